What follows belongs to an exercise in optimizing a design on an open flow for small area, a short achievable clock period and few clock cycles; a production flow would make more cautious choices. Function was checked by simulation only, so behaviour that the tests miss may differ from the original. The runs stand in the order in which they began. Some may have run side by side, so a run need not build on the results above it, and the first need not be the original design. Some runs may be left out. An edit can pass the tests and still lose a function that they never use. Power is estimated from default activity; no workload was simulated.

### config.mk
export PLATFORM = sky130hd
export DESIGN_NAME = unthbuf_unit
export DESIGN_NICKNAME = unthbuf_unit
export VERILOG_FILES = /design/flow/design.v
export SDC_FILE = /design/flow/constraint.sdc
export NUM_CORES = 4
export LEC_CHECK = 0
export CAP_MARGIN = 20
export CORE_MARGIN = 2
export CORE_UTILIZATION = 30
export PLACE_DENSITY = 0.45
export SLEW_MARGIN = 20
### constraint.sdc
create_clock -name core_clock -period 100.0 [get_ports {clk}]
set_input_delay 20.0000 -clock core_clock [delete_from_list [all_inputs] [get_ports {clk}]]
set_output_delay 20.0000 -clock core_clock [all_outputs]
set_load 0.01 [all_outputs]
### design.v
module unthbuf_unit (
    input  wire        clk,
    input  wire        rst,         
    input  wire        cmd_valid,
    input  wire [7:0]  cmd_op,
    input  wire [63:0] cmd_a,
    input  wire [63:0] cmd_b,
    output reg         rsp_valid,
    output reg  [7:0]  rsp_status,
    output reg  [63:0] rsp_d0,
    output reg  [63:0] rsp_d1
);
    localparam MAX_CELLS = 8;        
    localparam CW        = 3;        
    localparam LW        = 10;       
    localparam IW        = 9;        
    localparam OP_CFGA = 8'h01;
    localparam OP_CFGP = 8'h02;
    localparam OP_GET  = 8'h03;
    localparam OP_SET  = 8'h04;
    localparam OP_LEN  = 8'h05;
    localparam OP_PAD  = 8'h06;
    localparam OP_CAP  = 8'h07;
    localparam OP_LOC  = 8'h08;
    localparam OP_RDC  = 8'h09;
    localparam ST_OK        = 8'h00;
    localparam ST_BADWIDTH  = 8'h01;
    localparam ST_INDEX     = 8'h02;
    localparam ST_TOOWIDE   = 8'h03;
    localparam ST_CAPACITY  = 8'h04;
    localparam ST_ILLEGAL   = 8'h05;
    localparam ST_NOTCFG    = 8'h06;
    localparam ST_CELLRANGE = 8'h07;
    reg          configured;
    reg          packed_lay;     
    reg  [6:0]   width;          
    reg  [LW-1:0] length;        
    reg  [63:0]  cells [0:MAX_CELLS-1];
    wire [6:0]  epc     = 7'd64 / width;                  
    wire [6:0]  ppc     = 7'd64 - epc * width;            
    wire [63:0] wmask   = ~({64{1'b1}} << width);         
    wire [15:0] len_bits = length * width;
    wire [LW-1:0] cap_aligned = (length + epc - 1) / epc;
    wire [LW-1:0] cap_packed  = (len_bits + 16'd63) >> 6;
    wire [LW-1:0] capacity    = packed_lay ? cap_packed : cap_aligned;
    wire [15:0] padding       = packed_lay ? 16'd0 : ppc * capacity;
    wire          idx_oob = (|cmd_a[63:LW]) || (cmd_a[LW-1:0] >= length);
    wire [IW-1:0] idx     = cmd_a[IW-1:0];
    wire [15:0] start_bit  = idx * width;
    wire [IW-1:0] al_cell  = idx / epc;
    wire [IW-1:0] al_slot  = idx % epc;
    wire [15:0] al_off     = al_slot * width;
    wire [CW-1:0] loc_cell = packed_lay ? start_bit[6+CW-1:6] : al_cell[CW-1:0];
    wire [5:0]    loc_off  = packed_lay ? start_bit[5:0]      : al_off[5:0];
    wire [7:0]    off_end  = {2'b00, loc_off} + {1'b0, width};
    wire          spanning = packed_lay && (off_end > 8'd64);
    wire [6:0]    low_bits  = spanning ? (7'd64 - {1'b0, loc_off}) : width;
    wire [6:0]    high_bits = spanning ? (width - low_bits) : 7'd0;
    wire [CW-1:0] rd_idx  = (cmd_op == OP_RDC) ? cmd_a[CW-1:0] : loc_cell;
    wire [CW-1:0] rd_idx1 = loc_cell + 1'b1;
    wire [63:0]   c0      = cells[rd_idx];
    wire [63:0]   c1      = cells[rd_idx1];
    wire [63:0] get_val = ((c0 >> loc_off) | (spanning ? (c1 << low_bits) : 64'd0)) & wmask;
    wire        too_wide = |(cmd_b >> width);
    wire [63:0] new_c0   = (c0 & ~(wmask << loc_off)) | (cmd_b << loc_off);
    wire [63:0] new_c1   = (c1 & ~(wmask >> low_bits)) | (cmd_b >> low_bits);
    wire        cell_oob = (|cmd_a[63:LW]) || (cmd_a[LW-1:0] >= capacity);
    wire        cfg_width_ok = (cmd_b != 64'd0) && (cmd_b <= 64'd64);
    wire [6:0]  cfg_w        = cmd_b[6:0];
    wire [6:0]  cfg_epc      = 7'd64 / cfg_w;
    wire [17:0] cfg_bits     = cmd_a[LW-1:0] * cfg_w;
    wire        cfg_big      = |cmd_a[63:LW];
    wire        cfg_over_a   = cfg_big || (cmd_a[LW-1:0] > MAX_CELLS * cfg_epc);
    wire        cfg_over_p   = cfg_big || (cfg_bits > 64 * MAX_CELLS);
    wire        cfg_over     = (cmd_op == OP_CFGP) ? cfg_over_p : cfg_over_a;
    reg  [7:0]  status;
    reg  [63:0] d0, d1;
    reg         do_cfg, do_set;
    always @(*) begin
        status = ST_OK;
        d0     = 64'd0;
        d1     = 64'd0;
        do_cfg = 1'b0;
        do_set = 1'b0;
        case (cmd_op)
            OP_CFGA, OP_CFGP: begin
                if (!cfg_width_ok)   status = ST_BADWIDTH;
                else if (cfg_over)   status = ST_CAPACITY;
                else                 do_cfg = 1'b1;
            end
            OP_GET: begin
                if (!configured)     status = ST_NOTCFG;
                else if (idx_oob)    status = ST_INDEX;
                else                 d0 = get_val;
            end
            OP_SET: begin
                if (!configured)     status = ST_NOTCFG;
                else if (idx_oob)    status = ST_INDEX;
                else if (too_wide)   status = ST_TOOWIDE;
                else                 do_set = 1'b1;
            end
            OP_LEN: begin
                if (!configured)     status = ST_NOTCFG;
                else                 d0 = {{(64-LW){1'b0}}, length};
            end
            OP_PAD: begin
                if (!configured)     status = ST_NOTCFG;
                else                 d0 = {48'd0, padding};
            end
            OP_CAP: begin
                if (!configured)     status = ST_NOTCFG;
                else                 d0 = {{(64-LW){1'b0}}, capacity};
            end
            OP_LOC: begin
                if (!configured)     status = ST_NOTCFG;
                else if (idx_oob)    status = ST_INDEX;
                else begin
                    d0 = {{(64-CW){1'b0}}, loc_cell};
                    d1 = {41'd0, high_bits, 1'b0, low_bits, 1'b0, spanning, loc_off};
                end
            end
            OP_RDC: begin
                if (!configured)     status = ST_NOTCFG;
                else if (cell_oob)   status = ST_CELLRANGE;
                else                 d0 = c0;
            end
            default:                 status = ST_ILLEGAL;
        endcase
    end
    wire accept = cmd_valid && !rst;
    always @(posedge clk) begin
        if (rst) begin
            configured <= 1'b0;
            rsp_valid  <= 1'b0;
        end else begin
            rsp_valid <= cmd_valid;
            if (cmd_valid && do_cfg)
                configured <= 1'b1;
        end
    end
    always @(posedge clk) begin
        if (cmd_valid) begin
            rsp_status <= status;
            rsp_d0     <= d0;
            rsp_d1     <= d1;
        end
        if (accept && do_cfg) begin
            packed_lay <= (cmd_op == OP_CFGP);
            width      <= cfg_w;
            length     <= cmd_a[LW-1:0];
        end
    end
    integer k;
    always @(posedge clk) begin
        for (k = 0; k < MAX_CELLS; k = k + 1) begin
            if (accept && do_cfg)
                cells[k] <= 64'd0;
            else if (accept && do_set && loc_cell == k)
                cells[k] <= new_c0;
            else if (accept && do_set && spanning && rd_idx1 == k)
                cells[k] <= new_c1;
        end
    end
endmodule
### run.sh
#!/bin/bash
# synth_recipe.tcl (not shown) runs the flow's synth.tcl, then flattens the netlist and writes it again
# the make line also repeats each setting of config.mk as NAME=value (left out here)
make -C /OpenROAD-flow-scripts/flow DESIGN_CONFIG=/design/flow/config.mk WORK_HOME=/design/flow/orfs CLKGATE_MAP_FILE= SYNTH_SCRIPT=/design/flow/synth_recipe.tcl finish
==> results.ini, run 1 <==
[yosys]
ys_seq_area_share_pct=15.14
async_flop_share_pct=0
ys_types=144
synthesis.area_um2=89010
ys_seq_elements=620
synth_edf_count=106
postSynthCellCount=13166
yosysWarnings=2
ys.flop_type=dfxtp_1
syn_area_per_cell_um2=6.761

[clock_tree]
cts_buffers=78
cts_tree=built
clkSlewWorstSetupHoldPaths_ns=0.06
clk_latency_ns=0.77
clock_sinks=620
cts_root_buf=clkbuf_16
cts_max_path_buffers=3
htreeDepth=3

[placement]
port-buffer-count=227
dp_hpwl_mm=396.9
gp_congestion=1.045
placed_cells=16935

[finish]
seqCellArea_um2=13470
fin_nets=13941
multi_input_area_um2=71890
fillers=32193
final_cells=17180
area_growth_syn_to_layout_pct=13.71
drive_above_1_share_pct=9.629

[detailed_routing]
wl_per_cell_um=31.42
drt_iter0_drc=14514
dr.pass1.iters=6
via_count=106115
finalWirelength_mm=539.8
drc=0
via_per_inst=6.177
antenna_left=0

[critical_path]
cp_slowest_cell=or4b_4
path_class=flip-flop to flip-flop
worstPathArrival_ns=93.94
critPathMaxStageDelay_ns=0.59
critPathRequiredTime_ns=100.44
reg2reg_from=width[5]
crit_fanout=13
critPathLaunchType=flip-flop
worst_path_most_repeated_cell=o21a_1
critPathCaptureType=flip-flop
rrSetupSlack_ns=6.50
cp-startpoint=width[5]

[floorplan]
num_rows=199
initial_core_util_pct=30.22
dieArea_um2=301100
ioPinCount=276
core_region_area_um2=294600
fp.dieH_um=548.7
die_x_um=548.7

[global_route]
track_usage_pct=34.24
grt_pass1_vias=96529
grt_overflow=0
grt_max_degree=116
grt_pass1_wl_mm=751.7
antenna_found_initial=66

[timing]
relSlewSlack_pct=14.29
hold_slack_ns=0.5196
setup-tns-final_ns=0
clock_skew_ns=0.04554
hold_violations=0
finalCritPeriodShare_pct=93.50
maxSlewViolCount=0
max_freq_ghz=0.01069
finalSetupViolCount=0
worstMarginPinSlew_ns=1.268
layout_min_cycle_time_ns=93.50

[worst_hold_path]
hp-class=flip-flop to flip-flop
hp-start=cells[3][53]

[outcome]
outcome=finished clean

[run]
max_cap_violations=0

-- cells in the final DEF, fill, tap and decap left out, types with 63 or more instances in the layout --
| cell type | synthesis | routed |
|---|---|---|
| a211oi_1 | 192 | 189 |
| a21o_1 | 99 | 96 |
| a21oi_1 | 1059 | 1018 |
| a221oi_1 | 232 | 230 |
| a22oi_1 | 168 | 168 |
| a31oi_1 | 148 | 139 |
| and2_1 | 103 | 99 |
| buf_4 | 51 | 614 |
| clkbuf_16 | 0 | 78 |
| clkdlybuf4s50_1 | 0 | 226 |
| dfxtp_1 | 514 | 514 |
| edfxtp_1 | 106 | 106 |
| fa_1 | 154 | 154 |
| ha_1 | 482 | 480 |
| inv_1 | 332 | 323 |
| mux2_2 | 86 | 80 |
| mux2i_1 | 752 | 745 |
| nand2_1 | 2095 | 2081 |
| nand2b_1 | 74 | 72 |
| nand3_1 | 403 | 394 |
| nor2_1 | 2087 | 2042 |
| nor2b_1 | 98 | 88 |
| nor3_1 | 330 | 318 |
| nor4_1 | 64 | 63 |
| o211ai_1 | 148 | 148 |
| o21a_1 | 209 | 205 |
| o21ai_0 | 722 | 675 |
| o21ai_1 | 64 | 96 |
| o22ai_1 | 91 | 89 |
| o31ai_1 | 117 | 114 |
| xnor2_1 | 183 | 183 |
| xor2_1 | 67 | 67 |
-- cells in the mapped netlist (24+ instances only) --
| cell type | n | area, um^2 |
|---|---|---|
| nand2_1 | 2095 | 7864 |
| nor2_1 | 2087 | 7834 |
| a21oi_1 | 1059 | 5300 |
| mux2i_1 | 752 | 7527 |
| clkbuf_1 | 739 | 2774 |
| o21ai_0 | 722 | 3613 |
| dfxtp_1 | 514 | 10290 |
| ha_1 | 482 | 6031 |
| nand3_1 | 403 | 2017 |
| inv_1 | 332 | 1246 |
| nor3_1 | 330 | 1652 |
| a221oi_1 | 232 | 2032 |
| o21a_1 | 209 | 1569 |
| a211oi_1 | 192 | 1441 |
| xnor2_1 | 183 | 1603 |
| a22oi_1 | 168 | 1261 |
| buf_1 | 166 | 623.1 |
| fa_1 | 154 | 3083 |
| a31oi_1 | 148 | 925.9 |
| o211ai_1 | 148 | 1111 |
| o31ai_1 | 117 | 878.3 |
| edfxtp_1 | 106 | 3183 |
| and2_1 | 103 | 644.4 |
| a21o_1 | 99 | 743.2 |
| nor2b_1 | 98 | 613.1 |
| o22ai_1 | 91 | 569.3 |
| mux2_2 | 86 | 968.4 |
| nand2b_1 | 74 | 462.9 |
| xor2_1 | 67 | 586.8 |
| nor4_1 | 64 | 400.4 |
| o21ai_1 | 64 | 320.3 |
| or3_1 | 63 | 394.1 |
| and3_1 | 60 | 375.4 |
| nand4_1 | 57 | 356.6 |
| mux4_2 | 55 | 1239 |
| buf_4 | 51 | 382.9 |
| a2111oi_0 | 48 | 420.4 |
| o21bai_1 | 43 | 322.8 |
| a311oi_1 | 41 | 359.1 |
| or2_2 | 38 | 237.7 |
| o221ai_1 | 36 | 315.3 |
| o32ai_1 | 34 | 297.8 |
| a21boi_0 | 27 | 202.7 |
| a31o_2 | 24 | 210.2 |
-- final cells by class --
| class | instances | share of cell area, % |
|---|---|---|
| Inverter | 352 | 1.352 |
| Sequential cell | 620 | 13.31 |
| Antenna cell | 40 | 0.09890 |
| Clock buffer | 113 | 2.147 |
| Tap cell | 3919 | 4.845 |
| Clock inverter | 22 | 0.2386 |
| Timing Repair Buffer | 851 | 6.980 |
| Multi-Input combinational cell | 11263 | 71.03 |
-- routing by layer --
layer,track usage [%],up-vias,routed length (um),part of all wire [%]
met1,47.14,51312,233600,43
met4,17.40,24,31950,5.9
met5,0.2691,-,166,0.031
li1,-,47455,-,-
met2,49.01,6148,216900,40
met3,8.465,1176,57210,11
-- critical path: cells and delay by family (launching register included) --
family,cells,cell delay (ns)
xor gates and xnor gates,2,0.29
AOI/OAI and AO/OA,254,46.40
buffers and inverters,17,1.68
and+or+nand+nor,161,27.67
adders and majority gates,46,14.53
DFF,1,0.46
muxes,7,1.87
-- stage by stage --
step	instance area (um^2)	utilization [%]	setup WS, ns
floorplan	89300	-	0.0005471
global placement	97380	33.06	-1.424
detailed placement	97480	33.09	-2.620
CTS	100000	33.96	0.1128
global route	101200	34.35	-0.4144
finish	101200	34.36	6.497
-- sequential cells by signal (all words and copies together) (netlist names) --
name and count:
rsp_d0 64, rsp_status 3, length 10, rsp_d1 21, rsp_valid 1, configured 1, cells 512, width 7
packed_lay 1
-- worst paths after layout --
check | endpoint | cells past startpoint
worst max-delay path | rsp_d0[15] | 487
worst min-delay path | cells[3][53] | 2
worst max register to register | rsp_d0[15] | 487
worst min register to register | cells[3][53] | 2
-- timing repair --
item                                    4_1_cts  5_1_grt
hold buffers                                  0        0
gates cloned                                  0        0
pin swaps                                     5       31
gates resized for setup                      18      155
setup buffers                                 8       60
endpoints found under the setup margin       67       67
-- kinds of logic after synthesis --
logic type                 synth area share, %
DFF                                      15.14
xor gates and xnor gates                 2.460
buffers and inverters                    5.886
and+or+nand+nor                          27.20
AOI/OAI and AO/OA                        27.98
adders and majority gates                10.26
muxes                                    11.06
other                                 0.008437
Testbench counts, summed over its fixed seeds: cycles 12,000.
Power of run 1 is left out: the tool's default activity adds up to more than one toggle a clock period on the data nets, which glitch-free logic cannot reach.
==> inputs of run 2 (changes only) <==
==> design.v (replaced) <==
module unthbuf_unit (
    input  wire        clk,
    input  wire        rst,         
    input  wire        cmd_valid,
    input  wire [7:0]  cmd_op,
    input  wire [63:0] cmd_a,
    input  wire [63:0] cmd_b,
    output reg         rsp_valid,
    output wire [7:0]  rsp_status,
    output wire [63:0] rsp_d0,
    output wire [63:0] rsp_d1
);
    localparam MAX_CELLS = 8;
    localparam ST_OK        = 3'h0;
    localparam ST_BADWIDTH  = 3'h1;
    localparam ST_INDEX     = 3'h2;
    localparam ST_TOOWIDE   = 3'h3;
    localparam ST_CAPACITY  = 3'h4;
    localparam ST_ILLEGAL   = 3'h5;
    localparam ST_NOTCFG    = 3'h6;
    localparam ST_CELLRANGE = 3'h7;
    integer k;
    function [6:0] epc_of(input [6:0] x);
        integer n;
        begin
            epc_of = 7'd0;
            for (n = 1; n <= 64; n = n + 1)
                if (x == n) epc_of = 64 / n;
        end
    endfunction
    function [6:0] ew_of(input [6:0] x);
        integer n;
        begin
            ew_of = 7'd0;
            for (n = 1; n <= 64; n = n + 1)
                if (x == n) ew_of = (64 / n) * n;
        end
    endfunction
    reg        configured;
    reg        packed_lay;
    reg [6:0]  width;
    reg [9:0]  length;
    reg [9:0]  len_bits;         
    wire [6:0] epc = epc_of(width);
    wire [6:0] cell_bits = packed_lay ? 7'd64 : ew_of(width);
    wire [9:0] em [0:7];
    genvar gi;
    generate
        for (gi = 0; gi < 8; gi = gi + 1) begin : g_em
            assign em[gi] = epc * gi;
        end
    endgenerate
    reg  [3:0] cap_al;
    always @(*) begin
        cap_al = 4'd0;
        for (k = 0; k < 8; k = k + 1)
            if (em[k] < length) cap_al = k + 1;
    end
    wire [3:0] cap_pk = len_bits[9:6] + {3'd0, |len_bits[5:0]};
    wire [3:0] capacity = packed_lay ? cap_pk : cap_al;
    reg  [63:0] wmask;
    always @(*)
        for (k = 0; k < 64; k = k + 1)
            wmask[k] = (k < width);
    wire is_cfga = (cmd_op == 8'h01);
    wire is_cfgp = (cmd_op == 8'h02);
    wire is_cfg  = is_cfga | is_cfgp;
    wire is_get  = (cmd_op == 8'h03);
    wire is_set  = (cmd_op == 8'h04);
    wire is_len  = (cmd_op == 8'h05);
    wire is_pad  = (cmd_op == 8'h06);
    wire is_cap  = (cmd_op == 8'h07);
    wire is_loc  = (cmd_op == 8'h08);
    wire is_rdc  = (cmd_op == 8'h09);
    wire illegal = ~(is_cfg | is_get | is_set | is_len | is_pad | is_cap | is_loc | is_rdc);
    wire       a_hi  = |cmd_a[63:10];
    wire [9:0] ai    = cmd_a[9:0];
    wire [6:0]  mul_w = is_cfg ? cmd_b[6:0] : width;
    wire [16:0] prod  = ai * mul_w;
    wire idx_oob  = a_hi | (ai >= length);
    wire too_wide = |(cmd_b & ~wmask);
    reg  [2:0] cell_al;
    always @(*) begin
        cell_al = 3'd0;
        for (k = 1; k < 8; k = k + 1)
            if (ai >= em[k]) cell_al = k;
    end
    wire       cell_oob = (|cmd_a[63:3]) | ({1'b0, cmd_a[2:0]} >= capacity);
    wire [9:0] rdc_pos  = cmd_a[2:0] * cell_bits;
    wire       cfg_w_ok  = ~(|cmd_b[63:7]) & (cmd_b[6:0] != 7'd0) & (cmd_b[6:0] <= 7'd64);
    wire [6:0] cfg_cb    = is_cfgp ? 7'd64 : ew_of(cmd_b[6:0]);
    wire       cfg_cap_ok = ~a_hi & (prod <= {7'd0, cfg_cb, 3'd0});
    reg [2:0] status;
    always @(*) begin
        if (illegal)              status = ST_ILLEGAL;
        else if (is_cfg) begin
            if (!cfg_w_ok)        status = ST_BADWIDTH;
            else if (!cfg_cap_ok) status = ST_CAPACITY;
            else                  status = ST_OK;
        end
        else if (!configured)     status = ST_NOTCFG;
        else if (is_get | is_loc) status = idx_oob ? ST_INDEX : ST_OK;
        else if (is_set)          status = idx_oob ? ST_INDEX : too_wide ? ST_TOOWIDE : ST_OK;
        else if (is_rdc)          status = cell_oob ? ST_CELLRANGE : ST_OK;
        else                      status = ST_OK;
    end
    wire ok     = (status == ST_OK);
    wire accept = cmd_valid & ~rst;
    reg [2:0]  st_r;
    reg        k_ext, k_rdc, k_len, k_pad, k_cap, k_loc;
    reg        set_r, clr_r;
    reg [8:0]  s_r;               
    reg [2:0]  cal_r;             
    reg [63:0] b_r;
    reg [3:0]  cap_r;
    reg [8:0]  pad_r;
    always @(posedge clk) begin
        if (rst) begin
            rsp_valid  <= 1'b0;
            configured <= 1'b0;
            set_r      <= 1'b0;
            clr_r      <= 1'b0;
        end else begin
            rsp_valid <= cmd_valid;
            set_r     <= cmd_valid & ok & is_set;
            clr_r     <= cmd_valid & ok & is_cfg;
            if (cmd_valid & ok & is_cfg)
                configured <= 1'b1;
        end
    end
    always @(posedge clk) begin
        st_r  <= status;
        k_ext <= ok & (is_get | is_rdc);
        k_rdc <= is_rdc;
        k_len <= ok & is_len;
        k_pad <= ok & is_pad;
        k_cap <= ok & is_cap;
        k_loc <= ok & is_loc;
        s_r   <= is_rdc ? rdc_pos[8:0] : prod[8:0];
        cal_r <= cell_al;
        b_r   <= cmd_b;
        cap_r <= capacity;
        pad_r <= packed_lay ? 9'd0 : (7'd64 - cell_bits) * capacity;
        if (accept & ok & is_cfg) begin
            packed_lay <= is_cfgp;
            width      <= cmd_b[6:0];
            length     <= ai;
            len_bits   <= prod[9:0];
        end
    end
    reg [63:0] cells [0:MAX_CELLS-1];
    wire [2:0] rc  = s_r[8:6];
    wire [5:0] ro  = s_r[5:0];
    wire [2:0] eix = (rc + 3'd1) >> 1;     
    wire       ehit = ~(rc[2] & rc[1] & rc[0]);
    wire [1:0] oix = rc[2:1];              
    reg  [63:0] ge_o;                      
    always @(*)
        for (k = 0; k < 64; k = k + 1)
            ge_o[k] = (k >= ro);
    wire [63:0] ev  = ehit ? cells[{eix[1:0], 1'b0}] : 64'd0;
    wire [63:0] od  = cells[{oix, 1'b1}];
    wire [63:0] esel = ge_o ^ {64{rc[0]}};
    wire [63:0] z   = (esel & ev) | (~esel & od);
    wire [63:0]  rin  = set_r ? {b_r[0], b_r[63:1]} : z;
    wire [5:0]   amt  = ro ^ {6{set_r}};
    wire [127:0] rdbl = {rin, rin} >> amt;
    wire [63:0]  rot  = rdbl[63:0];
    wire [6:0] mw = k_rdc ? cell_bits : width;
    reg  [63:0] xmask;
    always @(*)
        for (k = 0; k < 64; k = k + 1)
            xmask[k] = k_ext & (k < mw);
    wire [63:0] ext = rot & xmask;
    wire [6:0] endv    = {1'b0, ro} + width;
    wire       span    = packed_lay & (endv > 7'd64);
    wire [9:0] al_base = cal_r * cell_bits;
    wire [5:0] loc_off = packed_lay ? ro : (ro - al_base[5:0]);
    wire [2:0] loc_cell = packed_lay ? rc : cal_r;
    wire [6:0] low_bits  = span ? (7'd64 - {1'b0, ro}) : width;
    wire [6:0] high_bits = span ? (endv - 7'd64) : 7'd0;
    assign rsp_status = {5'd0, st_r};
    assign rsp_d0 = ext
                  | (k_len ? {54'd0, length} : 64'd0)
                  | (k_cap ? {60'd0, cap_r} : 64'd0)
                  | (k_pad ? {55'd0, pad_r} : 64'd0)
                  | (k_loc ? {61'd0, loc_cell} : 64'd0);
    assign rsp_d1 = k_loc ? {41'd0, high_bits, 1'b0, low_bits, 1'b0, span, loc_off} : 64'd0;
    wire        end_h = endv[6];
    reg  [63:0] lt_e;
    always @(*)
        for (k = 0; k < 64; k = k + 1)
            lt_e[k] = (k < endv[5:0]);
    wire [63:0] hi_win = (ge_o & (lt_e | {64{end_h}})) | {64{clr_r}};
    wire [63:0] lo_win = lt_e & {64{end_h}};
    wire [63:0] wdata  = rot & {64{~clr_r}};
    wire [3:0]  rc1    = {1'b0, rc} + 4'd1;
    generate
        for (gi = 0; gi < MAX_CELLS; gi = gi + 1) begin : g_wr
            wire        hsel = clr_r | (set_r & (rc == gi));
            wire        lsel = set_r & (rc1 == gi);
            wire [63:0] we   = (hi_win & {64{hsel}}) | (lo_win & {64{lsel}});
            always @(posedge clk)
                cells[gi] <= (wdata & we) | (cells[gi] & ~we);
        end
    endgenerate
endmodule
==> run 2 against run 1 <==
Compared with the run above:
- clock skew up 0.041 ns
- area after synthesis is 45% lower
- setup slack better by 65 ns
- synthesized cell count fell by 63%
- clock-buffer cell count decreased by 17
- global-route usage is 5.6 points lower
- wire length fell by 55%
- sequential share of layout area rose by 19 points
- core utilization increased by 0.49 points
- via count down 58%
- register-to-register slack better by 84 ns
- flip-flop and latch count rose by 22
- largest cell class unchanged
==> results.ini, run 2 <==
[floorplan]
initial_core_util_pct=30.24
ioPinCount=276
die_x_um=406.6
dieArea_um2=165300
fp.dieH_um=406.6
core_region_area_um2=160800
num_rows=147

[power]
switching_share_pct=50.22
internal-power_uw=830.8
power_density_nw_per_um2=29.79
p_leak_uw=0.01992
power_frac_comb_pct=59.3
switching_power_uw=838.2
pwr-share-clk_pct=18.7
ir_worst_vdd_v=0.00001994
seq_power_share_pct=22.0

[timing]
maxSlewViolCount=0
finalSetupViolCount=0
rsz0062_at_grt=false
worstMarginPinSlew_ns=1.270
relSlewSlack_pct=14.74
clock_skew_ns=0.08662
hold_violations=0
max_freq_ghz=0.03532
setup-tns-final_ns=0
finalCritPeriodShare_pct=28.31
layout_min_cycle_time_ns=28.31

[yosys]
synthTopCellsByCount=edfxtp_1, o22ai_1, nand2_1, nor2_1, a21oi_1
synth_edf_count=540
postSynthCellCount=4871
async_flop_share_pct=0
ys_seq_area_share_pct=37.56
synth.most_common_cell=edfxtp_1
ys.flop_type=edfxtp_1
synthTopCellsByArea=edfxtp_1, mux4_2, o22ai_1
syn_area_per_cell_um2=9.980
synth_top_area_share_pct=33.36
ys_types=106
synthesis.area_um2=48610
yosys.area.top_type=edfxtp_1
ys_seq_elements=642
yosysWarnings=2

[critical_path]
critPathRequiredTime_ns=80.00
critical_path.top_delay_family=buffers and inverters
crit_fanout=23
critPathCaptureType=output port
critPathLaunchType=flip-flop
cp.depth=18
worstPathArrival_ns=8.31
crit_buf_inv=7
critPathMaxStageDelay_ns=0.88
timing.critical_path.cells=buf_4, clkinv_1, buf_4, ha_4, buf_4, buf_4, mux4_2, nand2_1, o31ai_1, a221oi_1, a22oi_1, mux2i_1, mux2_2, mux2_2, mux2i_1, buf_4, a21o_1, clkdlybuf4s50_1
path_class=flip-flop to output port
ff2ff_path_depth=37
cp_slowest_cell=o31ai_1
worst_path_most_repeated_cell=buf_4

[worst_hold_path]
hp-class=flip-flop to flip-flop
min_delay_path_depth=1

[clock_tree]
cts_repair_resize_count=0
cts_root_buf=clkbuf_16
holdBufCountCts=0
clock_sinks=642
postCtsSetupRepairBufs=0
clkSlewWorstSetupHoldPaths_ns=0.05
cts_tree=built
clk_latency_ns=0.75
htreeDepth=3
cts_buffers=80
cts_max_path_buffers=3

[detailed_routing]
via_per_inst=6.220
via_count=44644
antenna_left=0
maxUsedRoutingLayer=met5
dr.pass1.iters=9
drc=0
met2WireLength_mm=104.8
wl_met1_mm=97.30
wl_per_cell_um=33.83
wl_met3_mm=26.27
finalWirelength_mm=242.8
drt_iter0_drc=5781

[placement]
dp_hpwl_mm=173.1
gp_congestion=1.005
port-buffer-count=226
placed_cells=7023

[outcome]
outcome=finished clean

[global_route]
grt_pass1_wl_mm=336.3
grt_max_degree=69
grt_pass1_vias=42957
track_usage_pct=28.59
antenna_found_initial=6
grt_overflow=0

[finish]
fillers=16454
final_cell_mix=edfxtp_1, o22ai_1, nand2_1
layout_commonest_cell=edfxtp_1
drive_above_1_share_pct=12.33
fin_nets=5385
area_growth_syn_to_layout_pct=15.23
final_cells=7177

[run]
max_cap_violations=0

-- run 2: cell count changes in the layout (fill, tap and decap cells not counted), moves of 165 or more --
cell / before / now
mux2i_1: 745 / 186
a21oi_1: 1018 / 230
nand2_1: 2081 / 379
nor2_1: 2042 / 326
o22ai_1: 89 / 523
ha_1: 480 / 225
edfxtp_1: 106 / 540
nand3_1: 394 / 73
nor3_1: 318 / 82
a221oi_1: 230 / 19
o21ai_0: 675 / 212
buf_4: 614 / 140
o21a_1: 205 / 40
dfxtp_1: 514 / 91
-- run 2: worst paths after layout --
path,from,to,slack [ns]
worst max-delay path,s_r[6],rsp_d0[2],71.69
worst min-delay path,configured,configured,0.57
worst max register to register,width[2],pad_r[8],90.22
worst min register to register,configured,configured,0.57
-- run 2: kinds of logic (layout without fill, tap and decap cells) --
logic type | after synthesis | after routing | synth area share, %
flip-flops | 642 | 642 | 37.56
adder cells (fa/ha/maj) | 301 | 301 | 8.848
AO/OA/AOI/OAI | 1575 | 1575 | 21.07
XOR/XNOR | 118 | 118 | 2.126
other | 2 | 57 | 0.01545
buffers and inverters | 594 | 685 | 5.531
AND/OR/NAND/NOR | 1209 | 1209 | 11.65
multiplexers | 430 | 430 | 13.21
-- run 2: power by group through the flow --
stage          Clock [uW]  Sequential, uW  Combinational (uW)
6_report              311             368                 990
5_1_grt               324             368                1010
4_1_cts               314             368                 955
3_5_place_dp            0             373                 952
3_3_place_gp            0             373                 953
2_1_floorplan           0             369                 535
-- run 2: per-stage QoR --
stage / cell area (um^2) / total power, uW / util, % / hold WS (ns) / worst slack [ns]
final: 56020 / 1669 / 34.85 / 0.5717 / 71.69
after global routing: 56010 / 1701 / 34.84 / 0.5872 / 71.37
after detailed placement: 53200 / 1325 / 33.09 / 0.5685 / 72.17
after global placement: 53110 / 1326 / 33.04 / 0.5634 / 72.20
after CTS: 55980 / 1637 / 34.83 / 0.5783 / 71.52
after floorplan: 48810 / 903.8 / - / 0.4497 / 70.55
-- run 2: cell type report --
class	count	area (um^2)	share of cell area [%]
well taps	2160	2703	4.825
repair buffers	371	3383	6.040
flip-flops and latches	642	18290	32.64
clock inverters	52	668.1	1.193
clock buffers	96	2115	3.775
diodes	4	10.01	0.01787
inverters	166	623.1	1.112
multi-input cells	3686	28230	50.39
-- run 2: layer usage --
layer | vias to the layer above | GRT usage (%)
met5 | - | 0
met4 | 4 | 15.02
met3 | 473 | 7.356
met2 | 2802 | 42.74
met1 | 22524 | 37.87
li1 | 18841 | -
-- run 2: worst reg2reg max path: cells and delay by family, from the launching register on --
| family | cells | cell delay, ns |
|---|---|---|
| xor gates and xnor gates | 2 | 0.39 |
| buffers and inverters | 6 | 1.87 |
| and+or+nand+nor | 7 | 1.53 |
| AOI/OAI and AO/OA | 16 | 2.79 |
| DFF | 1 | 0.32 |
| adders and majority gates | 6 | 2.81 |
Testbench counts for the RTL of run 2, summed over its fixed seeds: cycles 12,000.
==> inputs of run 3 (changes only) <==
--- a/design.v
+++ b/design.v
@@ -40,24 +40,8 @@
     reg        packed_lay;
     reg [6:0]  width;
     reg [9:0]  length;
-    reg [9:0]  len_bits;         
-    wire [6:0] epc = epc_of(width);
+    reg [3:0]  cap_r;            
     wire [6:0] cell_bits = packed_lay ? 7'd64 : ew_of(width);
-    wire [9:0] em [0:7];
-    genvar gi;
-    generate
-        for (gi = 0; gi < 8; gi = gi + 1) begin : g_em
-            assign em[gi] = epc * gi;
-        end
-    endgenerate
-    reg  [3:0] cap_al;
-    always @(*) begin
-        cap_al = 4'd0;
-        for (k = 0; k < 8; k = k + 1)
-            if (em[k] < length) cap_al = k + 1;
-    end
-    wire [3:0] cap_pk = len_bits[9:6] + {3'd0, |len_bits[5:0]};
-    wire [3:0] capacity = packed_lay ? cap_pk : cap_al;
     reg  [63:0] wmask;
     always @(*)
         for (k = 0; k < 64; k = k + 1)
@@ -77,19 +61,31 @@
     wire [9:0] ai    = cmd_a[9:0];
     wire [6:0]  mul_w = is_cfg ? cmd_b[6:0] : width;
     wire [16:0] prod  = ai * mul_w;
+    wire [6:0] epc = epc_of(mul_w);
+    wire [9:0] em [0:8];
+    genvar gi;
+    generate
+        for (gi = 0; gi <= 8; gi = gi + 1) begin : g_em
+            assign em[gi] = epc * gi;
+        end
+    endgenerate
+    wire [9:0] xq = is_cfg ? (ai - 10'd1) : ai;
+    reg  [2:0] cell_al;
+    always @(*) begin
+        cell_al = 3'd0;
+        for (k = 1; k < 8; k = k + 1)
+            if (xq >= em[k]) cell_al = k;
+    end
+    wire xq_ge8 = (xq >= em[8]);
+    wire a_zero = (ai == 10'd0);
     wire idx_oob  = a_hi | (ai >= length);
     wire too_wide = |(cmd_b & ~wmask);
-    reg  [2:0] cell_al;
-    always @(*) begin
-        cell_al = 3'd0;
-        for (k = 1; k < 8; k = k + 1)
-            if (ai >= em[k]) cell_al = k;
-    end
-    wire       cell_oob = (|cmd_a[63:3]) | ({1'b0, cmd_a[2:0]} >= capacity);
+    wire       cell_oob = (|cmd_a[63:3]) | ({1'b0, cmd_a[2:0]} >= cap_r);
     wire [9:0] rdc_pos  = cmd_a[2:0] * cell_bits;
     wire       cfg_w_ok  = ~(|cmd_b[63:7]) & (cmd_b[6:0] != 7'd0) & (cmd_b[6:0] <= 7'd64);
-    wire [6:0] cfg_cb    = is_cfgp ? 7'd64 : ew_of(cmd_b[6:0]);
-    wire       cfg_cap_ok = ~a_hi & (prod <= {7'd0, cfg_cb, 3'd0});
+    wire       cfg_cap_ok = ~a_hi & (is_cfgp ? (prod <= 17'd512) : (a_zero | ~xq_ge8));
+    wire [3:0] cfg_cap    = is_cfgp ? (prod[9:6] + {3'd0, |prod[5:0]})
+                                    : (a_zero ? 4'd0 : {1'b0, cell_al} + 4'd1);
     reg [2:0] status;
     always @(*) begin
         if (illegal)              status = ST_ILLEGAL;
@@ -105,14 +101,18 @@
         else                      status = ST_OK;
     end
     wire ok     = (status == ST_OK);
+    wire [8:0] s_in  = is_rdc ? rdc_pos[8:0] : prod[8:0];
+    wire [3:0] c_in1 = {1'b0, s_in[8:6]} + 4'd1;
     wire accept = cmd_valid & ~rst;
     reg [2:0]  st_r;
     reg        k_ext, k_rdc, k_len, k_pad, k_cap, k_loc;
     reg        set_r, clr_r;
     reg [8:0]  s_r;               
+    reg [3:0]  esel_r;            
+    reg [3:0]  osel_r;            
+    reg [5:0]  amt_r;             
     reg [2:0]  cal_r;             
     reg [63:0] b_r;
-    reg [3:0]  cap_r;
     reg [8:0]  pad_r;
     always @(posedge clk) begin
         if (rst) begin
@@ -136,36 +136,47 @@
         k_pad <= ok & is_pad;
         k_cap <= ok & is_cap;
         k_loc <= ok & is_loc;
-        s_r   <= is_rdc ? rdc_pos[8:0] : prod[8:0];
+        s_r   <= s_in;
+        amt_r <= s_in[5:0] ^ {6{is_set}};
+        for (k = 0; k < 4; k = k + 1) begin
+            esel_r[k] <= (c_in1[3:1] == k);
+            osel_r[k] <= (s_in[8:7] == k);
+        end
         cal_r <= cell_al;
         b_r   <= cmd_b;
-        cap_r <= capacity;
-        pad_r <= packed_lay ? 9'd0 : (7'd64 - cell_bits) * capacity;
+        pad_r <= packed_lay ? 9'd0 : (7'd64 - cell_bits) * cap_r;
         if (accept & ok & is_cfg) begin
             packed_lay <= is_cfgp;
             width      <= cmd_b[6:0];
             length     <= ai;
-            len_bits   <= prod[9:0];
+            cap_r      <= cfg_cap;
         end
     end
     reg [63:0] cells [0:MAX_CELLS-1];
     wire [2:0] rc  = s_r[8:6];
     wire [5:0] ro  = s_r[5:0];
-    wire [2:0] eix = (rc + 3'd1) >> 1;     
-    wire       ehit = ~(rc[2] & rc[1] & rc[0]);
-    wire [1:0] oix = rc[2:1];              
     reg  [63:0] ge_o;                      
     always @(*)
         for (k = 0; k < 64; k = k + 1)
             ge_o[k] = (k >= ro);
-    wire [63:0] ev  = ehit ? cells[{eix[1:0], 1'b0}] : 64'd0;
-    wire [63:0] od  = cells[{oix, 1'b1}];
-    wire [63:0] esel = ge_o ^ {64{rc[0]}};
-    wire [63:0] z   = (esel & ev) | (~esel & od);
+    reg  [63:0] ev, od;
+    always @(*) begin
+        ev = 64'd0;
+        od = 64'd0;
+        for (k = 0; k < 4; k = k + 1) begin
+            ev = ev | (cells[2*k]   & {64{esel_r[k]}});
+            od = od | (cells[2*k+1] & {64{osel_r[k]}});
+        end
+    end
+    wire [63:0] in_ev = ge_o ^ {64{rc[0]}};
+    wire [63:0] z     = (in_ev & ev) | (~in_ev & od);
     wire [63:0]  rin  = set_r ? {b_r[0], b_r[63:1]} : z;
-    wire [5:0]   amt  = ro ^ {6{set_r}};
-    wire [127:0] rdbl = {rin, rin} >> amt;
-    wire [63:0]  rot  = rdbl[63:0];
+    reg  [63:0]  rot;
+    always @(*) begin
+        rot = rin;
+        for (k = 0; k < 6; k = k + 1)
+            if (amt_r[k]) rot = (rot >> (1 << k)) | (rot << (64 - (1 << k)));
+    end
     wire [6:0] mw = k_rdc ? cell_bits : width;
     reg  [63:0] xmask;
     always @(*)
@@ -191,17 +202,19 @@
     always @(*)
         for (k = 0; k < 64; k = k + 1)
             lt_e[k] = (k < endv[5:0]);
-    wire [63:0] hi_win = (ge_o & (lt_e | {64{end_h}})) | {64{clr_r}};
-    wire [63:0] lo_win = lt_e & {64{end_h}};
-    wire [63:0] wdata  = rot & {64{~clr_r}};
-    wire [3:0]  rc1    = {1'b0, rc} + 4'd1;
+    wire [63:0] win   = (ge_o & (lt_e | {64{end_h}})) | (lt_e & {64{end_h}});
+    wire [63:0] wr_ev = win & in_ev;
+    wire [63:0] wr_od = win & ~in_ev;
+    wire [63:0] new_ev = {64{~clr_r}} & ((wr_ev & rot) | (~wr_ev & ev));
+    wire [63:0] new_od = {64{~clr_r}} & ((wr_od & rot) | (~wr_od & od));
     generate
-        for (gi = 0; gi < MAX_CELLS; gi = gi + 1) begin : g_wr
-            wire        hsel = clr_r | (set_r & (rc == gi));
-            wire        lsel = set_r & (rc1 == gi);
-            wire [63:0] we   = (hi_win & {64{hsel}}) | (lo_win & {64{lsel}});
-            always @(posedge clk)
-                cells[gi] <= (wdata & we) | (cells[gi] & ~we);
+        for (gi = 0; gi < 4; gi = gi + 1) begin : g_wr
+            wire we_ev = clr_r | (set_r & esel_r[gi]);
+            wire we_od = clr_r | (set_r & osel_r[gi]);
+            always @(posedge clk) begin
+                if (we_ev) cells[2*gi]   <= new_ev;
+                if (we_od) cells[2*gi+1] <= new_od;
+            end
         end
     endgenerate
 endmodule
==> run 3 against run 2 <==
Compared with the run above:
- register-to-register slack improved by 1.8 ns
- combinational power about the same
- clock skew decreased by 0.030 ns
- die area decreased by 1.5%
- non-clock buffer count increased by 38
- critical path depth decreased by 6
- wire length increased by 15%
- setup slack about the same
==> results.ini, run 3 <==
[floorplan]
num_rows=146
initial_core_util_pct=30.22
core_region_area_um2=158400
fp.dieH_um=403.4
die_x_um=403.4
dieArea_um2=162700
ioPinCount=276

[finish]
final_cells=7400
largest_reg_flops=512
multi_input_area_um2=27480
drive_above_1_share_pct=9.619
area_growth_syn_to_layout_pct=15.42
seqCellArea_um2=18340
fillers=16246
largest_register=cells
final_cell_mix=edfxtp_1, nand2_1, nor2_1
layout_commonest_cell=edfxtp_1
reg_top3=cells: 512 flops, b_r: 64 flops, length: 10 flops
fin_nets=5643

[timing]
finalSetupViolCount=0
max_freq_ghz=0.03532
finalCritPeriodShare_pct=28.31
maxSlewViolCount=0
relSlewSlack_pct=11.13
hold_violations=0
rsz0062_at_grt=false
layout_min_cycle_time_ns=28.31
worstMarginPinSlew_ns=1.333
setup-tns-final_ns=0
clock_skew_ns=0.05703

[power]
power_frac_comb_pct=59.6
switching_share_pct=52.79
p_leak_uw=0.01975
pwr-share-clk_pct=17.2
switching_power_uw=888.9
seq_power_share_pct=23.3
ir_worst_vdd_v=0.00001600
internal-power_uw=795.0
power_density_nw_per_um2=30.49

[placement]
placed_cells=7260
dp_hpwl_mm=213.2
port-buffer-count=226
gp_congestion=1.057

[yosys]
ys_types=121
ys_seq_elements=646
synth_xor_area_share_pct=2.073
yosysWarnings=2
postSynthCellCount=5133
ys.flop_type=edfxtp_1
syn_area_per_cell_um2=9.323
synth_comb_area_leader=compound AO/OA/AOI/OAI gates
synthTopCellsByCount=edfxtp_1, nand2_1, nor2_1, a21oi_1, a22oi_1
yosys.area.top_type=edfxtp_1
synth_edf_count=534
ys_seq_area_share_pct=38.19
async_flop_share_pct=0
synthTopCellsByArea=edfxtp_1, dfxtp_1, ha_1
synth-compound-area-share_pct=25.79
synth.area.mux_share_pct=5.232
yosys.area_share.simple_pct=15.93
synth_top_area_share_pct=33.51
synth.most_common_cell=edfxtp_1
synthesis.area_um2=47860
synthAdderAreaFrac_pct=7.493

[detailed_routing]
via_per_inst=6.433
dr.pass1.iters=6
antenna_left=0
drt_iter0_drc=6538
drc=0
via_count=47603
finalWirelength_mm=280.3
wl_per_cell_um=37.88

[critical_path]
critPathRequiredTime_ns=80.00
worstPathArrival_ns=8.31
reg2reg_from=width[3]
ff2ff_path_depth=21
critPathLaunchType=flip-flop
rrSetupSlack_ns=92.07
r2r_end=length[2]
crit_fanout=49
path_class=flip-flop to output port
critPathCaptureType=output port

[clock_tree]
cts_root_buf=clkbuf_16
cts_repair_resize_count=0
cts_max_path_buffers=3
cts_buffers=76
clkSlewWorstSetupHoldPaths_ns=0.06
postCtsSetupRepairBufs=0
clk_latency_ns=0.72
cts_tree=built
htreeDepth=3
holdBufCountCts=0
clock_sinks=646

[global_route]
grt_overflow=0
track_usage_pct=33.44
grt_pass1_vias=44220
grt_pass1_wl_mm=378.6
antenna_found_initial=15
grt_max_degree=66

[worst_hold_path]
min_delay_path_depth=1
hp-class=flip-flop to flip-flop
hp-start=configured
min_to=configured

[outcome]
outcome=finished clean

[run]
max_cap_violations=0

run 3: cell types whose count changed after synthesis, moves of 62 or more:
cell      change
nand2_1     +134
mux4_2      -138
a22oi_1     +210
nand3_1      +71
a211oi_1     +76
ha_1         -62
o22ai_1     -449
run 3: power by group through the flow:
| stage | logic [uW] | clock network [uW] | registers, uW |
|---|---|---|---|
| 2_1_floorplan | 518 | 0 | 365 |
| 3_3_place_gp | 944 | 0 | 396 |
| 3_5_place_dp | 943 | 0 | 396 |
| 4_1_cts | 946 | 294 | 391 |
| 5_1_grt | 1010 | 304 | 391 |
| 6_report | 1000 | 289 | 392 |
run 3: final cells by class:
class                      count  share of cell area, %
multi-input combinational   3957                  49.74
antenna                        5                0.02265
inverter                     177                  1.203
sequential                   646                  33.20
timing repair buffer         409                  6.601
clock buffer                  95                  3.665
clock inverter                39                 0.8721
tap                         2072                  4.693
run 3: worst max-delay path by stage:
stage,from,endpoint,slack (ns),cells past startpoint
finish,s_r[6],rsp_d0[46],71.69,12
global route,set_r,rsp_d0[46],71.90,12
CTS,set_r,rsp_d0[46],72.16,12
detailed placement,cmd_op[5],length[0],71.55,21
global placement,cmd_op[5],length[0],71.64,21
floorplan,cmd_op[5],cap_r[0],73.24,23
run 3: through the flow:
step	util, %	power, uW	worst slack [ns]	cell area, um^2	hold WS [ns]
6_report	34.88	1684	71.69	55240	0.4987
3_5_place_dp	33.27	1339	71.55	52700	0.4731
3_3_place_gp	33.26	1341	71.64	52680	0.4738
5_1_grt	34.87	1709	71.90	55220	0.5238
2_1_floorplan	-	882.6	73.24	48050	0.4487
4_1_cts	34.85	1631	72.16	55200	0.4945
run 3: logic make-up (layout without fill, tap and decap cells):
group | after synthesis | count (layout)
other | 2 | 59
adder cells (fa/ha/maj) | 245 | 245
buffers and inverters | 582 | 720
XOR/XNOR | 110 | 110
multiplexers | 214 | 214
flip-flops | 646 | 646
AO/OA/AOI/OAI | 1729 | 1729
AND/OR/NAND/NOR | 1605 | 1605
run 3: per-layer routing:
| layer | GRT usage (%) | vias to the layer above | share of wire (%) |
|---|---|---|---|
| met5 | 0 | - | 0.019 |
| li1 | - | 20012 | - |
| met1 | 43.93 | 23778 | 41 |
| met2 | 48.24 | 3074 | 41 |
| met3 | 9.717 | 729 | 11 |
| met4 | 20.34 | 10 | 7.2 |
run 3: worst max-delay path, stage by stage, from the launching register on:
cell and delay (ns):
dfxtp_4 0.67, buf_4 0.59, buf_4 0.63, xnor2_1 0.21
mux2i_1 0.90, a221oi_1 0.39, a22oi_1 0.61, a222oi_1 0.34
a221oi_1 0.69, mux2i_1 0.44, mux2i_1 1.08, nor2_1 0.38
clkdlybuf4s50_1 0.60
Testbench counts for the RTL of run 3, summed over its fixed seeds: cycles 12,000.
==> inputs of run 4 (changes only) <==
--- a/design.v
+++ b/design.v
@@ -20,12 +20,76 @@
     localparam ST_NOTCFG    = 3'h6;
     localparam ST_CELLRANGE = 3'h7;
     integer k;
-    function [6:0] epc_of(input [6:0] x);
-        integer n;
-        begin
-            epc_of = 7'd0;
-            for (n = 1; n <= 64; n = n + 1)
-                if (x == n) epc_of = 64 / n;
+    genvar  gi;
+    function [9:0] add10(input [9:0] x, input [9:0] y);
+        reg [9:0] g, p, gn, pn;
+        integer i, d;
+        begin
+            g = x & y;
+            p = x ^ y;
+            for (d = 1; d < 10; d = d * 2) begin
+                gn = g;
+                pn = p;
+                for (i = d; i < 10; i = i + 1) begin
+                    gn[i] = g[i] | (p[i] & g[i-d]);
+                    pn[i] = p[i] & p[i-d];
+                end
+                g = gn;
+                p = pn;
+            end
+            add10 = (x ^ y) ^ {g[8:0], 1'b0};
+        end
+    endfunction
+    function [9:0] sub10(input [9:0] x, input [9:0] y);
+        reg [10:0] s;
+        begin
+            s = add11({x, 1'b1}, {~y, 1'b1});
+            sub10 = s[10:1];
+        end
+    endfunction
+    function ge10(input [9:0] x, input [9:0] y);
+        reg [15:0] gt, eq, gtn, eqn;
+        integer i, n;
+        begin
+            gt = {6'd0, x & ~y};
+            eq = {6'h3f, ~(x ^ y)};
+            for (n = 8; n >= 1; n = n / 2) begin
+                gtn = 16'd0;
+                eqn = 16'd0;
+                for (i = 0; i < n; i = i + 1) begin
+                    gtn[i] = gt[2*i+1] | (eq[2*i+1] & gt[2*i]);
+                    eqn[i] = eq[2*i+1] & eq[2*i];
+                end
+                gt = gtn;
+                eq = eqn;
+            end
+            ge10 = gt[0] | eq[0];
+        end
+    endfunction
+    function [10:0] add11(input [10:0] x, input [10:0] y);
+        reg [10:0] g, p, gn, pn;
+        integer i, d;
+        begin
+            g = x & y;
+            p = x ^ y;
+            for (d = 1; d < 11; d = d * 2) begin
+                gn = g;
+                pn = p;
+                for (i = d; i < 11; i = i + 1) begin
+                    gn[i] = g[i] | (p[i] & g[i-d]);
+                    pn[i] = p[i] & p[i-d];
+                end
+                g = gn;
+                p = pn;
+            end
+            add11 = (x ^ y) ^ {g[9:0], 1'b0};
+        end
+    endfunction
+    function [19:0] csa10(input [9:0] x, input [9:0] y, input [9:0] z);
+        reg [9:0] c;
+        begin
+            c = (x & y) | (x & z) | (y & z);
+            csa10 = {c[8:0], 1'b0, x ^ y ^ z};
         end
     endfunction
     function [6:0] ew_of(input [6:0] x);
@@ -34,14 +98,22 @@
             ew_of = 7'd0;
             for (n = 1; n <= 64; n = n + 1)
                 if (x == n) ew_of = (64 / n) * n;
+        end
+    endfunction
+    function [9:0] maxlen_of(input pk, input [6:0] x);
+        integer n;
+        begin
+            maxlen_of = 10'd0;
+            for (n = 1; n <= 64; n = n + 1)
+                if (x == n) maxlen_of = pk ? (512 / n) : 8 * (64 / n);
         end
     endfunction
     reg        configured;
     reg        packed_lay;
     reg [6:0]  width;
     reg [9:0]  length;
+    reg [6:0]  cell_bits;        
     reg [3:0]  cap_r;            
-    wire [6:0] cell_bits = packed_lay ? 7'd64 : ew_of(width);
     reg  [63:0] wmask;
     always @(*)
         for (k = 0; k < 64; k = k + 1)
@@ -57,35 +129,29 @@
     wire is_loc  = (cmd_op == 8'h08);
     wire is_rdc  = (cmd_op == 8'h09);
     wire illegal = ~(is_cfg | is_get | is_set | is_len | is_pad | is_cap | is_loc | is_rdc);
+    wire op_cfg_lo = (cmd_op[0] ^ cmd_op[1]) & ~cmd_op[2] & ~cmd_op[3];
     wire       a_hi  = |cmd_a[63:10];
     wire [9:0] ai    = cmd_a[9:0];
-    wire [6:0]  mul_w = is_cfg ? cmd_b[6:0] : width;
-    wire [16:0] prod  = ai * mul_w;
-    wire [6:0] epc = epc_of(mul_w);
-    wire [9:0] em [0:8];
-    genvar gi;
-    generate
-        for (gi = 0; gi <= 8; gi = gi + 1) begin : g_em
-            assign em[gi] = epc * gi;
-        end
-    endgenerate
-    wire [9:0] xq = is_cfg ? (ai - 10'd1) : ai;
-    reg  [2:0] cell_al;
-    always @(*) begin
-        cell_al = 3'd0;
-        for (k = 1; k < 8; k = k + 1)
-            if (xq >= em[k]) cell_al = k;
-    end
-    wire xq_ge8 = (xq >= em[8]);
-    wire a_zero = (ai == 10'd0);
-    wire idx_oob  = a_hi | (ai >= length);
+    wire [6:0] mul_w = op_cfg_lo ? cmd_b[6:0] : width;
+    reg  [9:0] pp [0:6];
+    always @(*)
+        for (k = 0; k < 7; k = k + 1)
+            pp[k] = (ai << k) & {10{mul_w[k]}};
+    wire [19:0] m1 = csa10(pp[0], pp[1], pp[2]);
+    wire [19:0] m2 = csa10(pp[3], pp[4], pp[5]);
+    wire [19:0] m3 = csa10(m1[9:0], m1[19:10], m2[9:0]);
+    wire [19:0] m4 = csa10(m2[19:10], pp[6], m3[9:0]);
+    wire [19:0] m5 = csa10(m3[19:10], m4[9:0], m4[19:10]);
+    wire [9:0]  prod = add10(m5[9:0], m5[19:10]);
+    wire idx_oob  = a_hi | ge10(ai, length);
     wire too_wide = |(cmd_b & ~wmask);
-    wire       cell_oob = (|cmd_a[63:3]) | ({1'b0, cmd_a[2:0]} >= cap_r);
-    wire [9:0] rdc_pos  = cmd_a[2:0] * cell_bits;
-    wire       cfg_w_ok  = ~(|cmd_b[63:7]) & (cmd_b[6:0] != 7'd0) & (cmd_b[6:0] <= 7'd64);
-    wire       cfg_cap_ok = ~a_hi & (is_cfgp ? (prod <= 17'd512) : (a_zero | ~xq_ge8));
-    wire [3:0] cfg_cap    = is_cfgp ? (prod[9:6] + {3'd0, |prod[5:0]})
-                                    : (a_zero ? 4'd0 : {1'b0, cell_al} + 4'd1);
+    wire [9:0] cb10     = {3'd0, cell_bits};
+    wire       cell_oob = (|cmd_a[63:3]) | ({1'b0, cmd_a[2:0]} >= cap_cur);
+    wire [19:0] r1      = csa10(cb10 & {10{cmd_a[0]}}, (cb10 << 1) & {10{cmd_a[1]}},
+                                (cb10 << 2) & {10{cmd_a[2]}});
+    wire [9:0] rdc_pos  = add10(r1[9:0], r1[19:10]);
+    wire       cfg_w_ok   = ~(|cmd_b[63:7]) & (cmd_b[6:0] != 7'd0) & (cmd_b[6:0] <= 7'd64);
+    wire       cfg_cap_ok = ~a_hi & ge10(maxlen_of(is_cfgp, cmd_b[6:0]), ai);
     reg [2:0] status;
     always @(*) begin
         if (illegal)              status = ST_ILLEGAL;
@@ -101,17 +167,16 @@
         else                      status = ST_OK;
     end
     wire ok     = (status == ST_OK);
-    wire [8:0] s_in  = is_rdc ? rdc_pos[8:0] : prod[8:0];
+    wire accept = cmd_valid & ~rst;
+    wire [9:0] s_in  = is_rdc ? {1'b0, rdc_pos[8:0]} : prod;
     wire [3:0] c_in1 = {1'b0, s_in[8:6]} + 4'd1;
-    wire accept = cmd_valid & ~rst;
     reg [2:0]  st_r;
     reg        k_ext, k_rdc, k_len, k_pad, k_cap, k_loc;
     reg        set_r, clr_r;
-    reg [8:0]  s_r;               
+    reg [9:0]  s_r;               
     reg [3:0]  esel_r;            
     reg [3:0]  osel_r;            
     reg [5:0]  amt_r;             
-    reg [2:0]  cal_r;             
     reg [63:0] b_r;
     reg [8:0]  pad_r;
     always @(posedge clk) begin
@@ -142,14 +207,14 @@
             esel_r[k] <= (c_in1[3:1] == k);
             osel_r[k] <= (s_in[8:7] == k);
         end
-        cal_r <= cell_al;
         b_r   <= cmd_b;
-        pad_r <= packed_lay ? 9'd0 : (7'd64 - cell_bits) * cap_r;
+        cap_r <= cap_cur;
+        pad_r <= packed_lay ? 9'd0 : (7'd64 - cell_bits) * cap_cur;
         if (accept & ok & is_cfg) begin
             packed_lay <= is_cfgp;
             width      <= cmd_b[6:0];
             length     <= ai;
-            cap_r      <= cfg_cap;
+            cell_bits  <= is_cfgp ? 7'd64 : ew_of(cmd_b[6:0]);
         end
     end
     reg [63:0] cells [0:MAX_CELLS-1];
@@ -169,14 +234,21 @@
         end
     end
     wire [63:0] in_ev = ge_o ^ {64{rc[0]}};
-    wire [63:0] z     = (in_ev & ev) | (~in_ev & od);
-    wire [63:0]  rin  = set_r ? {b_r[0], b_r[63:1]} : z;
-    reg  [63:0]  rot;
-    always @(*) begin
-        rot = rin;
-        for (k = 0; k < 6; k = k + 1)
-            if (amt_r[k]) rot = (rot >> (1 << k)) | (rot << (64 - (1 << k)));
-    end
+    wire [63:0] g_ev = in_ev & {64{~set_r}};
+    wire [63:0] g_od = ~in_ev & {64{~set_r}};
+    wire [63:0] rin  = (ev & g_ev) | (od & g_od) | ({b_r[0], b_r[63:1]} & {64{set_r}});
+    wire [63:0]  rot;
+    unthbuf_rot64 u_rot (.x(rin), .amt(amt_r), .y(rot));
+    wire [2:0] dv_q;
+    wire [9:0] dv_x1, dv_x2, dv_r;
+    assign dv_q[2] = ge10(s_r, cb10 << 2);
+    assign dv_x1   = dv_q[2] ? sub10(s_r, cb10 << 2) : s_r;
+    assign dv_q[1] = ge10(dv_x1, cb10 << 1);
+    assign dv_x2   = dv_q[1] ? sub10(dv_x1, cb10 << 1) : dv_x1;
+    assign dv_q[0] = ge10(dv_x2, cb10);
+    assign dv_r    = dv_q[0] ? sub10(dv_x2, cb10) : dv_x2;
+    wire [3:0] cap_new = {1'b0, dv_q} + {3'd0, |dv_r};
+    wire [3:0] cap_cur = clr_r ? cap_new : cap_r;
     wire [6:0] mw = k_rdc ? cell_bits : width;
     reg  [63:0] xmask;
     always @(*)
@@ -185,9 +257,8 @@
     wire [63:0] ext = rot & xmask;
     wire [6:0] endv    = {1'b0, ro} + width;
     wire       span    = packed_lay & (endv > 7'd64);
-    wire [9:0] al_base = cal_r * cell_bits;
-    wire [5:0] loc_off = packed_lay ? ro : (ro - al_base[5:0]);
-    wire [2:0] loc_cell = packed_lay ? rc : cal_r;
+    wire [5:0] loc_off  = dv_r[5:0];
+    wire [2:0] loc_cell = dv_q;
     wire [6:0] low_bits  = span ? (7'd64 - {1'b0, ro}) : width;
     wire [6:0] high_bits = span ? (endv - 7'd64) : 7'd0;
     assign rsp_status = {5'd0, st_r};
@@ -202,11 +273,12 @@
     always @(*)
         for (k = 0; k < 64; k = k + 1)
             lt_e[k] = (k < endv[5:0]);
-    wire [63:0] win   = (ge_o & (lt_e | {64{end_h}})) | (lt_e & {64{end_h}});
-    wire [63:0] wr_ev = win & in_ev;
-    wire [63:0] wr_od = win & ~in_ev;
-    wire [63:0] new_ev = {64{~clr_r}} & ((wr_ev & rot) | (~wr_ev & ev));
-    wire [63:0] new_od = {64{~clr_r}} & ((wr_od & rot) | (~wr_od & od));
+    wire [63:0] win    = (ge_o & (lt_e | {64{end_h}})) | (lt_e & {64{end_h}});
+    wire [63:0] wr_ev  = win & in_ev;
+    wire [63:0] wr_od  = win & ~in_ev;
+    wire [63:0] new_ev, new_od;
+    unthbuf_merge u_mev (.old(ev), .ins(rot), .sel(wr_ev), .clr(clr_r), .y(new_ev));
+    unthbuf_merge u_mod (.old(od), .ins(rot), .sel(wr_od), .clr(clr_r), .y(new_od));
     generate
         for (gi = 0; gi < 4; gi = gi + 1) begin : g_wr
             wire we_ev = clr_r | (set_r & esel_r[gi]);
@@ -218,3 +290,24 @@
         end
     endgenerate
 endmodule
+module unthbuf_rot64 (
+    input  wire [63:0] x,
+    input  wire [5:0]  amt,
+    output reg  [63:0] y
+);
+    integer k;
+    always @(*) begin
+        y = x;
+        for (k = 0; k < 6; k = k + 1)
+            if (amt[k]) y = (y >> (1 << k)) | (y << (64 - (1 << k)));
+    end
+endmodule
+module unthbuf_merge (
+    input  wire [63:0] old,
+    input  wire [63:0] ins,
+    input  wire [63:0] sel,
+    input  wire        clr,
+    output wire [63:0] y
+);
+    assign y = {64{~clr}} & ((sel & ins) | (~sel & old));
+endmodule
==> flow/run.sh (new file) <==
#!/bin/bash
# The standard layout (standard.sh: ORFS synthesis to finish), with one
# change: the ports are buffered with sky130_fd_sc_hd__buf_1 instead of the
# buffer buffer_ports picks on its own. Every port still gets a buffer.
set -euo pipefail
export BUFFER_PORTS_ARGS="-buffer_cell sky130_fd_sc_hd__buf_1"
bash standard.sh > standard_flow.log 2>&1
==> standard.sh (new file) <==
#!/bin/bash
# synth_recipe.tcl (not shown) runs the flow's synth.tcl, then flattens the netlist and writes it again
# the make line also repeats each setting of config.mk as NAME=value (left out here)
make -C /OpenROAD-flow-scripts/flow DESIGN_CONFIG=/design/flow/config.mk WORK_HOME=/design/flow/orfs CLKGATE_MAP_FILE= SYNTH_SCRIPT=/design/flow/synth_recipe.tcl "${@:-finish}"
--- a/config.mk
+++ b/config.mk
@@ -10,3 +10,4 @@
 export CORE_UTILIZATION = 30
 export PLACE_DENSITY = 0.45
 export SLEW_MARGIN = 20
+export SYNTH_HIERARCHICAL = 1
removed: run.sh
==> run 4 against run 3 <==
Compared with the run above:
- largest cell class unchanged
- wire length fell by 36%
- final cell count fell by 23%
- non-clock buffer count fell by 112
- highest routed layer unchanged
- combinational power rose by 4%
- cell area fell by 17%
- total power rose by 2.5%
- still clean
- worst hold slack improved by 0.085 ns
- sequential share of layout area rose by 6.9 points
- flip-flop and latch count rose by 5
- first-iteration DRC count fell by 34%
- critical path depth rose by 13
- register-to-register slack got worse by 3.0 ns
==> results.ini, run 4 <==
[outcome]
outcome=finished clean

[placement]
port-buffer-count=226
dp_hpwl_mm=132.3
gp_congestion=1.037

[finish]
area_growth_syn_to_layout_pct=12.20
fin_nets=4152
reg_top3=cells: 512 flops, b_r: 64 flops
drive_above_1_share_pct=11.70
final_cell_mix=edfxtp_1, nand2_1, nor2_1
largest_register=cells
layout_commonest_cell=edfxtp_1
diodes=0
fin_util_pct=33.94
largest_reg_flops=512

[critical_path]
reg2reg_from=cell_bits[0]
path_class=flip-flop to output port
ff2ff_path_depth=41
critPathCaptureType=output port
critPathLaunchType=flip-flop
cp-startpoint=cell_bits[0]
critPathRequiredTime_ns=80.00
endpoint=rsp_d1[1]
crit_fanout=14
r2r_end=pad_r[8]
worstPathArrival_ns=7.31
rrSetupSlack_ns=89.11

[floorplan]
fp.dieH_um=373.8
num_rows=135
core_region_area_um2=135600
ioPinCount=276
die_x_um=373.8
initial_core_util_pct=30.25
dieArea_um2=139800

[power]
power_density_nw_per_um2=37.51
pwr-share-clk_pct=16.3
power_frac_comb_pct=60.4
switching_power_uw=829.6
seq_power_share_pct=23.4
switching_share_pct=48.04
internal-power_uw=897.2
ir_worst_vdd_v=0.00002186
p_leak_uw=0.01620

[worst_hold_path]
hp-class=flip-flop to flip-flop
min_delay_path_depth=1

[yosys]
syn_area_per_cell_um2=10.93
ys_seq_elements=651
postSynthCellCount=3754
ys_types=93
ys_seq_area_share_pct=44.86
yosysWarnings=10
synthTopCellsByArea=edfxtp_1, mux4_2, dfxtp_1
synth_top_area_share_pct=39.30
synthesis.area_um2=41030
synth_edf_count=537
ys.flop_type=edfxtp_1
synth.most_common_cell=edfxtp_1
yosys.area.top_type=edfxtp_1
synthTopCellsByCount=edfxtp_1, nand2_1, nor2_1, a22oi_1, mux2i_1
async_flop_share_pct=0

[timing]
finalCritPeriodShare_pct=27.31
max_freq_ghz=0.03662
setup-tns-final_ns=0
finalSetupViolCount=0
relSlewSlack_pct=8.693
worstMarginPinSlew_ns=1.360
maxSlewViolCount=0
layout_min_cycle_time_ns=27.31
clock_skew_ns=0.03818
rsz0062_at_grt=false
hold_violations=0

[clock_tree]
cts_repair_resize_count=0
cts_root_buf=clkbuf_16
clkSlewWorstSetupHoldPaths_ns=0.06
cts_tree=built
holdBufCountCts=0
cts_max_path_buffers=3
postCtsSetupRepairBufs=0
htreeDepth=3
clk_latency_ns=0.68
clock_sinks=651
cts_buffers=76

[detailed_routing]
finalWirelength_mm=178.7
via_count=33914
via_per_inst=5.928
dr.pass1.iters=7
drt_iter0_drc=4313
drc=0
antenna_left=0
wl_per_cell_um=31.24

[global_route]
antenna_found_initial=7
grt_max_degree=106
grt_pass1_wl_mm=249.2
track_usage_pct=24.85
grt_overflow=0
grt_pass1_vias=31870

[run]
max_cap_violations=0

==> run 4: changes by cell type after synthesis, sizes merged, moves of 93 or more <==
cell	delta
mux4	+169
a21oi	-128
nand3	-93
nand2	-94
a211oi	-124
nor3	-100
==> run 4: kinds of logic after synthesis <==
group                      count (synthesis)  share of synthesized area, %
and+or+nand+nor                         1100                         11.79
other                                      1                      0.009139
xor gates and xnor gates                 134                         2.860
AOI/OAI and AO/OA                        928                         15.16
adders and majority gates                136                         4.903
DFF                                      651                         44.86
muxes                                    404                         15.77
buffers and inverters                    400                         4.644
==> run 4: how the worst min path moves through the flow <==
stage | slack (ns) | from | to
after CTS | 0.58 | configured | configured
after global routing | 0.61 | configured | configured
after floorplan | 0.52 | cap_r[1] | cap_r[1]
after global placement | 0.57 | configured | configured
final | 0.58 | configured | configured
after detailed placement | 0.57 | configured | configured
==> run 4: area by class of cell <==
class | instances | area, um^2
Inverter | 102 | 385.4
Tap cell | 1781 | 2228
Clock buffer | 94 | 2021
Sequential cell | 651 | 18470
Clock inverter | 45 | 466.7
Multi-Input combinational cell | 2751 | 21080
Fill cell | 13753 | 89600
Timing Repair Buffer | 297 | 1390
==> run 4: power by group through the flow <==
stage	Sequential, uW	Clock [uW]	Combinational [uW]
after global routing	405	295	1080
after detailed placement	409	0	998
after CTS	403	286	1000
after floorplan	380	0	647
after global placement	409	0	999
final	403	281	1040
==> run 4: metal layers <==
metal | track usage, % | routed length (um) | vias to the layer above
met5 | 0 | 13 | -
met3 | 5.664 | 16940 | 342
li1 | - | - | 14450
met2 | 37.50 | 77860 | 1945
met1 | 34.24 | 75770 | 17175
met4 | 10.27 | 8131 | 2
==> run 4: critical path: stages (launching register included) <==
cell and delay, ns:
edfxtp_1 0.56, inv_1 0.29, ha_1 0.42, o211ai_2 0.12
a21boi_1 0.26, a211o_1 0.43, nor2_1 0.07, a21oi_1 0.21
ha_1 0.28, o21a_1 0.15, o31a_1 0.32, o2111ai_1 0.27
and3_1 0.31, nand2_2 0.19, a21oi_1 0.27, ha_1 0.30
o21a_1 0.13, nor4_1 0.33, o41ai_1 0.19, a21oi_1 0.30
o211a_4 0.25, a21boi_4 0.33, inv_2 0.08, mux2_4 0.31
and2_1 0.16, buf_1 0.12
==> run 4: per-stage QoR <==
stage	hold slack [ns]	setup slack, ns	total power [uW]	instances	instance area (um^2)
after detailed placement	0.5727	73.52	1406	5582	43540
final	0.5837	72.69	1727	5721	46040
after global placement	0.5723	73.60	1407	5582	43530
after floorplan	0.5234	74.40	1027	3802	41210
after CTS	0.5818	72.76	1690	5721	46020
after global routing	0.6139	72.16	1775	5721	46040
==> run 4: per-module statistics from Yosys, one instance, submodules excluded <==
module,times used,flip-flops and latches,area (um^2),cells inside
unthbuf_rot64,1,0,4608,234
unthbuf_unit,1,651,34510,3250
unthbuf_merge,2,0,959.7,135
Testbench counts for the RTL of run 4, summed over its fixed seeds: cycles 12,000.
==> inputs of run 5 (changes only) <==
--- a/design.v
+++ b/design.v
@@ -92,6 +92,14 @@
             csa10 = {c[8:0], 1'b0, x ^ y ^ z};
         end
     endfunction
+    function [6:0] epc_of(input [6:0] x);
+        integer n;
+        begin
+            epc_of = 7'd0;
+            for (n = 1; n <= 64; n = n + 1)
+                if (x == n) epc_of = 64 / n;
+        end
+    endfunction
     function [6:0] ew_of(input [6:0] x);
         integer n;
         begin
@@ -114,6 +122,7 @@
     reg [9:0]  length;
     reg [6:0]  cell_bits;        
     reg [3:0]  cap_r;            
+    reg        cap_new;          
     reg  [63:0] wmask;
     always @(*)
         for (k = 0; k < 64; k = k + 1)
@@ -143,10 +152,26 @@
     wire [19:0] m4 = csa10(m2[19:10], pp[6], m3[9:0]);
     wire [19:0] m5 = csa10(m3[19:10], m4[9:0], m4[19:10]);
     wire [9:0]  prod = add10(m5[9:0], m5[19:10]);
+    wire [9:0] e10 = {3'd0, epc_of(width)};
+    wire [2:0] cell_al;
+    wire [9:0] dq_x1, dq_x2;
+    assign cell_al[2] = ge10(ai, e10 << 2);
+    assign dq_x1      = cell_al[2] ? sub10(ai, e10 << 2) : ai;
+    assign cell_al[1] = ge10(dq_x1, e10 << 1);
+    assign dq_x2      = cell_al[1] ? sub10(dq_x1, e10 << 1) : dq_x1;
+    assign cell_al[0] = ge10(dq_x2, e10);
+    wire [2:0] lq;
+    wire [9:0] lx1, lx2, lr;
+    assign lq[2] = (length >= (e10 << 2));
+    assign lx1   = lq[2] ? length - (e10 << 2) : length;
+    assign lq[1] = (lx1 >= (e10 << 1));
+    assign lx2   = lq[1] ? lx1 - (e10 << 1) : lx1;
+    assign lq[0] = (lx2 >= e10);
+    assign lr    = lq[0] ? lx2 - e10 : lx2;
+    wire [3:0] cap_al = {1'b0, lq} + {3'd0, |lr};
     wire idx_oob  = a_hi | ge10(ai, length);
     wire too_wide = |(cmd_b & ~wmask);
     wire [9:0] cb10     = {3'd0, cell_bits};
-    wire       cell_oob = (|cmd_a[63:3]) | ({1'b0, cmd_a[2:0]} >= cap_cur);
     wire [19:0] r1      = csa10(cb10 & {10{cmd_a[0]}}, (cb10 << 1) & {10{cmd_a[1]}},
                                 (cb10 << 2) & {10{cmd_a[2]}});
     wire [9:0] rdc_pos  = add10(r1[9:0], r1[19:10]);
@@ -163,40 +188,58 @@
         else if (!configured)     status = ST_NOTCFG;
         else if (is_get | is_loc) status = idx_oob ? ST_INDEX : ST_OK;
         else if (is_set)          status = idx_oob ? ST_INDEX : too_wide ? ST_TOOWIDE : ST_OK;
-        else if (is_rdc)          status = cell_oob ? ST_CELLRANGE : ST_OK;
         else                      status = ST_OK;
     end
     wire ok     = (status == ST_OK);
     wire accept = cmd_valid & ~rst;
     wire [9:0] s_in  = is_rdc ? {1'b0, rdc_pos[8:0]} : prod;
+    reg  [7:0] th_gt, th_eq, th_ge;
+    always @(*)
+        for (k = 0; k < 8; k = k + 1) begin
+            th_gt[k] = (k > s_in[5:3]);
+            th_eq[k] = (k == s_in[5:3]);
+            th_ge[k] = (k >= s_in[2:0]);
+        end
     wire [3:0] c_in1 = {1'b0, s_in[8:6]} + 4'd1;
     reg [2:0]  st_r;
     reg        k_ext, k_rdc, k_len, k_pad, k_cap, k_loc;
     reg        set_r, clr_r;
     reg [9:0]  s_r;               
+    reg        rdc_r;             
+    reg [2:0]  ra_r;              
+    reg        ra_big;            
+    reg [7:0]  gt_r, eq_r, ge_r;  
+    reg [2:0]  cal_r;             
     reg [3:0]  esel_r;            
     reg [3:0]  osel_r;            
     reg [5:0]  amt_r;             
     reg [63:0] b_r;
-    reg [8:0]  pad_r;
     always @(posedge clk) begin
         if (rst) begin
             rsp_valid  <= 1'b0;
             configured <= 1'b0;
             set_r      <= 1'b0;
             clr_r      <= 1'b0;
+            cap_new    <= 1'b0;
         end else begin
             rsp_valid <= cmd_valid;
             set_r     <= cmd_valid & ok & is_set;
             clr_r     <= cmd_valid & ok & is_cfg;
             if (cmd_valid & ok & is_cfg)
                 configured <= 1'b1;
+            cap_new <= cmd_valid & ok & is_cfg;
         end
     end
+    always @(posedge clk)
+        if (cap_new)
+            cap_r <= packed_lay ? (s_r[9:6] + {3'd0, |s_r[5:0]}) : cap_al;
     always @(posedge clk) begin
         st_r  <= status;
         k_ext <= ok & (is_get | is_rdc);
         k_rdc <= is_rdc;
+        rdc_r <= is_rdc & configured;
+        ra_r  <= cmd_a[2:0];
+        ra_big <= |cmd_a[63:3];
         k_len <= ok & is_len;
         k_pad <= ok & is_pad;
         k_cap <= ok & is_cap;
@@ -208,8 +251,10 @@
             osel_r[k] <= (s_in[8:7] == k);
         end
         b_r   <= cmd_b;
-        cap_r <= cap_cur;
-        pad_r <= packed_lay ? 9'd0 : (7'd64 - cell_bits) * cap_cur;
+        gt_r  <= th_gt;
+        eq_r  <= th_eq;
+        ge_r  <= th_ge;
+        cal_r <= cell_al;
         if (accept & ok & is_cfg) begin
             packed_lay <= is_cfgp;
             width      <= cmd_b[6:0];
@@ -223,7 +268,7 @@
     reg  [63:0] ge_o;                      
     always @(*)
         for (k = 0; k < 64; k = k + 1)
-            ge_o[k] = (k >= ro);
+            ge_o[k] = gt_r[k / 8] | (eq_r[k / 8] & ge_r[k % 8]);
     reg  [63:0] ev, od;
     always @(*) begin
         ev = 64'd0;
@@ -239,33 +284,26 @@
     wire [63:0] rin  = (ev & g_ev) | (od & g_od) | ({b_r[0], b_r[63:1]} & {64{set_r}});
     wire [63:0]  rot;
     unthbuf_rot64 u_rot (.x(rin), .amt(amt_r), .y(rot));
-    wire [2:0] dv_q;
-    wire [9:0] dv_x1, dv_x2, dv_r;
-    assign dv_q[2] = ge10(s_r, cb10 << 2);
-    assign dv_x1   = dv_q[2] ? sub10(s_r, cb10 << 2) : s_r;
-    assign dv_q[1] = ge10(dv_x1, cb10 << 1);
-    assign dv_x2   = dv_q[1] ? sub10(dv_x1, cb10 << 1) : dv_x1;
-    assign dv_q[0] = ge10(dv_x2, cb10);
-    assign dv_r    = dv_q[0] ? sub10(dv_x2, cb10) : dv_x2;
-    wire [3:0] cap_new = {1'b0, dv_q} + {3'd0, |dv_r};
-    wire [3:0] cap_cur = clr_r ? cap_new : cap_r;
+    wire [8:0] pad = packed_lay ? 9'd0 : (7'd64 - cell_bits) * cap_r;
+    wire       rdc_oob = rdc_r & (ra_big | ({1'b0, ra_r} >= cap_r));
     wire [6:0] mw = k_rdc ? cell_bits : width;
     reg  [63:0] xmask;
     always @(*)
         for (k = 0; k < 64; k = k + 1)
-            xmask[k] = k_ext & (k < mw);
+            xmask[k] = k_ext & ~rdc_oob & (k < mw);
     wire [63:0] ext = rot & xmask;
     wire [6:0] endv    = {1'b0, ro} + width;
     wire       span    = packed_lay & (endv > 7'd64);
-    wire [5:0] loc_off  = dv_r[5:0];
-    wire [2:0] loc_cell = dv_q;
+    wire [9:0] al_base  = cal_r * cell_bits;
+    wire [5:0] loc_off  = packed_lay ? ro : (ro - al_base[5:0]);
+    wire [2:0] loc_cell = packed_lay ? rc : cal_r;
     wire [6:0] low_bits  = span ? (7'd64 - {1'b0, ro}) : width;
     wire [6:0] high_bits = span ? (endv - 7'd64) : 7'd0;
-    assign rsp_status = {5'd0, st_r};
+    assign rsp_status = {5'd0, rdc_oob ? ST_CELLRANGE : st_r};
     assign rsp_d0 = ext
                   | (k_len ? {54'd0, length} : 64'd0)
                   | (k_cap ? {60'd0, cap_r} : 64'd0)
-                  | (k_pad ? {55'd0, pad_r} : 64'd0)
+                  | (k_pad ? {55'd0, pad} : 64'd0)
                   | (k_loc ? {61'd0, loc_cell} : 64'd0);
     assign rsp_d1 = k_loc ? {41'd0, high_bits, 1'b0, low_bits, 1'b0, span, loc_off} : 64'd0;
     wire        end_h = endv[6];
==> run 5 against run 4 <==
Compared with the run above:
- still clean on timing, DRC and antenna
- clock skew grew 0.0031 ns
- worst hold slack gained 0.021 ns
- clock-buffer cell count grew 1
- total power shrank 1.1%
- final cell count grew 6.6%
- first-iteration DRC count grew 4.8%
- largest cell class unchanged
==> results.ini, run 5 <==
[timing]
clock_skew_ns=0.04131
hold_violations=0
finalSetupViolCount=0
max_freq_ghz=0.03797
maxSlewViolCount=0
fin_ws_ns=73.66
rsz0062_at_grt=false
finalCritPeriodShare_pct=26.34
relSlewSlack_pct=16.02
worstMarginPinSlew_ns=1.246
layout_min_cycle_time_ns=26.34
setup-tns-final_ns=0

[clock_tree]
cts_max_path_buffers=3
holdBufCountCts=0
cts_tree=built
cts_buffers=76
clk_latency_ns=0.71
clkSlewWorstSetupHoldPaths_ns=0.07
htreeDepth=3
clock_sinks=673
cts_repair_resize_count=0
postCtsSetupRepairBufs=0
cts_root_buf=clkbuf_16

[finish]
layout_commonest_cell=edfxtp_1
largest_reg_flops=512
largest_register=cells
area_growth_syn_to_layout_pct=11.65
reg_top3=cells: 512 flops, b_r: 64 flops
drive_above_1_share_pct=11.41
fin_nets=4439
design_area_um2=48480
final_cell_mix=edfxtp_1, nor2_1, nand2_1

[detailed_routing]
wl_per_cell_um=30.25
drc=0
drt_iter0_drc=4521
via_count=35817
wl_met1_mm=80.78
dr.pass1.iters=25
finalWirelength_mm=184.5
antenna_left=0
wl_met3_mm=17.56
via_per_inst=5.873
met2WireLength_mm=79.56
maxUsedRoutingLayer=met4

[global_route]
grt_pass1_wl_mm=258.8
grt_overflow=0
grt_max_degree=72
track_usage_pct=24.44
grt_pass1_vias=33632
antenna_found_initial=12

[yosys]
synthTopCellsByCount=edfxtp_1, nor2_1, nand2_1, a22oi_1, o21ai_0
ys_types=93
synthesis.area_um2=43420
ys.flop_type=edfxtp_1
async_flop_share_pct=0
yosys.area.top_type=edfxtp_1
syn_area_per_cell_um2=10.80
postSynthCellCount=4021
ys_seq_area_share_pct=43.50
yosysWarnings=10
synthTopCellsByArea=edfxtp_1, mux4_2, dfxtp_1
synth_top_area_share_pct=37.42
synth_edf_count=541
ys_seq_elements=673
synth.most_common_cell=edfxtp_1

[floorplan]
core_region_area_um2=143700
initial_core_util_pct=30.22
die_x_um=384.4
fp.dieH_um=384.4
dieArea_um2=147800
num_rows=139
ioPinCount=276

[critical_path]
worstPathArrival_ns=6.34
cp_slowest_cell=mux2i_1
crit_fanout=52
critPathLaunchType=flip-flop
path_class=flip-flop to output port
reg2reg_from=width[6]
critPathCaptureType=output port
r2r_end=cap_r[1]
timing.critical_path.cells=buf_4, inv_4, buf_4, xnor2_1, mux2i_1, o21ai_0, mux4_2, mux4_2, mux4_2, o21ai_0, o21ai_0, buf_1
rrSetupSlack_ns=90.71
critPathMaxStageDelay_ns=0.64
critPathRequiredTime_ns=80.00
ff2ff_path_depth=33

[outcome]
outcome=finished clean

[power]
p_total_uw=1708
internal-power_uw=894.3
p_leak_uw=0.01691
seq_power_share_pct=24.2
power_density_nw_per_um2=35.23
pwr-share-clk_pct=16.4
power_frac_comb_pct=59.4
switching_share_pct=47.63
ir_worst_vdd_v=0.00002064
switching_power_uw=813.3

[worst_hold_path]
hp-class=flip-flop to flip-flop
hp-start=configured
min_to=rdc_r
min_delay_path_depth=1

[placement]
port-buffer-count=226
dpl_worst_slack_ns=73.97
gp_congestion=1.048
dp_hpwl_mm=135.8
postPlaceCellArea_um2=46020

[run]
max_cap_violations=0

## run 5: worst max-delay path by stage
stage,from,end,slack [ns],cells past startpoint
after floorplan,cmd_b[6],cell_bits[0],74.58,13
after global placement,cmd_op[0],esel_r[2],74.03,24
after detailed placement,cmd_op[0],esel_r[2],73.97,24
after CTS,s_r[6],rsp_d0[8],73.82,12
after global routing,s_r[6],rsp_d0[8],73.64,12
final,s_r[6],rsp_d0[6],73.66,12
## run 5: power groups by stage
stage,clock (uW),combinational [uW],sequential (uW)
3_5_place_dp,0,973,418
2_1_floorplan,0,623,394
4_1_cts,286,976,413
6_report,281,1010,413
5_1_grt,297,1040,414
3_3_place_gp,0,975,418
## run 5: layer usage
metal	vias up	track usage, %
met1	18189	34.92
li1	15432	-
met4	0	8.001
met3	290	5.725
met5	-	0
met2	1906	36.24
## run 5: layout make-up
| type | instances | area, um^2 |
|---|---|---|
| clock inverter | 43 | 402.9 |
| antenna | 5 | 12.51 |
| multi-input combinational | 2940 | 22730 |
| timing repair buffer | 309 | 1488 |
| tap | 1903 | 2381 |
| clock buffer | 95 | 2036 |
| fill | 14688 | 95180 |
| sequential | 673 | 18930 |
| inverter | 131 | 494.2 |
## run 5: modules after synthesis, one instance, submodules excluded
module / area (um^2) / cells inside / times used
unthbuf_unit: 36890 / 3517 / 1
unthbuf_merge: 959.7 / 135 / 2
unthbuf_rot64: 4608 / 234 / 1
## run 5: kinds of logic after synthesis
| kind of cell | after synthesis | synth area share (%) |
|---|---|---|
| AO/OA/AOI/OAI | 1062 | 16.47 |
| XOR/XNOR | 146 | 2.945 |
| adder cells (fa/ha/maj) | 173 | 5.847 |
| buffers and inverters | 457 | 4.945 |
| flip-flops | 673 | 43.50 |
| multiplexers | 417 | 15.23 |
| other | 1 | 0.008637 |
| AND/OR/NAND/NOR | 1092 | 11.05 |
## run 5: through the flow
stage          util (%)  hold slack, ns  instances
2_1_floorplan         -          0.4825       4070
3_3_place_gp      32.03          0.5854       5955
3_5_place_dp      32.04          0.5903       5956
4_1_cts           33.73          0.6005       6094
5_1_grt           33.74          0.6375       6097
6_report          33.74          0.6048       6099
## run 5: worst max-delay path: cells and delay by family (launching register included)
| family | cells | cell delay [ns] |
|---|---|---|
| mux | 4 | 2.48 |
| compound gates | 3 | 1.01 |
| buf+inv | 4 | 1.45 |
| xor+xnor | 1 | 0.30 |
| flops | 1 | 0.31 |
Testbench counts for the RTL of run 5, summed over its fixed seeds: cycles 12,000.
==> inputs of run 6 (changes only) <==
==> flow/run.sh (replaced) <==
#!/bin/bash
# The standard layout (standard.sh: ORFS synthesis to finish), with two
# changes:
#  * the ports are buffered with sky130_fd_sc_hd__buf_1 instead of the
#    buffer buffer_ports picks on its own (every port still gets a buffer);
#  * ORFS's repair_timing steps aim for more setup slack than the clock
#    period needs, so that they shorten the worst paths.
# The clock, the SDC and everything else are the standard flow's.
set -euo pipefail
export BUFFER_PORTS_ARGS="-buffer_cell sky130_fd_sc_hd__buf_1"
export SETUP_SLACK_MARGIN=76
bash standard.sh > standard_flow.log 2>&1
==> run 6 against run 5 <==
Compared with the run above:
- still clean on timing, DRC and antenna
- worst hold slack lost 0.025 ns
- sequential power grew 1%
- clock skew grew 0.0036 ns
- die area is the same
- clock-buffer cell count grew 13
- sequential share of layout area shrank 4.6 points
- cell area grew 14%
- synthesized cell count is the same
- maximum frequency grew 7.0%
- clock power grew 6%
- largest cell class unchanged
- highest routed layer is now met5
==> results.ini, run 6 <==
[outcome]
outcome=finished clean

[detailed_routing]
finalWirelength_mm=200.5
antenna_left=0
drc=0
wl_per_cell_um=31.70
drt_iter0_drc=4890
dr.pass1.iters=25
via_per_inst=5.978
via_count=37802

[timing]
max_freq_ghz=0.04062
hold_violations=0
worstMarginPinSlew_ns=1.141
relSlewSlack_pct=23.14
clock_skew_ns=0.04491
layout_min_cycle_time_ns=24.62
rsz0062_at_grt=true
maxSlewViolCount=0
finalCritPeriodShare_pct=24.62
setup-tns-final_ns=0
fin_ws_ns=75.38
finalSetupViolCount=0

[run]
max_cap_violations=0

[yosys]
async_flop_share_pct=0
postSynthCellCount=4021
yosys.area.top_type=edfxtp_1
synthesis.area_um2=43420
yosysWarnings=10
ys_seq_elements=673
ys_types=93
synth.most_common_cell=edfxtp_1
synth_top_area_share_pct=37.42
synthTopCellsByArea=edfxtp_1, mux4_2, dfxtp_1
synthTopCellsByCount=edfxtp_1, nor2_1, nand2_1, a22oi_1, o21ai_0
synth_edf_count=541
ys.flop_type=edfxtp_1
ys_seq_area_share_pct=43.50
syn_area_per_cell_um2=10.80

[finish]
design_area_um2=55180
area_growth_syn_to_layout_pct=27.08
largest_reg_flops=512
fin_nets=4665
layout_commonest_cell=edfxtp_1
drive_above_1_share_pct=28.30
largest_register=cells
fin_util_pct=38.41
fillers=14162
final_cell_mix=edfxtp_1, nor2_1, nand2_1
reg_top3=cells: 512 flops, b_r: 64 flops

[critical_path]
critPathCaptureType=output port
critPathRequiredTime_ns=80.00
crit_fanout=11
path_class=flip-flop to output port
worstPathArrival_ns=4.62
critPathLaunchType=flip-flop

[floorplan]
num_rows=139
die_x_um=384.4
fp.dieH_um=384.4
initial_core_util_pct=30.22
core_region_area_um2=143700
ioPinCount=276
dieArea_um2=147800

[worst_hold_path]
hp-class=flip-flop to flip-flop

[power]
p_leak_uw=0.01942
power_density_nw_per_um2=37.72
ir_worst_vdd_v=0.00002254

[global_route]
antenna_found_initial=7
grt_overflow=0
track_usage_pct=25.99
grt_pass1_wl_mm=273.9
grt_pass1_vias=35701
grt_max_degree=90

[clock_tree]
cts_tree=built
clk_latency_ns=0.73
cts_max_path_buffers=3
htreeDepth=3
cts_root_buf=clkbuf_16
clock_sinks=673
clkSlewWorstSetupHoldPaths_ns=0.06
cts_buffers=81

[placement]
dpl_worst_slack_ns=73.97
port-buffer-count=226
gp_congestion=1.046
postPlaceCellArea_um2=46270
dp_hpwl_mm=139.1

## run 6: cell types whose count changed in the layout (fill, tap and decap cells not counted), sizes merged
cell      change
bufbuf        +4
clkinvlp      +2
diode         -2
clkinv       -13
buf         +181
inv           +5
clkbuf       +48
bufinv        -1
## run 6: logic make-up after synthesis
family | count (synthesis) | synth area share (%)
flip-flops | 673 | 43.50
XOR/XNOR | 146 | 2.945
other | 1 | 0.008637
buffers and inverters | 457 | 4.945
AO/OA/AOI/OAI | 1062 | 16.47
AND/OR/NAND/NOR | 1092 | 11.05
adder cells (fa/ha/maj) | 173 | 5.847
multiplexers | 417 | 15.23
## run 6: worst paths after layout
| kind | cells after the start | end | startpoint | slack [ns] |
|---|---|---|---|---|
| setup / recovery | 12 | rsp_d0[2] | s_r[6] | 75.38 |
| hold / removal | 1 | rdc_r | configured | 0.58 |
| setup reg to reg | 33 | cap_r[1] | width[6] | 90.51 |
| hold reg to reg | 1 | rdc_r | configured | 0.58 |
## run 6: per-module statistics from Yosys (local to each module, per instance)
module	cells inside	times used	flops+latches
unthbuf_merge	135	2	0
unthbuf_rot64	234	1	0
unthbuf_unit	3517	1	673
## run 6: cell type report
class	instances	area [um^2]	area share (%)
clock buffer	108	2211	4.007
inverter	131	536.8	0.9728
timing repair buffer	529	4501	8.157
tap	1903	2381	4.315
multi-input combinational	2940	26110	47.31
timing repair inverter	1	8.758	0.01587
sequential	673	19000	34.44
clock inverter	35	424.2	0.7687
antenna	3	7.507	0.01361
## run 6: what timing repair did
action	in CTS	in global routing
resized for setup	655	327
setup endpoints to repair	111	83
hold buffers	0	0
setup buffers	151	45
pin swaps	68	84
cloned	11	12
## run 6: through the flow
stage / cells / power, uW / hold slack (ns)
6_report: 6323 / 2081 / 0.5795
5_1_grt: 6323 / 2122 / 0.6103
4_1_cts: 6263 / 1939 / 0.5778
3_5_place_dp: 5958 / 1400 / 0.5626
3_3_place_gp: 5956 / 1399 / 0.5717
2_1_floorplan: 4070 / 1021 / 0.4834
## run 6: worst max-delay path, stage by stage, from the launching register on
cell      delay [ns]
dfxtp_4         0.45
inv_12          0.07
buf_12          0.13
buf_4           0.21
xnor2_1         0.22
mux2i_1         0.32
o21ai_1         0.20
mux4_2          0.56
mux4_2          0.59
mux4_2          0.62
o21ai_4         0.12
o211ai_1        0.19
buf_2           0.21
## run 6: report_power, final
part	leakage [uW]	total (uW)	internal [uW]	switching, uW
Clock	0.00127	297	170	127
Sequential	0.00600	418	388	29.2
Combinational	0.0122	1370	557	810
## run 6: layer usage
layer / track usage, % / share of wire, %
met1: 35.36 / 41
met2: 38.07 / 43
met3: 7.570 / 11
met4: 11.66 / 5.5
met5: 0 / 0.024
==> inputs of run 7 (changes only) <==
--- a/design.v
+++ b/design.v
@@ -193,12 +193,14 @@
     wire ok     = (status == ST_OK);
     wire accept = cmd_valid & ~rst;
     wire [9:0] s_in  = is_rdc ? {1'b0, rdc_pos[8:0]} : prod;
-    reg  [7:0] th_gt, th_eq, th_ge;
+    reg  [7:0] th_gt, th_eq, th_ge, th_a, th_b;
     always @(*)
         for (k = 0; k < 8; k = k + 1) begin
             th_gt[k] = (k > s_in[5:3]);
             th_eq[k] = (k == s_in[5:3]);
             th_ge[k] = (k >= s_in[2:0]);
+            th_a[k]  = s_in[6] ? (k < s_in[5:3]) : (k > s_in[5:3]);
+            th_b[k]  = s_in[6] ? (k < s_in[2:0]) : (k >= s_in[2:0]);
         end
     wire [3:0] c_in1 = {1'b0, s_in[8:6]} + 4'd1;
     reg [2:0]  st_r;
@@ -209,6 +211,7 @@
     reg [2:0]  ra_r;              
     reg        ra_big;            
     reg [7:0]  gt_r, eq_r, ge_r;  
+    reg [7:0]  ia_r, ib_r;        
     reg [2:0]  cal_r;             
     reg [3:0]  esel_r;            
     reg [3:0]  osel_r;            
@@ -254,6 +257,8 @@
         gt_r  <= th_gt;
         eq_r  <= th_eq;
         ge_r  <= th_ge;
+        ia_r  <= th_a;
+        ib_r  <= th_b;
         cal_r <= cell_al;
         if (accept & ok & is_cfg) begin
             packed_lay <= is_cfgp;
@@ -278,7 +283,10 @@
             od = od | (cells[2*k+1] & {64{osel_r[k]}});
         end
     end
-    wire [63:0] in_ev = ge_o ^ {64{rc[0]}};
+    reg  [63:0] in_ev;
+    always @(*)
+        for (k = 0; k < 64; k = k + 1)
+            in_ev[k] = ia_r[k / 8] | (eq_r[k / 8] & ib_r[k % 8]);
     wire [63:0] g_ev = in_ev & {64{~set_r}};
     wire [63:0] g_od = ~in_ev & {64{~set_r}};
     wire [63:0] rin  = (ev & g_ev) | (od & g_od) | ({b_r[0], b_r[63:1]} & {64{set_r}});
==> flow/run.sh (replaced) <==
#!/bin/bash
# The standard layout (standard.sh: ORFS synthesis to finish), with one
# change: the ports are buffered with sky130_fd_sc_hd__buf_1 instead of the
# buffer buffer_ports picks on its own. Every port still gets a buffer.
set -euo pipefail
export BUFFER_PORTS_ARGS="-buffer_cell sky130_fd_sc_hd__buf_1"
bash standard.sh > standard_flow.log 2>&1
--- a/config.mk
+++ b/config.mk
@@ -8,6 +8,7 @@
 export CAP_MARGIN = 20
 export CORE_MARGIN = 2
 export CORE_UTILIZATION = 30
+export CTS_BUF_LIST = sky130_fd_sc_hd__clkbuf_4 sky130_fd_sc_hd__clkbuf_8
 export PLACE_DENSITY = 0.45
 export SLEW_MARGIN = 20
 export SYNTH_HIERARCHICAL = 1
==> run 7 against run 6 <==
Compared with the run above:
- cell area down 12%
- sequential share of layout area up 5.3 points
- largest power group unchanged
- first-iteration DRC count down 3.4%
- highest routed layer unchanged
- clock power down 5%
- die area down 0.47%
- final cell count down 1.6%
- combinational power down 32%
- critical path type unchanged
- flip-flop and latch count up 16
- wire length down 8.4%
==> results.ini, run 7 <==
[outcome]
outcome=finished clean

[clock_tree]
clock_sinks=689
clk_latency_ns=0.87
postCtsSetupRepairBufs=0
holdBufCountCts=0
cts_root_buf=clkbuf_8
cts_buffers=118
cts_max_path_buffers=3
htreeDepth=3
cts_tree=built
cts_repair_resize_count=0
clkSlewWorstSetupHoldPaths_ns=0.07

[placement]
gp_congestion=1.043
port-buffer-count=226
dp_hpwl_mm=135.5
postPlaceCellArea_um2=45780

[worst_hold_path]
min_delay_path_depth=2
hp-class=flip-flop to flip-flop

[finish]
fin_nets=4514
largest_register=cells
fillers=14634
design_area_um2=48410
fin_util_pct=33.78
area_growth_syn_to_layout_pct=12.02
drive_above_1_share_pct=13.34
reg_top3=cells: 512 flops, b_r: 64 flops
final_cell_mix=edfxtp_1, nor2_1, nand2_1
layout_commonest_cell=edfxtp_1
largest_reg_flops=512
seqCellArea_um2=19240
multi_input_area_um2=22200

[timing]
setup-tns-final_ns=0
worstMarginPinSlew_ns=1.214
rsz0062_at_grt=false
max_freq_ghz=0.03779
hold_slack_ns=0.5242
finalCritPeriodShare_pct=26.46
layout_min_cycle_time_ns=26.46
maxSlewViolCount=0
clock_skew_ns=0.05159
relSlewSlack_pct=18.95
finalSetupViolCount=0
hold_violations=0

[power]
p_leak_uw=0.01712
power_density_nw_per_um2=34.14
ir_worst_vdd_v=0.00001452

[floorplan]
die_x_um=383.5
num_rows=139
core_region_area_um2=143300
initial_core_util_pct=30.15
ioPinCount=276
dieArea_um2=147100
fp.dieH_um=383.5

[detailed_routing]
drc=0
via_count=35631
via_per_inst=5.729
antenna_left=0
dr.pass1.iters=7
wl_per_cell_um=29.53
drt_iter0_drc=4722
finalWirelength_mm=183.7

[yosys]
synthTopCellsByCount=edfxtp_1, nor2_1, nand2_1, o21ai_0, a22oi_1
synth.area.mux_share_pct=13.99
ys.flop_type=edfxtp_1
syn_area_per_cell_um2=10.69
yosysWarnings=10
synth_edf_count=541
ys_seq_area_share_pct=44.45
synthTopCellsByArea=edfxtp_1, mux4_2, dfxtp_1
ys_seq_elements=689
postSynthCellCount=4043
async_flop_share_pct=0
synth_top_area_share_pct=37.60
synth-compound-area-share_pct=15.53
synth_comb_area_leader=compound AO/OA/AOI/OAI gates
ys_types=102
yosys.area_share.simple_pct=12.79
synth_xor_area_share_pct=1.763
synthesis.area_um2=43210
synth.most_common_cell=edfxtp_1
yosys.area.top_type=edfxtp_1
synthAdderAreaFrac_pct=6.590

[global_route]
grt_pass1_vias=33488
grt_pass1_wl_mm=256.0
antenna_found_initial=16
track_usage_pct=24.32
grt_max_degree=116
grt_overflow=0

[critical_path]
crit_fanout=39
critPathRequiredTime_ns=80.00
critPathCaptureType=output port
ff2ff_path_depth=34
critPathLaunchType=flip-flop
worstPathArrival_ns=6.46
path_class=flip-flop to output port

[run]
max_cap_violations=0

[run 7: cell type report]
type                    count  area share [%]
multi-input cells        2964           45.86
clock inverters            47          0.8737
well taps                1903           4.919
flip-flops and latches    689           39.76
repair buffers            312           3.164
inverters                 121          0.9383
diodes                      5         0.02585
clock buffers             178           4.467
[run 7: per-layer routing]
metal | part of all wire, % | routed length, um | track usage [%]
met5 | 0.027 | 49 | 0
met2 | 44 | 81140 | 37.08
met3 | 9.4 | 17240 | 5.375
met1 | 43 | 78120 | 33.86
met4 | 3.9 | 7129 | 8.598
[run 7: logic make-up after synthesis]
logic type                 after synthesis
buffers and inverters                  439
other                                    1
adders and majority gates              204
and+or+nand+nor                       1219
AOI/OAI and AO/OA                     1044
muxes                                  360
DFF                                    689
xor gates and xnor gates                87
[run 7: final timing paths]
check                                start   endpoint  slack, ns
worst min register to register  configured    st_r[2]       0.52
worst max-delay path             esel_r[0]  rsp_d0[8]      73.54
worst max register to register    width[2]   cap_r[1]      90.78
worst min-delay path            configured    st_r[2]       0.52
[run 7: worst max-delay path, cell delays in order, from the launching register on]
cell and delay [ns]:
dfxtp_2 0.34, buf_4 0.25, buf_4 0.34, a22oi_1 0.26, nand2_1 0.15, o21ai_0 0.87, o21ai_0 0.42, mux4_2 0.66
mux4_2 0.60, mux4_2 0.58, o21ai_0 0.44, o221ai_1 0.32, buf_1 0.23
[run 7: stage by stage]
stage	std cells	total power [uW]	setup WS, ns
2_1_floorplan	4092	967.0	74.99
3_3_place_gp	5988	1337	73.64
3_5_place_dp	5988	1340	73.62
4_1_cts	6213	1624	73.73
5_1_grt	6217	1703	73.56
6_report	6219	1652	73.54
[run 7: Yosys stat by module (local to each module, per instance)]
module	cells inside	area, um^2	flops+latches	copies in the design
unthbuf_unit	3539	36680	689	1
unthbuf_rot64	234	4608	0	1
unthbuf_merge	135	959.7	0	2
[run 7: power breakdown]
part	total [uW]	leakage, uW	internal [uW]	switching (uW)
logic	938	0.00962	310	629
clock network	282	0.00136	156	125
registers	432	0.00613	396	35.9
total	1650	0.0171	862	790
Testbench counts for the RTL of run 7, summed over its fixed seeds: cycles 12,000.
==> inputs of run 8 (changes only) <==
--- a/design.v
+++ b/design.v
@@ -142,16 +142,17 @@
     wire       a_hi  = |cmd_a[63:10];
     wire [9:0] ai    = cmd_a[9:0];
     wire [6:0] mul_w = op_cfg_lo ? cmd_b[6:0] : width;
-    reg  [9:0] pp [0:6];
-    always @(*)
-        for (k = 0; k < 7; k = k + 1)
+    reg  [9:0] pp [0:5];
+    always @(*) begin
+        for (k = 0; k < 6; k = k + 1)
             pp[k] = (ai << k) & {10{mul_w[k]}};
+        pp[0] = pp[0] | ((ai << 6) & {10{mul_w[6]}});
+    end
     wire [19:0] m1 = csa10(pp[0], pp[1], pp[2]);
     wire [19:0] m2 = csa10(pp[3], pp[4], pp[5]);
     wire [19:0] m3 = csa10(m1[9:0], m1[19:10], m2[9:0]);
-    wire [19:0] m4 = csa10(m2[19:10], pp[6], m3[9:0]);
-    wire [19:0] m5 = csa10(m3[19:10], m4[9:0], m4[19:10]);
-    wire [9:0]  prod = add10(m5[9:0], m5[19:10]);
+    wire [19:0] m4 = csa10(m3[9:0], m3[19:10], m2[19:10]);
+    wire [9:0]  prod = add10(m4[9:0], m4[19:10]);
     wire [9:0] e10 = {3'd0, epc_of(width)};
     wire [2:0] cell_al;
     wire [9:0] dq_x1, dq_x2;
==> flow/run.sh (replaced) <==
#!/bin/bash
# The standard layout (standard.sh: ORFS synthesis to finish), with two
# changes:
#  * the ports are buffered with sky130_fd_sc_hd__buf_1 instead of the
#    buffer buffer_ports picks on its own (every port still gets a buffer);
#  * the floorplan step's gate sizing (ORFS's repair_timing after
#    synthesis) aims for more setup slack than the clock period needs, so
#    that it sizes the gates of the worst paths up.
# The clock, the SDC and everything else are the standard flow's.
set -euo pipefail
export BUFFER_PORTS_ARGS="-buffer_cell sky130_fd_sc_hd__buf_1"
SETUP_SLACK_MARGIN=76 bash standard.sh synth floorplan > standard_flow_floorplan.log 2>&1
bash standard.sh > standard_flow.log 2>&1
==> run 8 against run 7 <==
Compared with the run above:
- total power about the same
- final cell count up 0.64%
- synthesized cell count up 0.99%
- core utilization up 0.13 points
- still clean on timing, DRC and antenna
- setup slack better by 0.17 ns
- maximum frequency up 0.66%
- clock-buffer cell count up 7
- non-clock buffer count down 6
- sequential share of layout area down 0.16 points
- largest cell class unchanged
==> results.ini, run 8 <==
[power]
p_total_uw=1652
ir_worst_vdd_v=0.00001838
power_density_nw_per_um2=34.00
p_leak_uw=0.01706

[global_route]
track_usage_pct=24.85
grt_overflow=0
grt_pass1_wl_mm=262.2
grt_pass1_vias=34352
grt_max_degree=77
antenna_found_initial=17

[floorplan]
fp.dieH_um=383.7
dieArea_um2=147200
initial_core_util_pct=30.18
num_rows=139
core_region_area_um2=143300
die_x_um=383.7
ioPinCount=276

[placement]
dp_hpwl_mm=140.2
gp_congestion=1.040
port-buffer-count=226

[worst_hold_path]
min_delay_path_depth=1
hp-class=flip-flop to flip-flop

[yosys]
synth.most_common_cell=edfxtp_1
synth_top_area_share_pct=37.57
ys_types=93
synth_edf_count=541
yosysWarnings=10
synthesis.area_um2=43250
synthTopCellsByCount=edfxtp_1, nor2_1, nand2_1, o21ai_0, a22oi_1
syn_area_per_cell_um2=10.59
ys_seq_area_share_pct=44.42
synthTopCellsByArea=edfxtp_1, mux4_2, dfxtp_1
ys.flop_type=edfxtp_1
postSynthCellCount=4083
async_flop_share_pct=0
ys_seq_elements=689
yosys.area.top_type=edfxtp_1

[clock_tree]
htreeDepth=3
holdBufCountCts=0
cts_buffers=121
cts_root_buf=clkbuf_8
cts_repair_resize_count=0
cts_tree=built
clkSlewWorstSetupHoldPaths_ns=0.06
postCtsSetupRepairBufs=0
clk_latency_ns=0.83
clock_sinks=689
cts_max_path_buffers=3

[detailed_routing]
drc=0
wl_per_cell_um=30.03
finalWirelength_mm=187.9
dr.pass1.iters=6
antenna_left=0
drt_iter0_drc=4321
via_per_inst=5.768
via_count=36104

[finish]
area_growth_syn_to_layout_pct=12.37
fin_nets=4544
final_cell_mix=edfxtp_1, nor2_1, nand2_1
fillers=14792
largest_reg_flops=512
largest_register=cells
layout_commonest_cell=edfxtp_1
reg_top3=cells: 512 flops, b_r: 64 flops
drive_above_1_share_pct=14.15

[timing]
finalCritPeriodShare_pct=26.29
max_freq_ghz=0.03804
setup-tns-final_ns=0
hold_violations=0
rsz0062_at_grt=false
worstMarginPinSlew_ns=1.212
finalSetupViolCount=0
clock_skew_ns=0.06119
maxSlewViolCount=0
relSlewSlack_pct=18.36
layout_min_cycle_time_ns=26.29

[critical_path]
critical_path.top_delay_family=compound AO/OA/AOI/OAI gates
path_class=flip-flop to output port
crit_buf_inv=2
worst_path_most_repeated_cell=o21ai_0
cp.depth=11
ff2ff_path_depth=31
critPathLaunchType=flip-flop
critPathMaxStageDelay_ns=0.91
timing.critical_path.cells=buf_4, a22oi_1, nand2_1, o21ai_0, o21ai_0, mux4_1, mux4_2, mux4_2, o21ai_0, o21ai_0, buf_1
cp_slowest_cell=o21ai_0
critPathCaptureType=output port
critPathRequiredTime_ns=80.00
crit_fanout=34
worstPathArrival_ns=6.29

[outcome]
outcome=finished clean

[run]
max_cap_violations=0

run 8: logic make-up after synthesis:
group / count (synthesis) / share of synthesized area, %
AND/OR/NAND/NOR: 1231 / 12.78
AO/OA/AOI/OAI: 1075 / 15.93
flip-flops: 689 / 44.42
buffers and inverters: 450 / 4.942
multiplexers: 357 / 13.89
adder cells (fa/ha/maj): 194 / 6.296
XOR/XNOR: 86 / 1.742
other: 1 / 0.008671
run 8: path summary, 6_finish.rpt:
kind / start / to / slack (ns)
setup / recovery: esel_r[1] / rsp_d0[4] / 73.71
hold / removal: configured / rdc_r / 0.65
setup reg to reg: width[1] / cap_r[1] / 90.44
hold reg to reg: configured / rdc_r / 0.65
run 8: area by class of cell:
cell class	instances	area, um^2	area share, %
multi-input cells	2993	22450	46.20
flip-flops and latches	689	19240	39.60
well taps	1903	2381	4.899
clock buffers	185	2221	4.570
repair buffers	306	1478	3.041
inverters	129	504.2	1.038
clock inverters	43	290.3	0.5973
diodes	11	27.53	0.05664
run 8: report_power, final:
| part | leakage, uW | internal [uW] | switching [uW] | total (uW) |
|---|---|---|---|---|
| Combinational | 0.00961 | 314 | 629 | 943 |
| Sequential | 0.00612 | 396 | 41.1 | 437 |
| Clock | 0.00134 | 147 | 125 | 272 |
run 8: per-module statistics from Yosys, one instance, submodules excluded:
| module | times used | cells inside | flops+latches | area (um^2) |
|---|---|---|---|---|
| unthbuf_rot64 | 1 | 234 | 0 | 4608 |
| unthbuf_merge | 2 | 135 | 0 | 959.7 |
| unthbuf_unit | 1 | 3579 | 689 | 36720 |
run 8: stage by stage:
| stage | utilization [%] | cell area [um^2] | worst slack, ns | std cells | hold WS (ns) |
|---|---|---|---|---|---|
| floorplan | - | 43700 | 74.80 | 4132 | 0.4707 |
| global placement | 32.11 | 46020 | 73.83 | 6018 | 0.6287 |
| detailed placement | 32.12 | 46030 | 73.71 | 6019 | 0.6251 |
| CTS | 33.87 | 48540 | 73.91 | 6247 | 0.6333 |
| global route | 33.90 | 48580 | 73.73 | 6253 | 0.6436 |
| finish | 33.91 | 48600 | 73.71 | 6259 | 0.6536 |
run 8: per-layer routing:
metal,GRT usage [%],share of wire (%),up-vias
li1,-,-,15665
met1,32.80,41,18198
met3,6.149,9.1,364
met4,11.62,5.2,4
met5,0,0.015,-
met2,38.22,44,1873
run 8: worst reg2reg max path, delay by kind of cell, from the launching register on:
kind            cells  cell delay (ns)
mux                 2             0.66
buf+inv             3             0.48
fa+ha+maj           6             1.84
compound gates     12             3.58
simple gates        8             2.34
flops               1             0.42
Testbench counts for the RTL of run 8, summed over its fixed seeds: cycles 12,000.
==> inputs of run 9 (changes only) <==
--- a/config.mk
+++ b/config.mk
@@ -7,8 +7,7 @@
 export LEC_CHECK = 0
 export CAP_MARGIN = 20
 export CORE_MARGIN = 2
-export CORE_UTILIZATION = 30
-export CTS_BUF_LIST = sky130_fd_sc_hd__clkbuf_4 sky130_fd_sc_hd__clkbuf_8
-export PLACE_DENSITY = 0.45
+export CORE_UTILIZATION = 40
+export PLACE_DENSITY = 0.6
 export SLEW_MARGIN = 20
 export SYNTH_HIERARCHICAL = 1
==> run 9 against run 8 <==
Compared with the run above:
- critical path depth decreased by 2
- largest power group unchanged
- clock power is 5% higher
- combinational power shrank 2.9%
- maximum frequency up 1.3%
- highest routed layer unchanged
- final cell count is 9.6% lower
- setup slack improved by 0.35 ns
- flip-flop and latch count did not move
- area after synthesis stayed put
==> results.ini, run 9 <==
[clock_tree]
cts_buffers=75
cts_tree=built
postCtsSetupRepairBufs=0
clock_sinks=689
clkSlewWorstSetupHoldPaths_ns=0.06
cts_root_buf=clkbuf_16
holdBufCountCts=0
htreeDepth=3
cts_max_path_buffers=3
cts_repair_resize_count=0
clk_latency_ns=0.67

[timing]
relSlewSlack_pct=12.00
layout_min_cycle_time_ns=25.94
worstMarginPinSlew_ns=1.306
setup-tns-final_ns=0
finalCritPeriodShare_pct=25.94
rsz0062_at_grt=false
clock_skew_ns=0.04457
max_freq_ghz=0.03855
finalSetupViolCount=0
hold_violations=0
maxSlewViolCount=0

[floorplan]
die_x_um=332.8
core_region_area_um2=107200
ioPinCount=276
initial_core_util_pct=40.34
fp.dieH_um=332.8
num_rows=120
dieArea_um2=110800

[finish]
layout_commonest_cell=edfxtp_1
fillers=10165
largest_register=cells
reg_top3=cells: 512 flops, b_r: 64 flops
largest_reg_flops=512
final_cell_mix=edfxtp_1, nor2_1, nand2_1
fin_util_pct=44.69
area_growth_syn_to_layout_pct=10.77
fin_nets=4488
drive_above_1_share_pct=11.88

[yosys]
synthTopCellsByCount=edfxtp_1, nor2_1, nand2_1, o21ai_0, a22oi_1
yosys.area.top_type=edfxtp_1
synthesis.area_um2=43250
synthTopCellsByArea=edfxtp_1, mux4_2, dfxtp_1
ys_types=93
syn_area_per_cell_um2=10.59
ys.flop_type=edfxtp_1
synth_edf_count=541
ys_seq_area_share_pct=44.42
async_flop_share_pct=0
yosysWarnings=10
postSynthCellCount=4083
ys_seq_elements=689
synth_top_area_share_pct=37.57
synth.most_common_cell=edfxtp_1

[detailed_routing]
antenna_left=0
drt_iter0_drc=5440
dr.pass1.iters=6
finalWirelength_mm=168.6
via_count=36398
wl_per_cell_um=29.78
drc=0
via_per_inst=6.430

[worst_hold_path]
hp-start=configured
min_delay_path_depth=1
min_to=rdc_r
hp-class=flip-flop to flip-flop

[power]
ir_worst_vdd_v=0.00001941
seq_power_share_pct=26.6
internal-power_uw=873.7
power_density_nw_per_um2=34.21
switching_power_uw=765.3
power_frac_comb_pct=55.9
switching_share_pct=46.69
pwr-share-clk_pct=17.4
p_leak_uw=0.01690

[critical_path]
crit_fanout=9
critPathRequiredTime_ns=80.00
ff2ff_path_depth=28
rrSetupSlack_ns=90.50
path_class=flip-flop to output port
worstPathArrival_ns=5.94
critPathLaunchType=flip-flop
reg2reg_from=width[6]
r2r_end=cap_r[1]
critPathCaptureType=output port

[global_route]
grt_overflow=0
grt_pass1_wl_mm=238.2
antenna_found_initial=24
grt_max_degree=91
grt_pass1_vias=33578
track_usage_pct=29.48

[outcome]
outcome=finished clean

[placement]
gp_congestion=1.093
port-buffer-count=226
dp_hpwl_mm=125.5

[run]
max_cap_violations=0

## run 9: cell counts after synthesis
No cell type changed its count.
## run 9: worst max path at each step
stage	cells past startpoint	slack, ns	end	start
2_1_floorplan	27	74.80	cal_r[0]	cmd_a[2]
3_3_place_gp	27	73.88	cal_r[0]	cmd_a[3]
3_5_place_dp	27	73.88	cal_r[0]	cmd_a[3]
4_1_cts	11	74.38	rsp_d0[5]	osel_r[2]
5_1_grt	11	74.10	rsp_d0[5]	osel_r[2]
6_report	9	74.06	rsp_d0[4]	ib_r[3]
## run 9: kinds of logic (layout without fill, tap and decap cells)
family                   after synthesis  in the layout  synth area share (%)
XOR/XNOR                              86             86                 1.742
adder cells (fa/ha/maj)              194            194                 6.296
flip-flops                           689            689                 44.42
buffers and inverters                450            562                 4.942
AO/OA/AOI/OAI                       1075           1075                 15.93
AND/OR/NAND/NOR                     1231           1231                 12.78
other                                  1             64              0.008671
multiplexers                         357            357                 13.89
## run 9: cell type report
type                       count  area (um^2)  area share, %
multi-input combinational   2993        22460          46.88
sequential                   689        19240          40.17
clock buffer                 101         2066          4.312
tap                         1403         1755          3.664
timing repair buffer         296         1381          2.883
inverter                     129        504.2          1.053
clock inverter                36        461.7         0.9637
antenna                       14        35.03        0.07313
## run 9: modules after synthesis (local to each module, per instance)
module         cells inside  area [um^2]
unthbuf_unit           3579        36720
unthbuf_rot64           234         4608
unthbuf_merge           135        959.7
## run 9: power by group through the flow
stage                     sequential (uW)  combinational (uW)  clock [uW]
after floorplan                       404                 572           0
after global placement                440                 857           0
after detailed placement              440                 866           0
after CTS                             435                 870         288
after global routing                  436                 939         299
final                                 437                 916         286
## run 9: worst max-delay path: stages, from the launching register on
cell     delay [ns]
dfxtp_1        0.97
a21oi_1        0.27
o21ai_0        1.07
o21ai_0        0.39
mux4_2         0.61
mux4_2         0.57
mux4_2         0.64
o21ai_0        0.22
o21ai_0        0.31
buf_1          0.22
## run 9: per-stage QoR
| step | power (uW) | instance area (um^2) | std cells | setup slack, ns | hold slack (ns) |
|---|---|---|---|---|---|
| 6_report | 1639 | 47910 | 5661 | 74.06 | 0.6370 |
| 5_1_grt | 1675 | 47900 | 5660 | 74.10 | 0.6511 |
| 4_1_cts | 1593 | 47850 | 5647 | 74.38 | 0.6411 |
| 3_5_place_dp | 1307 | 45320 | 5510 | 73.88 | 0.6274 |
| 3_3_place_gp | 1297 | 45320 | 5510 | 73.88 | 0.6226 |
| 2_1_floorplan | 976.6 | 43700 | 4132 | 74.80 | 0.4707 |
## run 9: routing by layer
metal	global-route usage [%]	routed length [um]
met1	38.30	63510
met2	44.54	73710
met3	8.495	20660
met4	15.61	10640
met5	0	38
==> inputs of run 10 (changes only) <==
==> flow/run.sh (replaced) <==
#!/bin/bash
# The standard layout (standard.sh: ORFS synthesis to finish), with these
# changes:
#  * the ports are buffered with sky130_fd_sc_hd__buf_1 instead of the
#    buffer buffer_ports picks on its own (every port still gets a buffer);
#  * ORFS's repair_timing steps aim for more setup slack than the clock
#    period needs, so that they size up the gates of the worst paths; after
#    placement they only resize and swap pins (no buffering or cloning).
# The clock, the SDC and everything else are the standard flow's.
set -euo pipefail
export BUFFER_PORTS_ARGS="-buffer_cell sky130_fd_sc_hd__buf_1"
SETUP_SLACK_MARGIN=76 bash standard.sh synth floorplan > standard_flow_floorplan.log 2>&1
SETUP_SLACK_MARGIN=75 SETUP_MOVE_SEQUENCE="unbuffer,sizeup,swap" bash standard.sh > standard_flow.log 2>&1
--- a/config.mk
+++ b/config.mk
@@ -7,7 +7,8 @@
 export LEC_CHECK = 0
 export CAP_MARGIN = 20
 export CORE_MARGIN = 2
-export CORE_UTILIZATION = 40
-export PLACE_DENSITY = 0.6
+export CORE_UTILIZATION = 30
+export PLACE_DENSITY = 0.45
 export SLEW_MARGIN = 20
 export SYNTH_HIERARCHICAL = 1
+export TNS_END_PERCENT = 20
==> run 10 against run 9 <==
Compared with the run above:
- maximum frequency is 3.2% higher
- setup slack better by 0.80 ns
- clock skew is 0.0063 ns lower
- non-clock buffer count is 10 higher
- critical path type unchanged
- largest cell class unchanged
- largest power group unchanged
- highest routed layer unchanged
==> results.ini, run 10 <==
[critical_path]
critPathLaunchType=flip-flop
critPathRequiredTime_ns=80.00
reg2reg_from=width[1]
rrSetupSlack_ns=90.44
timing.critical_path.cells=buf_6, a22oi_1, nand2_1, o21ai_0, o21ai_0, mux4_2, mux4_2, mux4_2, o21ai_0, o21ai_0, buf_1
critPathMaxStageDelay_ns=0.71
cp_slowest_cell=dfxtp_2
crit_fanout=34
worstPathArrival_ns=5.15
critical_path.top_delay_family=compound AO/OA/AOI/OAI gates
critPathCaptureType=output port
path_class=flip-flop to output port
ff2ff_path_depth=31
r2r_end=cap_r[1]
crit_buf_inv=2
worst_path_most_repeated_cell=o21ai_0

[yosys]
synth_edf_count=541
ys.flop_type=edfxtp_1
synth_top_area_share_pct=37.57
async_flop_share_pct=0
synthesis.area_um2=43250
yosysWarnings=10
ys_seq_area_share_pct=44.42
ys_types=93
postSynthCellCount=4083
synthTopCellsByCount=edfxtp_1, nor2_1, nand2_1, o21ai_0, a22oi_1
ys_seq_elements=689
synthTopCellsByArea=edfxtp_1, mux4_2, dfxtp_1
syn_area_per_cell_um2=10.59
synth.most_common_cell=edfxtp_1
yosys.area.top_type=edfxtp_1

[global_route]
grt_pass1_vias=33996
track_usage_pct=24.84
grt_max_degree=77
grt_overflow=0
antenna_found_initial=18
grt_pass1_wl_mm=261.7

[timing]
fin_ws_ns=74.85
hold_slack_ns=0.6591
max_freq_ghz=0.03976
worstMarginPinSlew_ns=1.210
setup-tns-final_ns=0
finalCritPeriodShare_pct=25.15
relSlewSlack_pct=19.09
hold_violations=0
finalSetupViolCount=0
clock_skew_ns=0.03832
rsz0062_at_grt=true
layout_min_cycle_time_ns=25.15
maxSlewViolCount=0

[clock_tree]
holdBufCountCts=0
clock_sinks=689
cts_root_buf=clkbuf_16
clkSlewWorstSetupHoldPaths_ns=0.06
clk_latency_ns=0.68
htreeDepth=3
cts_tree=built
cts_buffers=82
cts_max_path_buffers=3

[detailed_routing]
drc=0
via_count=35987
via_per_inst=5.830
wl_per_cell_um=30.37
antenna_left=0
drt_iter0_drc=4333
finalWirelength_mm=187.5
dr.pass1.iters=6

[finish]
fin_nets=4505
reg_top3=cells: 512 flops, b_r: 64 flops
largest_register=cells
layout_commonest_cell=edfxtp_1
final_cell_mix=edfxtp_1, nor2_1, nand2_1
drive_above_1_share_pct=13.29
area_growth_syn_to_layout_pct=13.57
design_area_um2=49120
largest_reg_flops=512
fillers=14661
fin_util_pct=34.27

[placement]
gp_congestion=1.040
dp_hpwl_mm=140.2
dpl_worst_slack_ns=73.71
postPlaceCellArea_um2=46030
port-buffer-count=226

[run]
max_cap_violations=0

[floorplan]
num_rows=139
ioPinCount=276
dieArea_um2=147200
initial_core_util_pct=30.18
fp.dieH_um=383.7
die_x_um=383.7
core_region_area_um2=143300

[outcome]
outcome=finished clean

[worst_hold_path]
min_delay_path_depth=1
hp-class=flip-flop to flip-flop
min_to=rdc_r
hp-start=configured

[power]
p_leak_uw=0.01714
power_density_nw_per_um2=34.72
ir_worst_vdd_v=0.00001670

==> run 10: cell counts after synthesis <==
No cell type changed its count.
==> run 10: where the power goes <==
| group | internal (uW) | switching, uW |
|---|---|---|
| sequential | 397 | 41.4 |
| combinational | 321 | 637 |
| clock | 188 | 122 |
| total | 905 | 800 |
==> run 10: what timing repair did <==
| item | 4_1_cts | 5_1_grt |
|---|---|---|
| setup buffers | 0 | 0 |
| gates cloned | 0 | 0 |
| endpoints found under the setup margin | 69 | 20 |
| gates resized for setup | 121 | 17 |
| pin swaps | 18 | 2 |
==> run 10: modules after synthesis (local to each module, per instance) <==
| module | cells inside | flops+latches | area (um^2) | copies in the design |
|---|---|---|---|---|
| unthbuf_merge | 135 | 0 | 959.7 | 2 |
| unthbuf_unit | 3579 | 689 | 36720 | 1 |
| unthbuf_rot64 | 234 | 0 | 4608 | 1 |
==> run 10: area by class of cell <==
class / instances / area (um^2) / area share (%)
inverter: 129 / 504.2 / 1.027
sequential: 689 / 19250 / 39.20
timing repair buffer: 306 / 1520 / 3.095
tap: 1903 / 2381 / 4.848
antenna: 10 / 25.02 / 0.05095
clock buffer: 115 / 2365 / 4.815
multi-input combinational: 2993 / 22680 / 46.19
clock inverter: 28 / 381.6 / 0.7770
==> run 10: cells by family (layout without fill, tap and decap cells) <==
| group | Yosys count | in the layout | synth area share, % |
|---|---|---|---|
| mux | 357 | 357 | 13.89 |
| compound gates | 1075 | 1075 | 15.93 |
| buf+inv | 450 | 578 | 4.942 |
| xor+xnor | 86 | 86 | 1.742 |
| simple gates | 1231 | 1231 | 12.78 |
| flops | 689 | 689 | 44.42 |
| fa+ha+maj | 194 | 194 | 6.296 |
| other cells | 1 | 60 | 0.008671 |
==> run 10: per-stage QoR <==
stage          total power [uW]  instances
2_1_floorplan             976.6       4132
3_3_place_gp               1344       6018
3_5_place_dp               1350       6019
4_1_cts                    1675       6162
5_1_grt                    1755       6168
6_report                   1705       6173
==> run 10: how the worst max path moves through the flow <==
stage / cells after the start / from / slack, ns / endpoint
final: 11 / esel_r[1] / 74.85 / rsp_d0[5]
after global routing: 27 / cmd_a[2] / 74.56 / cal_r[0]
after CTS: 27 / cmd_a[2] / 74.86 / cal_r[0]
after detailed placement: 27 / cmd_a[3] / 73.71 / cal_r[0]
after global placement: 27 / cmd_a[3] / 73.83 / cal_r[0]
after floorplan: 27 / cmd_a[2] / 74.80 / cal_r[0]
==> run 10: metal layers <==
layer | track usage (%) | wire (um) | vias to the layer above | share of wire (%)
met5 | 0 | 58 | - | 0.031
met1 | 32.92 | 77380 | 18251 | 41
met3 | 5.859 | 16530 | 337 | 8.8
li1 | - | - | 15587 | -
met4 | 11.16 | 9323 | 8 | 5.0
met2 | 38.47 | 84210 | 1804 | 45
==> inputs of run 11 (changes only) <==
--- a/design.v
+++ b/design.v
@@ -92,14 +92,6 @@
             csa10 = {c[8:0], 1'b0, x ^ y ^ z};
         end
     endfunction
-    function [6:0] epc_of(input [6:0] x);
-        integer n;
-        begin
-            epc_of = 7'd0;
-            for (n = 1; n <= 64; n = n + 1)
-                if (x == n) epc_of = 64 / n;
-        end
-    endfunction
     function [6:0] ew_of(input [6:0] x);
         integer n;
         begin
@@ -122,7 +114,8 @@
     reg [9:0]  length;
     reg [6:0]  cell_bits;        
     reg [3:0]  cap_r;            
-    reg        cap_new;          
+    reg [8:0]  cb3_r;            
+    reg [9:0]  cb5_r, cb7_r;
     reg  [63:0] wmask;
     always @(*)
         for (k = 0; k < 64; k = k + 1)
@@ -153,26 +146,10 @@
     wire [19:0] m3 = csa10(m1[9:0], m1[19:10], m2[9:0]);
     wire [19:0] m4 = csa10(m3[9:0], m3[19:10], m2[19:10]);
     wire [9:0]  prod = add10(m4[9:0], m4[19:10]);
-    wire [9:0] e10 = {3'd0, epc_of(width)};
-    wire [2:0] cell_al;
-    wire [9:0] dq_x1, dq_x2;
-    assign cell_al[2] = ge10(ai, e10 << 2);
-    assign dq_x1      = cell_al[2] ? sub10(ai, e10 << 2) : ai;
-    assign cell_al[1] = ge10(dq_x1, e10 << 1);
-    assign dq_x2      = cell_al[1] ? sub10(dq_x1, e10 << 1) : dq_x1;
-    assign cell_al[0] = ge10(dq_x2, e10);
-    wire [2:0] lq;
-    wire [9:0] lx1, lx2, lr;
-    assign lq[2] = (length >= (e10 << 2));
-    assign lx1   = lq[2] ? length - (e10 << 2) : length;
-    assign lq[1] = (lx1 >= (e10 << 1));
-    assign lx2   = lq[1] ? lx1 - (e10 << 1) : lx1;
-    assign lq[0] = (lx2 >= e10);
-    assign lr    = lq[0] ? lx2 - e10 : lx2;
-    wire [3:0] cap_al = {1'b0, lq} + {3'd0, |lr};
     wire idx_oob  = a_hi | ge10(ai, length);
     wire too_wide = |(cmd_b & ~wmask);
     wire [9:0] cb10     = {3'd0, cell_bits};
+    wire       cell_oob = (|cmd_a[63:3]) | ({1'b0, cmd_a[2:0]} >= cap_cur);
     wire [19:0] r1      = csa10(cb10 & {10{cmd_a[0]}}, (cb10 << 1) & {10{cmd_a[1]}},
                                 (cb10 << 2) & {10{cmd_a[2]}});
     wire [9:0] rdc_pos  = add10(r1[9:0], r1[19:10]);
@@ -189,61 +166,45 @@
         else if (!configured)     status = ST_NOTCFG;
         else if (is_get | is_loc) status = idx_oob ? ST_INDEX : ST_OK;
         else if (is_set)          status = idx_oob ? ST_INDEX : too_wide ? ST_TOOWIDE : ST_OK;
+        else if (is_rdc)          status = cell_oob ? ST_CELLRANGE : ST_OK;
         else                      status = ST_OK;
     end
     wire ok     = (status == ST_OK);
+    wire [6:0] cb_cfg  = is_cfgp ? 7'd64 : ew_of(cmd_b[6:0]);
+    wire [9:0] cbc10   = {3'd0, cb_cfg};
+    wire [9:0] cb3_cfg = add10(cbc10, cbc10 << 1);
+    wire [9:0] cb5_cfg = add10(cbc10, cbc10 << 2);
+    wire [9:0] cb7_cfg = sub10(cbc10 << 3, cbc10);
     wire accept = cmd_valid & ~rst;
     wire [9:0] s_in  = is_rdc ? {1'b0, rdc_pos[8:0]} : prod;
-    reg  [7:0] th_gt, th_eq, th_ge, th_a, th_b;
-    always @(*)
-        for (k = 0; k < 8; k = k + 1) begin
-            th_gt[k] = (k > s_in[5:3]);
-            th_eq[k] = (k == s_in[5:3]);
-            th_ge[k] = (k >= s_in[2:0]);
-            th_a[k]  = s_in[6] ? (k < s_in[5:3]) : (k > s_in[5:3]);
-            th_b[k]  = s_in[6] ? (k < s_in[2:0]) : (k >= s_in[2:0]);
-        end
     wire [3:0] c_in1 = {1'b0, s_in[8:6]} + 4'd1;
     reg [2:0]  st_r;
     reg        k_ext, k_rdc, k_len, k_pad, k_cap, k_loc;
     reg        set_r, clr_r;
     reg [9:0]  s_r;               
-    reg        rdc_r;             
-    reg [2:0]  ra_r;              
-    reg        ra_big;            
-    reg [7:0]  gt_r, eq_r, ge_r;  
-    reg [7:0]  ia_r, ib_r;        
-    reg [2:0]  cal_r;             
     reg [3:0]  esel_r;            
     reg [3:0]  osel_r;            
     reg [5:0]  amt_r;             
     reg [63:0] b_r;
+    reg [8:0]  pad_r;
     always @(posedge clk) begin
         if (rst) begin
             rsp_valid  <= 1'b0;
             configured <= 1'b0;
             set_r      <= 1'b0;
             clr_r      <= 1'b0;
-            cap_new    <= 1'b0;
         end else begin
             rsp_valid <= cmd_valid;
             set_r     <= cmd_valid & ok & is_set;
             clr_r     <= cmd_valid & ok & is_cfg;
             if (cmd_valid & ok & is_cfg)
                 configured <= 1'b1;
-            cap_new <= cmd_valid & ok & is_cfg;
         end
     end
-    always @(posedge clk)
-        if (cap_new)
-            cap_r <= packed_lay ? (s_r[9:6] + {3'd0, |s_r[5:0]}) : cap_al;
     always @(posedge clk) begin
         st_r  <= status;
         k_ext <= ok & (is_get | is_rdc);
         k_rdc <= is_rdc;
-        rdc_r <= is_rdc & configured;
-        ra_r  <= cmd_a[2:0];
-        ra_big <= |cmd_a[63:3];
         k_len <= ok & is_len;
         k_pad <= ok & is_pad;
         k_cap <= ok & is_cap;
@@ -255,26 +216,36 @@
             osel_r[k] <= (s_in[8:7] == k);
         end
         b_r   <= cmd_b;
-        gt_r  <= th_gt;
-        eq_r  <= th_eq;
-        ge_r  <= th_ge;
-        ia_r  <= th_a;
-        ib_r  <= th_b;
-        cal_r <= cell_al;
+        cap_r <= cap_cur;
+        pad_r <= packed_lay ? 9'd0 : (7'd64 - cell_bits) * cap_cur;
         if (accept & ok & is_cfg) begin
             packed_lay <= is_cfgp;
             width      <= cmd_b[6:0];
             length     <= ai;
-            cell_bits  <= is_cfgp ? 7'd64 : ew_of(cmd_b[6:0]);
+            cell_bits  <= cb_cfg;
+            cb3_r      <= cb3_cfg[8:0];
+            cb5_r      <= cb5_cfg;
+            cb7_r      <= cb7_cfg;
         end
     end
     reg [63:0] cells [0:MAX_CELLS-1];
     wire [2:0] rc  = s_r[8:6];
     wire [5:0] ro  = s_r[5:0];
-    reg  [63:0] ge_o;                      
-    always @(*)
-        for (k = 0; k < 64; k = k + 1)
-            ge_o[k] = gt_r[k / 8] | (eq_r[k / 8] & ge_r[k % 8]);
+    reg  [7:0]  d_gt, d_eq, d_ge, d_ia, d_ib;
+    reg  [63:0] ge_o, in_ev;
+    always @(*) begin
+        for (k = 0; k < 8; k = k + 1) begin
+            d_gt[k] = (k > ro[5:3]);
+            d_eq[k] = (k == ro[5:3]);
+            d_ge[k] = (k >= ro[2:0]);
+            d_ia[k] = rc[0] ? (k < ro[5:3]) : (k > ro[5:3]);
+            d_ib[k] = rc[0] ? (k < ro[2:0]) : (k >= ro[2:0]);
+        end
+        for (k = 0; k < 64; k = k + 1) begin
+            ge_o[k]  = d_gt[k / 8] | (d_eq[k / 8] & d_ge[k % 8]);
+            in_ev[k] = d_ia[k / 8] | (d_eq[k / 8] & d_ib[k % 8]);
+        end
+    end
     reg  [63:0] ev, od;
     always @(*) begin
         ev = 64'd0;
@@ -284,35 +255,54 @@
             od = od | (cells[2*k+1] & {64{osel_r[k]}});
         end
     end
-    reg  [63:0] in_ev;
-    always @(*)
-        for (k = 0; k < 64; k = k + 1)
-            in_ev[k] = ia_r[k / 8] | (eq_r[k / 8] & ib_r[k % 8]);
     wire [63:0] g_ev = in_ev & {64{~set_r}};
     wire [63:0] g_od = ~in_ev & {64{~set_r}};
     wire [63:0] rin  = (ev & g_ev) | (od & g_od) | ({b_r[0], b_r[63:1]} & {64{set_r}});
     wire [63:0]  rot;
     unthbuf_rot64 u_rot (.x(rin), .amt(amt_r), .y(rot));
-    wire [8:0] pad = packed_lay ? 9'd0 : (7'd64 - cell_bits) * cap_r;
-    wire       rdc_oob = rdc_r & (ra_big | ({1'b0, ra_r} >= cap_r));
+    wire [9:0] cm [0:7];
+    assign cm[0] = 10'd0;
+    assign cm[1] = cb10;
+    assign cm[2] = cb10 << 1;
+    assign cm[3] = {1'b0, cb3_r};
+    assign cm[4] = cb10 << 2;
+    assign cm[5] = cb5_r;
+    assign cm[6] = {cb3_r, 1'b0};
+    assign cm[7] = cb7_r;
+    reg  [7:1] dge;
+    reg  [6:0] dv_m;
+    always @(*) begin
+        for (k = 1; k < 8; k = k + 1)
+            dge[k] = ge10(s_r, cm[k]);
+        dv_m = 7'd0;
+        for (k = 1; k < 8; k = k + 1)
+            if (dge[k] && (k == 7 || !dge[(k + 1) % 8]))
+                dv_m = cm[k][6:0];
+    end
+    wire [2:0] dv_q;
+    assign dv_q[2] = dge[4];
+    assign dv_q[1] = dge[6] | (dge[2] & ~dge[4]);
+    assign dv_q[0] = dge[7] | (dge[5] & ~dge[6]) | (dge[3] & ~dge[4]) | (dge[1] & ~dge[2]);
+    wire [6:0] dv_r = s_r[6:0] - dv_m;
+    wire [3:0] cap_new = {1'b0, dv_q} + {3'd0, |dv_r};
+    wire [3:0] cap_cur = clr_r ? cap_new : cap_r;
     wire [6:0] mw = k_rdc ? cell_bits : width;
     reg  [63:0] xmask;
     always @(*)
         for (k = 0; k < 64; k = k + 1)
-            xmask[k] = k_ext & ~rdc_oob & (k < mw);
+            xmask[k] = k_ext & (k < mw);
     wire [63:0] ext = rot & xmask;
     wire [6:0] endv    = {1'b0, ro} + width;
     wire       span    = packed_lay & (endv > 7'd64);
-    wire [9:0] al_base  = cal_r * cell_bits;
-    wire [5:0] loc_off  = packed_lay ? ro : (ro - al_base[5:0]);
-    wire [2:0] loc_cell = packed_lay ? rc : cal_r;
+    wire [5:0] loc_off  = dv_r[5:0];
+    wire [2:0] loc_cell = dv_q;
     wire [6:0] low_bits  = span ? (7'd64 - {1'b0, ro}) : width;
     wire [6:0] high_bits = span ? (endv - 7'd64) : 7'd0;
-    assign rsp_status = {5'd0, rdc_oob ? ST_CELLRANGE : st_r};
+    assign rsp_status = {5'd0, st_r};
     assign rsp_d0 = ext
                   | (k_len ? {54'd0, length} : 64'd0)
                   | (k_cap ? {60'd0, cap_r} : 64'd0)
-                  | (k_pad ? {55'd0, pad} : 64'd0)
+                  | (k_pad ? {55'd0, pad_r} : 64'd0)
                   | (k_loc ? {61'd0, loc_cell} : 64'd0);
     assign rsp_d1 = k_loc ? {41'd0, high_bits, 1'b0, low_bits, 1'b0, span, loc_off} : 64'd0;
     wire        end_h = endv[6];
==> flow/run.sh (replaced) <==
#!/bin/bash
# The standard layout (standard.sh: ORFS synthesis to finish), with two
# changes:
#  * the ports are buffered with sky130_fd_sc_hd__buf_1 instead of the
#    buffer buffer_ports picks on its own (every port still gets a buffer);
#  * the floorplan step's gate sizing (ORFS's repair_timing after
#    synthesis) aims for more setup slack than the clock period needs, so
#    that it sizes the gates of the worst paths up.
# The clock, the SDC and everything else are the standard flow's.
set -euo pipefail
export BUFFER_PORTS_ARGS="-buffer_cell sky130_fd_sc_hd__buf_1"
SETUP_SLACK_MARGIN=76 bash standard.sh synth floorplan > standard_flow_floorplan.log 2>&1
bash standard.sh > standard_flow.log 2>&1
--- a/config.mk
+++ b/config.mk
@@ -7,8 +7,7 @@
 export LEC_CHECK = 0
 export CAP_MARGIN = 20
 export CORE_MARGIN = 2
-export CORE_UTILIZATION = 30
-export PLACE_DENSITY = 0.45
+export CORE_UTILIZATION = 40
+export PLACE_DENSITY = 0.6
 export SLEW_MARGIN = 20
 export SYNTH_HIERARCHICAL = 1
-export TNS_END_PERCENT = 20
==> run 11 against run 10 <==
Compared with the run above:
- still clean on timing, DRC and antenna
- register-to-register slack better by 0.19 ns
- global-route usage is 6.0 points higher
- clock-buffer cell count is 8 lower
- non-clock buffer count is 5 lower
- sequential power is 5.3% lower
- synthesized cell count is 2.1% lower
- critical path type unchanged
- largest cell class unchanged
- largest power group unchanged
- highest routed layer unchanged
==> results.ini, run 11 <==
[outcome]
outcome=finished clean

[placement]
gp_congestion=1.064
dpl_worst_slack_ns=73.88
dp_hpwl_mm=131.3
port-buffer-count=226
placed_cells=5440

[clock_tree]
clock_sinks=675
cts_max_path_buffers=3
clk_latency_ns=0.66
cts_root_buf=clkbuf_16
cts_tree=built
cts_buffers=73
htreeDepth=3
postCtsSetupRepairBufs=0
clkSlewWorstSetupHoldPaths_ns=0.07
cts_repair_resize_count=0
holdBufCountCts=0

[yosys]
syn_area_per_cell_um2=10.81
ys_seq_elements=675
async_flop_share_pct=0
yosys.area.top_type=edfxtp_1
ys_seq_area_share_pct=44.29
synthTopCellsByCount=edfxtp_1, nand2_1, nor2_1, a22oi_1, o21ai_0
yosysWarnings=11
ys_types=98
synthTopCellsByArea=edfxtp_1, mux4_2, dfxtp_1
postSynthCellCount=3996
synth_top_area_share_pct=39.00
ys.flop_type=edfxtp_1
synth.most_common_cell=edfxtp_1
synth_edf_count=561
synthesis.area_um2=43190

[power]
power_frac_comb_pct=60.4
pwr-share-clk_pct=15.5
power_density_nw_per_um2=36.13
switching_share_pct=48.49
ir_worst_vdd_v=0.00001849
p_leak_uw=0.01729
internal-power_uw=887.1
switching_power_uw=835.0
seq_power_share_pct=24.1

[finish]
largest_reg_flops=512
final_cells=5575
area_growth_syn_to_layout_pct=10.35
largest_register=cells
final_cell_mix=edfxtp_1, nand2_1, nor2_1
fin_nets=4443
layout_commonest_cell=edfxtp_1
reg_top3=cells: 512 flops, b_r: 64 flops
drive_above_1_share_pct=11.32

[global_route]
grt_overflow=0
grt_pass1_wl_mm=247.8
grt_pass1_vias=33917
antenna_found_initial=13
track_usage_pct=30.89
grt_max_degree=86

[detailed_routing]
antenna_left=0
dr.pass1.iters=7
via_count=36265
drc=0
wl_per_cell_um=31.44
finalWirelength_mm=175.3
via_per_inst=6.505
drt_iter0_drc=5178

[floorplan]
dieArea_um2=110600
fp.dieH_um=332.6
ioPinCount=276
die_x_um=332.6
num_rows=120
core_region_area_um2=107100
initial_core_util_pct=40.34

[timing]
relSlewSlack_pct=19.03
finalCritPeriodShare_pct=26.96
clock_skew_ns=0.04370
hold_violations=0
maxSlewViolCount=0
layout_min_cycle_time_ns=26.96
finalSetupViolCount=0
max_freq_ghz=0.03709
worstMarginPinSlew_ns=1.202
rsz0062_at_grt=false
setup-tns-final_ns=0
fin_ws_ns=73.04

[critical_path]
critPathLaunchType=flip-flop
ff2ff_path_depth=36
critPathCaptureType=output port
crit_fanout=48
worstPathArrival_ns=6.96
critPathRequiredTime_ns=80.00
path_class=flip-flop to output port

[worst_hold_path]
min_delay_path_depth=2
hp-class=flip-flop to flip-flop

[run]
max_cap_violations=0

## run 11: cell count changes after synthesis, sizes merged, moves of 22 or more
| cell | change |
|---|---|
| nand3 | -73 |
| and3 | +29 |
| o21ai | -83 |
| nand2 | +49 |
| dfxtp | -34 |
| o22ai | +22 |
| ha | +31 |
| a21oi | -74 |
| inv | +33 |
| mux2i | +61 |
## run 11: critical path: stages (launching register included)
cell	delay, ns
dfxtp_4	0.71
buf_4	0.67
clkinv_1	0.60
buf_4	0.45
nand2_1	0.18
o21a_1	0.20
o21ai_0	0.26
mux2i_1	0.38
o21ai_0	0.36
mux4_2	0.66
mux4_2	0.53
mux4_2	0.56
a32oi_1	0.49
nand2_1	0.10
buf_1	0.14
## run 11: path summary, 6_finish.rpt
kind | startpoint | endpoint | slack [ns]
setup reg to reg | cb3_r[0] | pad_r[8] | 90.63
hold / removal | configured | configured | 0.55
hold reg to reg | configured | configured | 0.55
setup / recovery | s_r[6] | rsp_d0[2] | 73.04
## run 11: Yosys stat by module, one instance, submodules excluded
module,cells inside,copies in the design,flops+latches
unthbuf_rot64,234,1,0
unthbuf_merge,135,2,0
unthbuf_unit,3492,1,675
## run 11: cells by family after synthesis
family	count (synthesis)	synth area share [%]
buffers and inverters	468	5.070
adder cells (fa/ha/maj)	209	6.692
AO/OA/AOI/OAI	974	15.07
other	1	0.008683
flip-flops	675	44.29
multiplexers	408	15.06
XOR/XNOR	95	1.958
AND/OR/NAND/NOR	1166	11.86
## run 11: cell type report
| cell class | count | area, um^2 |
|---|---|---|
| clock buffer | 107 | 2108 |
| sequential | 675 | 19180 |
| timing repair buffer | 301 | 1425 |
| multi-input combinational | 2901 | 22340 |
| inverter | 162 | 625.6 |
| fill | 10002 | 59390 |
| clock inverter | 23 | 219.0 |
| antenna | 3 | 7.507 |
| tap | 1403 | 1755 |
## run 11: metal layers
layer,part of all wire (%),global-route usage [%],vias to the layer above
met2,43,46.01,2414
met3,13,9.643,461
met5,0.070,0,-
met1,40,41.60,18066
met4,4.8,12.80,18
li1,-,-,15306
## run 11: power by group through the flow
stage	combinational (uW)	clock, uW	sequential, uW
floorplan	625	0	396
global placement	984	0	421
detailed placement	983	0	421
CTS	988	269	415
global route	1070	280	416
finish	1040	266	415
## run 11: through the flow
step	util, %	hold WS [ns]	cell area [um^2]	power (uW)
floorplan	-	0.4867	43620	1021
global placement	42.31	0.5294	45290	1405
detailed placement	42.32	0.5286	45300	1404
CTS	44.49	0.5440	47630	1673
global route	44.52	0.5790	47660	1762
finish	44.52	0.5464	47660	1722
Testbench counts for the RTL of run 11, summed over its fixed seeds: cycles 12,000.
==> inputs of run 12 (changes only) <==
==> design.v: back to that of run 8 <==
==> flow/run.sh (replaced) <==
#!/bin/bash
# The standard layout (standard.sh: ORFS synthesis to finish), with these
# changes:
#  * the ports are buffered with sky130_fd_sc_hd__buf_1 instead of the
#    buffer buffer_ports picks on its own (every port still gets a buffer);
#  * ORFS's repair_timing steps aim for more setup slack than the clock
#    period needs, so that they size up the gates of the worst paths; after
#    placement they only resize and swap pins (no buffering or cloning).
# The clock, the SDC and everything else are the standard flow's.
set -euo pipefail
export BUFFER_PORTS_ARGS="-buffer_cell sky130_fd_sc_hd__buf_1"
SETUP_SLACK_MARGIN=76 bash standard.sh synth floorplan > standard_flow_floorplan.log 2>&1
SETUP_SLACK_MARGIN=75 SETUP_MOVE_SEQUENCE="unbuffer,sizeup,swap" bash standard.sh > standard_flow.log 2>&1
--- a/config.mk
+++ b/config.mk
@@ -7,7 +7,10 @@
 export LEC_CHECK = 0
 export CAP_MARGIN = 20
 export CORE_MARGIN = 2
-export CORE_UTILIZATION = 40
-export PLACE_DENSITY = 0.6
+export CORE_UTILIZATION = 48
+export CTS_CLUSTER_DIAMETER = 100
+export CTS_CLUSTER_SIZE = 30
+export PLACE_DENSITY = 0.7
 export SLEW_MARGIN = 20
 export SYNTH_HIERARCHICAL = 1
+export TNS_END_PERCENT = 20
==> run 12 against run 11 <==
Compared with the run above:
- cell area decreased by 2.7%
- wire length is 6.7% lower
- worst hold slack better by 0.11 ns
- clock skew increased by 0.0046 ns
- core utilization is 7.2 points higher
- largest cell class unchanged
- highest routed layer unchanged
==> results.ini, run 12 <==
[timing]
maxSlewViolCount=0
layout_min_cycle_time_ns=25.26
finalCritPeriodShare_pct=25.26
finalSetupViolCount=0
worstMarginPinSlew_ns=1.190
rsz0062_at_grt=true
max_freq_ghz=0.03958
relSlewSlack_pct=19.83
fin_ws_ns=74.74
clock_skew_ns=0.04833
hold_violations=0
setup-tns-final_ns=0

[finish]
largest_reg_flops=512
fin_nets=4453
drive_above_1_share_pct=11.45
fillers=8066
layout_commonest_cell=edfxtp_1
reg_top3=cells: 512 flops, b_r: 64 flops
design_area_um2=46350
largest_register=cells
area_growth_syn_to_layout_pct=7.184
final_cells=5356
final_cell_mix=edfxtp_1, nor2_1, nand2_1

[clock_tree]
holdBufCountCts=0
cts_max_path_buffers=3
clk_latency_ns=0.67
clkSlewWorstSetupHoldPaths_ns=0.12
clock_sinks=689
cts_tree=built
cts_buffers=30
htreeDepth=1
cts_root_buf=clkbuf_16

[detailed_routing]
wl_per_cell_um=30.54
via_count=36299
drt_iter0_drc=5549
finalWirelength_mm=163.6
dr.pass1.iters=7
via_per_inst=6.777
antenna_left=0
drc=0

[floorplan]
initial_core_util_pct=48.27
fp.dieH_um=304.2
core_region_area_um2=89600
ioPinCount=276
dieArea_um2=92510
num_rows=110
die_x_um=304.2

[placement]
dpl_worst_slack_ns=73.83
dp_hpwl_mm=122.0
postPlaceCellArea_um2=45100
placed_cells=5293
port-buffer-count=226
gp_congestion=1.071

[global_route]
grt_max_degree=71
grt_pass1_vias=33338
grt_overflow=0
antenna_found_initial=8
track_usage_pct=34.30
grt_pass1_wl_mm=232.7

[yosys]
ys_types=93
synth_top_area_share_pct=37.57
yosysWarnings=10
async_flop_share_pct=0
synth_edf_count=541
postSynthCellCount=4083
ys.flop_type=edfxtp_1
synthTopCellsByCount=edfxtp_1, nor2_1, nand2_1, o21ai_0, a22oi_1
synth.most_common_cell=edfxtp_1
synthesis.area_um2=43250
ys_seq_area_share_pct=44.42
ys_seq_elements=689
yosys.area.top_type=edfxtp_1
syn_area_per_cell_um2=10.59
synthTopCellsByArea=edfxtp_1, mux4_2, dfxtp_1

[power]
power_density_nw_per_um2=32.70
p_total_uw=1516
p_leak_uw=0.01625
ir_worst_vdd_v=0.00002284

[critical_path]
crit_fanout=37
critPathRequiredTime_ns=80.00
worstPathArrival_ns=5.26
critPathLaunchType=flip-flop
critPathCaptureType=output port
path_class=flip-flop to output port

[outcome]
outcome=finished clean

[run]
max_cap_violations=0

[worst_hold_path]
hp-class=flip-flop to flip-flop

## run 12: what timing repair did
action	in CTS	in global routing
endpoints found under the setup margin	65	70
setup buffers	0	0
pin swaps	18	2
resized for setup	72	55
gates cloned	0	0
## run 12: power by group
group	switching [uW]	leakage (uW)	total [uW]	internal (uW)
Clock	94.5	0.000482	159	65.0
Sequential	30.6	0.00612	427	396
Combinational	611	0.00965	930	319
Total	736	0.0163	1520	780
## run 12: cell families (layout without fill, tap and decap cells)
| kind of cell | Yosys count | after routing | share of synthesized area (%) |
|---|---|---|---|
| xor+xnor | 86 | 86 | 1.742 |
| mux | 357 | 357 | 13.89 |
| compound gates | 1075 | 1075 | 15.93 |
| fa+ha+maj | 194 | 194 | 6.296 |
| flops | 689 | 689 | 44.42 |
| buf+inv | 450 | 491 | 4.942 |
| other cells | 1 | 57 | 0.008671 |
| simple gates | 1231 | 1231 | 12.78 |
## run 12: stage by stage
step           hold slack, ns  util, %
2_1_floorplan          0.4707        -
3_3_place_gp           0.6240    50.34
3_5_place_dp           0.6267    50.34
4_1_cts                0.6511    51.60
5_1_grt                0.6699    51.72
6_report               0.6555    51.73
## run 12: layout make-up
type                       instances  area [um^2]  share of cell area, %
multi-input combinational       2993        22590                  48.74
tap                             1176         1471                  3.174
timing repair buffer             306         1505                  3.247
clock buffer                      47        857.1                  1.849
sequential                       689        19250                  41.52
antenna                            7        17.52                0.03779
clock inverter                     9        158.9                 0.3428
inverter                         129        504.2                  1.088
## run 12: critical path: stages, from the launching register on
cell     delay [ns]
dfxtp_2        0.33
buf_4          0.40
buf_6          0.41
a22oi_1        0.16
nand3_1        0.13
o21ai_0        0.09
o21ai_0        0.74
mux4_2         0.53
mux4_2         0.34
mux4_2         0.44
o21ai_0        0.26
o21ai_0        0.51
buf_1          0.21
## run 12: metal layers
metal | track usage, % | vias to the layer above | wire length [um]
met5 | 0 | - | 36
met4 | 18.97 | 6 | 11420
met3 | 9.715 | 504 | 21440
met2 | 51.84 | 2703 | 71330
met1 | 44.58 | 17688 | 59370
li1 | - | 15398 | -
## run 12: final timing paths
kind | start | endpoint | slack, ns | cells after the start
setup / recovery | osel_r[3] | rsp_d0[0] | 74.74 | 12
hold / removal | s_r[9] | cap_r[3] | 0.66 | 3
setup reg to reg | width[6] | cap_r[1] | 90.39 | 28
hold reg to reg | s_r[9] | cap_r[3] | 0.66 | 3
## run 12: Yosys stat by module (local to each module, per instance)
module | times used | area (um^2) | cells inside
unthbuf_unit | 1 | 36720 | 3579
unthbuf_rot64 | 1 | 4608 | 234
unthbuf_merge | 2 | 959.7 | 135
Testbench counts for the RTL of run 12, summed over its fixed seeds: cycles 12,000.
==> inputs of run 13 (changes only) <==
--- a/design.v
+++ b/design.v
@@ -123,6 +123,7 @@
     reg [6:0]  cell_bits;        
     reg [3:0]  cap_r;            
     reg        cap_new;          
+    reg        cap_pend;         
     reg  [63:0] wmask;
     always @(*)
         for (k = 0; k < 64; k = k + 1)
@@ -153,23 +154,28 @@
     wire [19:0] m3 = csa10(m1[9:0], m1[19:10], m2[9:0]);
     wire [19:0] m4 = csa10(m3[9:0], m3[19:10], m2[19:10]);
     wire [9:0]  prod = add10(m4[9:0], m4[19:10]);
+    wire       op_loc_lo = cmd_op[3] & ~cmd_op[0];    
+    wire       dv_len    = cap_pend & ~op_loc_lo;
+    wire [9:0] len_m1    = length - 10'd1;
+    wire [9:0] dv_x      = dv_len ? len_m1 : ai;
     wire [9:0] e10 = {3'd0, epc_of(width)};
+    wire [9:0] em [1:7];
+    assign em[1] = e10;
+    assign em[2] = e10 << 1;
+    assign em[3] = add10(e10, e10 << 1);
+    assign em[4] = e10 << 2;
+    assign em[5] = add10(e10, e10 << 2);
+    assign em[6] = em[3] << 1;
+    assign em[7] = sub10(e10 << 3, e10);
+    reg  [7:1] qge;
+    always @(*)
+        for (k = 1; k < 8; k = k + 1)
+            qge[k] = ge10(dv_x, em[k]);
     wire [2:0] cell_al;
-    wire [9:0] dq_x1, dq_x2;
-    assign cell_al[2] = ge10(ai, e10 << 2);
-    assign dq_x1      = cell_al[2] ? sub10(ai, e10 << 2) : ai;
-    assign cell_al[1] = ge10(dq_x1, e10 << 1);
-    assign dq_x2      = cell_al[1] ? sub10(dq_x1, e10 << 1) : dq_x1;
-    assign cell_al[0] = ge10(dq_x2, e10);
-    wire [2:0] lq;
-    wire [9:0] lx1, lx2, lr;
-    assign lq[2] = (length >= (e10 << 2));
-    assign lx1   = lq[2] ? length - (e10 << 2) : length;
-    assign lq[1] = (lx1 >= (e10 << 1));
-    assign lx2   = lq[1] ? lx1 - (e10 << 1) : lx1;
-    assign lq[0] = (lx2 >= e10);
-    assign lr    = lq[0] ? lx2 - e10 : lx2;
-    wire [3:0] cap_al = {1'b0, lq} + {3'd0, |lr};
+    assign cell_al[2] = qge[4];
+    assign cell_al[1] = qge[6] | (qge[2] & ~qge[4]);
+    assign cell_al[0] = qge[7] | (qge[5] & ~qge[6]) | (qge[3] & ~qge[4]) | (qge[1] & ~qge[2]);
+    wire [3:0] cap_al = (length == 10'd0) ? 4'd0 : {1'b0, cell_al} + 4'd1;
     wire idx_oob  = a_hi | ge10(ai, length);
     wire too_wide = |(cmd_b & ~wmask);
     wire [9:0] cb10     = {3'd0, cell_bits};
@@ -225,6 +231,7 @@
             set_r      <= 1'b0;
             clr_r      <= 1'b0;
             cap_new    <= 1'b0;
+            cap_pend   <= 1'b0;
         end else begin
             rsp_valid <= cmd_valid;
             set_r     <= cmd_valid & ok & is_set;
@@ -232,11 +239,17 @@
             if (cmd_valid & ok & is_cfg)
                 configured <= 1'b1;
             cap_new <= cmd_valid & ok & is_cfg;
+            if (cmd_valid & ok & is_cfg)
+                cap_pend <= 1'b1;
+            else if (packed_lay | dv_len)
+                cap_pend <= 1'b0;
         end
     end
     always @(posedge clk)
-        if (cap_new)
-            cap_r <= packed_lay ? (s_r[9:6] + {3'd0, |s_r[5:0]}) : cap_al;
+        if (cap_new & packed_lay)
+            cap_r <= s_r[9:6] + {3'd0, |s_r[5:0]};
+        else if (dv_len & ~packed_lay)
+            cap_r <= cap_al;
     always @(posedge clk) begin
         st_r  <= status;
         k_ext <= ok & (is_get | is_rdc);
--- a/config.mk
+++ b/config.mk
@@ -7,10 +7,8 @@
 export LEC_CHECK = 0
 export CAP_MARGIN = 20
 export CORE_MARGIN = 2
-export CORE_UTILIZATION = 48
-export CTS_CLUSTER_DIAMETER = 100
-export CTS_CLUSTER_SIZE = 30
-export PLACE_DENSITY = 0.7
+export CORE_UTILIZATION = 40
+export PLACE_DENSITY = 0.6
 export SLEW_MARGIN = 20
 export SYNTH_HIERARCHICAL = 1
 export TNS_END_PERCENT = 20
==> run 13 against run 12 <==
Compared with the run above:
- worst hold slack worse by 0.12 ns
- global-route usage is 4.5 points lower
- wire length is 4.5% higher
- sequential power up 2%
- setup slack better by 0.14 ns
- maximum frequency increased by 0.57%
- clock skew is 0.024 ns lower
- flip-flop and latch count is 1 higher
- area after synthesis increased by 0.72%
- critical path type unchanged
- largest cell class unchanged
- largest power group unchanged
==> results.ini, run 13 <==
[yosys]
async_flop_share_pct=0
yosys.area.top_type=edfxtp_1
postSynthCellCount=4108
yosysWarnings=10
synthTopCellsByArea=edfxtp_1, mux4_2, dfxtp_1
synth_edf_count=541
syn_area_per_cell_um2=10.60
ys.flop_type=edfxtp_1
synthTopCellsByCount=edfxtp_1, nand2_1, nor2_1, o21ai_0, a22oi_1
synthesis.area_um2=43560
synth_top_area_share_pct=37.30
ys_seq_elements=690
synth.most_common_cell=edfxtp_1
ys_seq_area_share_pct=44.14
ys_types=102

[timing]
maxSlewViolCount=0
clock_skew_ns=0.02394
finalSetupViolCount=0
fin_ws_ns=74.88
hold_violations=0
max_freq_ghz=0.03981
setup-tns-final_ns=0
rsz0062_at_grt=true
relSlewSlack_pct=10.46
finalCritPeriodShare_pct=25.12
layout_min_cycle_time_ns=25.12
worstMarginPinSlew_ns=1.338

[finish]
design_area_um2=48720
drive_above_1_share_pct=13.18
fin_util_pct=44.95
final_cell_mix=edfxtp_1, nand2_1, nor2_1
reg_top3=cells: 512 flops, b_r: 64 flops
largest_reg_flops=512
largest_register=cells
fin_nets=4558
layout_commonest_cell=edfxtp_1
area_growth_syn_to_layout_pct=11.86

[global_route]
grt_overflow=0
grt_pass1_vias=34157
track_usage_pct=29.76
antenna_found_initial=8
grt_max_degree=93
grt_pass1_wl_mm=242.1

[floorplan]
dieArea_um2=111600
ioPinCount=276
initial_core_util_pct=40.18
num_rows=121
die_x_um=334.0
core_region_area_um2=108400
fp.dieH_um=334.0

[clock_tree]
postCtsSetupRepairBufs=0
htreeDepth=3
holdBufCountCts=0
clk_latency_ns=0.66
clock_sinks=690
cts_root_buf=clkbuf_16
clkSlewWorstSetupHoldPaths_ns=0.06
cts_max_path_buffers=3
cts_buffers=77
cts_tree=built

[critical_path]
cp_slowest_cell=dfxtp_2
crit_fanout=44
critPathCaptureType=output port
critPathRequiredTime_ns=80.00
critPathMaxStageDelay_ns=0.82
timing.critical_path.cells=buf_6, a22oi_1, nand3_1, o21ai_2, o21ai_0, mux4_2, mux4_2, mux4_2, o21ai_0, o21ai_0, buf_1
path_class=flip-flop to output port
worstPathArrival_ns=5.12
critPathLaunchType=flip-flop

[placement]
gp_congestion=1.146
port-buffer-count=226
dp_hpwl_mm=125.2
postPlaceCellArea_um2=45600
dpl_worst_slack_ns=73.93

[power]
p_leak_uw=0.01741
power_density_nw_per_um2=34.06
internal-power_uw=889.4
switching_share_pct=46.41
power_frac_comb_pct=55.9
switching_power_uw=770.2
seq_power_share_pct=26.2
pwr-share-clk_pct=17.9
ir_worst_vdd_v=0.00001821

[detailed_routing]
finalWirelength_mm=170.9
dr.pass1.iters=6
drt_iter0_drc=5715
wl_per_cell_um=29.97
via_per_inst=6.453
drc=0
antenna_left=0
via_count=36804

[run]
max_cap_violations=0

[worst_hold_path]
hp-class=flip-flop to flip-flop

[outcome]
outcome=finished clean

[run 13: changes by cell type after synthesis, sizes merged, moves of 7 or more]
cell | before | now
nor2b | 44 | 53
a21oi | 229 | 222
nand2 | 385 | 394
and2 | 34 | 51
nand4 | 20 | 13
inv | 125 | 133
o211ai | 11 | 21
ha | 116 | 146
nor3 | 65 | 73
nor2 | 435 | 385
mux2 | 15 | 5
nand2b | 21 | 14
maj3 | 29 | 19
[run 13: path summary, 6_finish.rpt]
kind / start / to / cells after the start / slack (ns)
setup / recovery: osel_r[3] / rsp_d0[9] / 11 / 74.88
hold / removal: cap_pend / cap_pend / 1 / 0.54
hold reg to reg: cap_pend / cap_pend / 1 / 0.54
setup reg to reg: width[1] / cap_r[2] / 24 / 93.03
[run 13: per-stage QoR]
step / hold slack, ns / instances / power, uW
CTS: 0.5319 / 5701 / 1605
finish: 0.5400 / 5703 / 1660
global placement: 0.5029 / 5560 / 1281
global route: 0.5680 / 5701 / 1696
floorplan: 0.4874 / 4157 / 968.8
detailed placement: 0.5185 / 5560 / 1293
[run 13: cell type report]
type | count | area (um^2)
tap | 1414 | 1769
fill | 10221 | 59670
antenna | 2 | 5.005
inverter | 137 | 534.3
clock buffer | 96 | 2135
sequential | 690 | 19270
multi-input combinational | 3005 | 22960
timing repair buffer | 314 | 1558
clock inverter | 45 | 490.5
[run 13: logic make-up (layout without fill, tap and decap cells)]
| logic type | count (synthesis) | after routing | share of synthesized area (%) |
|---|---|---|---|
| AO/OA/AOI/OAI | 1078 | 1078 | 15.81 |
| adder cells (fa/ha/maj) | 213 | 213 | 6.839 |
| buffers and inverters | 462 | 592 | 5.032 |
| multiplexers | 346 | 346 | 13.51 |
| AND/OR/NAND/NOR | 1234 | 1234 | 12.95 |
| XOR/XNOR | 83 | 83 | 1.700 |
| other | 2 | 53 | 0.01724 |
| flip-flops | 690 | 690 | 44.14 |
[run 13: layer usage]
layer  share of wire (%)  GRT usage, %  vias up
met2                  43         44.34     2572
li1                    -             -    15656
met4                 5.9         14.57       10
met5               0.033             0        -
met1                  38         38.97    18121
met3                  13         9.678      445
[run 13: what timing repair did]
| action | in CTS | in global routing |
|---|---|---|
| hold endpoints to repair | 0 | 0 |
| endpoints found under the setup margin | 74 | 22 |
| pin swaps | 0 | 3 |
| resized for setup | 115 | 53 |
[run 13: modules after synthesis (local to each module, per instance)]
module / flops+latches / times used / cells / cell area [um^2]
unthbuf_merge: 0 / 2 / 135 / 959.7
unthbuf_unit: 690 / 1 / 3604 / 37030
unthbuf_rot64: 0 / 1 / 234 / 4608
[run 13: critical path, delay by kind of cell (launching register included)]
family	cells	cell delay, ns
AND/OR/NAND/NOR	1	0.14
buffers and inverters	2	0.71
multiplexers	3	1.15
AO/OA/AOI/OAI	5	1.56
flip-flops	1	0.82
[run 13: power by group through the flow]
stage               Combinational, uW  Sequential [uW]  Clock (uW)
detailed placement                854              439           0
global route                      950              435         311
finish                            927              435         298
floorplan                         565              404           0
global placement                  843              438           0
CTS                               873              433         299
Testbench counts for the RTL of run 13, summed over its fixed seeds: cycles 12,000.
==> inputs of run 14 (changes only) <==
--- a/flow/run.sh
+++ b/flow/run.sh
@@ -10,4 +10,4 @@
 set -euo pipefail
 export BUFFER_PORTS_ARGS="-buffer_cell sky130_fd_sc_hd__buf_1"
 SETUP_SLACK_MARGIN=76 bash standard.sh synth floorplan > standard_flow_floorplan.log 2>&1
-SETUP_SLACK_MARGIN=75 SETUP_MOVE_SEQUENCE="unbuffer,sizeup,swap" bash standard.sh > standard_flow.log 2>&1
+SETUP_SLACK_MARGIN=75.5 SETUP_MOVE_SEQUENCE="unbuffer,sizeup,swap" bash standard.sh > standard_flow.log 2>&1
--- a/config.mk
+++ b/config.mk
@@ -7,8 +7,10 @@
 export LEC_CHECK = 0
 export CAP_MARGIN = 20
 export CORE_MARGIN = 2
-export CORE_UTILIZATION = 40
-export PLACE_DENSITY = 0.6
+export CORE_UTILIZATION = 48
+export CTS_CLUSTER_DIAMETER = 100
+export CTS_CLUSTER_SIZE = 30
+export PLACE_DENSITY = 0.7
 export SLEW_MARGIN = 20
 export SYNTH_HIERARCHICAL = 1
 export TNS_END_PERCENT = 20
==> run 14 against run 13 <==
Compared with the run above:
- cell area is 1.8% lower
- critical path depth is 1 higher
- first-iteration DRC count is 0.40% higher
- still clean
- clock power is 43% lower
- flip-flop and latch count stayed put
- critical path type unchanged
- die area is 16% lower
- area after synthesis stayed put
==> results.ini, run 14 <==
[floorplan]
ioPinCount=276
fp.dieH_um=305.2
core_region_area_um2=90010
die_x_um=305.2
dieArea_um2=93170
initial_core_util_pct=48.39
num_rows=110

[yosys]
ys_seq_area_share_pct=44.14
ys_seq_elements=690
synthTopCellsByCount=edfxtp_1, nand2_1, nor2_1, o21ai_0, a22oi_1
syn_area_per_cell_um2=10.60
synth_edf_count=541
synthesis.area_um2=43560
synthTopCellsByArea=edfxtp_1, mux4_2, dfxtp_1
yosys.area.top_type=edfxtp_1
synth.most_common_cell=edfxtp_1
async_flop_share_pct=0
yosysWarnings=10
ys_types=102
ys.flop_type=edfxtp_1
postSynthCellCount=4108
synth_top_area_share_pct=37.30

[run]
max_cap_violations=0

[clock_tree]
clk_latency_ns=0.64
clkSlewWorstSetupHoldPaths_ns=0.12
cts_max_path_buffers=3
htreeDepth=2
holdBufCountCts=0
cts_buffers=34
cts_tree=built
clock_sinks=690
cts_root_buf=clkbuf_16

[timing]
finalCritPeriodShare_pct=24.75
clock_skew_ns=0.06349
hold_violations=0
maxSlewViolCount=0
rsz0062_at_grt=true
setup-tns-final_ns=0
finalSetupViolCount=0
layout_min_cycle_time_ns=24.75
max_freq_ghz=0.04041
worstMarginPinSlew_ns=1.034
relSlewSlack_pct=30.34

[critical_path]
r2r_end=cap_r[2]
crit_buf_inv=3
critical_path.top_delay_family=multiplexers
reg2reg_from=width[1]
worstPathArrival_ns=4.75
critPathRequiredTime_ns=80.00
critPathLaunchType=flip-flop
path_class=flip-flop to output port
ff2ff_path_depth=24
critPathCaptureType=output port
critPathMaxStageDelay_ns=0.61
rrSetupSlack_ns=93.43
cp_slowest_cell=mux4_2
crit_fanout=36
timing.critical_path.cells=buf_8, buf_16, a22oi_1, nand3_1, o21ai_4, o21ai_1, mux4_2, mux4_2, mux4_2, o21ai_1, o21ai_0, buf_1
worst_path_most_repeated_cell=mux4_2

[finish]
largest_reg_flops=512
largest_register=cells
area_growth_syn_to_layout_pct=9.861
layout_commonest_cell=edfxtp_1
drive_above_1_share_pct=15.76
fin_nets=4508
fillers=7913
final_cell_mix=edfxtp_1, nand2_1, nor2_1
reg_top3=cells: 512 flops, b_r: 64 flops
design_area_um2=47850

[detailed_routing]
dr.pass1.iters=11
drt_iter0_drc=5738
drc=0
antenna_left=0
via_count=36401
via_per_inst=6.772
wl_per_cell_um=29.85
finalWirelength_mm=160.5

[worst_hold_path]
min_to=cap_pend
hp-start=cap_pend
min_delay_path_depth=1
hp-class=flip-flop to flip-flop

[power]
p_leak_uw=0.01687
power_density_nw_per_um2=32.52
ir_worst_vdd_v=0.00002358

[placement]
port-buffer-count=226
dp_hpwl_mm=118.4
postPlaceCellArea_um2=45250
gp_congestion=1.139

[global_route]
grt_pass1_vias=34232
grt_pass1_wl_mm=230.9
grt_overflow=0
track_usage_pct=33.63
antenna_found_initial=9
grt_max_degree=113

[outcome]
outcome=finished clean

run 14: worst max-delay path by stage:
stage / end / start / slack (ns) / cells after the start
detailed placement: esel_r[2] / cmd_op[0] / 73.99 / 19
global route: rsp_d0[7] / cell_bits[0] / 75.09 / 16
CTS: rsp_d0[7] / cell_bits[0] / 75.32 / 16
floorplan: esel_r[2] / cmd_op[0] / 75.64 / 20
global placement: esel_r[2] / cmd_op[0] / 74.02 / 19
finish: rsp_d0[5] / osel_r[1] / 75.25 / 12
run 14: per-stage QoR:
step / util [%] / power [uW] / hold slack (ns) / worst slack, ns / cells
floorplan: - / 968.8 / 0.4874 / 75.64 / 4157
global placement: 50.27 / 1267 / 0.5098 / 74.02 / 5315
detailed placement: 50.27 / 1279 / 0.5160 / 73.99 / 5315
CTS: 53.03 / 1497 / 0.5422 / 75.32 / 5369
global route: 53.16 / 1587 / 0.5784 / 75.09 / 5372
finish: 53.17 / 1556 / 0.5449 / 75.25 / 5375
run 14: timing repair:
item                                    4_1_cts  5_1_grt
endpoints found under the setup margin      116       45
setup buffers                                 0        0
pin swaps                                    42       14
gates resized for setup                     426       22
run 14: kinds of logic (layout without fill, tap and decap cells):
family                   after synthesis  after routing  share of synthesized area (%)
flip-flops                           690            690                          44.14
AO/OA/AOI/OAI                       1078           1078                          15.81
multiplexers                         346            346                          13.51
AND/OR/NAND/NOR                     1234           1234                          12.95
XOR/XNOR                              83             83                          1.700
adder cells (fa/ha/maj)              213            213                          6.839
other                                  2             57                        0.01724
buffers and inverters                462            498                          5.032
run 14: modules after synthesis (local to each module, per instance):
module / flops+latches / copies in the design / cells
unthbuf_rot64: 0 / 1 / 234
unthbuf_unit: 690 / 1 / 3604
unthbuf_merge: 0 / 2 / 135
run 14: per-layer routing:
metal	part of all wire [%]	vias to the layer above	GRT usage (%)
met3	14	568	11.47
met4	7.2	8	20.35
met1	35	17546	42.62
li1	-	15525	-
met5	0.031	-	0
met2	43	2754	49.76
run 14: report_power, final:
part           internal (uW)  switching (uW)
clock network           69.5             101
logic                    334             618
registers                396            37.5
total                    800             757
run 14: layout make-up:
| type | count | area [um^2] | share of cell area (%) |
|---|---|---|---|
| multi-input combinational | 3005 | 23780 | 49.70 |
| sequential | 690 | 19280 | 40.28 |
| timing repair buffer | 307 | 1639 | 3.425 |
| tap | 1176 | 1471 | 3.075 |
| clock buffer | 40 | 894.6 | 1.869 |
| inverter | 137 | 534.3 | 1.116 |
| clock inverter | 14 | 240.2 | 0.5020 |
| antenna | 6 | 15.01 | 0.03138 |
==> inputs of run 15 (changes only) <==
--- a/config.mk
+++ b/config.mk
@@ -8,8 +8,8 @@
 export CAP_MARGIN = 20
 export CORE_MARGIN = 2
 export CORE_UTILIZATION = 48
-export CTS_CLUSTER_DIAMETER = 100
-export CTS_CLUSTER_SIZE = 30
+export CTS_CLUSTER_DIAMETER = 60
+export CTS_CLUSTER_SIZE = 24
 export PLACE_DENSITY = 0.7
 export SLEW_MARGIN = 20
 export SYNTH_HIERARCHICAL = 1
==> run 15 against run 14 <==
Compared with the run above:
- total power is 3.6% higher
- non-clock buffer count is 1 higher
- setup slack worse by 0.094 ns
- maximum frequency is 0.38% lower
- clock power is 34% higher
- clock skew is 0.0088 ns lower
- sequential share of layout area is 0.57 points lower
- sequential power hardly changed
- register-to-register slack better by 0.04 ns
- wire length is 0.22% higher
- highest routed layer unchanged
- critical path depth stayed put
==> results.ini, run 15 <==
[yosys]
synth.most_common_cell=edfxtp_1
synth_top_area_share_pct=37.30
synthTopCellsByArea=edfxtp_1, mux4_2, dfxtp_1
syn_area_per_cell_um2=10.60
synthesis.area_um2=43560
yosysWarnings=10
ys_seq_area_share_pct=44.14
synth_edf_count=541
synthTopCellsByCount=edfxtp_1, nand2_1, nor2_1, o21ai_0, a22oi_1
async_flop_share_pct=0
ys_seq_elements=690
postSynthCellCount=4108
ys_types=102
yosys.area.top_type=edfxtp_1
ys.flop_type=edfxtp_1

[clock_tree]
cts_tree=built
clk_latency_ns=0.69
cts_buffers=50
htreeDepth=2
cts_max_path_buffers=3
clkSlewWorstSetupHoldPaths_ns=0.08
cts_root_buf=clkbuf_16
clock_sinks=690

[critical_path]
worst_path_most_repeated_cell=mux4_2
r2r_end=cap_r[2]
critPathMaxStageDelay_ns=0.61
reg2reg_from=width[1]
worstPathArrival_ns=4.84
path_class=flip-flop to output port
rrSetupSlack_ns=93.47
critPathCaptureType=output port
cp_slowest_cell=mux4_2
ff2ff_path_depth=24
critPathRequiredTime_ns=80.00
crit_fanout=42
critPathLaunchType=flip-flop
timing.critical_path.cells=buf_12, buf_16, a22oi_1, nand3_1, o21ai_2, o21ai_1, mux4_2, mux4_2, mux4_2, o21ai_1, o21ai_0, buf_1

[finish]
layout_commonest_cell=edfxtp_1
largest_reg_flops=512
fin_nets=4525
area_growth_syn_to_layout_pct=11.43
largest_register=cells
design_area_um2=48540
reg_top3=cells: 512 flops, b_r: 64 flops
drive_above_1_share_pct=16.36
final_cell_mix=edfxtp_1, nand2_1, nor2_1
final_cells=5413

[floorplan]
num_rows=110
dieArea_um2=93170
fp.dieH_um=305.2
initial_core_util_pct=48.39
ioPinCount=276
core_region_area_um2=90010
die_x_um=305.2

[outcome]
outcome=finished clean

[timing]
setup-tns-final_ns=0
worstMarginPinSlew_ns=1.048
max_freq_ghz=0.04026
hold_violations=0
relSlewSlack_pct=29.67
rsz0062_at_grt=true
layout_min_cycle_time_ns=24.84
clock_skew_ns=0.05469
finalCritPeriodShare_pct=24.84
hold_slack_ns=0.5383
maxSlewViolCount=0
finalSetupViolCount=0

[global_route]
grt_pass1_wl_mm=231.9
grt_overflow=0
antenna_found_initial=3
grt_pass1_vias=34489
grt_max_degree=113
track_usage_pct=33.77

[worst_hold_path]
hp-start=cap_pend
min_to=cap_pend
min_delay_path_depth=1
hp-class=flip-flop to flip-flop

[detailed_routing]
drt_iter0_drc=5806
wl_per_cell_um=29.71
antenna_left=0
via_per_inst=6.774
drc=0
dr.pass1.iters=7
via_count=36665
finalWirelength_mm=160.8

[placement]
gp_congestion=1.139
dp_hpwl_mm=118.4
postPlaceCellArea_um2=45250
placed_cells=5315
port-buffer-count=226

[power]
ir_worst_vdd_v=0.00002690
power_density_nw_per_um2=33.22
p_leak_uw=0.01722

[run]
max_cap_violations=0

-- run 15: cell type report --
class | count | area [um^2]
Fill cell | 7865 | 41470
Multi-Input combinational cell | 3005 | 23730
Sequential cell | 690 | 19270
Timing Repair Buffer | 308 | 1654
Tap cell | 1176 | 1471
Clock buffer | 57 | 1340
Inverter | 137 | 534.3
Clock inverter | 34 | 516.7
Antenna cell | 6 | 15.01
-- run 15: cell families after synthesis --
group,after synthesis,share of synthesized area (%)
fa+ha+maj,213,6.839
flops,690,44.14
simple gates,1234,12.95
xor+xnor,83,1.700
buf+inv,462,5.032
compound gates,1078,15.81
mux,346,13.51
other cells,2,0.01724
-- run 15: how the worst max path moves through the flow --
stage,slack (ns),from,depth (start not counted),endpoint
2_1_floorplan,75.64,cmd_op[0],20,esel_r[2]
3_3_place_gp,74.02,cmd_op[0],19,esel_r[2]
3_5_place_dp,73.99,cmd_op[0],19,esel_r[2]
4_1_cts,75.30,cell_bits[0],16,rsp_d0[7]
5_1_grt,75.08,cell_bits[0],16,rsp_d0[7]
6_report,75.16,osel_r[2],12,rsp_d0[5]
-- run 15: routing by layer --
| layer | global-route usage (%) | wire (um) |
|---|---|---|
| met1 | 42.79 | 56780 |
| met2 | 49.66 | 68460 |
| met3 | 11.38 | 22960 |
| met4 | 21.12 | 12420 |
| met5 | 1.085 | 191 |
-- run 15: where the power goes --
part	internal (uW)	switching, uW
combinational	334	616
sequential	396	37.2
clock	110	120
total	839	773
-- run 15: what timing repair did --
action / in CTS / in global routing
pin swaps: 39 / 14
hold buffers: 0 / 0
endpoints found under the setup margin: 113 / 40
resized for setup: 426 / 12
setup buffers: 0 / 0
gates cloned: 0 / 0
-- run 15: stage by stage --
stage	worst slack (ns)	total power (uW)	util, %
6_report	75.16	1612	53.93
5_1_grt	75.08	1646	53.91
4_1_cts	75.30	1556	53.82
3_5_place_dp	73.99	1279	50.27
3_3_place_gp	74.02	1267	50.27
2_1_floorplan	75.64	968.8	-
-- run 15: per-module statistics from Yosys (local to each module, per instance) --
module,flops+latches,cell area [um^2]
unthbuf_merge,0,959.7
unthbuf_rot64,0,4608
unthbuf_unit,690,37030
-- run 15: critical path, delay by kind of cell (launching register included) --
| family | cells | cell delay (ns) |
|---|---|---|
| flops | 1 | 0.34 |
| compound gates | 5 | 1.25 |
| buf+inv | 3 | 0.58 |
| mux | 3 | 1.79 |
| simple gates | 1 | 0.14 |
==> inputs of run 16 (changes only) <==
==> design.v: back to that of run 8 <==
--- a/flow/run.sh
+++ b/flow/run.sh
@@ -10,4 +10,4 @@
 set -euo pipefail
 export BUFFER_PORTS_ARGS="-buffer_cell sky130_fd_sc_hd__buf_1"
 SETUP_SLACK_MARGIN=76 bash standard.sh synth floorplan > standard_flow_floorplan.log 2>&1
-SETUP_SLACK_MARGIN=75.5 SETUP_MOVE_SEQUENCE="unbuffer,sizeup,swap" bash standard.sh > standard_flow.log 2>&1
+SETUP_SLACK_MARGIN=75 SETUP_MOVE_SEQUENCE="unbuffer,sizeup,swap" bash standard.sh > standard_flow.log 2>&1
--- a/config.mk
+++ b/config.mk
@@ -7,10 +7,10 @@
 export LEC_CHECK = 0
 export CAP_MARGIN = 20
 export CORE_MARGIN = 2
-export CORE_UTILIZATION = 48
+export CORE_UTILIZATION = 52
 export CTS_CLUSTER_DIAMETER = 60
 export CTS_CLUSTER_SIZE = 24
-export PLACE_DENSITY = 0.7
+export PLACE_DENSITY = 0.75
 export SLEW_MARGIN = 20
 export SYNTH_HIERARCHICAL = 1
 export TNS_END_PERCENT = 20
==> run 16 against run 15 <==
Compared with the run above:
- still clean on timing, DRC and antenna
- sequential power barely moved
- clock-buffer cell count fell by 4
- flip-flop and latch count fell by 1
- maximum frequency fell by 1.0%
- sequential share of layout area rose by 1.3 points
- area after synthesis fell by 0.72%
- worst hold slack improved by 0.12 ns
- final cell count fell by 2.5%
- largest power group unchanged
==> results.ini, run 16 <==
[yosys]
yosys.area.top_type=edfxtp_1
async_flop_share_pct=0
syn_area_per_cell_um2=10.59
ys.flop_type=edfxtp_1
synth_edf_count=541
ys_seq_area_share_pct=44.42
yosysWarnings=10
synthTopCellsByArea=edfxtp_1, mux4_2, dfxtp_1
ys_types=93
synthesis.area_um2=43250
synth_top_area_share_pct=37.57
synth.most_common_cell=edfxtp_1
synthTopCellsByCount=edfxtp_1, nor2_1, nand2_1, o21ai_0, a22oi_1
postSynthCellCount=4083
ys_seq_elements=689

[finish]
largest_reg_flops=512
fin_nets=4469
layout_commonest_cell=edfxtp_1
final_cells=5279
final_cell_mix=edfxtp_1, nor2_1, nand2_1
area_growth_syn_to_layout_pct=8.558
reg_top3=cells: 512 flops, b_r: 64 flops
largest_register=cells
design_area_um2=46950
drive_above_1_share_pct=12.46

[global_route]
grt_overflow=0
track_usage_pct=36.79
grt_pass1_vias=34096
grt_pass1_wl_mm=230.0
grt_max_degree=96
antenna_found_initial=15

[clock_tree]
cts_root_buf=clkbuf_16
holdBufCountCts=0
clkSlewWorstSetupHoldPaths_ns=0.08
clk_latency_ns=0.67
cts_tree=built
cts_max_path_buffers=3
clock_sinks=689
cts_buffers=51
htreeDepth=2

[power]
ir_worst_vdd_v=0.00002591
power_density_nw_per_um2=33.69
p_leak_uw=0.01662
p_total_uw=1582

[detailed_routing]
wl_per_cell_um=30.52
via_per_inst=6.905
drc=0
antenna_left=0
via_count=36450
dr.pass1.iters=9
finalWirelength_mm=161.1
drt_iter0_drc=5867

[critical_path]
critical_path.top_delay_family=multiplexers
cp_slowest_cell=dfxtp_2
timing.critical_path.cells=a21oi_1, o21ai_0, o21ai_1, mux4_2, mux4_2, mux4_2, o21ai_0, o221ai_1, buf_1
crit_buf_inv=1
path_class=flip-flop to output port
critPathMaxStageDelay_ns=0.73
critPathLaunchType=flip-flop
critPathRequiredTime_ns=80.00
worst_path_most_repeated_cell=mux4_2
worstPathArrival_ns=5.09
critPathCaptureType=output port
crit_fanout=9

[placement]
gp_congestion=1.095
port-buffer-count=226
placed_cells=5182
postPlaceCellArea_um2=44940
dp_hpwl_mm=120.3

[floorplan]
initial_core_util_pct=52.58
fp.dieH_um=292.4
die_x_um=292.4
ioPinCount=276
num_rows=105
dieArea_um2=85490
core_region_area_um2=82240

[timing]
rsz0062_at_grt=true
setup-tns-final_ns=0
finalSetupViolCount=0
maxSlewViolCount=0
worstMarginPinSlew_ns=1.257
hold_slack_ns=0.6558
finalCritPeriodShare_pct=25.09
max_freq_ghz=0.03985
relSlewSlack_pct=15.30
clock_skew_ns=0.05549
layout_min_cycle_time_ns=25.09
hold_violations=0

[run]
max_cap_violations=0

[worst_hold_path]
hp-class=flip-flop to flip-flop

[outcome]
outcome=finished clean

[run 16: power by group]
part | total (uW) | internal [uW] | switching, uW
Clock | 225 | 105 | 120
Combinational | 926 | 317 | 609
Sequential | 430 | 396 | 34.3
[run 16: cell families after synthesis]
kind of cell / count (synthesis) / share of synthesized area [%]
multiplexers: 357 / 13.89
XOR/XNOR: 86 / 1.742
AO/OA/AOI/OAI: 1075 / 15.93
buffers and inverters: 450 / 4.942
adder cells (fa/ha/maj): 194 / 6.296
flip-flops: 689 / 44.42
other: 1 / 0.008671
AND/OR/NAND/NOR: 1231 / 12.78
[run 16: metrics by stage]
stage	utilization (%)	setup WS, ns
2_1_floorplan	-	74.80
3_3_place_gp	54.64	73.61
3_5_place_dp	54.64	73.50
4_1_cts	56.96	75.00
5_1_grt	57.08	74.71
6_report	57.08	74.91
[run 16: worst paths after layout]
kind         startpoint   endpoint  slack, ns  cells after the start
max reg2reg    width[3]   cap_r[1]      90.10                     30
max             ib_r[7]  rsp_d0[8]      74.91                      9
min reg2reg  configured      rdc_r       0.66                      1
min          configured      rdc_r       0.66                      1
[run 16: layout make-up]
cell class / instances / area (um^2)
fillers: 6900 / 35290
flip-flops and latches: 689 / 19250
repair buffers: 301 / 1454
well taps: 1070 / 1339
diodes: 4 / 10.01
inverters: 129 / 504.2
multi-input cells: 2993 / 22560
clock inverters: 40 / 544.3
clock buffers: 53 / 1284
[run 16: modules after synthesis, one instance, submodules excluded]
module | cell area, um^2 | cells inside | copies in the design
unthbuf_rot64 | 4608 | 234 | 1
unthbuf_unit | 36720 | 3579 | 1
unthbuf_merge | 959.7 | 135 | 2
[run 16: per-layer routing]
metal	up-vias	GRT usage [%]	share of wire, %
met5	-	1.645	0.18
met4	20	23.44	7.7
met3	548	8.809	13
li1	15472	-	-
met2	2793	55.96	44
met1	17617	47.31	36
[run 16: timing repair]
item / 4_1_cts / 5_1_grt
setup endpoints to repair: 65 / 22
endpoints found under the hold margin: 0 / 0
gates resized for setup: 53 / 65
setup buffers: 0 / 0
pin swaps: 7 / 2
Testbench counts for the RTL of run 16, summed over its fixed seeds: cycles 12,000.
==> inputs of run 17 (changes only) <==
--- a/flow/run.sh
+++ b/flow/run.sh
@@ -10,4 +10,4 @@
 set -euo pipefail
 export BUFFER_PORTS_ARGS="-buffer_cell sky130_fd_sc_hd__buf_1"
 SETUP_SLACK_MARGIN=76 bash standard.sh synth floorplan > standard_flow_floorplan.log 2>&1
-SETUP_SLACK_MARGIN=75 SETUP_MOVE_SEQUENCE="unbuffer,sizeup,swap" bash standard.sh > standard_flow.log 2>&1
+SETUP_SLACK_MARGIN=75.5 SETUP_MOVE_SEQUENCE="unbuffer,sizeup,swap" bash standard.sh > standard_flow.log 2>&1
--- a/config.mk
+++ b/config.mk
@@ -7,10 +7,10 @@
 export LEC_CHECK = 0
 export CAP_MARGIN = 20
 export CORE_MARGIN = 2
-export CORE_UTILIZATION = 52
-export CTS_CLUSTER_DIAMETER = 60
-export CTS_CLUSTER_SIZE = 24
-export PLACE_DENSITY = 0.75
+export CORE_UTILIZATION = 48
+export CTS_CLUSTER_DIAMETER = 80
+export CTS_CLUSTER_SIZE = 30
+export PLACE_DENSITY = 0.7
 export SLEW_MARGIN = 20
 export SYNTH_HIERARCHICAL = 1
 export TNS_END_PERCENT = 20
==> run 17 against run 16 <==
Compared with the run above:
- still clean on timing, DRC and antenna
- first-iteration DRC count fell by 3.6%
- maximum frequency down 0.14%
- core utilization fell by 4.6 points
- flip-flop and latch count unchanged
- combinational power grew 2%
- critical path depth grew 18
- sequential power about the same
- die area is 8.2% higher
- clock power is 14% lower
- total power down 1.2%
- via count down 0.57%
- critical path type is now primary input to flip-flop
==> results.ini, run 17 <==
[outcome]
outcome=finished clean

[worst_hold_path]
min_to=rdc_r
hp-start=configured
min_delay_path_depth=1
hp-class=flip-flop to flip-flop

[finish]
fillers=7977
largest_reg_flops=512
reg_top3=cells: 512 flops, b_r: 64 flops
final_cell_mix=edfxtp_1, nor2_1, nand2_1
drive_above_1_share_pct=12.81
fin_nets=4461
area_growth_syn_to_layout_pct=8.807
layout_commonest_cell=edfxtp_1
largest_register=cells

[yosys]
ys_seq_area_share_pct=44.42
ys.flop_type=edfxtp_1
syn_area_per_cell_um2=10.59
synth_edf_count=541
yosys.area.top_type=edfxtp_1
synth_top_area_share_pct=37.57
postSynthCellCount=4083
synthTopCellsByArea=edfxtp_1, mux4_2, dfxtp_1
yosysWarnings=10
synthesis.area_um2=43250
async_flop_share_pct=0
ys_types=93
synthTopCellsByCount=edfxtp_1, nor2_1, nand2_1, o21ai_0, a22oi_1
ys_seq_elements=689
synth.most_common_cell=edfxtp_1

[clock_tree]
postCtsSetupRepairBufs=0
cts_max_path_buffers=3
cts_root_buf=clkbuf_16
holdBufCountCts=0
clk_latency_ns=0.62
htreeDepth=2
clkSlewWorstSetupHoldPaths_ns=0.11
clock_sinks=689
cts_buffers=38
cts_tree=built

[timing]
finalCritPeriodShare_pct=25.13
rsz0062_at_grt=true
relSlewSlack_pct=25.88
max_freq_ghz=0.03979
layout_min_cycle_time_ns=25.13
setup-tns-final_ns=0
maxSlewViolCount=0
finalSetupViolCount=0
hold_violations=0
worstMarginPinSlew_ns=1.110
clock_skew_ns=0.05389

[critical_path]
reg2reg_from=width[6]
worstPathArrival_ns=25.62
r2r_end=cap_r[1]
critPathCaptureType=flip-flop
critPathLaunchType=primary input
crit_fanout=12
rrSetupSlack_ns=90.39
critPathRequiredTime_ns=100.49
path_class=primary input to flip-flop
ff2ff_path_depth=28

[power]
ir_worst_vdd_v=0.00002452
switching_share_pct=48.34
switching_power_uw=755.9
power_frac_comb_pct=60.3
power_density_nw_per_um2=33.23
p_leak_uw=0.01653
p_total_uw=1564
pwr-share-clk_pct=12.4
seq_power_share_pct=27.3
internal-power_uw=807.7

[detailed_routing]
finalWirelength_mm=164.3
via_count=36241
via_per_inst=6.759
drt_iter0_drc=5653
dr.pass1.iters=8
antenna_left=0
wl_per_cell_um=30.65
drc=0

[global_route]
grt_overflow=0
grt_pass1_wl_mm=234.0
antenna_found_initial=8
track_usage_pct=34.53
grt_max_degree=71
grt_pass1_vias=33555

[placement]
gp_congestion=1.071
dp_hpwl_mm=122.0
port-buffer-count=226

[floorplan]
num_rows=110
dieArea_um2=92510
die_x_um=304.2
fp.dieH_um=304.2
core_region_area_um2=89600
ioPinCount=276
initial_core_util_pct=48.27

[run]
max_cap_violations=0

run 17: kinds of logic (layout without fill, tap and decap cells):
kind of cell / Yosys count / count (layout) / synth area share (%)
simple gates: 1231 / 1231 / 12.78
fa+ha+maj: 194 / 194 / 6.296
xor+xnor: 86 / 86 / 1.742
compound gates: 1075 / 1075 / 15.93
flops: 689 / 689 / 44.42
other cells: 1 / 53 / 0.008671
mux: 357 / 357 / 13.89
buf+inv: 450 / 501 / 4.942
run 17: cell type report:
cell class | count | area, um^2 | share of cell area, %
Sequential cell | 689 | 19250 | 40.91
Antenna cell | 3 | 7.507 | 0.01595
Timing Repair Buffer | 306 | 1613 | 3.427
Multi-Input combinational cell | 2993 | 22780 | 48.41
Clock buffer | 42 | 1018 | 2.164
Tap cell | 1176 | 1471 | 3.127
Inverter | 129 | 506.7 | 1.077
Clock inverter | 24 | 409.1 | 0.8695
run 17: power by group through the flow:
stage / Combinational (uW) / Sequential, uW / Clock, uW
finish: 943 / 427 / 193
global route: 971 / 427 / 204
CTS: 895 / 425 / 194
detailed placement: 869 / 431 / 0
global placement: 859 / 430 / 0
floorplan: 572 / 404 / 0
run 17: critical path, cell delays in order:
cell and delay, ns:
buf_1 0.09, buf_6 0.18, ha_4 0.24, o21a_1 0.22, o21a_1 0.22, o2111a_2 0.30, o31ai_4 0.26, nand2_4 0.17
a21oi_4 0.19, ha_4 0.22, o21a_1 0.12, o21a_1 0.21, o21a_1 0.21, o21a_1 0.21, o21ai_2 0.16, a21boi_2 0.10
nor4_4 0.59, mux2i_1 0.25, ha_1 0.25, o21ai_1 0.08, nand2b_1 0.09, a21oi_2 0.14, o21ai_1 0.06, a21o_1 0.15
a211o_1 0.31, or4_1 0.46, o211a_1 0.13
run 17: metrics by stage:
step	cell area, um^2	std cells	setup WS (ns)	utilization [%]	hold WS (ns)
5_1_grt	47050	5360	74.67	52.51	0.6347
6_report	47060	5362	74.87	52.52	0.6278
3_3_place_gp	45100	5293	73.98	50.34	0.6240
2_1_floorplan	43700	4132	74.80	-	0.4707
3_5_place_dp	45100	5293	73.83	50.34	0.6267
4_1_cts	46980	5359	74.89	52.44	0.6221
run 17: timing repair:
item                                    in CTS  in global routing
endpoints found under the setup margin      73                113
gates resized for setup                    208                 16
pin swaps                                   23                  2
run 17: how the worst max path moves through the flow:
stage / from / to / slack, ns / cells past startpoint
finish: cmd_a[2] / cal_r[0] / 74.87 / 27
global route: cmd_a[2] / cal_r[0] / 74.67 / 27
CTS: cmd_a[2] / cal_r[0] / 74.89 / 27
detailed placement: cmd_a[3] / cal_r[0] / 73.83 / 27
global placement: cmd_a[3] / cal_r[0] / 73.98 / 27
floorplan: cmd_a[2] / cal_r[0] / 74.80 / 27
run 17: metal layers:
layer	wire length, um	global-route usage [%]	up-vias
met5	32	0	-
met3	21520	10.45	461
met1	60060	44.45	17755
met4	11430	19.41	6
met2	71290	52.04	2594
li1	-	-	15425
run 17: Yosys stat by module, one instance, submodules excluded:
module / cell area (um^2) / flops+latches / times used
unthbuf_unit: 36720 / 689 / 1
unthbuf_merge: 959.7 / 0 / 2
unthbuf_rot64: 4608 / 0 / 1
==> inputs of run 18 (changes only) <==
--- a/flow/run.sh
+++ b/flow/run.sh
@@ -10,4 +10,4 @@
 set -euo pipefail
 export BUFFER_PORTS_ARGS="-buffer_cell sky130_fd_sc_hd__buf_1"
 SETUP_SLACK_MARGIN=76 bash standard.sh synth floorplan > standard_flow_floorplan.log 2>&1
-SETUP_SLACK_MARGIN=75.5 SETUP_MOVE_SEQUENCE="unbuffer,sizeup,swap" bash standard.sh > standard_flow.log 2>&1
+SETUP_SLACK_MARGIN=75 SETUP_MOVE_SEQUENCE="unbuffer,sizeup,swap" bash standard.sh > standard_flow.log 2>&1
--- a/config.mk
+++ b/config.mk
@@ -7,10 +7,10 @@
 export LEC_CHECK = 0
 export CAP_MARGIN = 20
 export CORE_MARGIN = 2
-export CORE_UTILIZATION = 48
-export CTS_CLUSTER_DIAMETER = 80
+export CORE_UTILIZATION = 52
+export CTS_CLUSTER_DIAMETER = 100
 export CTS_CLUSTER_SIZE = 30
-export PLACE_DENSITY = 0.7
+export PLACE_DENSITY = 0.75
 export SLEW_MARGIN = 20
 export SYNTH_HIERARCHICAL = 1
 export TNS_END_PERCENT = 20
==> run 18 against run 17 <==
Compared with the run above:
- cell area decreased by 2.0%
- largest power group unchanged
- clock power decreased by 18%
- via count about the same
- flip-flop and latch count unchanged
- critical path depth decreased by 16
- final cell count decreased by 2.2%
- combinational power decreased by 2.2%
- highest routed layer unchanged
- first-iteration DRC count increased by 1.4%
- still clean on timing, DRC and antenna
- worst hold slack improved by 0.011 ns
==> results.ini, run 18 <==
[outcome]
outcome=finished clean

[detailed_routing]
wl_per_cell_um=30.53
antenna_left=0
finalWirelength_mm=160.1
via_per_inst=6.910
drc=0
drt_iter0_drc=5732
via_count=36234
dr.pass1.iters=8

[finish]
fin_nets=4449
drive_above_1_share_pct=11.10
fin_util_pct=56.06
largest_reg_flops=512
area_growth_syn_to_layout_pct=6.602
reg_top3=cells: 512 flops, b_r: 64 flops
final_cell_mix=edfxtp_1, nor2_1, nand2_1
layout_commonest_cell=edfxtp_1
design_area_um2=46100
largest_register=cells

[power]
internal-power_uw=773.9
pwr-share-clk_pct=10.4
power_frac_comb_pct=61.1
ir_worst_vdd_v=0.00002583
p_leak_uw=0.01620
switching_power_uw=736.1
seq_power_share_pct=28.5
switching_share_pct=48.75
power_density_nw_per_um2=32.76

[worst_hold_path]
hp-start=configured
min_delay_path_depth=1
hp-class=flip-flop to flip-flop
min_to=rdc_r

[timing]
max_freq_ghz=0.03960
setup-tns-final_ns=0
hold_violations=0
finalCritPeriodShare_pct=25.25
clock_skew_ns=0.06403
finalSetupViolCount=0
relSlewSlack_pct=16.06
maxSlewViolCount=0
layout_min_cycle_time_ns=25.25
worstMarginPinSlew_ns=1.254
rsz0062_at_grt=true

[critical_path]
r2r_end=cap_r[1]
critPathMaxStageDelay_ns=0.67
reg2reg_from=width[2]
path_class=flip-flop to output port
critPathLaunchType=flip-flop
crit_fanout=28
critPathRequiredTime_ns=80.00
worstPathArrival_ns=5.25
cp_slowest_cell=mux4_2
rrSetupSlack_ns=90.15
timing.critical_path.cells=buf_4, a22oi_1, nand2_1, o21ai_0, o21ai_0, mux4_2, mux4_2, mux4_2, o21ai_0, o21ai_0, buf_1
worst_path_most_repeated_cell=o21ai_0
ff2ff_path_depth=30
critPathCaptureType=output port

[clock_tree]
cts_max_path_buffers=3
cts_root_buf=clkbuf_16
cts_tree=built
clk_latency_ns=0.68
clock_sinks=689
postCtsSetupRepairBufs=0
clkSlewWorstSetupHoldPaths_ns=0.12
htreeDepth=1
cts_buffers=31

[global_route]
track_usage_pct=36.43
antenna_found_initial=16
grt_pass1_vias=33761
grt_overflow=0
grt_pass1_wl_mm=228.6
grt_max_degree=96

[yosys]
async_flop_share_pct=0
ys.flop_type=edfxtp_1
synthTopCellsByCount=edfxtp_1, nor2_1, nand2_1, o21ai_0, a22oi_1
synthTopCellsByArea=edfxtp_1, mux4_2, dfxtp_1
syn_area_per_cell_um2=10.59
synthesis.area_um2=43250
ys_seq_area_share_pct=44.42
ys_types=93
postSynthCellCount=4083
synth_edf_count=541
yosys.area.top_type=edfxtp_1
yosysWarnings=10
ys_seq_elements=689
synth_top_area_share_pct=37.57
synth.most_common_cell=edfxtp_1

[floorplan]
ioPinCount=276
dieArea_um2=85490
fp.dieH_um=292.4
initial_core_util_pct=52.58
num_rows=105
die_x_um=292.4
core_region_area_um2=82240

[placement]
gp_congestion=1.095
postPlaceCellArea_um2=44940
dp_hpwl_mm=120.3
port-buffer-count=226

[run]
max_cap_violations=0

## run 18: cell count changes in the layout (fill, tap and decap cells not counted), sizes merged
cell,change
clkinv,-8
clkbuf,+6
buf,-5
inv,-4
bufinv,-2
diode,+1
## run 18: cells by family after synthesis
group | after synthesis | synth area share (%)
AND/OR/NAND/NOR | 1231 | 12.78
flip-flops | 689 | 44.42
XOR/XNOR | 86 | 1.742
buffers and inverters | 450 | 4.942
adder cells (fa/ha/maj) | 194 | 6.296
multiplexers | 357 | 13.89
AO/OA/AOI/OAI | 1075 | 15.93
other | 1 | 0.008671
## run 18: layer usage
layer	GRT usage, %	up-vias	share of wire (%)
met5	0.7941	-	0.11
met2	55.85	2759	44
met3	8.984	551	13
met1	46.81	17501	36
li1	-	15405	-
met4	22.05	18	7.7
## run 18: layout make-up
cell class | count | area (um^2)
diodes | 4 | 10.01
clock buffers | 48 | 839.6
clock inverters | 10 | 182.7
fillers | 6972 | 36140
inverters | 129 | 504.2
multi-input cells | 2993 | 22520
flip-flops and latches | 689 | 19250
well taps | 1070 | 1339
repair buffers | 301 | 1454
## run 18: worst max-delay path: cells and delay by family, from the launching register on
| family | cells | cell delay (ns) |
|---|---|---|
| AOI/OAI and AO/OA | 5 | 1.73 |
| buffers and inverters | 2 | 0.44 |
| DFF | 1 | 0.34 |
| muxes | 3 | 1.89 |
| and+or+nand+nor | 1 | 0.13 |
## run 18: Yosys stat by module (local to each module, per instance)
module	cells inside	area (um^2)
unthbuf_merge	135	959.7
unthbuf_rot64	234	4608
unthbuf_unit	3579	36720
## run 18: power by group through the flow
stage / registers (uW) / logic, uW / clock network (uW)
after floorplan: 404 / 572 / 0
after global placement: 434 / 850 / 0
after detailed placement: 434 / 864 / 0
after CTS: 428 / 871 / 158
after global routing: 430 / 946 / 167
final: 430 / 922 / 158
## run 18: repair_timing
item | 4_1_cts | 5_1_grt
resized for setup | 54 | 38
pin swaps | 6 | 2
setup endpoints to repair | 65 | 21
hold buffers | 0 | 0
## run 18: worst max-delay path by stage
stage / start / slack (ns) / end / cells after the start
detailed placement: cmd_a[2] / 73.50 / cal_r[0] / 27
CTS: cmd_a[2] / 74.98 / cal_r[0] / 27
global route: cmd_a[2] / 74.70 / cal_r[0] / 27
finish: esel_r[2] / 74.75 / rsp_d0[5] / 11
global placement: cmd_a[2] / 73.61 / cal_r[0] / 27
floorplan: cmd_a[2] / 74.80 / cal_r[0] / 27
## run 18: per-stage QoR
stage	hold slack (ns)	worst slack, ns	power, uW	std cells
2_1_floorplan	0.4707	74.80	976.6	4132
3_3_place_gp	0.6290	73.61	1284	5182
3_5_place_dp	0.6249	73.50	1298	5182
4_1_cts	0.6417	74.98	1457	5240
5_1_grt	0.6403	74.70	1543	5241
6_report	0.6385	74.75	1510	5244

-- port drivers added, routing unchanged --
In the flow no input, the clock included, has a driving cell. The finished layouts below were timed again as built, in two steps. Step 1 sets driving cells, clkbuf_16 on the clock port and buf_2 on the other inputs (assumed; they add their load-dependent delay and slew). Step 2 also shifts input and output timing later by t, the mid clock arrival at the registers, as if the neighbouring blocks saw the same clock. Slacks: no drivers / after step 1 / after step 2; pairs: no drivers / after step 1.
run	t, ns	setup WS [ns]	worst slew at a driven data input, ns
run 1	0.855	6.497 / 6.497 / 6.497	0.32
run 2	0.792	71.689 / 71.606 / 72.115	0.09
run 3	0.776	71.688 / 71.605 / 71.829	0.16
run 4	0.738	72.695 / 72.614 / 73.352	0.08
run 5	0.758	73.662 / 73.592 / 73.890	0.14
run 6	0.784	75.379 / 75.302 / 74.941	0.17
run 7	0.924	73.537 / 73.461 / 73.419	0.13
run 8	0.885	73.711 / 73.631 / 73.688	0.23
run 9	0.728	74.057 / 73.978 / 73.898	0.19
run 10	0.738	74.852 / 74.770 / 74.214	0.19
run 11	0.705	73.036 / 72.969 / 73.674	0.12
run 12	0.711	74.737 / 74.671 / 74.263	0.10
run 13	0.733	74.879 / 74.798 / 74.560	0.12
run 14	0.674	75.254 / 75.183 / 74.772	0.10
run 15	0.734	75.161 / 75.087 / 74.721	0.10
run 16	0.716	74.906 / 74.832 / 74.316	0.09
run 17	0.665	74.870 / 74.919 / 74.254	0.11
run 18	0.724	74.749 / 74.678 / 74.289	0.10
After both steps setup and hold are still met in every run listed. The setup slack of run 10, which loses most, moves by -0.082 ns with the drivers and by -0.638 ns with both steps.
